Background: an optimization exercise with open tools, aiming at small area. Do not read the settings as production practice.
In this exercise RTL edits were held to simulation tests only and were not proved equivalent to the original.
Runs are listed by start time; runs that overlapped did not see each other's results, and the first one shown may already differ from the original design.
Some runs may be left out. An edit can pass the tests and still lose a function that they never use.
Power and IR drop assume default switching activity.

==> config.mk <==
export PLATFORM = sky130hd
export DESIGN_NAME = rab
export DESIGN_NICKNAME = rab
export VERILOG_FILES = /design/flow/design.v
export SDC_FILE = /design/flow/constraint.sdc
export NUM_CORES = 4
export LEC_CHECK = 0
export CAP_MARGIN = 20
export CORE_MARGIN = 2
export CORE_UTILIZATION = 30
export PLACE_DENSITY = 0.6
export SLEW_MARGIN = 20
==> constraint.sdc <==
create_clock -name core_clock -period 12.0 [get_ports {clk}]
set_input_delay 2.4000 -clock core_clock [delete_from_list [all_inputs] [get_ports {clk}]]
set_output_delay 2.4000 -clock core_clock [all_outputs]
set_load 0.01 [all_outputs]
==> run.sh <==
#!/bin/bash
# synth_recipe.tcl (not shown) runs the flow's synth.tcl, then flattens the netlist and writes it again
# the make line also repeats each setting of config.mk as NAME=value (left out here)
make -C /OpenROAD-flow-scripts/flow DESIGN_CONFIG=/design/flow/config.mk WORK_HOME=/design/flow/orfs CLKGATE_MAP_FILE= SYNTH_SCRIPT=/design/flow/synth_recipe.tcl finish
==> design.v <==
module rab (
    input  wire        clk,
    input  wire        rst,
    input  wire        sub_valid,
    input  wire        sub_ctx,
    input  wire [31:0] sub_cmd,
    input  wire [31:0] sub_arg0,
    input  wire [31:0] sub_arg1,
    output wire [1:0]  busy,
    output wire [1:0]  done,
    output wire [2:0]  status0,
    output wire [31:0] result0,
    output wire [2:0]  status1,
    output wire [31:0] result1,
    output reg         bus_req,
    output reg         bus_we,
    output reg  [31:0] bus_addr,
    output reg  [31:0] bus_wdata,
    input  wire        bus_ack,
    input  wire [31:0] bus_rdata,
    input  wire        bus_err,
    output reg         irq_valid,
    output reg  [7:0]  irq_num,
    output reg  [2:0]  irq_prio,
    output reg         ntf_valid,
    output reg  [31:0] ntf_token
);
    localparam [3:0] OP_SETF = 4'h1, OP_GETF = 4'h2,
                     OP_GINIT = 4'h3, OP_GINITI = 4'h4, OP_GWRITE = 4'h5,
                     OP_GREAD = 4'h6, OP_GINTCLR = 4'h7,
                     OP_TCFG = 4'h8, OP_TARMP = 4'h9, OP_TARMI = 4'hA,
                     OP_TEN = 4'hB, OP_TPOLL = 4'hC, OP_TCLR = 4'hD;
    localparam [2:0] ST_OK = 3'd0, ST_ILLEGAL = 3'd1, ST_INVALID = 3'd2,
                     ST_NOTRDY = 3'd3, ST_NOTINIT = 3'd4, ST_OWN = 3'd5,
                     ST_BUSERR = 3'd6;
    localparam [1:0] GS_UNINIT = 2'd0, GS_BUSY = 2'd1, GS_READY = 2'd2,
                     GS_ARMED = 2'd3;
    localparam [2:0] TS_UNINIT = 3'd0, TS_BUSY = 3'd1, TS_CONF = 3'd2,
                     TS_ARMP = 3'd3, TS_ARMI = 3'd4;
    localparam [1:0] U_A = 2'd0, U_B = 2'd1, U_C = 2'd2;
    localparam [2:0] M_RTC = 3'd2;
    localparam [2:0] UK_NONE = 3'd0, UK_RMW = 3'd1, UK_W1C = 3'd2,
                     UK_GET = 3'd3, UK_ACT = 3'd4, UK_NTF = 3'd5;
    localparam [31:0] SYSCTL_BASE   = 32'h400FE000;
    localparam [31:0] GPIO_AHB_BASE = 32'h40058000;
    localparam [31:0] UNLOCK_KEY    = 32'h4C4F434B;
    reg        act     [0:1];
    reg [31:0] cmd_r   [0:1];
    reg [31:0] arg0_r  [0:1];
    reg [31:0] arg1_r  [0:1];
    reg [3:0]  step_r  [0:1];
    reg        ph_r    [0:1];    
    reg [31:0] old_r   [0:1];    
    reg [4:0]  sb_r    [0:1];    
    reg [2:0]  stat_r  [0:1];
    reg [31:0] res_r   [0:1];
    reg        done_r  [0:1];
    reg        lock;
    reg        lock_ctx;
    reg [1:0]  g_state [0:47];
    reg        g_dir   [0:47];
    reg [2:0]  g_prio  [0:47];
    reg [2:0]  t_state [0:23];
    reg [1:0]  t_usage [0:23];
    reg [2:0]  t_mode  [0:23];
    reg        t_dir   [0:23];
    reg [31:0] t_cb    [0:23];
    reg [2:0]  t_prio  [0:23];
    assign busy    = {act[1], act[0]};
    assign done    = {done_r[1], done_r[0]};
    assign status0 = stat_r[0];
    assign status1 = stat_r[1];
    assign result0 = res_r[0];
    assign result1 = res_r[1];
    function [31:0] tbase;
        input [3:0] b;
        begin
            if (b < 4'd8) tbase = 32'h40030000 + {16'd0, b, 12'h000};
            else          tbase = 32'h4004C000 + {16'd0, b - 4'd8, 12'h000};
        end
    endfunction
    function [7:0] timer_irq;
        input [3:0] b;
        input       l;
        reg   [7:0] a;
        begin
            case (b)
                4'd0:  a = 8'd19;
                4'd1:  a = 8'd21;
                4'd2:  a = 8'd23;
                4'd3:  a = 8'd35;
                4'd4:  a = 8'd70;
                4'd5:  a = 8'd92;
                4'd6:  a = 8'd94;
                4'd7:  a = 8'd96;
                4'd8:  a = 8'd98;
                4'd9:  a = 8'd100;
                4'd10: a = 8'd102;
                default: a = 8'd104;
            endcase
            timer_irq = a + {7'd0, l};
        end
    endfunction
    function [3:0] mode_enc;
        input [2:0] m;
        begin
            case (m)
                3'd0: mode_enc = 4'h1;
                3'd1: mode_enc = 4'h2;
                3'd2: mode_enc = 4'h0;
                3'd3: mode_enc = 4'h3;
                3'd4: mode_enc = 4'h7;
                default: mode_enc = 4'hA;
            endcase
        end
    endfunction
    function [4:0] status_bit;
        input       l;
        input [2:0] m;
        reg   [4:0] a;
        begin
            case (m)
                3'd0, 3'd1: a = 5'd0;
                3'd2:       a = 5'd3;
                3'd3:       a = 5'd1;
                default:    a = 5'd2;
            endcase
            status_bit = l ? a + 5'd8 : a;
        end
    endfunction
    function excluded_pin;
        input [2:0] p;
        input [2:0] n;
        begin
            excluded_pin = (p > 3'd5) ||
                           (p == 3'd4 && n >= 3'd6) ||
                           (p == 3'd5 && n >= 3'd5);
        end
    endfunction
    wire [3:0] a_op    = sub_cmd[31:28];
    wire [1:0] a_am    = sub_cmd[27:26];
    wire [4:0] a_start = sub_cmd[25:21];
    wire [5:0] a_width = sub_cmd[20:15];
    wire [2:0] a_port  = sub_cmd[27:25];
    wire [2:0] a_pin   = sub_cmd[24:22];
    wire [3:0] a_blk   = sub_cmd[27:24];
    wire [1:0] a_use   = sub_cmd[23:22];
    wire [2:0] a_mode  = sub_cmd[21:19];
    wire [5:0] a_gidx  = {a_port, a_pin};
    wire [4:0] a_tA    = {a_blk, 1'b0};
    wire [4:0] a_tB    = {a_blk, 1'b1};
    wire [4:0] a_t0    = {a_blk, (a_use == U_B)};
    reg [31:0] a_resmask;
    always @* begin
        case (a_op)
            OP_SETF, OP_GETF:               a_resmask = 32'h00007FFF;
            OP_GINIT:                       a_resmask = 32'h001FFFFF;
            OP_GINITI:                      a_resmask = 32'h0003FFFF;
            OP_GWRITE, OP_GREAD, OP_GINTCLR: a_resmask = 32'h003FFFFF;
            OP_TCFG:                        a_resmask = 32'h0003FFFF;
            OP_TARMI:                       a_resmask = 32'h0007FFFF;
            default:                        a_resmask = 32'h003FFFFF;
        endcase
    end
    wire a_is_timer = (a_op >= OP_TCFG) && (a_op <= OP_TCLR);
    wire a_is_gpio  = (a_op >= OP_GINIT) && (a_op <= OP_GINTCLR);
    wire a_illegal = (a_op == 4'h0) || (a_op >= 4'hE) ||
                     ((sub_cmd & a_resmask) != 32'd0) ||
                     (a_is_timer && a_use == 2'd3) ||
                     (a_op == OP_TCFG && a_mode >= 3'd6);
    wire a_geom_bad = (a_width == 6'd0) || (a_width > 6'd32) ||
                      ({1'b0, a_start} + a_width > 7'd32) ||
                      (sub_arg0[1:0] != 2'b00);
    wire [1:0] a_gstate = g_state[a_gidx];
    wire [2:0] a_st0    = t_state[a_t0];
    wire [1:0] a_us0    = t_usage[a_t0];
    wire [2:0] a_stA    = t_state[a_tA];
    wire [1:0] a_usA    = t_usage[a_tA];
    wire [2:0] a_stB    = t_state[a_tB];
    wire [1:0] a_usB    = t_usage[a_tB];
    wire a_exists = (a_st0 == TS_CONF || a_st0 == TS_ARMP || a_st0 == TS_ARMI) &&
                    (a_us0 == a_use);
    wire a_conflict =
        (a_use != U_C) ? ((a_st0 == TS_BUSY) ||
                          (a_st0 != TS_UNINIT && a_us0 != a_use))
                       : ((a_stA == TS_BUSY) || (a_stB == TS_BUSY) ||
                          (a_stA != TS_UNINIT && a_usA != U_C) ||
                          (a_stB != TS_UNINIT && a_usB != U_C));
    reg       a_end;
    reg [2:0] a_status;
    always @* begin
        a_end    = 1'b1;
        a_status = ST_OK;
        if (a_illegal) begin
            a_status = ST_ILLEGAL;
        end else if (a_op == OP_SETF) begin
            if (a_geom_bad || a_am == 2'b01) a_status = ST_INVALID;
            else                            a_end = 1'b0;
        end else if (a_op == OP_GETF) begin
            if (a_geom_bad) a_status = ST_INVALID;
            else            a_end = 1'b0;
        end else if (a_is_gpio) begin
            if (excluded_pin(a_port, a_pin)) a_status = ST_INVALID;
            else if (a_op == OP_GINIT || a_op == OP_GINITI) begin
                if (a_gstate == GS_BUSY) a_status = ST_OWN;
                else                     a_end = 1'b0;
            end else begin
                if (a_gstate != GS_READY && a_gstate != GS_ARMED)
                    a_status = ST_NOTINIT;
                else if (a_op == OP_GWRITE && sub_arg0 > 32'd1)
                    a_status = ST_OK;               
                else
                    a_end = 1'b0;
            end
        end else begin
            if (a_blk >= 4'd12) a_status = ST_INVALID;
            else if (a_op == OP_TCFG) begin
                if (a_mode == M_RTC && a_use != U_C) a_status = ST_INVALID;
                else if (a_conflict)                 a_status = ST_OWN;
                else                                 a_end = 1'b0;
            end else if (a_op == OP_TPOLL) begin
                if (!a_exists || a_st0 != TS_ARMP) a_status = ST_NOTINIT;
                else                               a_end = 1'b0;
            end else begin
                if (!a_exists)            a_status = ST_NOTINIT;
                else if (a_op == OP_TARMP) a_status = ST_OK;
                else                      a_end = 1'b0;
            end
        end
    end
    wire sel = lock ? lock_ctx : act[1];
    wire run = act[sel];
    wire [31:0] c_cmd  = cmd_r[sel];
    wire [31:0] c_arg0 = arg0_r[sel];
    wire [31:0] c_arg1 = arg1_r[sel];
    wire [3:0]  c_step = step_r[sel];
    wire        c_ph   = ph_r[sel];
    wire [31:0] c_old  = old_r[sel];
    wire [4:0]  c_sb   = sb_r[sel];
    wire [3:0] c_op    = c_cmd[31:28];
    wire [1:0] c_am    = c_cmd[27:26];
    wire [2:0] c_port  = c_cmd[27:25];
    wire [2:0] c_pin   = c_cmd[24:22];
    wire       c_gdir  = c_cmd[21];
    wire [2:0] c_gprio = c_cmd[20:18];
    wire [3:0] c_blk   = c_cmd[27:24];
    wire [1:0] c_use   = c_cmd[23:22];
    wire [2:0] c_mode  = c_cmd[21:19];
    wire       c_cdir  = c_cmd[18];
    wire       c_l0    = (c_use == U_B);
    wire [5:0] c_gidx  = {c_port, c_pin};
    wire [4:0] c_t0    = {c_blk, c_l0};
    wire [31:0] c_gbase = GPIO_AHB_BASE + {17'd0, c_port, 12'h000};
    wire [31:0] c_tbase = tbase(c_blk);
    wire        c_wide  = (c_blk >= 4'd6);
    wire [4:0]  c_gbit  = c_wide ? {1'b0, c_blk - 4'd6} : {1'b0, c_blk};
    wire [31:0] c_rcgc  = SYSCTL_BASE + (c_wide ? 32'h65C : 32'h604);
    wire [31:0] c_prr   = SYSCTL_BASE + (c_wide ? 32'hA5C : 32'hA04);
    wire [7:0]  c_gpirq = (c_port == 3'd5) ? 8'd30 : {5'd0, c_port};
    reg [2:0]  uk;
    reg [31:0] u_addr;
    reg [31:0] u_val;
    reg [4:0]  u_s;
    reg [5:0]  u_w;
    always @* begin
        uk     = UK_NONE;
        u_addr = 32'd0;
        u_val  = 32'd0;
        u_s    = 5'd0;
        u_w    = 6'd1;
        case (c_op)
            OP_SETF: begin
                uk     = (c_am == 2'b11) ? UK_W1C : UK_RMW;
                u_addr = c_arg0;
                u_val  = c_arg1;
                u_s    = c_cmd[25:21];
                u_w    = c_cmd[20:15];
            end
            OP_GETF: begin
                uk     = UK_GET;
                u_addr = c_arg0;
                u_s    = c_cmd[25:21];
                u_w    = c_cmd[20:15];
            end
            OP_GINIT, OP_GINITI: begin
                uk  = UK_RMW;
                u_s = {2'b00, c_pin};
                case (c_step)
                    4'd0:  begin u_addr = SYSCTL_BASE + 32'h608; u_val = 32'd1; u_s = {2'b00, c_port}; end
                    4'd1:  begin uk = UK_GET; u_addr = SYSCTL_BASE + 32'hA08; u_s = {2'b00, c_port}; end
                    4'd2:  begin u_addr = c_gbase + 32'h520; u_val = UNLOCK_KEY; u_s = 5'd0; u_w = 6'd32; end
                    4'd3:  begin u_addr = c_gbase + 32'h524; u_val = 32'd1; end
                    4'd4:  begin u_addr = c_gbase + 32'h400; u_val = {31'd0, c_gdir}; end
                    4'd5:  begin u_addr = c_gbase + 32'h510; u_val = 32'd1; end
                    4'd6:  begin u_addr = c_gbase + 32'h420; u_val = 32'd0; end
                    4'd7:  begin u_addr = c_gbase + 32'h51C; u_val = 32'd1; end
                    4'd8:  begin u_addr = c_gbase + 32'h528; u_val = 32'd0; end
                    4'd9:  begin u_addr = c_gbase + 32'h410; u_val = 32'd0; end
                    4'd10: begin u_addr = c_gbase + 32'h404; u_val = 32'd0; end
                    4'd11: begin u_addr = c_gbase + 32'h408; u_val = 32'd1; end
                    4'd12: begin uk = UK_W1C; u_addr = c_gbase + 32'h41C; u_val = 32'd1; end
                    4'd13: begin u_addr = c_gbase + 32'h410; u_val = 32'd1; end
                    default: uk = UK_ACT;
                endcase
            end
            OP_GWRITE: begin
                uk     = UK_RMW;
                u_addr = c_gbase + 32'h3FC;
                u_val  = c_arg0;
                u_s    = {2'b00, c_pin};
            end
            OP_GREAD: begin
                uk     = UK_GET;
                u_addr = c_gbase + 32'h3FC;
                u_s    = {2'b00, c_pin};
            end
            OP_GINTCLR: begin
                uk     = UK_W1C;
                u_addr = c_gbase + 32'h41C;
                u_val  = 32'd1;
                u_s    = {2'b00, c_pin};
            end
            OP_TCFG: begin
                uk = UK_RMW;
                case (c_step)
                    4'd0: begin u_addr = c_rcgc; u_val = 32'd1; u_s = c_gbit; end
                    4'd1: begin uk = UK_GET; u_addr = c_prr; u_s = c_gbit; end
                    4'd2: begin
                        u_addr = c_tbase;
                        u_val  = (c_use != U_C) ? 32'h4 :
                                 (c_mode == M_RTC) ? 32'h1 : 32'h0;
                        u_w    = 6'd3;
                    end
                    4'd3: begin u_addr = c_tbase + (c_l0 ? 32'h8 : 32'h4); u_val = {28'd0, mode_enc(c_mode)}; u_w = 6'd4; end
                    4'd4: begin u_addr = c_tbase + (c_l0 ? 32'h8 : 32'h4); u_val = {31'd0, c_cdir}; u_s = 5'd4; end
                    4'd5: begin u_addr = c_tbase + (c_l0 ? 32'h2C : 32'h28); u_val = c_arg0; u_w = 6'd32; end
                    4'd6: begin u_addr = c_tbase + 32'h8; u_val = {28'd0, mode_enc(c_mode)}; u_w = 6'd4; end
                    4'd7: begin u_addr = c_tbase + 32'h8; u_val = {31'd0, c_cdir}; u_s = 5'd4; end
                    default: begin u_addr = c_tbase + 32'h2C; u_val = c_arg1; u_w = 6'd32; end
                endcase
            end
            OP_TARMI: begin
                if (c_step == 4'd0) begin
                    uk = UK_RMW; u_addr = c_tbase + 32'h18; u_val = 32'd1; u_s = c_sb;
                end else begin
                    uk = UK_ACT;
                end
            end
            OP_TEN: begin
                uk     = UK_RMW;
                u_addr = c_tbase + 32'hC;
                u_val  = 32'd1;
                u_s    = (c_step == 4'd0 && !c_l0) ? 5'd0 : 5'd8;
            end
            OP_TPOLL: begin
                case (c_step)
                    4'd0: begin uk = UK_GET; u_addr = c_tbase + 32'h1C; u_s = c_sb; end
                    4'd1: uk = UK_NTF;
                    default: begin uk = UK_W1C; u_addr = c_tbase + 32'h24; u_val = 32'd1; u_s = c_sb; end
                endcase
            end
            OP_TCLR: begin
                uk     = UK_W1C;
                u_addr = c_tbase + 32'h24;
                u_val  = 32'd1;
                u_s    = c_sb;
            end
            default: uk = UK_NONE;
        endcase
    end
    wire [31:0] u_mask  = (u_w >= 6'd32) ? 32'hFFFFFFFF : ((32'd1 << u_w) - 32'd1);
    wire [31:0] u_fmask = u_mask << u_s;
    wire [31:0] u_field = (u_val & u_mask) << u_s;
    wire [31:0] u_merge = (c_old & ~u_fmask) | u_field;
    wire [31:0] u_get   = (bus_rdata >> u_s) & u_mask;
    always @* begin
        bus_req   = 1'b0;
        bus_we    = 1'b0;
        bus_addr  = u_addr;
        bus_wdata = 32'd0;
        irq_valid = 1'b0;
        irq_num   = 8'd0;
        irq_prio  = 3'd0;
        ntf_valid = 1'b0;
        ntf_token = 32'd0;
        if (run) begin
            case (uk)
                UK_RMW: begin
                    bus_req   = 1'b1;
                    bus_we    = c_ph;
                    bus_wdata = c_ph ? u_merge : 32'd0;
                end
                UK_W1C: begin
                    bus_req   = 1'b1;
                    bus_we    = 1'b1;
                    bus_wdata = u_field;
                end
                UK_GET: begin
                    bus_req   = 1'b1;
                end
                UK_ACT: begin
                    irq_valid = 1'b1;
                    if (c_op == OP_TARMI) begin
                        irq_num  = timer_irq(c_blk, c_l0);
                        irq_prio = c_mode;
                    end else begin
                        irq_num  = c_gpirq;
                        irq_prio = c_gprio;
                    end
                end
                UK_NTF: begin
                    ntf_valid = 1'b1;
                    ntf_token = t_cb[c_t0];
                end
                default: ;
            endcase
        end
    end
    wire u_bus   = (uk == UK_RMW) || (uk == UK_W1C) || (uk == UK_GET);
    wire u_done  = run && (u_bus ? bus_ack : (uk != UK_NONE));
    wire u_err   = run && u_bus && bus_ack && bus_err;
    wire u_rmwrd = (uk == UK_RMW) && !c_ph;     
    wire u_bit   = u_get[0];
    reg        n_fin;       
    reg [31:0] n_res;
    reg [3:0]  n_step;
    always @* begin
        n_fin  = 1'b0;
        n_res  = 32'd0;
        n_step = c_step + 4'd1;
        case (c_op)
            OP_SETF, OP_GWRITE, OP_GINTCLR, OP_TCLR: n_fin = 1'b1;
            OP_GETF, OP_GREAD: begin n_fin = 1'b1; n_res = u_get; end
            OP_GINIT, OP_GINITI: begin
                case (c_step)
                    4'd1: n_step = !u_bit ? 4'd1 :
                                   (c_port == 3'd5 && c_pin == 3'd0) ? 4'd2 : 4'd4;
                    4'd4: n_step = c_gdir ? 4'd6 : 4'd5;
                    4'd8: n_fin  = (c_op == OP_GINIT);
                    4'd14: n_fin = 1'b1;
                    default: ;
                endcase
            end
            OP_TCFG: begin
                case (c_step)
                    4'd1: n_step = u_bit ? 4'd2 : 4'd1;
                    4'd5: n_fin  = (c_use != U_C);
                    4'd8: n_fin  = 1'b1;
                    default: ;
                endcase
            end
            OP_TARMI: n_fin = (c_step == 4'd1);
            OP_TEN:   n_fin = (c_step == 4'd1) || (c_use != U_C);
            OP_TPOLL: begin
                case (c_step)
                    4'd0: n_fin = !u_bit;
                    4'd2: begin n_fin = 1'b1; n_res = 32'd1; end
                    default: ;
                endcase
            end
            default: n_fin = 1'b1;
        endcase
    end
    wire [4:0] a_sb = status_bit(a_use == U_B, t_mode[a_t0]);
    integer i;
    always @(posedge clk) begin
        if (rst) begin
            for (i = 0; i < 2; i = i + 1) begin
                act[i]    <= 1'b0;
                cmd_r[i]  <= 32'd0;
                arg0_r[i] <= 32'd0;
                arg1_r[i] <= 32'd0;
                step_r[i] <= 4'd0;
                ph_r[i]   <= 1'b0;
                old_r[i]  <= 32'd0;
                sb_r[i]   <= 5'd0;
                stat_r[i] <= ST_OK;
                res_r[i]  <= 32'd0;
                done_r[i] <= 1'b0;
            end
            lock     <= 1'b0;
            lock_ctx <= 1'b0;
            for (i = 0; i < 48; i = i + 1) begin
                g_state[i] <= GS_UNINIT;
                g_dir[i]   <= 1'b0;
                g_prio[i]  <= 3'd0;
            end
            for (i = 0; i < 24; i = i + 1) begin
                t_state[i] <= TS_UNINIT;
                t_usage[i] <= 2'd0;
                t_mode[i]  <= 3'd0;
                t_dir[i]   <= 1'b0;
                t_cb[i]    <= 32'd0;
                t_prio[i]  <= 3'd0;
            end
        end else begin
            done_r[0] <= 1'b0;
            done_r[1] <= 1'b0;
            lock     <= bus_req && !bus_ack;
            lock_ctx <= sel;
            if (sub_valid) begin
                cmd_r[sub_ctx]  <= sub_cmd;
                arg0_r[sub_ctx] <= sub_arg0;
                arg1_r[sub_ctx] <= sub_arg1;
                step_r[sub_ctx] <= 4'd0;
                ph_r[sub_ctx]   <= 1'b0;
                sb_r[sub_ctx]   <= a_sb;
                if (a_end) begin
                    stat_r[sub_ctx] <= a_status;
                    res_r[sub_ctx]  <= 32'd0;
                    done_r[sub_ctx] <= 1'b1;
                end else begin
                    act[sub_ctx] <= 1'b1;
                end
                if (!a_end || (a_op == OP_TARMP && a_status == ST_OK)) begin
                    case (a_op)
                        OP_GINIT, OP_GINITI: g_state[a_gidx] <= GS_BUSY;
                        OP_TCFG: begin
                            if (a_use != U_B) begin
                                t_state[a_tA] <= TS_BUSY;
                                t_usage[a_tA] <= a_use;
                                t_mode[a_tA]  <= a_mode;
                                t_dir[a_tA]   <= sub_cmd[18];
                                t_cb[a_tA]    <= 32'd0;
                                t_prio[a_tA]  <= 3'd0;
                            end
                            if (a_use != U_A) begin
                                t_state[a_tB] <= TS_BUSY;
                                t_usage[a_tB] <= a_use;
                                t_mode[a_tB]  <= a_mode;
                                t_dir[a_tB]   <= sub_cmd[18];
                                t_cb[a_tB]    <= 32'd0;
                                t_prio[a_tB]  <= 3'd0;
                            end
                        end
                        OP_TARMP: begin
                            if (a_use != U_B) begin
                                t_state[a_tA] <= TS_ARMP;
                                t_cb[a_tA]    <= sub_arg0;
                                t_prio[a_tA]  <= 3'd0;
                            end
                            if (a_use != U_A) begin
                                t_state[a_tB] <= TS_ARMP;
                                t_cb[a_tB]    <= sub_arg0;
                                t_prio[a_tB]  <= 3'd0;
                            end
                        end
                        default: ;
                    endcase
                end
            end
            if (u_done) begin
                if (u_err) begin
                    act[sel]    <= 1'b0;
                    stat_r[sel] <= ST_BUSERR;
                    res_r[sel]  <= 32'd0;
                    done_r[sel] <= 1'b1;
                    case (c_op)
                        OP_GINIT, OP_GINITI: begin
                            g_state[c_gidx] <= GS_UNINIT;
                            g_dir[c_gidx]   <= 1'b0;
                            g_prio[c_gidx]  <= 3'd0;
                        end
                        OP_TCFG: begin
                            if (c_use != U_B) begin
                                t_state[{c_blk, 1'b0}] <= TS_UNINIT;
                                t_usage[{c_blk, 1'b0}] <= 2'd0;
                                t_mode[{c_blk, 1'b0}]  <= 3'd0;
                                t_dir[{c_blk, 1'b0}]   <= 1'b0;
                                t_cb[{c_blk, 1'b0}]    <= 32'd0;
                                t_prio[{c_blk, 1'b0}]  <= 3'd0;
                            end
                            if (c_use != U_A) begin
                                t_state[{c_blk, 1'b1}] <= TS_UNINIT;
                                t_usage[{c_blk, 1'b1}] <= 2'd0;
                                t_mode[{c_blk, 1'b1}]  <= 3'd0;
                                t_dir[{c_blk, 1'b1}]   <= 1'b0;
                                t_cb[{c_blk, 1'b1}]    <= 32'd0;
                                t_prio[{c_blk, 1'b1}]  <= 3'd0;
                            end
                        end
                        default: ;
                    endcase
                end else if (u_rmwrd) begin
                    old_r[sel] <= bus_rdata;
                    ph_r[sel]  <= 1'b1;
                end else if (n_fin) begin
                    act[sel]    <= 1'b0;
                    stat_r[sel] <= ST_OK;
                    res_r[sel]  <= n_res;
                    done_r[sel] <= 1'b1;
                    case (c_op)
                        OP_GINIT: begin
                            g_state[c_gidx] <= GS_READY;
                            g_dir[c_gidx]   <= c_gdir;
                            g_prio[c_gidx]  <= 3'd0;
                        end
                        OP_GINITI: begin
                            g_state[c_gidx] <= GS_ARMED;
                            g_dir[c_gidx]   <= c_gdir;
                            g_prio[c_gidx]  <= c_gprio;
                        end
                        OP_TCFG: begin
                            if (c_use != U_B) t_state[{c_blk, 1'b0}] <= TS_CONF;
                            if (c_use != U_A) t_state[{c_blk, 1'b1}] <= TS_CONF;
                        end
                        OP_TARMI: begin
                            if (c_use != U_B) begin
                                t_state[{c_blk, 1'b0}] <= TS_ARMI;
                                t_prio[{c_blk, 1'b0}]  <= c_mode;
                                t_cb[{c_blk, 1'b0}]    <= 32'd0;
                            end
                            if (c_use != U_A) begin
                                t_state[{c_blk, 1'b1}] <= TS_ARMI;
                                t_prio[{c_blk, 1'b1}]  <= c_mode;
                                t_cb[{c_blk, 1'b1}]    <= 32'd0;
                            end
                        end
                        default: ;
                    endcase
                end else begin
                    step_r[sel] <= n_step;
                    ph_r[sel]   <= 1'b0;
                end
            end
        end
    end
endmodule
==> results.sh, run 1 <==
export IMPL_seqPwrFrac_pct=42.4
export IMPL_grt_pass1_vias=74800
export IMPL_clock_sink_count=1726
export IMPL_grt_usage_pct=24.7
export IMPL_yosys_warnings=1
export IMPL_vias_per_cell=5.86
export IMPL_drive_above_1_share_pct=9.07
export IMPL_hold_path_class="flop to flop"
export IMPL_antenna_found_initial=29
export IMPL_maxSlewViolCount=0
export IMPL_grt_ovfl_total=0
export IMPL_final_setup_tns_ps=0
export IMPL_synth_edf_count=502
export IMPL_max_freq_mhz=86.9
export IMPL_synth_common_cells="1,558 x nand2_1, 1,358 x nor2_1, 1,224 x dfxtp_1, 823 x clkbuf_1, 770 x a22oi_1"
export IMPL_setup_viol=0
export IMPL_postCtsSetupRepairBufs=0
export IMPL_reg2reg_from="act[1]"
export IMPL_tightest_slew_ps=1220
export IMPL_ant_nets=0
export IMPL_nFillCells=29900
export IMPL_crit_required_ps=9600
export IMPL_synth_cells=10200
export IMPL_clockBufferDepth=4
export IMPL_clockPowerShare_pct=42.2
export IMPL_clock_skew_ps=88.6
export IMPL_avgSynthCellArea_sq_um=8.56
export IMPL_rows=198
export IMPL_min_period_ps=11500
export IMPL_endpoint_kind="output port"
export IMPL_reg2reg_slack_ps=2790
export IMPL_cts_made_buffers=196
export IMPL_vdd_drop_max_mv=0.122
export IMPL_synthFlopType="dfxtp_1"
export IMPL_htreeDepth=4
export IMPL_coreArea_sq_um=290000
export IMPL_route_met3_wl_um=43400
export IMPL_multiInputGateArea_sq_um=44300
export IMPL_io_buffers=318
export IMPL_relSlewSlack_pct=18.5
export IMPL_area_growth_pct=15.2
export IMPL_synthArstFlopShare_pct=0
export IMPL_synthesis_area_sq_um=87300
export IMPL_grt_max_degree=155
export IMPL_synth_area_leaders="dfxtp_1 28%, edfxtp_1 17%, nand2_1 6.7%"
export IMPL_dr_wl_met2_um=161000
export IMPL_firstDrtPassIters=7
export IMPL_worstSetupStartpointType="flop"
export IMPL_place_gp_congestion=1.01
export IMPL_drc=0
export IMPL_netSwitchingPower_mw=4.23
export IMPL_fin_nets=10100
export IMPL_rsz0062_at_grt="false"
export IMPL_root_buffer="clkbuf_16"
export IMPL_ctsHoldBuffers=0
export IMPL_r2r_end="res_r[0][7]"
export IMPL_synth_top_area_share_pct=28.1
export IMPL_ctsResizeCount=0
export IMPL_synth_cell_type_count=98
export IMPL_cts_tree="done"
export IMPL_min_from="t_state[27][0]"
export IMPL_drt_wl_total_um=382000
export IMPL_hpwlAfterDp_um=244000
export IMPL_status="no timing/DRC/antenna violations"
export IMPL_register_area_sq_um=39600
export IMPL_grt_pass1_wl_um=546000
export IMPL_clk_transition_reported_paths_ps=60
export IMPL_die_area_sq_um=295000
export IMPL_fp_dieW_um=543
export IMPL_insertion_delay_ps=900
export IMPL_dp_cells=13700
export IMPL_intPower_mw=10.2
export IMPL_wl_met1_um=154000
export IMPL_synth_top_cell_by_area="dfxtp_1"
export IMPL_ioPinCount=319
export IMPL_finalNonFillerCells=14000
export IMPL_drtIter0Drc=12200
export IMPL_avgRoutedWirePerCell_um=27.2
export IMPL_worstSetupPathType="flop to output port"
export IMPL_synth_most_common_cell="nand2_1"
export IMPL_worstHoldEndpoint="t_state[27][0]"
export IMPL_vias=82100
export IMPL_hold_depth=1
export IMPL_top_layer_used="met5"
export IMPL_cp_data_arrival_time_ps=9100
export IMPL_pwr_share_comb_pct=15.4
export IMPL_leakage_nw=36.1
export IMPL_finalHoldViolCount=0
export IMPL_die_y_um=543
export IMPL_synth_seq_area_share_pct=45.3
export IMPL_switching_share_pct=29.2
export IMPL_finalCritPeriodShare_pct=95.9
export IMPL_powerDensity_nw_per_um2=144
export IMPL_drv_cap=0
export IMPL_ys_ff_latch=1726
export IMPL_start_util_pct=30.1
export IMPL_cp_max_fo=33
export IMPL_worstRegToRegCells=17
cell usage in the layout, fill, tap and decap left out, types with 151 or more instances in the layout:
cell type and count:
nand2_1 1554, nor2_1 1316, dfxtp_1 1224, a22oi_1 770, nand3_1 623, edfxtp_1 502, nor2b_1 342, a21oi_1 295
mux2i_1 291, clkdlybuf4s50_1 278, buf_4 266, and3_1 206, clkbuf_16 200, o21ai_0 173, a311oi_1 169, and2_1 162
a31oi_1 160, o211ai_1 151
cell families (layout without fill, tap and decap cells):
logic type,count (synthesis),after routing,share of synthesized area (%)
and+or+nand+nor,4652,4652,24.3
other,0,6,0
DFF,1726,1726,45.3
xor gates and xnor gates,14,14,0.141
adders and majority gates,33,33,0.482
AOI/OAI and AO/OA,2276,2276,18.6
buffers and inverters,1063,982,4.81
muxes,426,426,6.34
state kept, by name, indices dropped and copies added, names as in the netlist, 6 cells and up:
signal   cells
t_cb      1024
g_state    128
t_mode      96
t_state     96
arg0_r      64
arg1_r      64
old_r       64
res_r       64
t_usage     64
cmd_r       34
step_r       8
sb_r         6
stat_r       6
power groups by stage:
stage	Clock [mW]	Combinational, mW	Sequential [mW]
6_report	6.10	2.23	6.13
5_1_grt	6.39	2.28	6.13
4_1_cts	6.17	2.14	6.12
3_5_place_dp	0	2.13	6.25
3_3_place_gp	0	2.15	6.25
2_1_floorplan	0	1.18	6.23
worst max path at each step:
stage / from / end / slack, ps / cells after the start
finish: lock / bus_wdata[12] / 500 / 22
global route: lock / bus_wdata[12] / 80 / 22
CTS: lock / bus_wdata[12] / 630 / 22
detailed placement: lock / bus_wdata[12] / 1580 / 22
global placement: lock / bus_wdata[12] / 1430 / 22
floorplan: lock / bus_wdata[15] / 2020 / 31
cell type report:
class	instances	area share (%)
inverter	44	0.194
tap	3900	4.85
clock buffer	288	5.69
antenna	6	0.0149
clock inverter	55	0.657
timing repair buffer	595	5.20
multi-input combinational	7401	44.0
sequential	1726	39.4
critical path, stage by stage, from the launching register on:
cell and delay (ps):
dfxtp_1 460, mux2_8 520, mux2i_1 390, inv_1 120, ha_1 480, nor3_1 900, o211ai_1 250, a32oi_1 620
nor2_1 230, and3_1 350, inv_1 150, ha_1 180, clkinv_1 260, nor3_1 480, a32oi_1 170, a21oi_1 350
o21ai_0 290, mux2i_1 310, a21oi_1 200, nor2_1 150, nor3_1 60, o32ai_1 650, clkdlybuf4s50_1 670
metrics by stage:
stage	worst slack [ps]	hold slack, ps	instance area [sq um]	total power [mW]	util, %
after detailed placement	1580	434	94100	8.38	32.5
after global routing	76.7	457	101000	14.8	34.7
after floorplan	2020	421	87300	7.41	-
after CTS	629	441	101000	14.4	34.7
after global placement	1430	428	94100	8.40	32.4
final	497	443	101000	14.5	34.7
layer usage:
metal / up-vias / GRT usage [%]
li1: 36200 / -
met1: 39800 / 33.3
met2: 5141 / 36.3
met3: 924 / 5.99
met4: 20 / 13.0
met5: - / 0
==> inputs of run 2 (changes only) <==
==> design.v (replaced) <==
module rab (
    input  wire        clk,
    input  wire        rst,
    input  wire        sub_valid,
    input  wire        sub_ctx,
    input  wire [31:0] sub_cmd,
    input  wire [31:0] sub_arg0,
    input  wire [31:0] sub_arg1,
    output wire [1:0]  busy,
    output wire [1:0]  done,
    output wire [2:0]  status0,
    output wire [31:0] result0,
    output wire [2:0]  status1,
    output wire [31:0] result1,
    output reg         bus_req,
    output reg         bus_we,
    output reg  [31:0] bus_addr,
    output reg  [31:0] bus_wdata,
    input  wire        bus_ack,
    input  wire [31:0] bus_rdata,
    input  wire        bus_err,
    output reg         irq_valid,
    output reg  [7:0]  irq_num,
    output reg  [2:0]  irq_prio,
    output reg         ntf_valid,
    output reg  [31:0] ntf_token
);
    localparam [3:0] OP_SETF = 4'h1, OP_GETF = 4'h2,
                     OP_GINIT = 4'h3, OP_GINITI = 4'h4, OP_GWRITE = 4'h5,
                     OP_GREAD = 4'h6, OP_GINTCLR = 4'h7,
                     OP_TCFG = 4'h8, OP_TARMP = 4'h9, OP_TARMI = 4'hA,
                     OP_TEN = 4'hB, OP_TPOLL = 4'hC, OP_TCLR = 4'hD;
    localparam [2:0] ST_OK = 3'd0, ST_ILLEGAL = 3'd1, ST_INVALID = 3'd2,
                     ST_NOTINIT = 3'd4, ST_OWN = 3'd5, ST_BUSERR = 3'd6;
    localparam [1:0] U_A = 2'd0, U_B = 2'd1, U_C = 2'd2;
    localparam [2:0] M_RTC = 3'd2;
    localparam [2:0] UK_NONE = 3'd0, UK_RMW = 3'd1, UK_W1C = 3'd2,
                     UK_GET = 3'd3, UK_ACT = 3'd4, UK_NTF = 3'd5;
    localparam [31:0] UNLOCK_KEY = 32'h4C4F434B;
    reg        act0, act1;
    reg        done0, done1;
    reg [2:0]  st0_r, st1_r;
    reg [31:0] res0_r, res1_r;
    reg [16:0] cmd0, cmd1;          
    reg [31:0] x0_0, x0_1;          
    reg [31:0] x1_0, x1_1;          
    reg [31:0] lt_0, lt_1;          
    reg [3:0]  stp0, stp1;
    reg        ph0, ph1;
    reg [1:0]  sbc0, sbc1;          
    reg        lock0;               
    wire [47:0]  g_ok;
    wire [23:0]  t_ok;              
    wire [23:0]  t_armp;            
    wire [23:0]  t_uc;              
    wire [23:0]  t_ub;              
    wire [47:0]  t_code;            
    wire [767:0] t_cb;              
    assign busy    = {act1, act0};
    assign done    = {done1, done0};
    assign status0 = st0_r;
    assign status1 = st1_r;
    assign result0 = res0_r;
    assign result1 = res1_r;
    function [1:0] mode_code;
        input [2:0] m;
        begin
            case (m)
                3'd0, 3'd1: mode_code = 2'd0;
                3'd2:       mode_code = 2'd3;
                3'd3:       mode_code = 2'd1;
                default:    mode_code = 2'd2;
            endcase
        end
    endfunction
    function [3:0] mode_enc;
        input [2:0] m;
        begin
            case (m)
                3'd0: mode_enc = 4'h1;
                3'd1: mode_enc = 4'h2;
                3'd2: mode_enc = 4'h0;
                3'd3: mode_enc = 4'h3;
                3'd4: mode_enc = 4'h7;
                default: mode_enc = 4'hA;
            endcase
        end
    endfunction
    function [7:0] timer_irq;
        input [3:0] b;
        input       l;
        reg   [7:0] a;
        begin
            case (b)
                4'd0:  a = 8'd19;
                4'd1:  a = 8'd21;
                4'd2:  a = 8'd23;
                4'd3:  a = 8'd35;
                4'd4:  a = 8'd70;
                4'd5:  a = 8'd92;
                4'd6:  a = 8'd94;
                4'd7:  a = 8'd96;
                4'd8:  a = 8'd98;
                4'd9:  a = 8'd100;
                4'd10: a = 8'd102;
                default: a = 8'd104;
            endcase
            timer_irq = a + {7'd0, l};
        end
    endfunction
    function excluded_pin;
        input [2:0] p;
        input [2:0] n;
        begin
            excluded_pin = (p > 3'd5) ||
                           (p == 3'd4 && n >= 3'd6) ||
                           (p == 3'd5 && n >= 3'd5);
        end
    endfunction
    wire [3:0] a_op    = sub_cmd[31:28];
    wire [1:0] a_am    = sub_cmd[27:26];
    wire [4:0] a_start = sub_cmd[25:21];
    wire [5:0] a_width = sub_cmd[20:15];
    wire [2:0] a_port  = sub_cmd[27:25];
    wire [2:0] a_pin   = sub_cmd[24:22];
    wire [3:0] a_blk   = sub_cmd[27:24];
    wire [1:0] a_use   = sub_cmd[23:22];
    wire [2:0] a_mode  = sub_cmd[21:19];
    wire [5:0] a_gidx  = {a_port, a_pin};
    wire [4:0] a_tA    = {a_blk, 1'b0};
    wire [4:0] a_tB    = {a_blk, 1'b1};
    wire [4:0] a_t0    = {a_blk, (a_use == U_B)};
    reg [31:0] a_resmask;
    always @* begin
        case (a_op)
            OP_SETF, OP_GETF:               a_resmask = 32'h00007FFF;
            OP_GINIT:                       a_resmask = 32'h001FFFFF;
            OP_GINITI:                      a_resmask = 32'h0003FFFF;
            OP_GWRITE, OP_GREAD, OP_GINTCLR: a_resmask = 32'h003FFFFF;
            OP_TCFG:                        a_resmask = 32'h0003FFFF;
            OP_TARMI:                       a_resmask = 32'h0007FFFF;
            default:                        a_resmask = 32'h003FFFFF;
        endcase
    end
    wire a_is_timer = (a_op >= OP_TCFG) && (a_op <= OP_TCLR);
    wire a_is_gpio  = (a_op >= OP_GINIT) && (a_op <= OP_GINTCLR);
    wire a_illegal = (a_op == 4'h0) || (a_op >= 4'hE) ||
                     ((sub_cmd & a_resmask) != 32'd0) ||
                     (a_is_timer && a_use == 2'd3) ||
                     (a_op == OP_TCFG && a_mode >= 3'd6);
    wire a_geom_bad = (a_width == 6'd0) || (a_width > 6'd32) ||
                      ({1'b0, a_start} + a_width > 7'd32) ||
                      (sub_arg0[1:0] != 2'b00);
    wire [3:0] k_op  = cmd0[16:13];
    wire       k_gi  = act0 && (k_op == OP_GINIT || k_op == OP_GINITI);
    wire       k_tc  = act0 && (k_op == OP_TCFG);
    wire [3:0] k_blk = cmd0[12:9];
    wire [1:0] k_use = cmd0[8:7];
    wire a_gbusy = k_gi && (cmd0[12:7] == a_gidx);
    wire a_gok   = g_ok[a_gidx];
    wire a_bsame = k_tc && (k_blk == a_blk);
    wire a_busyA = a_bsame && (k_use != U_B);
    wire a_busyB = a_bsame && (k_use != U_A);
    wire a_busy0 = (a_use == U_B) ? a_busyB : a_busyA;
    wire       a_okA  = t_ok[a_tA];
    wire       a_okB  = t_ok[a_tB];
    wire       a_ok0  = t_ok[a_t0];
    wire [1:0] a_usA  = t_uc[a_tA] ? U_C : U_A;
    wire [1:0] a_usB  = t_uc[a_tB] ? U_C : t_ub[a_tB] ? U_B : U_A;
    wire [1:0] a_us0  = (a_use == U_B) ? a_usB : a_usA;
    wire a_exists = !a_busy0 && a_ok0 && (a_us0 == a_use);
    wire a_conflict =
        (a_use != U_C) ? (a_busy0 || (a_ok0 && a_us0 != a_use))
                       : (a_busyA || a_busyB ||
                          (a_okA && a_usA != U_C) ||
                          (a_okB && a_usB != U_C));
    reg       a_end;
    reg [2:0] a_status;
    always @* begin
        a_end    = 1'b1;
        a_status = ST_OK;
        if (a_illegal) begin
            a_status = ST_ILLEGAL;
        end else if (a_op == OP_SETF) begin
            if (a_geom_bad || a_am == 2'b01) a_status = ST_INVALID;
            else                            a_end = 1'b0;
        end else if (a_op == OP_GETF) begin
            if (a_geom_bad) a_status = ST_INVALID;
            else            a_end = 1'b0;
        end else if (a_is_gpio) begin
            if (excluded_pin(a_port, a_pin)) a_status = ST_INVALID;
            else if (a_op == OP_GINIT || a_op == OP_GINITI) begin
                if (a_gbusy) a_status = ST_OWN;
                else         a_end = 1'b0;
            end else begin
                if (a_gbusy || !a_gok)
                    a_status = ST_NOTINIT;
                else if (a_op == OP_GWRITE && sub_arg0 > 32'd1)
                    a_status = ST_OK;
                else
                    a_end = 1'b0;
            end
        end else begin
            if (a_blk >= 4'd12) a_status = ST_INVALID;
            else if (a_op == OP_TCFG) begin
                if (a_mode == M_RTC && a_use != U_C) a_status = ST_INVALID;
                else if (a_conflict)                 a_status = ST_OWN;
                else                                 a_end = 1'b0;
            end else if (a_op == OP_TPOLL) begin
                if (!a_exists || !t_armp[a_t0]) a_status = ST_NOTINIT;
                else                            a_end = 1'b0;
            end else begin
                if (!a_exists)             a_status = ST_NOTINIT;
                else if (a_op == OP_TARMP) a_status = ST_OK;
                else                       a_end = 1'b0;
            end
        end
    end
    wire a_acc   = sub_valid && !a_end;
    wire a_tcfg  = a_acc && (a_op == OP_TCFG);
    wire a_tarmp = sub_valid && a_end && (a_op == OP_TARMP) && (a_status == ST_OK);
    wire [1:0] a_sbc = t_code[a_t0*2 +: 2];
    wire sel = act1 && !lock0;
    wire run = sel || act0;
    wire [16:0] c_cmd  = sel ? cmd1 : cmd0;
    wire [31:0] c_arg0 = sel ? x0_1 : x0_0;
    wire [31:0] c_arg1 = sel ? x1_1 : x1_0;
    wire [31:0] c_lat  = sel ? lt_1 : lt_0;
    wire [3:0]  c_step = sel ? stp1 : stp0;
    wire        c_ph   = sel ? ph1  : ph0;
    wire [1:0]  c_sbc  = sel ? sbc1 : sbc0;
    wire [3:0] c_op    = c_cmd[16:13];
    wire [1:0] c_am    = c_cmd[12:11];
    wire [2:0] c_port  = c_cmd[12:10];
    wire [2:0] c_pin   = c_cmd[9:7];
    wire       c_gdir  = c_cmd[6];
    wire [2:0] c_gprio = c_cmd[5:3];
    wire [3:0] c_blk   = c_cmd[12:9];
    wire [1:0] c_use   = c_cmd[8:7];
    wire [2:0] c_mode  = c_cmd[6:4];
    wire       c_cdir  = c_cmd[3];
    wire       c_l0    = (c_use == U_B);
    wire [4:0] c_t0    = {c_blk, c_l0};
    wire [4:0] c_sb    = {1'b0, c_l0, 1'b0, c_sbc};
    wire [19:0] c_gpage = 20'h40058 + {17'd0, c_port};
    wire        c_wide  = (c_blk >= 4'd6);
    wire [19:0] c_tpage = (c_blk < 4'd8) ? {16'h4003, c_blk} : {16'h4004, c_blk + 4'h4};
    wire [4:0]  c_gbit  = c_wide ? {1'b0, c_blk - 4'd6} : {1'b0, c_blk};
    wire [7:0]  c_gpirq = (c_port == 3'd5) ? 8'd30 : {5'd0, c_port};
    reg [2:0]  uk;
    reg [19:0] u_page;
    reg [11:0] u_off;
    reg        u_arga;      
    reg [31:0] u_val;
    reg [4:0]  u_s;
    reg [5:0]  u_e;         
    always @* begin
        uk     = UK_NONE;
        u_page = c_gpage;
        u_off  = 12'h000;
        u_arga = 1'b0;
        u_val  = 32'd1;
        u_s    = 5'd0;
        u_e    = 6'd1;
        case (c_op)
            OP_SETF: begin
                uk     = (c_am == 2'b11) ? UK_W1C : UK_RMW;
                u_arga = 1'b1;
                u_val  = c_arg1;
                u_s    = c_cmd[10:6];
                u_e    = {1'b0, c_cmd[10:6]} + c_cmd[5:0];
            end
            OP_GETF: begin
                uk     = UK_GET;
                u_arga = 1'b1;
                u_s    = c_cmd[10:6];
                u_e    = {1'b0, c_cmd[10:6]} + c_cmd[5:0];
            end
            OP_GINIT, OP_GINITI: begin
                uk  = UK_RMW;
                u_s = {2'b00, c_pin};
                u_e = {3'b000, c_pin} + 6'd1;
                case (c_step)
                    4'd0:  begin u_page = 20'h400FE; u_off = 12'h608; u_s = {2'b00, c_port}; u_e = {3'b000, c_port} + 6'd1; end
                    4'd1:  begin uk = UK_GET; u_page = 20'h400FE; u_off = 12'hA08; u_s = {2'b00, c_port}; u_e = {3'b000, c_port} + 6'd1; end
                    4'd2:  begin u_off = 12'h520; u_val = UNLOCK_KEY; u_s = 5'd0; u_e = 6'd32; end
                    4'd3:  begin u_off = 12'h524; end
                    4'd4:  begin u_off = 12'h400; u_val = {31'd0, c_gdir}; end
                    4'd5:  begin u_off = 12'h510; end
                    4'd6:  begin u_off = 12'h420; u_val = 32'd0; end
                    4'd7:  begin u_off = 12'h51C; end
                    4'd8:  begin u_off = 12'h528; u_val = 32'd0; end
                    4'd9:  begin u_off = 12'h410; u_val = 32'd0; end
                    4'd10: begin u_off = 12'h404; u_val = 32'd0; end
                    4'd11: begin u_off = 12'h408; end
                    4'd12: begin uk = UK_W1C; u_off = 12'h41C; end
                    4'd13: begin u_off = 12'h410; end
                    default: uk = UK_ACT;
                endcase
            end
            OP_GWRITE: begin
                uk    = UK_RMW;
                u_off = 12'h3FC;
                u_val = c_arg0;
                u_s   = {2'b00, c_pin};
                u_e   = {3'b000, c_pin} + 6'd1;
            end
            OP_GREAD: begin
                uk    = UK_GET;
                u_off = 12'h3FC;
                u_s   = {2'b00, c_pin};
                u_e   = {3'b000, c_pin} + 6'd1;
            end
            OP_GINTCLR: begin
                uk    = UK_W1C;
                u_off = 12'h41C;
                u_s   = {2'b00, c_pin};
                u_e   = {3'b000, c_pin} + 6'd1;
            end
            OP_TCFG: begin
                uk     = UK_RMW;
                u_page = c_tpage;
                case (c_step)
                    4'd0: begin u_page = 20'h400FE; u_off = c_wide ? 12'h65C : 12'h604; u_s = c_gbit; u_e = {1'b0, c_gbit} + 6'd1; end
                    4'd1: begin uk = UK_GET; u_page = 20'h400FE; u_off = c_wide ? 12'hA5C : 12'hA04; u_s = c_gbit; u_e = {1'b0, c_gbit} + 6'd1; end
                    4'd2: begin
                        u_off = 12'h000;
                        u_val = (c_use != U_C) ? 32'h4 :
                                (c_mode == M_RTC) ? 32'h1 : 32'h0;
                        u_e   = 6'd3;
                    end
                    4'd3: begin u_off = c_l0 ? 12'h008 : 12'h004; u_val = {28'd0, mode_enc(c_mode)}; u_e = 6'd4; end
                    4'd4: begin u_off = c_l0 ? 12'h008 : 12'h004; u_val = {31'd0, c_cdir}; u_s = 5'd4; u_e = 6'd5; end
                    4'd5: begin u_off = c_l0 ? 12'h02C : 12'h028; u_val = c_arg0; u_e = 6'd32; end
                    4'd6: begin u_off = 12'h008; u_val = {28'd0, mode_enc(c_mode)}; u_e = 6'd4; end
                    4'd7: begin u_off = 12'h008; u_val = {31'd0, c_cdir}; u_s = 5'd4; u_e = 6'd5; end
                    default: begin u_off = 12'h02C; u_val = c_arg1; u_e = 6'd32; end
                endcase
            end
            OP_TARMI: begin
                u_page = c_tpage;
                if (c_step == 4'd0) begin
                    uk = UK_RMW; u_off = 12'h018; u_s = c_sb; u_e = {1'b0, c_sb} + 6'd1;
                end else begin
                    uk = UK_ACT;
                end
            end
            OP_TEN: begin
                uk     = UK_RMW;
                u_page = c_tpage;
                u_off  = 12'h00C;
                u_s    = (c_step == 4'd0 && !c_l0) ? 5'd0 : 5'd8;
                u_e    = (c_step == 4'd0 && !c_l0) ? 6'd1 : 6'd9;
            end
            OP_TPOLL: begin
                u_page = c_tpage;
                u_s    = c_sb;
                u_e    = {1'b0, c_sb} + 6'd1;
                case (c_step)
                    4'd0: begin uk = UK_GET; u_off = 12'h01C; end
                    4'd1: uk = UK_NTF;
                    default: begin uk = UK_W1C; u_off = 12'h024; end
                endcase
            end
            OP_TCLR: begin
                uk     = UK_W1C;
                u_page = c_tpage;
                u_off  = 12'h024;
                u_s    = c_sb;
                u_e    = {1'b0, c_sb} + 6'd1;
            end
            default: uk = UK_NONE;
        endcase
    end
    reg [31:0] u_fmask;
    integer j;
    always @* begin
        for (j = 0; j < 32; j = j + 1)
            u_fmask[j] = (j >= u_s) && (j < u_e);
    end
    wire u_isget = (uk == UK_GET);
    wire [31:0] rd_f = bus_rdata & u_fmask;
    reg  [31:0] rd_rev;
    always @* begin
        for (j = 0; j < 32; j = j + 1)
            rd_rev[j] = rd_f[31 - j];
    end
    wire [31:0] sh_in  = u_isget ? rd_rev : u_val;
    wire [31:0] sh_out = sh_in << u_s;
    reg  [31:0] u_get;
    always @* begin
        for (j = 0; j < 32; j = j + 1)
            u_get[j] = sh_out[31 - j];
    end
    wire [31:0] u_field = sh_out & u_fmask;
    wire [31:0] u_merge = (bus_rdata & ~u_fmask) | u_field;
    always @* begin
        bus_req   = 1'b0;
        bus_we    = 1'b0;
        bus_addr  = u_arga ? {c_arg0[31:2], 2'b00} : {u_page, u_off};
        bus_wdata = c_ph ? c_lat : u_field;
        irq_valid = 1'b0;
        irq_num   = (c_op == OP_TARMI) ? timer_irq(c_blk, c_l0) : c_gpirq;
        irq_prio  = (c_op == OP_TARMI) ? c_mode : c_gprio;
        ntf_valid = 1'b0;
        ntf_token = t_armp[c_t0] ? t_cb[c_t0*32 +: 32] : 32'd0;
        if (run) begin
            case (uk)
                UK_RMW: begin
                    bus_req = 1'b1;
                    bus_we  = c_ph;
                end
                UK_W1C: begin
                    bus_req = 1'b1;
                    bus_we  = 1'b1;
                end
                UK_GET:  bus_req   = 1'b1;
                UK_ACT:  irq_valid = 1'b1;
                UK_NTF:  ntf_valid = 1'b1;
                default: ;
            endcase
        end
    end
    wire u_bus   = (uk == UK_RMW) || (uk == UK_W1C) || (uk == UK_GET);
    wire u_done  = run && (u_bus ? bus_ack : (uk != UK_NONE));
    wire u_err   = run && u_bus && bus_ack && bus_err;
    wire u_rmwrd = (uk == UK_RMW) && !c_ph;
    wire u_bit   = u_get[0];
    reg        n_fin;
    reg        n_rget;      
    reg        n_rone;      
    reg [3:0]  n_step;
    always @* begin
        n_fin  = 1'b0;
        n_rget = 1'b0;
        n_rone = 1'b0;
        n_step = c_step + 4'd1;
        case (c_op)
            OP_SETF, OP_GWRITE, OP_GINTCLR, OP_TCLR: n_fin = 1'b1;
            OP_GETF, OP_GREAD: begin n_fin = 1'b1; n_rget = 1'b1; end
            OP_GINIT, OP_GINITI: begin
                case (c_step)
                    4'd1: n_step = !u_bit ? 4'd1 :
                                   (c_port == 3'd5 && c_pin == 3'd0) ? 4'd2 : 4'd4;
                    4'd4: n_step = c_gdir ? 4'd6 : 4'd5;
                    4'd8: n_fin  = (c_op == OP_GINIT);
                    4'd14: n_fin = 1'b1;
                    default: ;
                endcase
            end
            OP_TCFG: begin
                case (c_step)
                    4'd1: n_step = u_bit ? 4'd2 : 4'd1;
                    4'd5: n_fin  = (c_use != U_C);
                    4'd8: n_fin  = 1'b1;
                    default: ;
                endcase
            end
            OP_TARMI: n_fin = (c_step == 4'd1);
            OP_TEN:   n_fin = (c_step == 4'd1) || (c_use != U_C);
            OP_TPOLL: begin
                case (c_step)
                    4'd0: n_fin = !u_bit;
                    4'd2: begin n_fin = 1'b1; n_rone = 1'b1; end
                    default: ;
                endcase
            end
            default: n_fin = 1'b1;
        endcase
    end
    wire [31:0] n_res = n_rget ? u_get : {31'd0, n_rone};
    wire e_err  = u_done && u_err;
    wire e_rd   = u_done && !u_err && u_rmwrd;
    wire e_fin  = u_done && !u_err && !u_rmwrd && n_fin;
    wire e_step = u_done && !u_err && !u_rmwrd && !n_fin;
    wire e_end  = e_err || e_fin;
    wire acc0 = sub_valid && !sub_ctx;
    wire acc1 = sub_valid &&  sub_ctx;
    always @(posedge clk) begin
        if (acc0) begin
            cmd0 <= sub_cmd[31:15];
            x0_0 <= sub_arg0;
            x1_0 <= sub_arg1;
            sbc0 <= a_sbc;
        end
        if (acc1) begin
            cmd1 <= sub_cmd[31:15];
            x0_1 <= sub_arg0;
            x1_1 <= sub_arg1;
            sbc1 <= a_sbc;
        end
        if (e_rd && !sel) lt_0 <= u_merge;
        if (e_rd &&  sel) lt_1 <= u_merge;
        if (acc0)                     stp0 <= 4'd0;
        else if (e_step && !sel)      stp0 <= n_step;
        if (acc1)                     stp1 <= 4'd0;
        else if (e_step && sel)       stp1 <= n_step;
        if (acc0 || (e_step && !sel)) ph0 <= 1'b0;
        else if (e_rd && !sel)        ph0 <= 1'b1;
        if (acc1 || (e_step && sel))  ph1 <= 1'b0;
        else if (e_rd && sel)         ph1 <= 1'b1;
    end
    always @(posedge clk) begin
        if (rst) begin
            act0  <= 1'b0;
            act1  <= 1'b0;
            done0 <= 1'b0;
            done1 <= 1'b0;
            st0_r <= ST_OK;
            st1_r <= ST_OK;
            res0_r <= 32'd0;
            res1_r <= 32'd0;
            lock0 <= 1'b0;
        end else begin
            lock0 <= bus_req && !bus_ack && !sel;
            done0 <= (acc0 && a_end) || (e_end && !sel);
            done1 <= (acc1 && a_end) || (e_end && sel);
            if (acc0 && !a_end)      act0 <= 1'b1;
            else if (e_end && !sel)  act0 <= 1'b0;
            if (acc1 && !a_end)      act1 <= 1'b1;
            else if (e_end && sel)   act1 <= 1'b0;
            if (acc0 && a_end) begin
                st0_r  <= a_status;
                res0_r <= 32'd0;
            end else if (e_end && !sel) begin
                st0_r  <= e_err ? ST_BUSERR : ST_OK;
                res0_r <= e_err ? 32'd0 : n_res;
            end
            if (acc1 && a_end) begin
                st1_r  <= a_status;
                res1_r <= 32'd0;
            end else if (e_end && sel) begin
                st1_r  <= e_err ? ST_BUSERR : ST_OK;
                res1_r <= e_err ? 32'd0 : n_res;
            end
        end
    end
    wire e_gi   = (c_op == OP_GINIT || c_op == OP_GINITI);
    wire e_tc   = (c_op == OP_TCFG);
    wire e_ta   = (c_op == OP_TARMI);
    wire [5:0] c_gidx = {c_port, c_pin};
    genvar g;
    generate
        for (g = 0; g < 48; g = g + 1) begin : gp
            if ((g / 8 > 5) || (g / 8 == 4 && g % 8 >= 6) ||
                (g / 8 == 5 && g % 8 >= 5)) begin : ex
                assign g_ok[g] = 1'b0;
            end else begin : in
                reg ok;
                assign g_ok[g] = ok;
                always @(posedge clk) begin
                    if (rst)
                        ok <= 1'b0;
                    else if (e_end && e_gi && c_gidx == g)
                        ok <= !e_err;
                end
            end
        end
        for (g = 0; g < 24; g = g + 1) begin : tl
            reg [31:0] cb;
            reg [1:0]  code;
            reg        ok, armp, uc, ub;
            assign t_cb[g*32 +: 32] = cb;
            assign t_code[g*2 +: 2] = code;
            assign t_ok[g]   = ok;
            assign t_armp[g] = armp;
            assign t_uc[g]   = uc;
            assign t_ub[g]   = ub;
            wire a_cov = (a_blk == g / 2) &&
                         ((g % 2 == 0) ? (a_use != U_B) : (a_use != U_A));
            wire c_cov = (c_blk == g / 2) &&
                         ((g % 2 == 0) ? (c_use != U_B) : (c_use != U_A));
            wire e_wr  = c_cov && ((e_end && e_tc) || (e_fin && e_ta));
            always @(posedge clk) begin
                if (a_tarmp && a_cov)
                    cb <= sub_arg0;
                if (e_err && e_tc && c_cov)
                    code <= 2'd0;
                else if (a_tcfg && a_cov)
                    code <= mode_code(a_mode);
                if (e_err && e_tc && c_cov) begin
                    uc <= 1'b0;
                    ub <= 1'b0;
                end else if (a_tcfg && a_cov) begin
                    uc <= (a_use == U_C);
                    ub <= (g % 2 == 1) && (a_use == U_B);
                end
                if (e_wr)
                    armp <= 1'b0;
                else if (a_tcfg && a_cov)
                    armp <= 1'b0;
                else if (a_tarmp && a_cov)
                    armp <= 1'b1;
                if (rst)
                    ok <= 1'b0;
                else if (e_wr)
                    ok <= !e_err;
                else if (a_tarmp && a_cov)
                    ok <= 1'b1;
            end
        end
    endgenerate
endmodule
==> results.sh, run 2 <==
export IMPL_grtUsageMet1_pct=27.8
export IMPL_drt_wl_total_um=214000
export IMPL_r2r_end="tl[10].ok"
export IMPL_finalHoldViolCount=0
export IMPL_die_y_um=444
export IMPL_design_area_sq_um=68900
export IMPL_synth_top_cell_by_area="edfxtp_1"
export IMPL_hold_depth=2
export IMPL_ioPinCount=319
export IMPL_hold_path_class="flop to flop"
export IMPL_largest_reg_flops=768
export IMPL_ant_nets=0
export IMPL_avgSynthCellArea_sq_um=12.9
export IMPL_synth_edf_count=998
export IMPL_final_common_cell="edfxtp_1"
export IMPL_grt_pass1_vias=40700
export IMPL_synth_common_cells="998 x edfxtp_1, 571 x nand2_1, 298 x nor2_1, 260 x dfxtp_1, 231 x mux4_2"
export IMPL_final_cell_mix="998 x edfxtp_1, 571 x nand2_1, 311 x clkdlybuf4s50_1, 268 x nor2_1, 260 x dfxtp_1"
export IMPL_place_gp_congestion=0.998
export IMPL_root_buffer="clkbuf_16"
export IMPL_synth_cell_type_count=116
export IMPL_cts_made_buffers=133
export IMPL_area_growth_pct=18.8
export IMPL_ctsResizeCount=0
export IMPL_firstDrtPassIters=6
export IMPL_finalCritPeriodShare_pct=91.1
export IMPL_endpoint_kind="output port"
export IMPL_status="no timing/DRC/antenna violations"
export IMPL_synthFlopType="edfxtp_1"
export IMPL_relSlewSlack_pct=23.3
export IMPL_synthArstFlopShare_pct=0
export IMPL_clock_sink_count=1258
export IMPL_ys_ff_latch=1258
export IMPL_worstRegToRegCells=18
export IMPL_largestRegisters="tl.cb (768), tl.code (48), gp.in.ok (43)"
export IMPL_cp_data_arrival_time_ps=8530
export IMPL_synth_area_leaders="edfxtp_1 52%, dfxtp_1 9.0%, mux4_2 9.0%"
export IMPL_drive_above_1_share_pct=15.4
export IMPL_leakage_nw=23.0
export IMPL_htreeDepth=4
export IMPL_postCtsSetupRepairBufs=0
export IMPL_fin_nets=4953
export IMPL_vias_per_cell=5.65
export IMPL_synth_cells=4490
export IMPL_largest_register="tl.cb"
export IMPL_vias=41900
export IMPL_max_freq_mhz=91.5
export IMPL_maxSlewViolCount=0
export IMPL_min_period_ps=10930
export IMPL_insertion_delay_ps=780
export IMPL_fp_dieW_um=444
export IMPL_worstSetupStartpointType="flop"
export IMPL_setup_viol=0
export IMPL_top_usage_layer="met2"
export IMPL_clk_transition_reported_paths_ps=60
export IMPL_cts_tree="done"
export IMPL_yosys_warnings=1
export IMPL_reg2reg_slack_ps=4190
export IMPL_final_setup_tns_ps=0
export IMPL_placed_cell_area_sq_um=64500
export IMPL_start_util_pct=30.1
export IMPL_synth_most_common_cell="edfxtp_1"
export IMPL_clockBufferDepth=3
export IMPL_die_area_sq_um=197000
export IMPL_powerDensity_nw_per_um2=146
export IMPL_synth_seq_area_share_pct=60.7
export IMPL_ctsHoldBuffers=0
export IMPL_grt_use_met2_pct=34.2
export IMPL_hpwlAfterDp_um=148000
export IMPL_coreArea_sq_um=192000
export IMPL_drv_cap=0
export IMPL_avgRoutedWirePerCell_um=28.9
export IMPL_grt_ovfl_total=0
export IMPL_tightest_slew_ps=1150
export IMPL_grt_pass1_wl_um=305000
export IMPL_vdd_drop_max_mv=0.102
export IMPL_rows=161
export IMPL_cp_max_fo=30
export IMPL_crit_required_ps=9600
export IMPL_worstHoldEndpoint="res0_r[25]"
export IMPL_io_buffers=315
export IMPL_grt_usage_pct=21.2
export IMPL_drc=0
export IMPL_synthesis_area_sq_um=58000
export IMPL_antenna_found_initial=9
export IMPL_reg2reg_from="act1"
export IMPL_drtIter0Drc=4720
export IMPL_synth_top_area_share_pct=51.7
export IMPL_grtUsageMet3_pct=3.48
export IMPL_clock_skew_ps=38.4
export IMPL_grt_max_degree=80
export IMPL_rsz0062_at_grt="false"
export IMPL_worstSetupPathType="flop to output port"
export IMPL_min_from="res0_r[25]"
run 2: worst max path at each step:
stage | from | endpoint | slack [ps] | cells after the start
after global placement | act1 | bus_wdata[31] | 2030 | 18
final | act1 | bus_wdata[31] | 1070 | 18
after global routing | act1 | bus_wdata[27] | 810 | 20
after CTS | act1 | bus_wdata[29] | 1300 | 20
after detailed placement | act1 | bus_wdata[29] | 2160 | 20
after floorplan | lock0 | bus_wdata[30] | 2920 | 27
run 2: cells by family (layout without fill, tap and decap cells):
group / after synthesis / after routing / share of synthesized area [%]
xor gates and xnor gates: 20 / 20 / 0.302
muxes: 446 / 446 / 12.8
other: 1 / 9 / 0.00647
buffers and inverters: 405 / 797 / 2.90
and+or+nand+nor: 1397 / 1397 / 11.2
DFF: 1258 / 1258 / 60.7
adders and majority gates: 41 / 41 / 0.911
AOI/OAI and AO/OA: 922 / 922 / 11.3
run 2: per-stage QoR:
| stage | setup slack, ps | power [mW] | hold slack, ps | util (%) | instances |
|---|---|---|---|---|---|
| detailed placement | 2160 | 6.08 | 448 | 33.5 | 7166 |
| global route | 809 | 10.4 | 474 | 35.8 | 7414 |
| CTS | 1300 | 10.1 | 456 | 35.8 | 7407 |
| global placement | 2030 | 6.08 | 442 | 33.5 | 7165 |
| finish | 1070 | 10.1 | 455 | 35.8 | 7416 |
| floorplan | 2920 | 5.50 | 433 | - | 4492 |
run 2: metal layers:
layer / vias to the layer above / share of wire (%)
met2: 1949 / 47
met1: 21500 / 41
met3: 383 / 6.9
li1: 18000 / -
met4: 8 / 5.3
met5: - / 0.027
run 2: power by group:
group	switching [mW]	total (mW)	leakage (nW)	internal, mW
clock	1.77	4.08	2.10	2.31
sequential	0.0170	4.77	11.1	4.75
combinational	0.839	1.24	9.76	0.398
run 2: cell type report:
type,count,area (sq um)
Fill cell,18500,123000
Clock inverter,75,744
Antenna cell,6,15.0
Timing Repair Buffer,480,4420
Tap cell,2526,3160
Multi-Input combinational cell,2829,21500
Clock buffer,166,3580
Sequential cell,1258,35200
Inverter,76,304
run 2: worst max-delay path, cell delays in order (launching register included):
cell             delay [ps]
dfxtp_1                 660
and2b_4                 610
mux2i_1                 430
inv_1                   150
ha_1                    430
o21ai_0                 760
o221ai_1                320
a211oi_4                280
buf_4                   440
nand2_1                 290
a31oi_1                 750
a31oi_1                 240
nor3_1                  540
o22ai_1                 220
nor2_1                  320
o221a_4                 340
nand3_1                 140
o21ai_0                 200
clkdlybuf4s50_1         610
==> inputs of run 3 (changes only) <==
--- a/design.v
+++ b/design.v
@@ -148,8 +148,9 @@
                      ((sub_cmd & a_resmask) != 32'd0) ||
                      (a_is_timer && a_use == 2'd3) ||
                      (a_op == OP_TCFG && a_mode >= 3'd6);
+    wire [6:0] a_fend = {2'b00, a_start} + {1'b0, a_width};
     wire a_geom_bad = (a_width == 6'd0) || (a_width > 6'd32) ||
-                      ({1'b0, a_start} + a_width > 7'd32) ||
+                      (a_fend > 7'd32) ||
                       (sub_arg0[1:0] != 2'b00);
     wire [3:0] k_op  = cmd0[16:13];
     wire       k_gi  = act0 && (k_op == OP_GINIT || k_op == OP_GINITI);
@@ -217,6 +218,8 @@
         end
     end
     wire a_acc   = sub_valid && !a_end;
+    wire [16:0] a_cmd = {sub_cmd[31:21],
+                         (a_op == OP_SETF || a_op == OP_GETF) ? a_fend[5:0] : sub_cmd[20:15]};
     wire a_tcfg  = a_acc && (a_op == OP_TCFG);
     wire a_tarmp = sub_valid && a_end && (a_op == OP_TARMP) && (a_status == ST_OK);
     wire [1:0] a_sbc = t_code[a_t0*2 +: 2];
@@ -254,6 +257,7 @@
     reg [31:0] u_val;
     reg [4:0]  u_s;
     reg [5:0]  u_e;         
+    reg        u_one;       
     always @* begin
         uk     = UK_NONE;
         u_page = c_gpage;
@@ -262,28 +266,28 @@
         u_val  = 32'd1;
         u_s    = 5'd0;
         u_e    = 6'd1;
+        u_one  = 1'b1;
         case (c_op)
             OP_SETF: begin
                 uk     = (c_am == 2'b11) ? UK_W1C : UK_RMW;
                 u_arga = 1'b1;
                 u_val  = c_arg1;
                 u_s    = c_cmd[10:6];
-                u_e    = {1'b0, c_cmd[10:6]} + c_cmd[5:0];
+                u_e    = c_cmd[5:0]; u_one = 1'b0;
             end
             OP_GETF: begin
                 uk     = UK_GET;
                 u_arga = 1'b1;
                 u_s    = c_cmd[10:6];
-                u_e    = {1'b0, c_cmd[10:6]} + c_cmd[5:0];
+                u_e    = c_cmd[5:0]; u_one = 1'b0;
             end
             OP_GINIT, OP_GINITI: begin
                 uk  = UK_RMW;
                 u_s = {2'b00, c_pin};
-                u_e = {3'b000, c_pin} + 6'd1;
                 case (c_step)
-                    4'd0:  begin u_page = 20'h400FE; u_off = 12'h608; u_s = {2'b00, c_port}; u_e = {3'b000, c_port} + 6'd1; end
-                    4'd1:  begin uk = UK_GET; u_page = 20'h400FE; u_off = 12'hA08; u_s = {2'b00, c_port}; u_e = {3'b000, c_port} + 6'd1; end
-                    4'd2:  begin u_off = 12'h520; u_val = UNLOCK_KEY; u_s = 5'd0; u_e = 6'd32; end
+                    4'd0:  begin u_page = 20'h400FE; u_off = 12'h608; u_s = {2'b00, c_port}; end
+                    4'd1:  begin uk = UK_GET; u_page = 20'h400FE; u_off = 12'hA08; u_s = {2'b00, c_port}; end
+                    4'd2:  begin u_off = 12'h520; u_val = UNLOCK_KEY; u_s = 5'd0; u_e = 6'd32; u_one = 1'b0; end
                     4'd3:  begin u_off = 12'h524; end
                     4'd4:  begin u_off = 12'h400; u_val = {31'd0, c_gdir}; end
                     4'd5:  begin u_off = 12'h510; end
@@ -303,44 +307,41 @@
                 u_off = 12'h3FC;
                 u_val = c_arg0;
                 u_s   = {2'b00, c_pin};
-                u_e   = {3'b000, c_pin} + 6'd1;
             end
             OP_GREAD: begin
                 uk    = UK_GET;
                 u_off = 12'h3FC;
                 u_s   = {2'b00, c_pin};
-                u_e   = {3'b000, c_pin} + 6'd1;
             end
             OP_GINTCLR: begin
                 uk    = UK_W1C;
                 u_off = 12'h41C;
                 u_s   = {2'b00, c_pin};
-                u_e   = {3'b000, c_pin} + 6'd1;
             end
             OP_TCFG: begin
                 uk     = UK_RMW;
                 u_page = c_tpage;
                 case (c_step)
-                    4'd0: begin u_page = 20'h400FE; u_off = c_wide ? 12'h65C : 12'h604; u_s = c_gbit; u_e = {1'b0, c_gbit} + 6'd1; end
-                    4'd1: begin uk = UK_GET; u_page = 20'h400FE; u_off = c_wide ? 12'hA5C : 12'hA04; u_s = c_gbit; u_e = {1'b0, c_gbit} + 6'd1; end
+                    4'd0: begin u_page = 20'h400FE; u_off = c_wide ? 12'h65C : 12'h604; u_s = c_gbit; end
+                    4'd1: begin uk = UK_GET; u_page = 20'h400FE; u_off = c_wide ? 12'hA5C : 12'hA04; u_s = c_gbit; end
                     4'd2: begin
                         u_off = 12'h000;
                         u_val = (c_use != U_C) ? 32'h4 :
                                 (c_mode == M_RTC) ? 32'h1 : 32'h0;
-                        u_e   = 6'd3;
+                        u_e   = 6'd3; u_one = 1'b0;
                     end
-                    4'd3: begin u_off = c_l0 ? 12'h008 : 12'h004; u_val = {28'd0, mode_enc(c_mode)}; u_e = 6'd4; end
-                    4'd4: begin u_off = c_l0 ? 12'h008 : 12'h004; u_val = {31'd0, c_cdir}; u_s = 5'd4; u_e = 6'd5; end
-                    4'd5: begin u_off = c_l0 ? 12'h02C : 12'h028; u_val = c_arg0; u_e = 6'd32; end
-                    4'd6: begin u_off = 12'h008; u_val = {28'd0, mode_enc(c_mode)}; u_e = 6'd4; end
-                    4'd7: begin u_off = 12'h008; u_val = {31'd0, c_cdir}; u_s = 5'd4; u_e = 6'd5; end
-                    default: begin u_off = 12'h02C; u_val = c_arg1; u_e = 6'd32; end
+                    4'd3: begin u_off = c_l0 ? 12'h008 : 12'h004; u_val = {28'd0, mode_enc(c_mode)}; u_e = 6'd4; u_one = 1'b0; end
+                    4'd4: begin u_off = c_l0 ? 12'h008 : 12'h004; u_val = {31'd0, c_cdir}; u_s = 5'd4; end
+                    4'd5: begin u_off = c_l0 ? 12'h02C : 12'h028; u_val = c_arg0; u_e = 6'd32; u_one = 1'b0; end
+                    4'd6: begin u_off = 12'h008; u_val = {28'd0, mode_enc(c_mode)}; u_e = 6'd4; u_one = 1'b0; end
+                    4'd7: begin u_off = 12'h008; u_val = {31'd0, c_cdir}; u_s = 5'd4; end
+                    default: begin u_off = 12'h02C; u_val = c_arg1; u_e = 6'd32; u_one = 1'b0; end
                 endcase
             end
             OP_TARMI: begin
                 u_page = c_tpage;
                 if (c_step == 4'd0) begin
-                    uk = UK_RMW; u_off = 12'h018; u_s = c_sb; u_e = {1'b0, c_sb} + 6'd1;
+                    uk = UK_RMW; u_off = 12'h018; u_s = c_sb;
                 end else begin
                     uk = UK_ACT;
                 end
@@ -350,12 +351,10 @@
                 u_page = c_tpage;
                 u_off  = 12'h00C;
                 u_s    = (c_step == 4'd0 && !c_l0) ? 5'd0 : 5'd8;
-                u_e    = (c_step == 4'd0 && !c_l0) ? 6'd1 : 6'd9;
             end
             OP_TPOLL: begin
                 u_page = c_tpage;
                 u_s    = c_sb;
-                u_e    = {1'b0, c_sb} + 6'd1;
                 case (c_step)
                     4'd0: begin uk = UK_GET; u_off = 12'h01C; end
                     4'd1: uk = UK_NTF;
@@ -367,7 +366,6 @@
                 u_page = c_tpage;
                 u_off  = 12'h024;
                 u_s    = c_sb;
-                u_e    = {1'b0, c_sb} + 6'd1;
             end
             default: uk = UK_NONE;
         endcase
@@ -376,7 +374,7 @@
     integer j;
     always @* begin
         for (j = 0; j < 32; j = j + 1)
-            u_fmask[j] = (j >= u_s) && (j < u_e);
+            u_fmask[j] = (j >= u_s) && (u_one ? (j <= u_s) : (j < u_e));
     end
     wire u_isget = (uk == UK_GET);
     wire [31:0] rd_f = bus_rdata & u_fmask;
@@ -394,6 +392,13 @@
     end
     wire [31:0] u_field = sh_out & u_fmask;
     wire [31:0] u_merge = (bus_rdata & ~u_fmask) | u_field;
+    reg [31:0] tok_or;
+    integer l;
+    always @* begin
+        tok_or = 32'd0;
+        for (l = 0; l < 24; l = l + 1)
+            if (c_t0 == l && t_armp[l]) tok_or = tok_or | t_cb[l*32 +: 32];
+    end
     always @* begin
         bus_req   = 1'b0;
         bus_we    = 1'b0;
@@ -403,7 +408,7 @@
         irq_num   = (c_op == OP_TARMI) ? timer_irq(c_blk, c_l0) : c_gpirq;
         irq_prio  = (c_op == OP_TARMI) ? c_mode : c_gprio;
         ntf_valid = 1'b0;
-        ntf_token = t_armp[c_t0] ? t_cb[c_t0*32 +: 32] : 32'd0;
+        ntf_token = tok_or;
         if (run) begin
             case (uk)
                 UK_RMW: begin
@@ -478,13 +483,13 @@
     wire acc1 = sub_valid &&  sub_ctx;
     always @(posedge clk) begin
         if (acc0) begin
-            cmd0 <= sub_cmd[31:15];
+            cmd0 <= a_cmd;
             x0_0 <= sub_arg0;
             x1_0 <= sub_arg1;
             sbc0 <= a_sbc;
         end
         if (acc1) begin
-            cmd1 <= sub_cmd[31:15];
+            cmd1 <= a_cmd;
             x0_1 <= sub_arg0;
             x1_1 <= sub_arg1;
             sbc1 <= a_sbc;
--- a/config.mk
+++ b/config.mk
@@ -8,5 +8,8 @@
 export CAP_MARGIN = 20
 export CORE_MARGIN = 2
 export CORE_UTILIZATION = 30
+export CTS_BUF_LIST = sky130_fd_sc_hd__clkbuf_16
+export CTS_CLUSTER_DIAMETER = 60
+export CTS_CLUSTER_SIZE = 24
 export PLACE_DENSITY = 0.6
 export SLEW_MARGIN = 20
==> results.sh, run 3 <==
export IMPL_ctsHoldBuffers=0
export IMPL_finalCritPeriodShare_pct=93.4
export IMPL_vdd_drop_max_mv=0.118
export IMPL_fin_nets=4797
export IMPL_yosys_warnings=1
export IMPL_maxSlewViolCount=0
export IMPL_clockBufferDepth=3
export IMPL_final_cell_mix="998 x edfxtp_1, 329 x nand2_1, 324 x nor2_1, 312 x clkdlybuf4s50_1, 260 x dfxtp_1"
export IMPL_ys_ff_latch=1258
export IMPL_synthFlopType="edfxtp_1"
export IMPL_synth_seq_area_share_pct=62.8
export IMPL_clock_skew_ps=68.3
export IMPL_synth_cell_type_count=121
export IMPL_largest_reg_flops=768
export IMPL_grt_usage_pct=22.6
export IMPL_ctsResizeCount=0
export IMPL_grt_ovfl_total=0
export IMPL_rows=158
export IMPL_start_util_pct=30.2
export IMPL_critPathMaxStageDelay_ps=1040
export IMPL_worstHoldEndpoint="tl[23].ub"
export IMPL_fin_ws_ps=796
export IMPL_cts_tree="done"
export IMPL_cpMostUsedCell="nor2_1"
export IMPL_io_buffers=315
export IMPL_synth_area_leaders="edfxtp_1 54%, dfxtp_1 9.3%, mux2i_1 3.6%"
export IMPL_crit_required_ps=9600
export IMPL_synthesis_area_sq_um=56000
export IMPL_coreArea_sq_um=185000
export IMPL_finalHoldViolCount=0
export IMPL_leakage_nw=22.0
export IMPL_drv_cap=0
export IMPL_intPower_mw=6.58
export IMPL_utilization_pct=35.3
export IMPL_largest_register="tl.cb"
export IMPL_antenna_found_initial=5
export IMPL_insertion_delay_ps=740
export IMPL_clock_sink_count=1258
export IMPL_worstPathCellList="nor2b_4, nor2_1, a21oi_1, ha_1, buf_4, or2_2, nor2_1, nor2_1, o22ai_1, a211o_2, nor3_1, o221ai_1, or2_2, o221a_2, nand2_1, o211ai_1, o31ai_1, clkdlybuf4s50_1"
export IMPL_max_freq_mhz=89.3
export IMPL_synth_top_area_share_pct=53.5
export IMPL_root_buffer="clkbuf_16"
export IMPL_grt_max_degree=83
export IMPL_setup_viol=0
export IMPL_cp_data_arrival_time_ps=8800
export IMPL_clockPowerShare_pct=36.3
export IMPL_htreeDepth=3
export IMPL_cp_max_fo=41
export IMPL_reg2reg_slack_ps=3720
export IMPL_synth_edf_count=998
export IMPL_switching_share_pct=26.6
export IMPL_worstSetupStartpointType="flop"
export IMPL_drive_above_1_share_pct=11.7
export IMPL_synth_common_cells="998 x edfxtp_1, 349 x nor2_1, 329 x nand2_1, 260 x dfxtp_1, 224 x clkbuf_1"
export IMPL_die_area_sq_um=190000
export IMPL_place_gp_congestion=0.973
export IMPL_fp_dieW_um=436
export IMPL_worstRegToRegCells=18
export IMPL_slowest_stage="nor3_1"
export IMPL_final_setup_tns_ps=0
export IMPL_vias_per_cell=5.88
export IMPL_synth_cells=4406
export IMPL_avgSynthCellArea_sq_um=12.7
export IMPL_worstSetupPathType="flop to output port"
export IMPL_status="no timing/DRC/antenna violations"
export IMPL_drtIter0Drc=5464
export IMPL_nFillCells=18000
export IMPL_powerDensity_nw_per_um2=137
export IMPL_synth_most_common_cell="edfxtp_1"
export IMPL_synth_top_cell_by_area="edfxtp_1"
export IMPL_drt_wl_total_um=224000
export IMPL_ioPinCount=319
export IMPL_firstDrtPassIters=6
export IMPL_pwr_share_comb_pct=10.6
export IMPL_min_period_ps=11200
export IMPL_seqPwrFrac_pct=53.1
export IMPL_min_from="tl[23].ub"
export IMPL_clk_transition_reported_paths_ps=80
export IMPL_cts_made_buffers=88
export IMPL_r2r_end="res1_r[9]"
export IMPL_grt_pass1_vias=40400
export IMPL_relSlewSlack_pct=17.8
export IMPL_pre_cts_ws_ps=1750
export IMPL_grt_pass1_wl_um=311000
export IMPL_reg2reg_from="act1"
export IMPL_hold_path_class="flop to flop"
export IMPL_synthArstFlopShare_pct=0
export IMPL_avgRoutedWirePerCell_um=31.1
export IMPL_ant_nets=0
export IMPL_area_growth_pct=16.9
export IMPL_netSwitchingPower_mw=2.38
export IMPL_die_y_um=436
export IMPL_largestRegisters="tl.cb (768), tl.code (48), gp.in.ok (43)"
export IMPL_drc=0
export IMPL_final_common_cell="edfxtp_1"
export IMPL_rsz0062_at_grt="false"
export IMPL_postCtsSetupRepairBufs=0
export IMPL_endpoint_kind="output port"
export IMPL_tightest_slew_ps=1230
export IMPL_vias=42300
export IMPL_hpwlAfterDp_um=148000
export IMPL_power_mw=8.96
export IMPL_hold_depth=2
-- run 3: cell types whose count changed after synthesis, moves of 26 or more --
| cell | previous run | this run |
|---|---|---|
| a211o_1 | 8 | 40 |
| a22o_1 | 5 | 139 |
| a22oi_1 | 16 | 78 |
| nand3_1 | 165 | 139 |
| nand2_1 | 571 | 329 |
| mux4_2 | 231 | 44 |
| a221oi_1 | 37 | 146 |
| nand4_1 | 39 | 70 |
| a32oi_1 | 42 | 9 |
| a21oi_1 | 228 | 174 |
| a222oi_1 | 1 | 32 |
| o21ai_0 | 116 | 75 |
| nor2_1 | 298 | 349 |
-- run 3: cell type report --
type	instances	area, sq um	area share (%)
Antenna cell	7	17.5	0.0268
Timing Repair Buffer	470	4300	6.57
Clock inverter	75	856	1.31
Sequential cell	1258	35200	53.7
Clock buffer	90	2250	3.44
Inverter	51	196	0.300
Tap cell	2480	3100	4.74
Multi-Input combinational cell	2763	19600	29.9
-- run 3: worst max path at each step --
stage / slack, ps / startpoint / to
finish: 800 / act1 / bus_wdata[26]
detailed placement: 1750 / act1 / bus_wdata[26]
CTS: 1000 / act1 / bus_wdata[26]
global route: 480 / act1 / bus_wdata[26]
global placement: 1930 / act1 / bus_wdata[26]
floorplan: 3420 / act1 / bus_wdata[16]
-- run 3: worst max-delay path: cells and delay by family, from the launching register on --
family | cells | cell delay [ps]
flip-flops | 1 | 620
AND/OR/NAND/NOR | 8 | 2940
adder cells (fa/ha/maj) | 1 | 550
buffers and inverters | 2 | 880
AO/OA/AOI/OAI | 7 | 3040
-- run 3: kinds of logic (layout without fill, tap and decap cells) --
family / after synthesis / in the layout / share of synthesized area, %
DFF: 1258 / 1258 / 62.8
and+or+nand+nor: 1240 / 1240 / 10.7
AOI/OAI and AO/OA: 1196 / 1196 / 16.5
buffers and inverters: 387 / 686 / 2.92
muxes: 276 / 276 / 6.07
adders and majority gates: 31 / 31 / 0.706
xor gates and xnor gates: 17 / 17 / 0.266
other: 1 / 10 / 0.00670
-- run 3: power by group through the flow --
| stage | combinational [mW] | clock (mW) | sequential (mW) |
|---|---|---|---|
| after floorplan | 0.462 | 0 | 4.85 |
| after global placement | 0.923 | 0 | 4.86 |
| after detailed placement | 0.921 | 0 | 4.86 |
| after CTS | 0.925 | 3.29 | 4.76 |
| after global routing | 0.982 | 3.44 | 4.76 |
| final | 0.947 | 3.25 | 4.76 |
-- run 3: routing by layer --
layer | track usage (%) | share of wire [%] | up-vias
li1 | - | - | 18000
met2 | 36.7 | 47 | 2280
met3 | 3.22 | 8.0 | 398
met5 | 0 | 0.011 | -
met1 | 30.0 | 40 | 21700
met4 | 10.2 | 4.7 | 4
-- run 3: stage by stage --
step | area, sq um | std cells | hold WS (ps)
after floorplan | 56000 | 4408 | 433
final | 65500 | 7194 | 461
after global routing | 65400 | 7188 | 485
after detailed placement | 62300 | 7022 | 447
after CTS | 65400 | 7187 | 458
after global placement | 62300 | 7020 | 441
==> inputs of run 4 (changes only) <==
--- a/config.mk
+++ b/config.mk
@@ -8,8 +8,8 @@
 export CAP_MARGIN = 20
 export CORE_MARGIN = 2
 export CORE_UTILIZATION = 30
-export CTS_BUF_LIST = sky130_fd_sc_hd__clkbuf_16
+export CTS_BUF_LIST = sky130_fd_sc_hd__clkbuf_8
 export CTS_CLUSTER_DIAMETER = 60
-export CTS_CLUSTER_SIZE = 24
+export CTS_CLUSTER_SIZE = 16
 export PLACE_DENSITY = 0.6
 export SLEW_MARGIN = 20
==> results.sh, run 4 <==
export IMPL_die_area_sq_um=190000
export IMPL_endpoint_kind="output port"
export IMPL_fp_dieW_um=436
export IMPL_synth_top_area_share_pct=53.5
export IMPL_utilization_pct=34.7
export IMPL_largestRegisters="tl.cb (768), tl.code (48), gp.in.ok (43)"
export IMPL_clk_transition_reported_paths_ps=90
export IMPL_ctsHoldBuffers=0
export IMPL_synthArstFlopShare_pct=0
export IMPL_critPathMaxStageDelay_ps=1010
export IMPL_synth_most_common_cell="edfxtp_1"
export IMPL_multiInputGateArea_sq_um=19600
export IMPL_worstPathCellList="nor2b_4, nor2_1, a21oi_1, ha_1, buf_4, or2_2, nor2_1, nor2_1, o22ai_1, a211o_2, nor3_1, o221ai_1, or2_2, o221a_2, nand2_1, o211ai_1, o31ai_1, clkdlybuf4s50_1"
export IMPL_grt_max_degree=83
export IMPL_die_y_um=436
export IMPL_synth_area_leaders="edfxtp_1 54%, dfxtp_1 9.3%, mux2i_1 3.6%"
export IMPL_drc=0
export IMPL_maxSlewViolCount=0
export IMPL_register_area_sq_um=35200
export IMPL_cpMostUsedCell="nor2_1"
export IMPL_rows=158
export IMPL_place_gp_congestion=0.973
export IMPL_avgSynthCellArea_sq_um=12.7
export IMPL_finalCritPeriodShare_pct=93.7
export IMPL_hpwlAfterDp_um=148000
export IMPL_fin_nets=4808
export IMPL_synthesis_area_sq_um=56000
export IMPL_vias=42200
export IMPL_min_period_ps=11240
export IMPL_clock_skew_ps=87.1
export IMPL_ys_ff_latch=1258
export IMPL_root_buffer="clkbuf_8"
export IMPL_postCtsSetupRepairBufs=0
export IMPL_io_buffers=315
export IMPL_clockBufferDepth=3
export IMPL_worstSetupPathType="flop to output port"
export IMPL_ioPinCount=319
export IMPL_drive_above_1_share_pct=11.3
export IMPL_coreArea_sq_um=185000
export IMPL_finalHoldViolCount=0
export IMPL_nFillCells=18200
export IMPL_insertion_delay_ps=900
export IMPL_grt_pass1_vias=40400
export IMPL_final_setup_tns_ps=0
export IMPL_firstDrtPassIters=7
export IMPL_synth_cells=4406
export IMPL_largest_reg_flops=768
export IMPL_synthFlopType="edfxtp_1"
export IMPL_vdd_drop_max_mv=0.0884
export IMPL_powerDensity_nw_per_um2=127
export IMPL_yosys_warnings=1
export IMPL_drtIter0Drc=5562
export IMPL_synth_edf_count=998
export IMPL_grt_ovfl_total=0
export IMPL_switching_share_pct=26.7
export IMPL_hold_path_class="flop to flop"
export IMPL_setup_viol=0
export IMPL_cp_data_arrival_time_ps=8840
export IMPL_final_common_cell="edfxtp_1"
export IMPL_cts_tree="done"
export IMPL_slowest_stage="nor3_1"
export IMPL_vias_per_cell=5.87
export IMPL_ant_nets=0
export IMPL_clock_sink_count=1258
export IMPL_leakage_nw=21.5
export IMPL_status="no timing/DRC/antenna violations"
export IMPL_antenna_found_initial=5
export IMPL_synth_seq_area_share_pct=62.8
export IMPL_rsz0062_at_grt="false"
export IMPL_avgRoutedWirePerCell_um=31.2
export IMPL_intPower_mw=5.97
export IMPL_cp_max_fo=41
export IMPL_netSwitchingPower_mw=2.18
export IMPL_ctsResizeCount=0
export IMPL_seqPwrFrac_pct=58.4
export IMPL_relSlewSlack_pct=17.1
export IMPL_worstSetupStartpointType="flop"
export IMPL_pwr_share_comb_pct=11.6
export IMPL_crit_required_ps=9600
export IMPL_drt_wl_total_um=224000
export IMPL_htreeDepth=3
export IMPL_largest_register="tl.cb"
export IMPL_area_growth_pct=14.8
export IMPL_final_cell_mix="998 x edfxtp_1, 329 x nand2_1, 324 x nor2_1, 312 x clkdlybuf4s50_1, 260 x dfxtp_1"
export IMPL_synth_cell_type_count=121
export IMPL_start_util_pct=30.2
export IMPL_clockPowerShare_pct=30.0
export IMPL_grt_usage_pct=22.7
export IMPL_max_freq_mhz=89.0
export IMPL_grt_pass1_wl_um=312000
export IMPL_cts_made_buffers=99
export IMPL_tightest_slew_ps=1240
export IMPL_drv_cap=0
export IMPL_synth_common_cells="998 x edfxtp_1, 349 x nor2_1, 329 x nand2_1, 260 x dfxtp_1, 224 x clkbuf_1"
export IMPL_synth_top_cell_by_area="edfxtp_1"
[run 4: cell types whose count changed in the layout (fill, tap and decap cells not counted), moves of 7 or more]
| cell | change |
|---|---|
| clkbuf_8 | +104 |
| clkbuf_16 | -90 |
| clkinvlp_4 | -8 |
| inv_1 | +8 |
| inv_8 | -8 |
| clkinv_8 | -7 |
[run 4: cell families (layout without fill, tap and decap cells)]
family,count (synthesis),count (layout),share of synthesized area [%]
AOI/OAI and AO/OA,1196,1196,16.5
xor gates and xnor gates,17,17,0.266
adders and majority gates,31,31,0.706
buffers and inverters,387,672,2.92
DFF,1258,1258,62.8
muxes,276,276,6.07
other,1,7,0.00670
and+or+nand+nor,1240,1240,10.7
[run 4: final cells by class]
| cell class | instances | share of cell area, % |
|---|---|---|
| diodes | 4 | 0.0156 |
| clock buffers | 104 | 2.23 |
| clock inverters | 47 | 0.769 |
| inverters | 51 | 0.306 |
| multi-input cells | 2763 | 30.4 |
| flip-flops and latches | 1258 | 54.7 |
| well taps | 2480 | 4.83 |
| repair buffers | 470 | 6.69 |
[run 4: metrics by stage]
stage | power, mW | cell area [sq um] | hold WS, ps | instances | setup slack [ps]
6_report | 8.15 | 64300 | 461 | 7177 | 761
2_1_floorplan | 5.32 | 56000 | 433 | 4408 | 3420
3_3_place_gp | 5.78 | 62300 | 441 | 7020 | 1930
3_5_place_dp | 5.78 | 62300 | 447 | 7022 | 1750
5_1_grt | 8.37 | 64300 | 488 | 7175 | 304
4_1_cts | 8.16 | 64200 | 462 | 7173 | 836
[run 4: worst max-delay path: cells and delay by family (launching register included)]
family | cells | cell delay [ps]
AOI/OAI and AO/OA | 7 | 2970
DFF | 1 | 620
adders and majority gates | 1 | 560
and+or+nand+nor | 8 | 2900
buffers and inverters | 2 | 890
[run 4: path summary, 6_finish.rpt]
check        slack, ps  cells past startpoint       endpoint      start
min reg2reg        460                      2      tl[20].uc  tl[20].uc
min                460                      2      tl[20].uc  tl[20].uc
max reg2reg       3830                     18      res1_r[9]       act1
max                760                     18  bus_wdata[26]       act1
[run 4: per-layer routing]
layer	global-route usage, %	wire, um	vias up
met5	0	48	-
met4	10.5	11600	8
met3	3.20	18100	446
met2	36.6	105000	2363
met1	30.1	89700	21400
li1	-	-	17900
[run 4: power groups by stage]
stage	logic, mW	clock network, mW	registers, mW
6_report	0.945	2.45	4.76
5_1_grt	0.982	2.63	4.77
4_1_cts	0.925	2.48	4.76
3_5_place_dp	0.921	0	4.86
3_3_place_gp	0.923	0	4.86
2_1_floorplan	0.462	0	4.85
==> inputs of run 5 (changes only) <==
==> flow/run.sh (new file) <==
#!/bin/bash
set -euo pipefail
bash standard.sh "BUFFER_PORTS_ARGS=-buffer_cell sky130_fd_sc_hd__buf_1" finish > flow_standard.log 2>&1
==> standard.sh (new file) <==
#!/bin/bash
# synth_recipe.tcl (not shown) runs the flow's synth.tcl, then flattens the netlist and writes it again
# the make line also repeats each setting of config.mk as NAME=value (left out here)
make -C /OpenROAD-flow-scripts/flow DESIGN_CONFIG=/design/flow/config.mk WORK_HOME=/design/flow/orfs CLKGATE_MAP_FILE= SYNTH_SCRIPT=/design/flow/synth_recipe.tcl "${@:-finish}"
removed: run.sh
==> results.sh, run 5 <==
export IMPL_endpoint_kind="output port"
export IMPL_drtIter0Drc=5779
export IMPL_clock_skew_ps=59.6
export IMPL_rows=158
export IMPL_reg2reg_slack_ps=4140
export IMPL_ctsResizeCount=0
export IMPL_crit_required_ps=9600
export IMPL_status="no timing/DRC/antenna violations"
export IMPL_synthArstFlopShare_pct=0
export IMPL_ctsHoldBuffers=0
export IMPL_cts_tree="done"
export IMPL_tightest_slew_ps=1190
export IMPL_avgRoutedWirePerCell_um=31.2
export IMPL_place_gp_congestion=1.01
export IMPL_placed_cell_area_sq_um=60400
export IMPL_coreArea_sq_um=185000
export IMPL_finalHoldViolCount=0
export IMPL_avgSynthCellArea_sq_um=12.7
export IMPL_drive_above_1_share_pct=11.3
export IMPL_postCtsSetupRepairBufs=0
export IMPL_largestRegisters="tl.cb (768), tl.code (48), gp.in.ok (43)"
export IMPL_min_from="tl[20].uc"
export IMPL_ioPinCount=319
export IMPL_grt_pass1_vias=40300
export IMPL_ant_nets=0
export IMPL_drt_wl_total_um=224000
export IMPL_fin_nets=4808
export IMPL_final_setup_tns_ps=0
export IMPL_max_freq_mhz=91.1
export IMPL_synth_most_common_cell="edfxtp_1"
export IMPL_worstSetupStartpointType="flop"
export IMPL_die_area_sq_um=190000
export IMPL_clockBufferDepth=3
export IMPL_final_common_cell="edfxtp_1"
export IMPL_synth_seq_area_share_pct=62.8
export IMPL_r2r_end="res0_r[11]"
export IMPL_leakage_nw=20.7
export IMPL_finalCritPeriodShare_pct=91.5
export IMPL_powerDensity_nw_per_um2=128
export IMPL_synthFlopType="edfxtp_1"
export IMPL_synth_top_cell_by_area="edfxtp_1"
export IMPL_hold_path_class="flop to flop"
export IMPL_grt_max_degree=77
export IMPL_synth_cell_type_count=121
export IMPL_hold_depth=2
export IMPL_utilization_pct=33.5
export IMPL_drv_cap=0
export IMPL_cp_max_fo=33
export IMPL_rsz0062_at_grt="false"
export IMPL_worstSetupPathType="flop to output port"
export IMPL_final_cell_mix="998 x edfxtp_1, 329 x nand2_1, 322 x nor2_1, 311 x buf_1, 260 x dfxtp_1"
export IMPL_antenna_found_initial=4
export IMPL_clock_sink_count=1258
export IMPL_area_growth_pct=11.0
export IMPL_largest_reg_flops=768
export IMPL_setup_viol=0
export IMPL_cts_made_buffers=98
export IMPL_fp_dieW_um=436
export IMPL_clk_transition_reported_paths_ps=100
export IMPL_vias_per_cell=5.89
export IMPL_drc=0
export IMPL_worstRegToRegCells=19
export IMPL_grt_usage_pct=22.6
export IMPL_synth_area_leaders="edfxtp_1 54%, dfxtp_1 9.3%, mux2i_1 3.6%"
export IMPL_maxSlewViolCount=0
export IMPL_synth_top_area_share_pct=53.5
export IMPL_design_area_sq_um=62100
export IMPL_firstDrtPassIters=7
export IMPL_grt_pass1_wl_um=310000
export IMPL_grt_ovfl_total=0
export IMPL_root_buffer="clkbuf_8"
export IMPL_cp_data_arrival_time_ps=8580
export IMPL_htreeDepth=3
export IMPL_synth_cells=4406
export IMPL_io_buffers=315
export IMPL_reg2reg_from="act1"
export IMPL_insertion_delay_ps=890
export IMPL_die_y_um=436
export IMPL_synthesis_area_sq_um=56000
export IMPL_start_util_pct=30.2
export IMPL_vdd_drop_max_mv=0.0916
export IMPL_relSlewSlack_pct=20.5
export IMPL_worstHoldEndpoint="tl[20].uc"
export IMPL_synth_common_cells="998 x edfxtp_1, 349 x nor2_1, 329 x nand2_1, 260 x dfxtp_1, 224 x clkbuf_1"
export IMPL_power_mw=7.97
export IMPL_largest_register="tl.cb"
export IMPL_synth_edf_count=998
export IMPL_ys_ff_latch=1258
export IMPL_vias=42300
export IMPL_yosys_warnings=1
export IMPL_hpwlAfterDp_um=145000
export IMPL_min_period_ps=10980
==> run 5: cell count changes in the layout (fill, tap and decap cells not counted), sizes merged <==
cell           previous run  this run
clkinv                   11        14
diode                     4         5
clkbuf                  104       103
clkinvlp                  2         0
bufinv                    6         1
inv                      79        82
clkdlybuf4s50           312         0
buf                     158       468
==> run 5: final cells by class <==
class,instances,area [sq um]
antenna,5,12.5
clock buffer,100,1380
clock inverter,46,365
fill,18400,123000
inverter,51,196
multi-input combinational,2763,19600
sequential,1258,35200
tap,2480,3100
timing repair buffer,471,2360
==> run 5: power by group <==
part | internal (mW) | leakage, nW | switching (mW)
Combinational | 0.220 | 8.61 | 0.681
Clock | 0.822 | 0.966 | 1.49
Sequential | 4.74 | 11.1 | 0.0188
==> run 5: routing by layer <==
metal	part of all wire, %	global-route usage, %
met3	7.8	2.97
met5	0.0098	0
met1	39	29.2
met4	5.3	11.3
met2	47	37.1
==> run 5: per-stage QoR <==
stage | hold slack (ps) | cells | setup slack, ps
after CTS | 461 | 7168 | 1170
final | 462 | 7174 | 1020
after global placement | 443 | 7022 | 2310
after floorplan | 433 | 4408 | 3420
after global routing | 488 | 7171 | 707
after detailed placement | 446 | 7022 | 2100
==> run 5: kinds of logic after synthesis <==
logic type	after synthesis	share of synthesized area, %
adder cells (fa/ha/maj)	31	0.706
buffers and inverters	387	2.92
XOR/XNOR	17	0.266
flip-flops	1258	62.8
AND/OR/NAND/NOR	1240	10.7
multiplexers	276	6.07
other	1	0.00670
AO/OA/AOI/OAI	1196	16.5
==> run 5: worst max-delay path, cell delays in order (launching register included) <==
cell and delay [ps]:
dfxtp_1 630, nor2b_4 860, mux2i_1 270, buf_4 230
clkinv_1 330, ha_1 440, inv_1 220, o2111ai_1 160
o211ai_1 280, and3_2 790, buf_4 400, nor4_1 120
o32a_1 500, a21oi_1 630, a21oi_1 380, o32ai_1 470
o211ai_1 410, nor2_1 230, a21o_1 180, buf_1 170
==> run 5: worst max-delay path by stage <==
| stage | start | to | slack, ps | cells past startpoint |
|---|---|---|---|---|
| finish | act1 | bus_wdata[27] | 1020 | 19 |
| detailed placement | act1 | bus_wdata[27] | 2100 | 19 |
| CTS | act1 | bus_wdata[27] | 1170 | 19 |
| global route | act1 | bus_wdata[27] | 710 | 18 |
| global placement | act1 | bus_wdata[27] | 2310 | 19 |
| floorplan | act1 | bus_wdata[16] | 3420 | 29 |
==> inputs of run 6 (changes only) <==
==> flow/run.sh (replaced) <==
#!/bin/bash
set -euo pipefail
bash standard.sh "BUFFER_PORTS_ARGS=-buffer_cell sky130_fd_sc_hd__buf_1" RECOVER_POWER=100 finish > flow_standard.log 2>&1
--- a/config.mk
+++ b/config.mk
@@ -7,9 +7,9 @@
 export LEC_CHECK = 0
 export CAP_MARGIN = 20
 export CORE_MARGIN = 2
-export CORE_UTILIZATION = 30
+export CORE_UTILIZATION = 50
 export CTS_BUF_LIST = sky130_fd_sc_hd__clkbuf_8
 export CTS_CLUSTER_DIAMETER = 60
 export CTS_CLUSTER_SIZE = 16
-export PLACE_DENSITY = 0.6
+export PLACE_DENSITY = 0.7
 export SLEW_MARGIN = 20
==> results.sh, run 6 <==
export IMPL_status="complete, but fails checks"
export IMPL_so_violations="max-capacitance violations, max-slew violations"
export IMPL_largestRegisters="tl.cb (768), tl.code (48), gp.in.ok (43)"
export IMPL_synth_xor_area_share_pct=0.266
export IMPL_synth_most_common_cell="edfxtp_1"
export IMPL_drv_cap=45
export IMPL_cp_data_arrival_time_ps=11420
export IMPL_tightest_slew_ps=3800
export IMPL_ctsResizeCount=0
export IMPL_setup_viol=0
export IMPL_ys_ff_latch=1258
export IMPL_critPathMaxStageDelay_ps=2250
export IMPL_io_buffers=315
export IMPL_wl_met1_um=78400
export IMPL_nFillCells=9428
export IMPL_crit_required_ps=12380
export IMPL_synth_area_leaders="edfxtp_1 54%, dfxtp_1 9.3%, mux2i_1 3.6%"
export IMPL_largest_register="tl.cb"
export IMPL_synth_top_cell_by_area="edfxtp_1"
export IMPL_vias=43000
export IMPL_firstDrtPassIters=8
export IMPL_synth_comb_area_leader="compound AO/OA/AOI/OAI gates"
export IMPL_drt_wl_total_um=203000
export IMPL_crit_buf_inv=4
export IMPL_synthArstFlopShare_pct=0
export IMPL_max_freq_mhz=90.6
export IMPL_ant_nets=0
export IMPL_finalNonFillerCells=6176
export IMPL_insertion_delay_ps=830
export IMPL_powerDensity_nw_per_um2=132
export IMPL_synth_common_cells="998 x edfxtp_1, 349 x nor2_1, 329 x nand2_1, 260 x dfxtp_1, 224 x clkbuf_1"
export IMPL_vias_per_cell=6.97
export IMPL_drive_above_1_share_pct=8.82
export IMPL_synth_cells=4406
export IMPL_cts_made_buffers=98
export IMPL_worstPathCellList="clkbuf_2, clkbuf_1, nand2_1, a211o_1, o2111ai_1, o211ai_1, a31o_2, nand3_1, o21ai_0, or3_1, nand4bb_1, clkbuf_1, nor2_1, clkbuf_1"
export IMPL_grt_max_degree=83
export IMPL_final_setup_tns_ps=0
export IMPL_worstRegToRegCells=19
export IMPL_final_cell_mix="998 x edfxtp_1, 342 x nor2_1, 329 x nand2_1, 304 x buf_1, 260 x dfxtp_1"
export IMPL_dp_cells=6028
export IMPL_synth_compound_area_share_pct=16.5
export IMPL_synthFlopType="edfxtp_1"
export IMPL_avgRoutedWirePerCell_um=32.9
export IMPL_worstSetupStartpointType="primary input"
export IMPL_fin_nets=4807
export IMPL_clockBufferDepth=3
export IMPL_synth_edf_count=998
export IMPL_htreeDepth=3
export IMPL_grt_usage_pct=34.5
export IMPL_grt_pass1_wl_um=290000
export IMPL_hold_path_class="flop to flop"
export IMPL_yosys_warnings=1
export IMPL_cts_tree="done"
export IMPL_rsz0062_at_grt="false"
export IMPL_synthesis_area_sq_um=56000
export IMPL_slowest_stage="clkbuf_1"
export IMPL_postCtsSetupRepairBufs=0
export IMPL_grt_ovfl_total=0
export IMPL_cp_depth=14
export IMPL_synth_top_area_share_pct=53.5
export IMPL_start_util_pct=50.5
export IMPL_cpMostUsedCell="clkbuf_1"
export IMPL_die_area_sq_um=115000
export IMPL_top_layer_used="met5"
export IMPL_area_growth_pct=7.98
export IMPL_grt_pass1_vias=40400
export IMPL_yosys_area_share_adder_pct=0.706
export IMPL_root_buffer="clkbuf_8"
export IMPL_die_y_um=339
export IMPL_synth_cell_type_count=121
export IMPL_hold_depth=2
export IMPL_hpwlAfterDp_um=129000
export IMPL_ctsHoldBuffers=0
export IMPL_maxSlewViolCount=1349
export IMPL_drtIter0Drc=7127
export IMPL_leakage_nw=20.3
export IMPL_endpoint_kind="flop"
export IMPL_place_gp_congestion=1.02
export IMPL_final_common_cell="edfxtp_1"
export IMPL_relSlewSlack_pct=-153
export IMPL_clock_skew_ps=56.0
export IMPL_finalCritPeriodShare_pct=92.0
export IMPL_dr_wl_met2_um=89000
export IMPL_finalHoldViolCount=0
export IMPL_worstSetupPathType="primary input to flop"
export IMPL_ioPinCount=319
export IMPL_cp_max_fo=48
export IMPL_clock_sink_count=1258
export IMPL_yosys_area_share_simple_pct=10.7
export IMPL_antenna_found_initial=6
export IMPL_avgSynthCellArea_sq_um=12.7
export IMPL_vdd_drop_max_mv=0.0777
export IMPL_min_period_ps=11040
export IMPL_fp_dieW_um=339
export IMPL_synth_seq_area_share_pct=62.8
export IMPL_crit_family="buffers and inverters"
export IMPL_rows=122
export IMPL_largest_reg_flops=768
export IMPL_synth_mux_area_share_pct=6.07
export IMPL_drc=0
export IMPL_clk_transition_reported_paths_ps=90
export IMPL_route_met3_wl_um=26200
export IMPL_coreArea_sq_um=111000
==> run 6: cell count changes in the layout (fill, tap and decap cells not counted), moves of 6 or more <==
cell / change
buf_1: -7
buf_4: -80
nor2_1: +20
mux2_1: +8
inv_1: -9
mux2_2: -6
nor2_4: -17
clkbuf_1: +84
==> run 6: final timing paths <==
check               from      endpoint  slack (ps)
max          sub_cmd[25]  tl[13].cb[6]         960
min            tl[15].ub     tl[15].ub         460
max reg2reg         act1    res1_r[11]        1930
min reg2reg    tl[15].ub     tl[15].ub         460
==> run 6: cell families (layout without fill, tap and decap cells) <==
group / count (synthesis) / count (layout)
DFF: 1258 / 1258
and+or+nand+nor: 1240 / 1240
AOI/OAI and AO/OA: 1196 / 1196
buffers and inverters: 387 / 664
muxes: 276 / 276
adders and majority gates: 31 / 31
xor gates and xnor gates: 17 / 17
other: 1 / 6
==> run 6: layout make-up <==
class	count	area [sq um]	share of cell area, %
well taps	1488	1860	3.08
repair buffers	470	2070	3.42
flip-flops and latches	1258	35200	58.2
clock buffers	102	1400	2.32
clock inverters	41	393	0.650
inverters	51	194	0.321
diodes	3	7.51	0.0124
multi-input cells	2763	19400	32.0
==> run 6: worst min-delay path, cell delays in order, from the launching register on <==
cell and delay [ps]:
dfxtp_1 320, nand2_1 50, a21oi_1 50
==> run 6: through the flow <==
stage                     worst slack [ps]  util, %  area [sq um]  hold WS (ps)  power (mW)
after floorplan                       3420        -         56000           433        5.32
after global placement                2510     53.3         59100           439        5.68
after detailed placement              2570     53.3         59100           447        5.68
after CTS                             1660     55.0         60900           460        7.94
after global routing                   673     54.6         60500           486        8.16
final                                  965     54.6         60500           458        7.96
==> run 6: power by group <==
part | internal [mW] | switching [mW] | total (mW)
Sequential | 4.75 | 0.0194 | 4.77
Combinational | 0.212 | 0.644 | 0.856
Clock | 0.894 | 1.44 | 2.33
Total | 5.85 | 2.10 | 7.96
==> run 6: layer usage <==
metal	vias up	global-route usage, %
met5	-	0
met4	6	13.6
met3	543	8.20
met2	3179	51.8
met1	21400	48.4
li1	17900	-
==> inputs of run 7 (changes only) <==
==> config.mk (replaced) <==
export PLATFORM = sky130hd
export DESIGN_NAME = rab
export DESIGN_NICKNAME = rab
export VERILOG_FILES = /design/flow/design.v
export SDC_FILE = /design/flow/constraint.sdc
export NUM_CORES = 4
export LEC_CHECK = 0
export CAP_MARGIN = 0
export CORE_MARGIN = 2
export CORE_UTILIZATION = 30
export CTS_BUF_LIST = sky130_fd_sc_hd__clkbuf_8
export CTS_CLUSTER_DIAMETER = 60
export CTS_CLUSTER_SIZE = 16
export PLACE_DENSITY = 0.6
export SLEW_MARGIN = 0
==> results.sh, run 7 <==
export IMPL_status="complete, but fails checks"
export IMPL_so_violations="max-capacitance violations, max-slew violations"
export IMPL_area_growth_pct=10.1
export IMPL_drtIter0Drc=5963
export IMPL_ctsHoldBuffers=0
export IMPL_synthFlopType="edfxtp_1"
export IMPL_rows=158
export IMPL_switching_share_pct=27.2
export IMPL_design_area_sq_um=61600
export IMPL_largest_register="tl.cb"
export IMPL_grt_ovfl_total=0
export IMPL_final_setup_tns_ps=0
export IMPL_cp_max_fo=48
export IMPL_worstSetupStartpointType="primary input"
export IMPL_ant_nets=0
export IMPL_die_area_sq_um=190000
export IMPL_utilization_pct=33.2
export IMPL_synth_most_common_cell="edfxtp_1"
export IMPL_synth_cells=4406
export IMPL_coreArea_sq_um=185000
export IMPL_finalNonFillerCells=7169
export IMPL_grt_use_met2_pct=36.9
export IMPL_hpwlAfterDp_um=145000
export IMPL_clockPowerShare_pct=28.7
export IMPL_cp_data_arrival_time_ps=12040
export IMPL_critPathMaxStageDelay_ps=2460
export IMPL_synth_edf_count=998
export IMPL_postCtsSetupRepairBufs=0
export IMPL_intPower_mw=5.78
export IMPL_netSwitchingPower_mw=2.16
export IMPL_drv_cap=47
export IMPL_worstPathCellList="clkbuf_2, clkbuf_1, nand2_1, a211o_1, o2111ai_1, o211ai_1, a31o_2, nand3_1, o21ai_0, or3_1, nand4bb_1, clkbuf_1, nor2_1, clkbuf_2"
export IMPL_finalHoldViolCount=0
export IMPL_start_util_pct=30.2
export IMPL_nFillCells=18500
export IMPL_firstDrtPassIters=6
export IMPL_synthArstFlopShare_pct=0
export IMPL_placed_cell_area_sq_um=60400
export IMPL_fin_nets=4806
export IMPL_clockBufferDepth=3
export IMPL_pwr_share_comb_pct=11.2
export IMPL_clock_sink_count=1258
export IMPL_drt_wl_total_um=224000
export IMPL_multiInputGateArea_sq_um=19400
export IMPL_largestRegisters="tl.cb (768), tl.code (48), gp.in.ok (43)"
export IMPL_synth_top_cell_by_area="edfxtp_1"
export IMPL_io_buffers=315
export IMPL_dp_cells=7022
export IMPL_relSlewSlack_pct=-153
export IMPL_synth_common_cells="998 x edfxtp_1, 349 x nor2_1, 329 x nand2_1, 260 x dfxtp_1, 224 x clkbuf_1"
export IMPL_grt_pass1_wl_um=310000
export IMPL_clk_transition_reported_paths_ps=100
export IMPL_power_mw=7.93
export IMPL_drc=0
export IMPL_final_common_cell="edfxtp_1"
export IMPL_drive_above_1_share_pct=8.92
export IMPL_avgRoutedWirePerCell_um=31.2
export IMPL_vias=42300
export IMPL_finalCritPeriodShare_pct=96.3
export IMPL_worstSetupPathType="primary input to flop"
export IMPL_cts_tree="done"
export IMPL_insertion_delay_ps=890
export IMPL_seqPwrFrac_pct=60.1
export IMPL_synth_seq_area_share_pct=62.8
export IMPL_grtUsageMet1_pct=29.1
export IMPL_grt_pass1_vias=40000
export IMPL_hold_path_class="flop to flop"
export IMPL_leakage_nw=20.4
export IMPL_endpoint_kind="flop"
export IMPL_antenna_found_initial=6
export IMPL_ioPinCount=319
export IMPL_clock_skew_ps=81.9
export IMPL_synthesis_area_sq_um=56000
export IMPL_synth_top_area_share_pct=53.5
export IMPL_powerDensity_nw_per_um2=129
export IMPL_top_usage_layer="met2"
export IMPL_vdd_drop_max_mv=0.0988
export IMPL_register_area_sq_um=35200
export IMPL_ys_ff_latch=1258
export IMPL_crit_required_ps=12490
export IMPL_grtUsageMet3_pct=3.13
export IMPL_grt_usage_pct=22.5
export IMPL_synth_area_leaders="edfxtp_1 54%, dfxtp_1 9.3%, mux2i_1 3.6%"
export IMPL_grt_max_degree=77
export IMPL_htreeDepth=3
export IMPL_slowest_stage="clkbuf_1"
export IMPL_avgSynthCellArea_sq_um=12.7
export IMPL_max_freq_mhz=86.6
export IMPL_vias_per_cell=5.91
export IMPL_synth_cell_type_count=121
export IMPL_final_cell_mix="998 x edfxtp_1, 336 x nor2_1, 329 x nand2_1, 302 x buf_1, 260 x dfxtp_1"
export IMPL_tightest_slew_ps=3790
export IMPL_ctsResizeCount=0
export IMPL_yosys_warnings=1
export IMPL_setup_viol=0
export IMPL_cts_made_buffers=97
export IMPL_min_period_ps=11550
export IMPL_maxSlewViolCount=1513
export IMPL_place_gp_congestion=1.01
export IMPL_largest_reg_flops=768
export IMPL_fp_dieW_um=436
export IMPL_root_buffer="clkbuf_8"
export IMPL_rsz0062_at_grt="false"
export IMPL_die_y_um=436
## run 7: cell counts after synthesis
No cell type changed its count.
## run 7: through the flow
step | worst slack, ps | hold WS, ps
after CTS | 1160 | 461
after detailed placement | 2110 | 447
after global placement | 2310 | 443
after floorplan | 3420 | 433
final | 447 | 464
after global routing | 387 | 484
## run 7: kinds of logic (layout without fill, tap and decap cells)
kind of cell    Yosys count  count (layout)  synth area share [%]
flops                  1258            1258                  62.8
simple gates           1240            1240                  10.7
compound gates         1196            1196                  16.5
buf+inv                 387             666                  2.92
mux                     276             276                  6.07
fa+ha+maj                31              31                 0.706
xor+xnor                 17              17                 0.266
other cells               1               5               0.00670
## run 7: area by class of cell
cell class                 instances  share of cell area (%)
antenna                            2                 0.00812
clock buffer                     100                    2.23
clock inverter                    45                   0.566
inverter                          51                   0.315
multi-input combinational       2763                    31.4
sequential                      1258                    57.1
tap                             2480                    5.03
timing repair buffer             470                    3.36
## run 7: worst paths after layout
| kind | to | slack [ps] | start | cells past startpoint |
|---|---|---|---|---|
| worst max-delay path | tl[23].cb[15] | 450 | sub_cmd[25] | 14 |
| worst min-delay path | tl[20].uc | 460 | tl[20].uc | 2 |
| worst max register to register | res1_r[9] | 1960 | act1 | 21 |
| worst min register to register | tl[20].uc | 460 | tl[20].uc | 2 |
## run 7: power groups by stage
stage	Clock, mW	Combinational [mW]	Sequential, mW
floorplan	0	0.462	4.85
detailed placement	0	0.871	4.86
global placement	0	0.873	4.86
finish	2.28	0.888	4.77
global route	2.46	0.919	4.77
CTS	2.32	0.874	4.76
## run 7: critical path, delay by kind of cell
family | cells | cell delay (ps)
buf+inv | 4 | 3930
compound gates | 5 | 1450
simple gates | 5 | 4150
## run 7: routing by layer
metal	share of wire, %	vias to the layer above	wire length, um
met5	0.015	-	34
met4	5.7	6	12800
met3	8.2	441	18300
met2	47	2411	105000
met1	39	21600	87300
li1	-	17900	-
==> inputs of run 8 (changes only) <==
--- a/design.v
+++ b/design.v
@@ -52,7 +52,7 @@
     wire [47:0]  g_ok;
     wire [23:0]  t_ok;              
     wire [23:0]  t_armp;            
-    wire [23:0]  t_uc;              
+    wire [11:0]  t_uc;              
     wire [23:0]  t_ub;              
     wire [47:0]  t_code;            
     wire [767:0] t_cb;              
@@ -166,8 +166,8 @@
     wire       a_okA  = t_ok[a_tA];
     wire       a_okB  = t_ok[a_tB];
     wire       a_ok0  = t_ok[a_t0];
-    wire [1:0] a_usA  = t_uc[a_tA] ? U_C : U_A;
-    wire [1:0] a_usB  = t_uc[a_tB] ? U_C : t_ub[a_tB] ? U_B : U_A;
+    wire [1:0] a_usA  = t_uc[a_blk] ? U_C : U_A;
+    wire [1:0] a_usB  = t_uc[a_blk] ? U_C : t_ub[a_tB] ? U_B : U_A;
     wire [1:0] a_us0  = (a_use == U_B) ? a_usB : a_usA;
     wire a_exists = !a_busy0 && a_ok0 && (a_us0 == a_use);
     wire a_conflict =
@@ -561,15 +561,24 @@
                 end
             end
         end
+        for (g = 0; g < 12; g = g + 1) begin : tb
+            reg uc;
+            assign t_uc[g] = uc;
+            always @(posedge clk) begin
+                if (e_err && e_tc && c_blk == g)
+                    uc <= 1'b0;
+                else if (a_tcfg && a_blk == g)
+                    uc <= (a_use == U_C);
+            end
+        end
         for (g = 0; g < 24; g = g + 1) begin : tl
             reg [31:0] cb;
             reg [1:0]  code;
-            reg        ok, armp, uc, ub;
+            reg        ok, armp, ub;
             assign t_cb[g*32 +: 32] = cb;
             assign t_code[g*2 +: 2] = code;
             assign t_ok[g]   = ok;
             assign t_armp[g] = armp;
-            assign t_uc[g]   = uc;
             assign t_ub[g]   = ub;
             wire a_cov = (a_blk == g / 2) &&
                          ((g % 2 == 0) ? (a_use != U_B) : (a_use != U_A));
@@ -583,13 +592,10 @@
                     code <= 2'd0;
                 else if (a_tcfg && a_cov)
                     code <= mode_code(a_mode);
-                if (e_err && e_tc && c_cov) begin
-                    uc <= 1'b0;
+                if (e_err && e_tc && c_cov)
                     ub <= 1'b0;
-                end else if (a_tcfg && a_cov) begin
-                    uc <= (a_use == U_C);
+                else if (a_tcfg && a_cov)
                     ub <= (g % 2 == 1) && (a_use == U_B);
-                end
                 if (e_wr)
                     armp <= 1'b0;
                 else if (a_tcfg && a_cov)
==> flow/run.sh (replaced) <==
#!/bin/bash
set -euo pipefail
bash standard.sh "BUFFER_PORTS_ARGS=-buffer_cell sky130_fd_sc_hd__buf_1" finish > flow_standard.log 2>&1
==> config.mk (replaced) <==
export PLATFORM = sky130hd
export DESIGN_NAME = rab
export DESIGN_NICKNAME = rab
export VERILOG_FILES = /design/flow/design.v
export SDC_FILE = /design/flow/constraint.sdc
export NUM_CORES = 4
export LEC_CHECK = 0
export CAP_MARGIN = 20
export CORE_MARGIN = 2
export CORE_UTILIZATION = 50
export CTS_BUF_LIST = sky130_fd_sc_hd__clkbuf_8
export CTS_CLUSTER_DIAMETER = 60
export CTS_CLUSTER_SIZE = 16
export PLACE_DENSITY = 0.7
export SLEW_MARGIN = 20
==> results.sh, run 8 <==
export IMPL_die_y_um=336
export IMPL_grt_usage_pct=35.3
export IMPL_utilization_pct=55.1
export IMPL_max_freq_mhz=90.2
export IMPL_grt_pass1_vias=39500
export IMPL_maxSlewViolCount=0
export IMPL_ctsResizeCount=0
export IMPL_powerDensity_nw_per_um2=131
export IMPL_hpwlAfterDp_um=129000
export IMPL_tightest_slew_ps=1210
export IMPL_ys_ff_latch=1246
export IMPL_pre_cts_ws_ps=1920
export IMPL_largest_reg_flops=768
export IMPL_cts_tree="done"
export IMPL_synth_cell_type_count=107
export IMPL_intPower_mw=5.81
export IMPL_largestRegisters="tl.cb (768), tl.code (48), gp.in.ok (43)"
export IMPL_grt_ovfl_total=0
export IMPL_clock_skew_ps=73.1
export IMPL_clock_sink_count=1246
export IMPL_io_buffers=315
export IMPL_start_util_pct=50.5
export IMPL_synth_seq_area_share_pct=63.4
export IMPL_synth_top_cell_by_area="edfxtp_1"
export IMPL_fp_dieW_um=336
export IMPL_avgSynthCellArea_sq_um=12.8
export IMPL_switching_share_pct=26.5
export IMPL_avgRoutedWirePerCell_um=33.5
export IMPL_fin_ws_ps=919
export IMPL_clk_transition_reported_paths_ps=110
export IMPL_fin_nets=4721
export IMPL_yosys_warnings=1
export IMPL_synth_cells=4309
export IMPL_min_period_ps=11080
export IMPL_synth_common_cells="998 x edfxtp_1, 299 x nor2_1, 265 x nand2_1, 248 x dfxtp_1, 243 x clkbuf_1"
export IMPL_ant_nets=0
export IMPL_antenna_found_initial=21
export IMPL_pwr_share_comb_pct=11.3
export IMPL_drt_wl_total_um=204000
export IMPL_vias_per_cell=6.91
export IMPL_rows=121
export IMPL_ioPinCount=319
export IMPL_grtUsageMet3_pct=7.39
export IMPL_min_from="tl[20].code[1]"
export IMPL_endpoint_kind="output port"
export IMPL_synthArstFlopShare_pct=0
export IMPL_synthFlopType="edfxtp_1"
export IMPL_drc=0
export IMPL_vias=42100
export IMPL_netSwitchingPower_mw=2.10
export IMPL_finalCritPeriodShare_pct=92.3
export IMPL_coreArea_sq_um=109000
export IMPL_clockPowerShare_pct=29.0
export IMPL_leakage_nw=20.3
export IMPL_cp_data_arrival_time_ps=8680
export IMPL_final_common_cell="edfxtp_1"
export IMPL_drive_above_1_share_pct=10.6
export IMPL_worstSetupStartpointType="flop"
export IMPL_synthesis_area_sq_um=55100
export IMPL_worstSetupPathType="flop to output port"
export IMPL_crit_path_start="act1"
export IMPL_postCtsSetupRepairBufs=0
export IMPL_drtIter0Drc=6281
export IMPL_final_cell_mix="998 x edfxtp_1, 308 x buf_1, 292 x nor2_1, 265 x nand2_1, 248 x dfxtp_1"
export IMPL_grt_pass1_wl_um=287000
export IMPL_clockBufferDepth=3
export IMPL_root_buffer="clkbuf_8"
export IMPL_cts_made_buffers=97
export IMPL_top_usage_layer="met2"
export IMPL_seqPwrFrac_pct=59.7
export IMPL_relSlewSlack_pct=19.2
export IMPL_largest_register="tl.cb"
export IMPL_grtUsageMet1_pct=47.0
export IMPL_finalHoldViolCount=0
export IMPL_place_gp_congestion=1.00
export IMPL_crit_required_ps=9600
export IMPL_drv_cap=0
export IMPL_final_setup_tns_ps=0
export IMPL_htreeDepth=3
export IMPL_insertion_delay_ps=840
export IMPL_synth_top_area_share_pct=54.4
export IMPL_synth_area_leaders="edfxtp_1 54%, dfxtp_1 9.0%, mux2i_1 3.6%"
export IMPL_reg2reg_from="act1"
export IMPL_hold_path_class="flop to flop"
export IMPL_vdd_drop_max_mv=0.103
export IMPL_status="no timing/DRC/antenna violations"
export IMPL_grt_use_met2_pct=55.5
export IMPL_ctsHoldBuffers=0
export IMPL_die_area_sq_um=113000
export IMPL_setup_viol=0
export IMPL_synth_edf_count=998
export IMPL_rsz0062_at_grt="false"
export IMPL_grt_max_degree=69
export IMPL_synth_most_common_cell="edfxtp_1"
export IMPL_cp_max_fo=30
export IMPL_firstDrtPassIters=8
export IMPL_area_growth_pct=9.15
-- run 8: cell types whose count changed in the layout (fill, tap and decap cells not counted), moves of 25 or more --
cell and change:
nor2_1 -44, buf_4 +89, nor3_1 -25, nand2_1 -64, clkbuf_1 -79, o21ai_0 +56
-- run 8: worst max-delay path, cell delays in order (launching register included) --
cell,delay (ps)
dfxtp_1,690
nor2b_4,930
mux2i_1,520
inv_1,120
ha_1,450
or2_2,450
nor2_1,170
o21ai_0,100
a211oi_1,520
a211o_1,900
nand3_1,200
a2111oi_1,710
o21ai_0,220
o22ai_1,280
mux2_2,280
o221ai_1,200
a211oi_1,610
a41o_1,320
buf_1,160
-- run 8: area by class of cell --
class                   instances  area [sq um]
clock buffers                  99          1360
clock inverters                46           435
well taps                    1476          1850
inverters                      55           211
repair buffers                481          2440
diodes                          9          22.5
fillers                      9138         49000
flip-flops and latches       1246         34900
multi-input cells            2675         18900
-- run 8: metrics by stage --
| step | std cells | total power, mW | instance area, sq um | hold slack (ps) |
|---|---|---|---|---|
| floorplan | 4311 | 5.28 | 55100 | 432 |
| detailed placement | 5933 | 5.67 | 58300 | 450 |
| global route | 6084 | 8.10 | 60200 | 485 |
| CTS | 6078 | 7.88 | 60100 | 463 |
| global placement | 5933 | 5.68 | 58300 | 440 |
| finish | 6087 | 7.91 | 60200 | 461 |
-- run 8: worst paths after layout --
check	slack [ps]	endpoint	cells after the start
max reg2reg	3420	st1_r[1]	21
max	920	bus_wdata[29]	18
min reg2reg	460	tl[20].code[1]	2
min	460	tl[20].code[1]	2
-- run 8: cells by family after synthesis --
group | share of synthesized area [%]
flip-flops | 63.4
buffers and inverters | 2.88
multiplexers | 5.75
AND/OR/NAND/NOR | 9.83
AO/OA/AOI/OAI | 17.1
XOR/XNOR | 0.318
adder cells (fa/ha/maj) | 0.717
other | 0.00680
-- run 8: power by group through the flow --
stage,Clock [mW],Sequential [mW],Combinational (mW)
after floorplan,0,4.81,0.465
after global placement,0,4.82,0.861
after detailed placement,0,4.82,0.855
after CTS,2.30,4.72,0.859
after global routing,2.45,4.72,0.927
final,2.30,4.72,0.891
-- run 8: metal layers --
metal / vias to the layer above / share of wire [%]
li1: 17600 / -
met4: 6 / 5.0
met1: 20900 / 38
met3: 497 / 11
met2: 2983 / 46
met5: - / 0.024
==> inputs of run 9 (changes only) <==
--- a/config.mk
+++ b/config.mk
@@ -7,9 +7,9 @@
 export LEC_CHECK = 0
 export CAP_MARGIN = 20
 export CORE_MARGIN = 2
-export CORE_UTILIZATION = 50
+export CORE_UTILIZATION = 30
 export CTS_BUF_LIST = sky130_fd_sc_hd__clkbuf_8
 export CTS_CLUSTER_DIAMETER = 60
 export CTS_CLUSTER_SIZE = 16
-export PLACE_DENSITY = 0.7
+export PLACE_DENSITY = 0.6
 export SLEW_MARGIN = 20
==> results.sh, run 9 <==
export IMPL_setup_viol=0
export IMPL_largest_register="tl.cb"
export IMPL_min_period_ps=11250
export IMPL_hold_path_class="flop to flop"
export IMPL_synth_compound_area_share_pct=17.1
export IMPL_placed_cell_area_sq_um=59600
export IMPL_largest_reg_flops=768
export IMPL_tightest_slew_ps=1200
export IMPL_worstSetupPathType="flop to output port"
export IMPL_die_area_sq_um=187000
export IMPL_worstHoldEndpoint="tl[19].code[0]"
export IMPL_die_y_um=433
export IMPL_r2r_end="res1_r[6]"
export IMPL_grt_ovfl_total=0
export IMPL_grt_pass1_vias=39300
export IMPL_rows=157
export IMPL_ctsResizeCount=0
export IMPL_reg2reg_slack_ps=3420
export IMPL_synthArstFlopShare_pct=0
export IMPL_grt_usage_pct=22.6
export IMPL_synth_seq_area_share_pct=63.4
export IMPL_yosys_area_share_simple_pct=9.83
export IMPL_drc=0
export IMPL_ioPinCount=319
export IMPL_worstRegToRegCells=20
export IMPL_synth_common_cells="998 x edfxtp_1, 299 x nor2_1, 265 x nand2_1, 248 x dfxtp_1, 243 x clkbuf_1"
export IMPL_synth_comb_area_leader="compound AO/OA/AOI/OAI gates"
export IMPL_synth_edf_count=998
export IMPL_final_setup_tns_ps=0
export IMPL_drv_cap=0
export IMPL_hold_depth=2
export IMPL_antenna_found_initial=19
export IMPL_design_area_sq_um=61400
export IMPL_synth_most_common_cell="edfxtp_1"
export IMPL_clk_transition_reported_paths_ps=110
export IMPL_drtIter0Drc=5868
export IMPL_synthFlopType="edfxtp_1"
export IMPL_cp_data_arrival_time_ps=8850
export IMPL_worstSetupStartpointType="flop"
export IMPL_synthesis_area_sq_um=55100
export IMPL_insertion_delay_ps=900
export IMPL_endpoint_kind="output port"
export IMPL_finalHoldViolCount=0
export IMPL_clock_skew_ps=98.3
export IMPL_hpwlAfterDp_um=141000
export IMPL_clock_sink_count=1246
export IMPL_htreeDepth=3
export IMPL_largestRegisters="tl.cb (768), tl.code (48), gp.in.ok (43)"
export IMPL_area_growth_pct=11.4
export IMPL_yosys_area_share_adder_pct=0.717
export IMPL_grt_max_degree=81
export IMPL_leakage_nw=20.3
export IMPL_vdd_drop_max_mv=0.0813
export IMPL_min_from="tl[19].code[0]"
export IMPL_place_gp_congestion=0.950
export IMPL_finalNonFillerCells=7077
export IMPL_ctsHoldBuffers=0
export IMPL_fin_nets=4721
export IMPL_final_cell_mix="998 x edfxtp_1, 307 x buf_1, 293 x nor2_1, 265 x nand2_1, 248 x dfxtp_1"
export IMPL_fp_dieW_um=433
export IMPL_dp_cells=6919
export IMPL_cp_max_fo=31
export IMPL_finalCritPeriodShare_pct=93.7
export IMPL_clockBufferDepth=3
export IMPL_synth_xor_area_share_pct=0.318
export IMPL_start_util_pct=30.1
export IMPL_maxSlewViolCount=0
export IMPL_max_freq_mhz=88.9
export IMPL_avgSynthCellArea_sq_um=12.8
export IMPL_yosys_warnings=1
export IMPL_final_common_cell="edfxtp_1"
export IMPL_postCtsSetupRepairBufs=0
export IMPL_synth_area_leaders="edfxtp_1 54%, dfxtp_1 9.0%, mux2i_1 3.6%"
export IMPL_status="no timing/DRC/antenna violations"
export IMPL_io_buffers=315
export IMPL_powerDensity_nw_per_um2=130
export IMPL_rsz0062_at_grt="false"
export IMPL_synth_cell_type_count=107
export IMPL_reg2reg_from="act1"
export IMPL_crit_required_ps=9600
export IMPL_coreArea_sq_um=183000
export IMPL_drt_wl_total_um=219000
export IMPL_drive_above_1_share_pct=10.7
export IMPL_firstDrtPassIters=8
export IMPL_vias=41700
export IMPL_grt_pass1_wl_um=304000
export IMPL_synth_mux_area_share_pct=5.75
export IMPL_root_buffer="clkbuf_8"
export IMPL_synth_cells=4309
export IMPL_avgRoutedWirePerCell_um=31.0
export IMPL_cts_tree="done"
export IMPL_ys_ff_latch=1246
export IMPL_synth_top_area_share_pct=54.4
export IMPL_vias_per_cell=5.89
export IMPL_cts_made_buffers=99
export IMPL_ant_nets=0
export IMPL_synth_top_cell_by_area="edfxtp_1"
export IMPL_hold_slack_ps=463
export IMPL_relSlewSlack_pct=19.7
run 9: critical path: stages (launching register included):
cell and delay [ps]:
dfxtp_1 730, nor2b_4 420, buf_4 410, buf_4 460
mux2i_1 680, nand2_1 580, inv_1 580, o311a_1 420
or3_1 170, buf_4 310, nand4_1 130, a221oi_1 1000
a31oi_1 240, a211oi_1 320, a31oi_1 130, mux2_2 320
o211ai_1 240, o21ai_0 340, o22ai_1 290, buf_1 190
run 9: cell type report:
| cell class | count | area (sq um) |
|---|---|---|
| fillers | 18100 | 121000 |
| flip-flops and latches | 1246 | 34900 |
| multi-input cells | 2675 | 18900 |
| well taps | 2464 | 3080 |
| repair buffers | 479 | 2420 |
| clock buffers | 101 | 1390 |
| clock inverters | 48 | 442 |
| inverters | 55 | 211 |
| diodes | 9 | 22.5 |
run 9: how the worst max path moves through the flow:
stage,from,end,slack [ps]
4_1_cts,act1,bus_wdata[30],970
3_5_place_dp,act1,bus_wdata[30],1900
3_3_place_gp,act1,bus_wdata[30],2100
2_1_floorplan,sub_cmd[23],tl[13].cb[0],2640
5_1_grt,act1,bus_wdata[27],440
6_report,act1,bus_wdata[27],750
run 9: kinds of logic after synthesis:
logic type      Yosys count
other cells               1
mux                     268
xor+xnor                 20
flops                  1246
simple gates           1104
fa+ha+maj                31
compound gates         1249
buf+inv                 390
run 9: per-stage QoR:
| stage | total power, mW | setup slack (ps) | util (%) |
|---|---|---|---|
| after detailed placement | 5.71 | 1900 | 32.6 |
| after CTS | 8.01 | 971 | 33.6 |
| after global routing | 8.23 | 436 | 33.6 |
| final | 8.00 | 750 | 33.6 |
| after global placement | 5.71 | 2100 | 32.6 |
| after floorplan | 5.28 | 2640 | - |
run 9: power by group:
| part | leakage (nW) | switching (mW) | internal (mW) |
|---|---|---|---|
| clock | 0.985 | 1.50 | 0.863 |
| sequential | 11.0 | 0.0177 | 4.70 |
| combinational | 8.27 | 0.678 | 0.236 |
| total | 20.3 | 2.20 | 5.80 |
run 9: routing by layer:
metal | track usage [%] | vias up | share of wire (%)
met1 | 29.4 | 21200 | 39
met2 | 36.5 | 2482 | 46
met3 | 3.69 | 440 | 8.9
met5 | 0 | - | 0.034
li1 | - | 17600 | -
met4 | 10.8 | 10 | 5.4
==> inputs of run 10 (changes only) <==
--- a/config.mk
+++ b/config.mk
@@ -8,8 +8,8 @@
 export CAP_MARGIN = 20
 export CORE_MARGIN = 2
 export CORE_UTILIZATION = 30
-export CTS_BUF_LIST = sky130_fd_sc_hd__clkbuf_8
-export CTS_CLUSTER_DIAMETER = 60
-export CTS_CLUSTER_SIZE = 16
+export CTS_BUF_LIST = sky130_fd_sc_hd__clkbuf_16
+export CTS_CLUSTER_DIAMETER = 100
+export CTS_CLUSTER_SIZE = 30
 export PLACE_DENSITY = 0.6
 export SLEW_MARGIN = 20
==> results.sh, run 10 <==
export IMPL_worstSetupStartpointType="flop"
export IMPL_fin_nets=4672
export IMPL_vias_per_cell=5.90
export IMPL_worstSetupPathType="flop to output port"
export IMPL_drive_above_1_share_pct=9.35
export IMPL_hold_path_class="flop to flop"
export IMPL_synthesis_area_sq_um=55100
export IMPL_worstHoldEndpoint="tl[19].code[1]"
export IMPL_synth_top_cell_by_area="edfxtp_1"
export IMPL_synthArstFlopShare_pct=0
export IMPL_seqPwrFrac_pct=60.5
export IMPL_worstRegToRegCells=20
export IMPL_min_from="tl[19].code[1]"
export IMPL_avgSynthCellArea_sq_um=12.8
export IMPL_tightest_slew_ps=1200
export IMPL_cp_data_arrival_time_ps=8690
export IMPL_max_freq_mhz=90.2
export IMPL_root_buffer="clkbuf_16"
export IMPL_cts_tree="done"
export IMPL_setup_viol=0
export IMPL_grt_pass1_wl_um=302000
export IMPL_synth_area_leaders="edfxtp_1 54%, dfxtp_1 9.0%, mux2i_1 3.6%"
export IMPL_reg2reg_from="act1"
export IMPL_rsz0062_at_grt="false"
export IMPL_rows=157
export IMPL_r2r_end="res1_r[5]"
export IMPL_intPower_mw=5.73
export IMPL_reg2reg_slack_ps=3300
export IMPL_vdd_drop_max_mv=0.112
export IMPL_largestRegisters="tl.cb (768), tl.code (48), gp.in.ok (43)"
export IMPL_synth_top_area_share_pct=54.4
export IMPL_final_cell_mix="998 x edfxtp_1, 307 x buf_1, 293 x nor2_1, 265 x nand2_1, 248 x dfxtp_1"
export IMPL_largest_register="tl.cb"
export IMPL_hold_depth=2
export IMPL_drt_wl_total_um=218000
export IMPL_finalCritPeriodShare_pct=92.4
export IMPL_switching_share_pct=26.6
export IMPL_avgRoutedWirePerCell_um=31.1
export IMPL_powerDensity_nw_per_um2=128
export IMPL_power_mw=7.81
export IMPL_final_common_cell="edfxtp_1"
export IMPL_synth_most_common_cell="edfxtp_1"
export IMPL_hold_slack_ps=462
export IMPL_grt_pass1_vias=38900
export IMPL_area_growth_pct=10.9
export IMPL_synth_cells=4309
export IMPL_coreArea_sq_um=183000
export IMPL_yosys_warnings=1
export IMPL_insertion_delay_ps=740
export IMPL_grt_max_degree=81
export IMPL_synth_common_cells="998 x edfxtp_1, 299 x nor2_1, 265 x nand2_1, 248 x dfxtp_1, 243 x clkbuf_1"
export IMPL_fp_dieW_um=433
export IMPL_firstDrtPassIters=6
export IMPL_min_period_ps=11090
export IMPL_maxSlewViolCount=0
export IMPL_drc=0
export IMPL_clockBufferDepth=3
export IMPL_clockPowerShare_pct=27.8
export IMPL_status="no timing/DRC/antenna violations"
export IMPL_pwr_share_comb_pct=11.7
export IMPL_ctsHoldBuffers=0
export IMPL_relSlewSlack_pct=20.0
export IMPL_drtIter0Drc=5764
export IMPL_htreeDepth=2
export IMPL_hpwlAfterDp_um=141000
export IMPL_leakage_nw=20.1
export IMPL_final_setup_tns_ps=0
export IMPL_synth_seq_area_share_pct=63.4
export IMPL_synth_cell_type_count=107
export IMPL_cts_made_buffers=50
export IMPL_ys_ff_latch=1246
export IMPL_drv_cap=0
export IMPL_finalHoldViolCount=0
export IMPL_die_area_sq_um=187000
export IMPL_grt_usage_pct=22.3
export IMPL_antenna_found_initial=18
export IMPL_clock_skew_ps=72.9
export IMPL_crit_required_ps=9600
export IMPL_synth_edf_count=998
export IMPL_die_y_um=433
export IMPL_start_util_pct=30.1
export IMPL_cp_max_fo=31
export IMPL_endpoint_kind="output port"
export IMPL_ctsResizeCount=0
export IMPL_ant_nets=0
export IMPL_ioPinCount=319
export IMPL_clk_transition_reported_paths_ps=120
export IMPL_io_buffers=315
export IMPL_vias=41400
export IMPL_netSwitchingPower_mw=2.08
export IMPL_postCtsSetupRepairBufs=0
export IMPL_synthFlopType="edfxtp_1"
export IMPL_clock_sink_count=1246
export IMPL_place_gp_congestion=0.950
export IMPL_grt_ovfl_total=0
export IMPL_largest_reg_flops=768
[run 10: changes by cell type in the layout (fill, tap and decap cells not counted), sizes merged]
cell      change
clkinvlp      -2
clkinv        -6
bufinv        -2
clkbuf       -51
inv           -8
diode         -3
[run 10: metrics by stage]
stage / setup WS (ps) / area (sq um) / util (%) / instances
after floorplan: 2640 / 55100 / - / 4311
after global placement: 2100 / 59600 / 32.6 / 6919
after detailed placement: 1900 / 59600 / 32.6 / 6919
after CTS: 1100 / 61100 / 33.4 / 6999
after global routing: 573 / 61100 / 33.4 / 7004
final: 911 / 61100 / 33.4 / 7005
[run 10: cells by family (layout without fill, tap and decap cells)]
group	Yosys count	after routing	share of synthesized area, %
AO/OA/AOI/OAI	1249	1249	17.1
flip-flops	1246	1246	63.4
AND/OR/NAND/NOR	1104	1104	9.83
buffers and inverters	390	614	2.88
multiplexers	268	268	5.75
adder cells (fa/ha/maj)	31	31	0.717
XOR/XNOR	20	20	0.318
other	1	9	0.00680
[run 10: how the worst max path moves through the flow]
stage | from | end | cells after the start
finish | act1 | bus_wdata[27] | 19
global route | act1 | bus_wdata[27] | 19
CTS | act1 | bus_wdata[30] | 19
detailed placement | act1 | bus_wdata[30] | 19
global placement | act1 | bus_wdata[30] | 19
floorplan | sub_cmd[23] | tl[13].cb[0] | 13
[run 10: metal layers]
layer  share of wire, %  wire (um)  up-vias  global-route usage [%]
met4                5.4      11800        8                    10.6
met3                8.7      18900      427                    2.82
li1                   -          -    17500                       -
met1                 39      85000    21000                    29.3
met2                 47     102000     2419                    36.7
met5              0.023         49        -                       0
[run 10: power by group through the flow]
stage,Combinational (mW),Clock (mW),Sequential (mW)
6_report,0.914,2.17,4.72
5_1_grt,0.950,2.33,4.73
4_1_cts,0.892,2.21,4.72
3_5_place_dp,0.888,0,4.82
3_3_place_gp,0.891,0,4.82
2_1_floorplan,0.465,0,4.81
[run 10: critical path, cell delays in order (launching register included)]
cell and delay (ps):
dfxtp_1 740, nor2b_4 430, buf_4 410, buf_4 450
mux2i_1 660, nand2_1 580, inv_1 570, o311a_1 420
or3_1 170, buf_4 310, nand4_1 130, a221oi_1 970
a31oi_1 240, a211oi_1 310, a31oi_1 120, mux2_2 320
o211ai_1 230, o21ai_0 340, o22ai_1 300, buf_1 190
[run 10: final cells by class]
type,instances,area [sq um]
antenna,6,15.0
clock buffer,50,1250
clock inverter,30,263
fill,18100,122000
inverter,55,211
multi-input combinational,2675,18900
sequential,1246,34900
tap,2464,3080
timing repair buffer,479,2420
==> inputs of run 11 (changes only) <==
--- a/config.mk
+++ b/config.mk
@@ -8,8 +8,8 @@
 export CAP_MARGIN = 20
 export CORE_MARGIN = 2
 export CORE_UTILIZATION = 30
-export CTS_BUF_LIST = sky130_fd_sc_hd__clkbuf_16
-export CTS_CLUSTER_DIAMETER = 100
-export CTS_CLUSTER_SIZE = 30
+export CTS_BUF_LIST = sky130_fd_sc_hd__clkbuf_4
+export CTS_CLUSTER_DIAMETER = 40
+export CTS_CLUSTER_SIZE = 8
 export PLACE_DENSITY = 0.6
 export SLEW_MARGIN = 20
==> results.sh, run 11 <==
export IMPL_status="no timing/DRC/antenna violations"
export IMPL_largest_register="tl.cb"
export IMPL_fin_nets=4811
export IMPL_critPathMaxStageDelay_ps=970
export IMPL_grtUsageMet1_pct=29.5
export IMPL_htreeDepth=4
export IMPL_seqPwrFrac_pct=56.8
export IMPL_grt_max_degree=81
export IMPL_synth_cell_type_count=107
export IMPL_clockPowerShare_pct=32.2
export IMPL_synth_most_common_cell="edfxtp_1"
export IMPL_pwr_share_comb_pct=11.0
export IMPL_fp_dieW_um=433
export IMPL_grtUsageMet3_pct=3.95
export IMPL_area_growth_pct=12.2
export IMPL_fin_ws_ps=449
export IMPL_crit_buf_inv=5
export IMPL_utilization_pct=33.8
export IMPL_die_area_sq_um=187000
export IMPL_drt_wl_total_um=220000
export IMPL_top_usage_layer="met2"
export IMPL_vias_per_cell=5.87
export IMPL_design_area_sq_um=61900
export IMPL_powerDensity_nw_per_um2=134
export IMPL_crit_family="compound AO/OA/AOI/OAI gates"
export IMPL_min_period_ps=11550
export IMPL_clk_transition_reported_paths_ps=90
export IMPL_drive_above_1_share_pct=13.3
export IMPL_netSwitchingPower_mw=2.25
export IMPL_io_buffers=315
export IMPL_leakage_nw=20.6
export IMPL_hold_slack_ps=461
export IMPL_vdd_drop_max_mv=0.0708
export IMPL_intPower_mw=6.06
export IMPL_slowest_stage="a221oi_1"
export IMPL_coreArea_sq_um=183000
export IMPL_grt_use_met2_pct=36.6
export IMPL_cp_max_fo=31
export IMPL_maxSlewViolCount=0
export IMPL_cts_tree="done"
export IMPL_power_mw=8.31
export IMPL_worstSetupStartpointType="flop"
export IMPL_ys_ff_latch=1246
export IMPL_largest_reg_flops=768
export IMPL_final_setup_tns_ps=0
export IMPL_clock_skew_ps=133
export IMPL_hpwlAfterDp_um=141000
export IMPL_nFillCells=18100
export IMPL_synth_top_cell_by_area="edfxtp_1"
export IMPL_setup_viol=0
export IMPL_worstPathCellList="nor2b_4, buf_4, buf_4, mux2i_1, nand2_1, inv_1, o311a_1, or3_1, buf_4, nand4_1, a221oi_1, a31oi_1, a211oi_1, a31oi_1, mux2_2, o211ai_1, o21ai_0, o22ai_1, buf_1"
export IMPL_rows=157
export IMPL_ctsResizeCount=0
export IMPL_final_common_cell="edfxtp_1"
export IMPL_root_buffer="clkbuf_4"
export IMPL_finalHoldViolCount=0
export IMPL_ioPinCount=319
export IMPL_cpMostUsedCell="buf_4"
export IMPL_drtIter0Drc=5669
export IMPL_final_cell_mix="998 x edfxtp_1, 307 x buf_1, 293 x nor2_1, 265 x nand2_1, 248 x dfxtp_1"
export IMPL_pre_cts_ws_ps=1900
export IMPL_grt_usage_pct=22.7
export IMPL_relSlewSlack_pct=18.8
export IMPL_rsz0062_at_grt="false"
export IMPL_synth_edf_count=998
export IMPL_avgSynthCellArea_sq_um=12.8
export IMPL_clock_sink_count=1246
export IMPL_synth_seq_area_share_pct=63.4
export IMPL_yosys_warnings=1
export IMPL_grt_pass1_vias=40000
export IMPL_die_y_um=433
export IMPL_max_freq_mhz=86.6
export IMPL_place_gp_congestion=0.950
export IMPL_firstDrtPassIters=7
export IMPL_synth_top_area_share_pct=54.4
export IMPL_vias=42300
export IMPL_tightest_slew_ps=1210
export IMPL_finalNonFillerCells=7200
export IMPL_synth_area_leaders="edfxtp_1 54%, dfxtp_1 9.0%, mux2i_1 3.6%"
export IMPL_cp_data_arrival_time_ps=9150
export IMPL_worstSetupPathType="flop to output port"
export IMPL_synthesis_area_sq_um=55100
export IMPL_synth_common_cells="998 x edfxtp_1, 299 x nor2_1, 265 x nand2_1, 248 x dfxtp_1, 243 x clkbuf_1"
export IMPL_dp_cells=6919
export IMPL_switching_share_pct=27.0
export IMPL_antenna_found_initial=18
export IMPL_insertion_delay_ps=1300
export IMPL_finalCritPeriodShare_pct=96.3
export IMPL_start_util_pct=30.1
export IMPL_cts_made_buffers=189
export IMPL_hold_path_class="flop to flop"
export IMPL_avgRoutedWirePerCell_um=30.6
export IMPL_grt_pass1_wl_um=306000
export IMPL_ant_nets=0
export IMPL_crit_required_ps=9600
export IMPL_synth_cells=4309
export IMPL_synthFlopType="edfxtp_1"
export IMPL_largestRegisters="tl.cb (768), tl.code (48), gp.in.ok (43)"
export IMPL_clockBufferDepth=3
export IMPL_drv_cap=0
export IMPL_ctsHoldBuffers=0
export IMPL_placed_cell_area_sq_um=59600
export IMPL_endpoint_kind="output port"
export IMPL_synthArstFlopShare_pct=0
export IMPL_grt_ovfl_total=0
export IMPL_postCtsSetupRepairBufs=0
export IMPL_drc=0
-- run 11: cell count changes in the layout (fill, tap and decap cells not counted), sizes merged --
cell,previous run,this run
clkinv,7,23
clkbuf,58,232
clkinvlp,0,3
inv,78,63
bufinv,0,11
diode,6,12
-- run 11: logic make-up (layout without fill, tap and decap cells) --
family | Yosys count | in the layout | synth area share, %
flops | 1246 | 1246 | 63.4
mux | 268 | 268 | 5.75
buf+inv | 390 | 803 | 2.88
fa+ha+maj | 31 | 31 | 0.717
xor+xnor | 20 | 20 | 0.318
other cells | 1 | 15 | 0.00680
simple gates | 1104 | 1104 | 9.83
compound gates | 1249 | 1249 | 17.1
-- run 11: cell type report --
| type | count | area, sq um | area share [%] |
|---|---|---|---|
| repair buffers | 479 | 2420 | 3.92 |
| flip-flops and latches | 1246 | 34900 | 56.5 |
| diodes | 12 | 30.0 | 0.0485 |
| well taps | 2464 | 3080 | 4.98 |
| inverters | 55 | 211 | 0.342 |
| multi-input cells | 2675 | 18900 | 30.6 |
| clock inverters | 45 | 581 | 0.938 |
| clock buffers | 224 | 1680 | 2.72 |
-- run 11: path summary, 6_finish.rpt --
kind / slack, ps / depth (start not counted) / to / from
worst max-delay path: 450 / 19 / bus_wdata[27] / act1
worst min-delay path: 460 / 2 / tl[19].code[1] / tl[19].code[1]
worst max register to register: 3400 / 20 / res1_r[5] / act1
worst min register to register: 460 / 2 / tl[19].code[1] / tl[19].code[1]
-- run 11: worst register-to-register path: cells and delay by family, from the launching register on --
| kind | cells | cell delay [ps] |
|---|---|---|
| flip-flops | 1 | 720 |
| multiplexers | 2 | 1280 |
| buffers and inverters | 3 | 1000 |
| AO/OA/AOI/OAI | 6 | 2220 |
| AND/OR/NAND/NOR | 8 | 2930 |
| adder cells (fa/ha/maj) | 1 | 450 |
-- run 11: metal layers --
layer	part of all wire [%]	wire, um	vias to the layer above
li1	-	-	17900
met1	39	86200	21400
met2	46	102000	2525
met3	9.2	20200	467
met4	5.3	11600	6
met5	0.015	34	-
-- run 11: power groups by stage --
stage	logic (mW)	registers (mW)	clock network, mW
2_1_floorplan	0.465	4.81	0
3_3_place_gp	0.891	4.82	0
3_5_place_dp	0.888	4.82	0
4_1_cts	0.892	4.72	2.72
5_1_grt	0.951	4.73	2.90
6_report	0.916	4.72	2.67
==> inputs of run 12 (changes only) <==
==> flow/run.sh (replaced) <==
#!/bin/bash
set -euo pipefail
bash standard.sh "BUFFER_PORTS_ARGS=-buffer_cell sky130_fd_sc_hd__buf_1" "PRE_GLOBAL_PLACE_TCL=$PWD/flow/pre_gpl.tcl" finish > flow_standard.log 2>&1
==> flow/pre_gpl.tcl (new file) <==
# Remove the synthesis buffers before placement (as timing-driven placement does).
remove_buffers
--- a/config.mk
+++ b/config.mk
@@ -8,8 +8,9 @@
 export CAP_MARGIN = 20
 export CORE_MARGIN = 2
 export CORE_UTILIZATION = 30
-export CTS_BUF_LIST = sky130_fd_sc_hd__clkbuf_4
-export CTS_CLUSTER_DIAMETER = 40
-export CTS_CLUSTER_SIZE = 8
+export CTS_BUF_LIST = sky130_fd_sc_hd__clkbuf_8
+export CTS_CLUSTER_DIAMETER = 60
+export CTS_CLUSTER_SIZE = 16
+export GPL_TIMING_DRIVEN = 0
 export PLACE_DENSITY = 0.6
 export SLEW_MARGIN = 20
==> results.sh, run 12 <==
export IMPL_cp_max_fo=24
export IMPL_ioPinCount=319
export IMPL_htreeDepth=3
export IMPL_largest_register="tl.cb"
export IMPL_synth_most_common_cell="edfxtp_1"
export IMPL_tightest_slew_ps=1200
export IMPL_grt_pass1_vias=39300
export IMPL_finalCritPeriodShare_pct=96.8
export IMPL_io_buffers=315
export IMPL_ant_nets=0
export IMPL_firstDrtPassIters=7
export IMPL_r2r_end="res0_r[1]"
export IMPL_insertion_delay_ps=910
export IMPL_die_y_um=433
export IMPL_pwr_share_comb_pct=11.2
export IMPL_final_cell_mix="998 x edfxtp_1, 292 x nor2_1, 280 x buf_1, 265 x nand2_1, 247 x dfxtp_1"
export IMPL_vias_per_cell=5.88
export IMPL_leakage_nw=20.9
export IMPL_ctsHoldBuffers=0
export IMPL_finalHoldViolCount=0
export IMPL_grt_ovfl_total=0
export IMPL_synthesis_area_sq_um=55100
export IMPL_seqPwrFrac_pct=58.4
export IMPL_clock_sink_count=1246
export IMPL_avgSynthCellArea_sq_um=12.8
export IMPL_crit_required_ps=9600
export IMPL_intPower_mw=5.89
export IMPL_avgRoutedWirePerCell_um=29.9
export IMPL_fp_dieW_um=433
export IMPL_dp_cells=6958
export IMPL_synthFlopType="edfxtp_1"
export IMPL_antenna_found_initial=30
export IMPL_crit_path_start="act1"
export IMPL_synth_top_area_share_pct=54.4
export IMPL_area_growth_pct=13.9
export IMPL_coreArea_sq_um=183000
export IMPL_clk_transition_reported_paths_ps=90
export IMPL_cts_tree="done"
export IMPL_setup_viol=0
export IMPL_worstRegToRegCells=22
export IMPL_synth_cells=4309
export IMPL_synth_cell_type_count=107
export IMPL_synth_area_leaders="edfxtp_1 54%, dfxtp_1 9.0%, mux2i_1 3.6%"
export IMPL_nFillCells=18000
export IMPL_relSlewSlack_pct=19.9
export IMPL_endpoint="bus_wdata[31]"
export IMPL_grt_max_degree=70
export IMPL_start_util_pct=30.1
export IMPL_cp_data_arrival_time_ps=9220
export IMPL_drc=0
export IMPL_largest_reg_flops=768
export IMPL_largestRegisters="tl.cb (768), tl.code (48), gp.in.ok (43)"
export IMPL_endpoint_kind="output port"
export IMPL_min_period_ps=11620
export IMPL_clock_skew_ps=92.5
export IMPL_synth_seq_area_share_pct=63.4
export IMPL_rows=157
export IMPL_powerDensity_nw_per_um2=129
export IMPL_final_common_cell="edfxtp_1"
export IMPL_synth_edf_count=998
export IMPL_power_mw=8.09
export IMPL_maxSlewViolCount=0
export IMPL_vias=41900
export IMPL_synth_common_cells="998 x edfxtp_1, 299 x nor2_1, 265 x nand2_1, 248 x dfxtp_1, 243 x clkbuf_1"
export IMPL_hpwlAfterDp_um=147000
export IMPL_rsz0062_at_grt="false"
export IMPL_status="no timing/DRC/antenna violations"
export IMPL_cts_made_buffers=101
export IMPL_worstSetupStartpointType="flop"
export IMPL_drv_cap=0
export IMPL_root_buffer="clkbuf_8"
export IMPL_yosys_warnings=1
export IMPL_die_area_sq_um=187000
export IMPL_netSwitchingPower_mw=2.20
export IMPL_ys_ff_latch=1246
export IMPL_reg2reg_slack_ps=3160
export IMPL_drt_wl_total_um=213000
export IMPL_max_freq_mhz=86.0
export IMPL_synth_top_cell_by_area="edfxtp_1"
export IMPL_synthArstFlopShare_pct=0
export IMPL_grt_usage_pct=21.9
export IMPL_switching_share_pct=27.2
export IMPL_clockPowerShare_pct=30.4
export IMPL_finalNonFillerCells=7118
export IMPL_grt_pass1_wl_um=297000
export IMPL_vdd_drop_max_mv=0.0884
export IMPL_place_gp_congestion=0.964
export IMPL_drive_above_1_share_pct=12.8
export IMPL_hold_path_class="flop to flop"
export IMPL_drtIter0Drc=5813
export IMPL_reg2reg_from="act1"
export IMPL_worstSetupPathType="flop to output port"
export IMPL_clockBufferDepth=3
export IMPL_fin_nets=4762
run 12: cell count changes in the layout (fill, tap and decap cells not counted), moves of 12 or more:
cell,change
buf_1,-27
buf_16,+20
buf_2,+73
clkbuf_4,-224
and4_2,-12
buf_12,+23
buf_4,-89
and4_4,+12
buf_6,+26
clkbuf_8,+102
run 12: kinds of logic (layout without fill, tap and decap cells):
kind of cell | after synthesis | count (layout) | share of synthesized area, %
AO/OA/AOI/OAI | 1249 | 1249 | 17.1
flip-flops | 1246 | 1246 | 63.4
AND/OR/NAND/NOR | 1104 | 1104 | 9.83
buffers and inverters | 390 | 725 | 2.88
multiplexers | 268 | 268 | 5.75
adder cells (fa/ha/maj) | 31 | 31 | 0.717
XOR/XNOR | 20 | 20 | 0.318
other | 1 | 11 | 0.00680
run 12: worst max-delay path, stage by stage, from the launching register on:
cell and delay, ps:
dfxtp_2 610, nor2b_4 620, buf_12 270, buf_12 220, mux2i_2 690, inv_1 420
ha_1 340, inv_1 180, a211oi_1 110, nor3_1 490, xnor2_1 230, a211o_2 610
nand4_1 290, a32oi_1 130, mux2i_1 850, o211ai_1 440, mux2i_1 720, nor2_1 270
nor3_1 350, nand2_1 90, o21ai_0 190, buf_1 210
run 12: area by class of cell:
class / instances / area, sq um / share of cell area (%)
antenna: 8 / 20.0 / 0.0319
clock buffer: 102 / 1400 / 2.24
tap: 2464 / 3080 / 4.91
multi-input combinational: 2675 / 19100 / 30.5
timing repair buffer: 518 / 3460 / 5.51
inverter: 55 / 224 / 0.357
clock inverter: 50 / 538 / 0.857
sequential: 1246 / 34900 / 55.6
run 12: how the worst min path moves through the flow:
stage,end,cells past startpoint,startpoint,slack (ps)
3_5_place_dp,res1_r[4],1,res1_r[4],450
5_1_grt,tl[10].code[0],2,tl[10].code[0],490
2_1_floorplan,tl[4].code[0],2,tl[4].code[0],430
4_1_cts,tl[21].code[0],2,tl[21].code[0],460
3_3_place_gp,tl[23].code[1],2,tl[23].code[1],440
6_report,tl[21].code[0],2,tl[21].code[0],460
run 12: through the flow:
| step | worst slack [ps] | TNS, ps | hold WS [ps] | cell area [sq um] | utilization [%] |
|---|---|---|---|---|---|
| floorplan | 2640 | 0 | 432 | 55100 | - |
| global placement | -15300 | -7946050 | 444 | 58000 | 31.7 |
| detailed placement | 520 | 0 | 447 | 60800 | 33.2 |
| CTS | 111 | 0 | 461 | 62700 | 34.3 |
| global route | 209 | 0 | 486 | 62800 | 34.3 |
| finish | 378 | 0 | 459 | 62800 | 34.3 |
run 12: metal layers:
metal  routed length [um]  vias up  part of all wire [%]  global-route usage (%)
li1                     -    17700                     -                       -
met1                83500    21200                    39                    28.5
met2                99900     2474                    47                    35.9
met3                18600      429                   8.7                    3.50
met4                10800        6                   5.1                    9.74
met5                   40        -                 0.019                       0
run 12: power groups by stage:
stage                     logic, mW  registers [mW]  clock network (mW)
final                         0.906            4.72                2.46
after global routing          0.948            4.73                2.64
after CTS                     0.882            4.72                2.49
after detailed placement      0.877            4.82                   0
after global placement        0.829            4.82                   0
after floorplan               0.465            4.81                   0
run 12: repair_timing:
action                     in CTS  in global routing
setup buffers                   0                  0
setup endpoints to repair       3                  9
gates resized for setup         5                  4
==> inputs of run 13 (changes only) <==
==> flow/run.sh (replaced) <==
#!/bin/bash
set -euo pipefail
bash standard.sh "BUFFER_PORTS_ARGS=-buffer_cell sky130_fd_sc_hd__buf_1" finish > flow_standard.log 2>&1
--- a/config.mk
+++ b/config.mk
@@ -8,9 +8,8 @@
 export CAP_MARGIN = 20
 export CORE_MARGIN = 2
 export CORE_UTILIZATION = 30
-export CTS_BUF_LIST = sky130_fd_sc_hd__clkbuf_8
-export CTS_CLUSTER_DIAMETER = 60
-export CTS_CLUSTER_SIZE = 16
-export GPL_TIMING_DRIVEN = 0
+export CTS_BUF_LIST = sky130_fd_sc_hd__clkbuf_16
+export CTS_CLUSTER_DIAMETER = 80
+export CTS_CLUSTER_SIZE = 24
 export PLACE_DENSITY = 0.6
 export SLEW_MARGIN = 20
removed: flow/pre_gpl.tcl
==> results.sh, run 13 <==
export IMPL_fp_dieW_um=433
export IMPL_dp_cells=6919
export IMPL_vias=41600
export IMPL_die_area_sq_um=187000
export IMPL_ctsHoldBuffers=0
export IMPL_synth_comb_area_leader="compound AO/OA/AOI/OAI gates"
export IMPL_start_util_pct=30.1
export IMPL_hold_path_class="flop to flop"
export IMPL_pre_cts_ws_ps=1900
export IMPL_cts_tree="done"
export IMPL_yosys_area_share_simple_pct=9.83
export IMPL_min_period_ps=11020
export IMPL_synthArstFlopShare_pct=0
export IMPL_grt_usage_pct=22.5
export IMPL_cp_max_fo=31
export IMPL_clock_skew_ps=63.7
export IMPL_hold_depth=2
export IMPL_slowest_stage="a221oi_1"
export IMPL_synth_edf_count=998
export IMPL_setup_viol=0
export IMPL_crit_family="compound AO/OA/AOI/OAI gates"
export IMPL_synth_compound_area_share_pct=17.1
export IMPL_fin_nets=4689
export IMPL_final_setup_tns_ps=0
export IMPL_worstSetupStartpointType="flop"
export IMPL_firstDrtPassIters=10
export IMPL_synth_most_common_cell="edfxtp_1"
export IMPL_utilization_pct=33.7
export IMPL_maxSlewViolCount=0
export IMPL_cts_made_buffers=67
export IMPL_vias_per_cell=5.92
export IMPL_power_mw=8.20
export IMPL_crit_buf_inv=5
export IMPL_finalNonFillerCells=7023
export IMPL_antenna_found_initial=17
export IMPL_fin_ws_ps=982
export IMPL_worstSetupPathType="flop to output port"
export IMPL_drt_wl_total_um=218000
export IMPL_worstPathCellList="nor2b_4, buf_4, buf_4, mux2i_1, nand2_1, inv_1, o311a_1, or3_1, buf_4, nand4_1, a221oi_1, a31oi_1, a211oi_1, a31oi_1, mux2_2, o211ai_1, o21ai_0, o22ai_1, buf_1"
export IMPL_cp_depth=19
export IMPL_register_area_sq_um=34900
export IMPL_largestRegisters="tl.cb (768), tl.code (48), gp.in.ok (43)"
export IMPL_synth_cells=4309
export IMPL_powerDensity_nw_per_um2=133
export IMPL_final_cell_mix="998 x edfxtp_1, 307 x buf_1, 293 x nor2_1, 265 x nand2_1, 248 x dfxtp_1"
export IMPL_yosys_area_share_adder_pct=0.717
export IMPL_coreArea_sq_um=183000
export IMPL_avgSynthCellArea_sq_um=12.8
export IMPL_postCtsSetupRepairBufs=0
export IMPL_area_growth_pct=11.8
export IMPL_clockBufferDepth=3
export IMPL_placed_cell_area_sq_um=59600
export IMPL_synth_area_leaders="edfxtp_1 54%, dfxtp_1 9.0%, mux2i_1 3.6%"
export IMPL_grt_max_degree=81
export IMPL_cp_data_arrival_time_ps=8620
export IMPL_relSlewSlack_pct=19.0
export IMPL_leakage_nw=20.3
export IMPL_crit_required_ps=9600
export IMPL_synthesis_area_sq_um=55100
export IMPL_multiInputGateArea_sq_um=18900
export IMPL_grt_pass1_wl_um=303000
export IMPL_drv_cap=0
export IMPL_hpwlAfterDp_um=141000
export IMPL_ioPinCount=319
export IMPL_cpMostUsedCell="buf_4"
export IMPL_drive_above_1_share_pct=9.89
export IMPL_drc=0
export IMPL_synth_mux_area_share_pct=5.75
export IMPL_insertion_delay_ps=720
export IMPL_largest_reg_flops=768
export IMPL_tightest_slew_ps=1220
export IMPL_nFillCells=18000
export IMPL_finalHoldViolCount=0
export IMPL_hold_slack_ps=460
export IMPL_critPathMaxStageDelay_ps=980
export IMPL_grt_pass1_vias=39100
export IMPL_largest_register="tl.cb"
export IMPL_endpoint_kind="output port"
export IMPL_synthFlopType="edfxtp_1"
export IMPL_rsz0062_at_grt="false"
export IMPL_yosys_warnings=1
export IMPL_avgRoutedWirePerCell_um=31.1
export IMPL_vdd_drop_max_mv=0.0890
export IMPL_place_gp_congestion=0.950
export IMPL_htreeDepth=3
export IMPL_ys_ff_latch=1246
export IMPL_finalCritPeriodShare_pct=91.8
export IMPL_drtIter0Drc=5687
export IMPL_clk_transition_reported_paths_ps=90
export IMPL_grt_ovfl_total=0
export IMPL_max_freq_mhz=90.8
export IMPL_synth_xor_area_share_pct=0.318
export IMPL_status="no timing/DRC/antenna violations"
export IMPL_design_area_sq_um=61600
export IMPL_ant_nets=0
export IMPL_die_y_um=433
export IMPL_clock_sink_count=1246
export IMPL_ctsResizeCount=0
export IMPL_synth_top_cell_by_area="edfxtp_1"
export IMPL_root_buffer="clkbuf_16"
export IMPL_synth_common_cells="998 x edfxtp_1, 299 x nor2_1, 265 x nand2_1, 248 x dfxtp_1, 243 x clkbuf_1"
export IMPL_worstRegToRegCells=20
export IMPL_synth_seq_area_share_pct=63.4
export IMPL_synth_cell_type_count=107
export IMPL_final_common_cell="edfxtp_1"
export IMPL_io_buffers=315
export IMPL_synth_top_area_share_pct=54.4
export IMPL_rows=157
[run 13: cell counts after synthesis]
Identical to the previous run, type by type.
[run 13: cells by family (layout without fill, tap and decap cells)]
group | after synthesis | in the layout
buffers and inverters | 390 | 631
other | 1 | 10
XOR/XNOR | 20 | 20
flip-flops | 1246 | 1246
AND/OR/NAND/NOR | 1104 | 1104
AO/OA/AOI/OAI | 1249 | 1249
multiplexers | 268 | 268
adder cells (fa/ha/maj) | 31 | 31
[run 13: final cells by class]
cell class | instances | area share (%)
well taps | 2464 | 5.00
clock inverters | 27 | 0.447
diodes | 7 | 0.0284
repair buffers | 479 | 3.93
clock buffers | 70 | 2.84
multi-input cells | 2675 | 30.7
flip-flops and latches | 1246 | 56.7
inverters | 55 | 0.343
[run 13: where the power goes]
group,leakage [nW],internal (mW),switching (mW)
combinational,8.27,0.236,0.678
clock,1.02,1.10,1.47
sequential,11.0,4.70,0.0178
total,20.3,6.03,2.17
[run 13: metal layers]
layer / global-route usage (%) / wire length [um]
met5: 0 / 47
met1: 29.3 / 85200
met2: 36.6 / 102000
met3: 3.27 / 19000
met4: 10.9 / 11800
[run 13: path summary, 6_finish.rpt]
path | start | to | slack [ps]
worst max register to register | act1 | res1_r[1] | 3350
worst min register to register | tl[19].code[1] | tl[19].code[1] | 460
worst max-delay path | act1 | bus_wdata[27] | 980
worst min-delay path | tl[19].code[1] | tl[19].code[1] | 460
[run 13: worst min-delay path, stage by stage (launching register included)]
cell and delay (ps):
dfxtp_1 320, nand2_1 50, a21oi_1 50
==> inputs of run 14 (changes only) <==
==> config.mk (replaced) <==
export PLATFORM = sky130hd
export DESIGN_NAME = rab
export DESIGN_NICKNAME = rab
export VERILOG_FILES = /design/flow/design.v
export SDC_FILE = /design/flow/constraint.sdc
export NUM_CORES = 4
export LEC_CHECK = 0
export CAP_MARGIN = 0
export CORE_MARGIN = 2
export CORE_UTILIZATION = 30
export CTS_BUF_LIST = sky130_fd_sc_hd__clkbuf_8
export CTS_CLUSTER_DIAMETER = 60
export CTS_CLUSTER_SIZE = 16
export PLACE_DENSITY = 0.6
export SLEW_MARGIN = 0
==> results.sh, run 14 <==
export IMPL_firstDrtPassIters=8
export IMPL_largestRegisters="tl.cb (768), tl.code (48), gp.in.ok (43)"
export IMPL_ctsHoldBuffers=0
export IMPL_hpwlAfterDp_um=141000
export IMPL_synthFlopType="edfxtp_1"
export IMPL_largest_reg_flops=768
export IMPL_max_freq_mhz=89.0
export IMPL_worstSetupStartpointType="flop"
export IMPL_min_period_ps=11240
export IMPL_synth_common_cells="998 x edfxtp_1, 299 x nor2_1, 265 x nand2_1, 248 x dfxtp_1, 243 x clkbuf_1"
export IMPL_final_common_cell="edfxtp_1"
export IMPL_synthesis_area_sq_um=55100
export IMPL_route_met3_wl_um=19600
export IMPL_ioPinCount=319
export IMPL_powerDensity_nw_per_um2=130
export IMPL_crit_family="compound AO/OA/AOI/OAI gates"
export IMPL_fp_dieW_um=433
export IMPL_ys_ff_latch=1246
export IMPL_die_y_um=433
export IMPL_placed_cell_area_sq_um=59600
export IMPL_worstPathCellList="nor2b_4, buf_4, buf_4, mux2i_1, nand2_1, inv_1, o311a_1, or3_1, buf_4, nand4_1, a221oi_1, a31oi_1, a211oi_1, a31oi_1, mux2_2, o211ai_1, o21ai_0, o22ai_1, buf_1"
export IMPL_leakage_nw=20.3
export IMPL_antenna_found_initial=19
export IMPL_crit_buf_inv=5
export IMPL_finalCritPeriodShare_pct=93.7
export IMPL_worstSetupPathType="flop to output port"
export IMPL_crit_required_ps=9600
export IMPL_setup_viol=0
export IMPL_netSwitchingPower_mw=2.20
export IMPL_seqPwrFrac_pct=59.0
export IMPL_grt_usage_pct=22.6
export IMPL_final_setup_tns_ps=0
export IMPL_tightest_slew_ps=1310
export IMPL_htreeDepth=3
export IMPL_maxSlewViolCount=0
export IMPL_postCtsSetupRepairBufs=0
export IMPL_root_buffer="clkbuf_8"
export IMPL_hold_path_class="flop to flop"
export IMPL_die_area_sq_um=187000
export IMPL_clock_skew_ps=98.6
export IMPL_synth_top_area_share_pct=54.4
export IMPL_rows=157
export IMPL_clockPowerShare_pct=29.6
export IMPL_synth_seq_area_share_pct=63.4
export IMPL_insertion_delay_ps=900
export IMPL_area_growth_pct=11.4
export IMPL_largest_register="tl.cb"
export IMPL_finalHoldViolCount=0
export IMPL_avgRoutedWirePerCell_um=31.0
export IMPL_critPathMaxStageDelay_ps=990
export IMPL_start_util_pct=30.1
export IMPL_avgSynthCellArea_sq_um=12.8
export IMPL_cts_made_buffers=99
export IMPL_switching_share_pct=27.5
export IMPL_grt_max_degree=81
export IMPL_cpMostUsedCell="buf_4"
export IMPL_synth_most_common_cell="edfxtp_1"
export IMPL_grt_pass1_wl_um=304000
export IMPL_slowest_stage="a221oi_1"
export IMPL_ant_nets=0
export IMPL_synth_edf_count=998
export IMPL_vias_per_cell=5.90
export IMPL_yosys_warnings=1
export IMPL_top_layer_used="met5"
export IMPL_drv_cap=0
export IMPL_final_cell_mix="998 x edfxtp_1, 310 x buf_1, 293 x nor2_1, 265 x nand2_1, 248 x dfxtp_1"
export IMPL_drtIter0Drc=5868
export IMPL_status="no timing/DRC/antenna violations"
export IMPL_grt_pass1_vias=39300
export IMPL_ctsResizeCount=0
export IMPL_clk_transition_reported_paths_ps=110
export IMPL_vdd_drop_max_mv=0.0814
export IMPL_synthArstFlopShare_pct=0
export IMPL_synth_cells=4309
export IMPL_relSlewSlack_pct=12.9
export IMPL_grt_ovfl_total=0
export IMPL_rsz0062_at_grt="false"
export IMPL_wl_met1_um=85800
export IMPL_endpoint_kind="output port"
export IMPL_clockBufferDepth=3
export IMPL_clock_sink_count=1246
export IMPL_place_gp_congestion=0.950
export IMPL_cp_data_arrival_time_ps=8840
export IMPL_intPower_mw=5.80
export IMPL_coreArea_sq_um=183000
export IMPL_drt_wl_total_um=219000
export IMPL_dr_wl_met2_um=102000
export IMPL_vias=41800
export IMPL_hold_slack_ps=463
export IMPL_drive_above_1_share_pct=10.6
export IMPL_io_buffers=315
export IMPL_cp_max_fo=31
export IMPL_fin_nets=4721
export IMPL_synth_top_cell_by_area="edfxtp_1"
export IMPL_synth_cell_type_count=107
export IMPL_drc=0
export IMPL_design_area_sq_um=61400
export IMPL_synth_area_leaders="edfxtp_1 54%, dfxtp_1 9.0%, mux2i_1 3.6%"
export IMPL_pwr_share_comb_pct=11.4
export IMPL_cts_tree="done"
-- run 14: path summary, 6_finish.rpt --
path / start / slack, ps / cells after the start / to
worst max-delay path: act1 / 760 / 19 / bus_wdata[27]
worst min-delay path: tl[19].code[0] / 460 / 2 / tl[19].code[0]
worst min register to register: tl[19].code[0] / 460 / 2 / tl[19].code[0]
worst max register to register: act1 / 3410 / 19 / res1_r[6]
-- run 14: logic make-up after synthesis --
logic type	Yosys count	synth area share (%)
adder cells (fa/ha/maj)	31	0.717
AO/OA/AOI/OAI	1249	17.1
AND/OR/NAND/NOR	1104	9.83
buffers and inverters	390	2.88
multiplexers	268	5.75
flip-flops	1246	63.4
XOR/XNOR	20	0.318
other	1	0.00680
-- run 14: through the flow --
stage                     setup WS, ps  total power, mW  utilization [%]  std cells
after floorplan                   2640             5.28                -       4311
final                              759             8.00             33.6       7077
after detailed placement          1900             5.71             32.6       6919
after global placement            2100             5.71             32.6       6919
after CTS                          971             8.01             33.6       7068
after global routing               436             8.23             33.6       7075
-- run 14: cell type report --
type	count	area, sq um
timing repair buffer	479	2420
antenna	9	22.5
fill	18100	121000
clock buffer	101	1390
tap	2464	3080
clock inverter	48	442
multi-input combinational	2675	18900
inverter	55	211
sequential	1246	34900
-- run 14: power by group through the flow --
stage | Clock (mW) | Combinational, mW | Sequential [mW]
floorplan | 0 | 0.465 | 4.81
global placement | 0 | 0.891 | 4.82
detailed placement | 0 | 0.888 | 4.82
CTS | 2.40 | 0.892 | 4.72
global route | 2.55 | 0.950 | 4.73
finish | 2.37 | 0.913 | 4.72
-- run 14: tightest hold or removal path: stages (launching register included) --
cell	delay, ps
dfxtp_1	330
nand2_1	50
a21oi_1	50
-- run 14: layer usage --
| layer | GRT usage (%) | up-vias |
|---|---|---|
| met5 | 0 | - |
| met4 | 10.8 | 10 |
| met3 | 3.69 | 444 |
| met2 | 36.5 | 2526 |
| met1 | 29.4 | 21200 |
| li1 | - | 17600 |
==> inputs of run 15 (changes only) <==
--- a/config.mk
+++ b/config.mk
@@ -5,11 +5,12 @@
 export SDC_FILE = /design/flow/constraint.sdc
 export NUM_CORES = 4
 export LEC_CHECK = 0
-export CAP_MARGIN = 0
+export ABC_AREA = 1
+export CAP_MARGIN = 20
 export CORE_MARGIN = 2
 export CORE_UTILIZATION = 30
 export CTS_BUF_LIST = sky130_fd_sc_hd__clkbuf_8
 export CTS_CLUSTER_DIAMETER = 60
 export CTS_CLUSTER_SIZE = 16
 export PLACE_DENSITY = 0.6
-export SLEW_MARGIN = 0
+export SLEW_MARGIN = 20
==> results.sh, run 15 <==
export IMPL_status="no timing/DRC/antenna violations"
export IMPL_max_freq_mhz=97.9
export IMPL_worstSetupStartpointType="flop"
export IMPL_vias_per_cell=5.29
export IMPL_fp_dieW_um=436
export IMPL_power_mw=8.27
export IMPL_vias=44800
export IMPL_grt_pass1_wl_um=298000
export IMPL_multiInputGateArea_sq_um=18500
export IMPL_place_gp_congestion=1.03
export IMPL_top_usage_layer="met2"
export IMPL_cts_tree="done"
export IMPL_rows=158
export IMPL_synthFlopType="edfxtp_1"
export IMPL_maxSlewViolCount=0
export IMPL_htreeDepth=3
export IMPL_die_area_sq_um=190000
export IMPL_slowest_stage="dfxtp_1"
export IMPL_synth_comb_area_leader="simple AND/OR/NAND/NOR gates"
export IMPL_finalCritPeriodShare_pct=85.1
export IMPL_synth_most_common_cell="nand2_1"
export IMPL_clockBufferDepth=3
export IMPL_setup_viol=0
export IMPL_synth_top_area_share_pct=53.4
export IMPL_final_cell_mix="1,205 x nand2_1, 998 x edfxtp_1, 645 x nor2_1, 455 x inv_1, 418 x nand3_1"
export IMPL_drv_cap=0
export IMPL_nFillCells=18900
export IMPL_area_growth_pct=11.8
export IMPL_fin_nets=6075
export IMPL_reg2reg_from="act1"
export IMPL_ctsResizeCount=0
export IMPL_hpwlAfterDp_um=143000
export IMPL_antenna_found_initial=17
export IMPL_grt_max_degree=84
export IMPL_yosys_warnings=1
export IMPL_yosys_area_share_simple_pct=20.9
export IMPL_ioPinCount=319
export IMPL_synth_cells=5624
export IMPL_postCtsSetupRepairBufs=0
export IMPL_io_buffers=315
export IMPL_cts_made_buffers=105
export IMPL_ys_ff_latch=1246
export IMPL_final_setup_tns_ps=0
export IMPL_min_from="tb[0].uc"
export IMPL_synth_xor_area_share_pct=0.125
export IMPL_min_period_ps=10220
export IMPL_crit_family="simple AND/OR/NAND/NOR gates"
export IMPL_avgSynthCellArea_sq_um=9.97
export IMPL_drtIter0Drc=5008
export IMPL_synth_area_leaders="edfxtp_1 53%, dfxtp_1 8.9%, nand2_1 8.1%"
export IMPL_crit_required_ps=9600
export IMPL_tightest_slew_ps=1250
export IMPL_relSlewSlack_pct=16.0
export IMPL_critPathMaxStageDelay_ps=910
export IMPL_grt_usage_pct=21.2
export IMPL_clk_transition_reported_paths_ps=110
export IMPL_clock_sink_count=1246
export IMPL_grt_ovfl_total=0
export IMPL_synth_seq_area_share_pct=62.3
export IMPL_powerDensity_nw_per_um2=132
export IMPL_root_buffer="clkbuf_8"
export IMPL_endpoint_kind="output port"
export IMPL_cp_data_arrival_time_ps=7820
export IMPL_firstDrtPassIters=8
export IMPL_cp_max_fo=71
export IMPL_grt_use_met2_pct=34.6
export IMPL_ctsHoldBuffers=0
export IMPL_largestRegisters="tl.cb (768), tl.code (48), gp.in.ok (43)"
export IMPL_synth_cell_type_count=72
export IMPL_synth_top_cell_by_area="edfxtp_1"
export IMPL_cpMostUsedCell="nand2_1"
export IMPL_insertion_delay_ps=950
export IMPL_worstSetupPathType="flop to output port"
export IMPL_synth_mux_area_share_pct=0.647
export IMPL_hold_slack_ps=467
export IMPL_largest_reg_flops=768
export IMPL_final_common_cell="nand2_1"
export IMPL_drt_wl_total_um=208000
export IMPL_clock_skew_ps=109
export IMPL_register_area_sq_um=34900
export IMPL_coreArea_sq_um=186000
export IMPL_synth_compound_area_share_pct=9.97
export IMPL_ant_nets=0
export IMPL_rsz0062_at_grt="false"
export IMPL_grtUsageMet3_pct=3.02
export IMPL_grt_pass1_vias=42700
export IMPL_drive_above_1_share_pct=7.91
export IMPL_crit_path_start="act1"
export IMPL_hold_path_class="flop to flop"
export IMPL_start_util_pct=30.2
export IMPL_grtUsageMet1_pct=27.3
export IMPL_synth_edf_count=998
export IMPL_drc=0
export IMPL_synthesis_area_sq_um=56100
export IMPL_avgRoutedWirePerCell_um=24.6
export IMPL_yosys_area_share_adder_pct=0.705
export IMPL_largest_register="tl.cb"
export IMPL_crit_buf_inv=5
export IMPL_die_y_um=436
export IMPL_finalHoldViolCount=0
export IMPL_synthArstFlopShare_pct=0
export IMPL_synth_common_cells="1,205 x nand2_1, 998 x edfxtp_1, 677 x nor2_1, 448 x inv_1, 419 x nand3_1"
export IMPL_vdd_drop_max_mv=0.0942
export IMPL_leakage_nw=22.7
run 15: worst register-to-register path, delay by kind of cell, from the launching register on:
kind                       cells  cell delay (ps)
AOI/OAI and AO/OA              2              900
adders and majority gates      1              390
buffers and inverters          5              880
DFF                            1              910
and+or+nand+nor               26             4690
run 15: cell families (layout without fill, tap and decap cells):
family	Yosys count	count (layout)
other	1	16
DFF	1246	1246
buffers and inverters	741	1081
xor gates and xnor gates	8	8
AOI/OAI and AO/OA	877	877
muxes	36	36
and+or+nand+nor	2684	2684
adders and majority gates	31	31
run 15: path summary, 6_finish.rpt:
path | to | cells after the start | slack [ps]
worst max-delay path | bus_wdata[31] | 27 | 1780
worst min-delay path | tb[0].uc | 2 | 470
worst max register to register | res0_r[2] | 34 | 4230
worst min register to register | tb[0].uc | 2 | 470
run 15: per-stage QoR:
step                setup WS [ps]  std cells  instance area, sq um  util (%)
floorplan                    4520       5626                 56100         -
global placement             2960       8281                 60400      32.6
detailed placement           2900       8281                 60400      32.6
CTS                          1920       8444                 62600      33.7
global route                 1370       8455                 62700      33.8
finish                       1780       8459                 62700      33.8
run 15: metal layers:
metal	vias to the layer above	wire length (um)	share of wire, %
li1	20300	-	-
met3	421	14800	7.1
met5	-	36	0.017
met2	2041	97400	47
met1	22000	84300	41
met4	6	11600	5.6
run 15: where the power goes:
| group | internal, mW | switching [mW] | total (mW) |
|---|---|---|---|
| combinational | 0.209 | 0.743 | 0.953 |
| clock | 1.03 | 1.57 | 2.60 |
| sequential | 4.70 | 0.0124 | 4.72 |
| total | 5.95 | 2.32 | 8.27 |
run 15: cell type report:
class,count,area share (%)
timing repair buffer,439,3.41
sequential,1246,55.7
clock buffer,107,2.35
inverter,479,2.88
antenna,13,0.0519
clock inverter,56,1.11
multi-input combinational,3639,29.5
tap,2480,4.95
==> inputs of run 16 (changes only) <==
==> config.mk (replaced) <==
export PLATFORM = sky130hd
export DESIGN_NAME = rab
export DESIGN_NICKNAME = rab
export VERILOG_FILES = /design/flow/design.v
export SDC_FILE = /design/flow/constraint.sdc
export NUM_CORES = 4
export LEC_CHECK = 0
export CAP_MARGIN = 20
export CORE_MARGIN = 2
export CORE_UTILIZATION = 30
export CTS_BUF_LIST = sky130_fd_sc_hd__clkbuf_8
export CTS_CLUSTER_DIAMETER = 40
export CTS_CLUSTER_SIZE = 18
export PLACE_DENSITY = 0.6
export SLEW_MARGIN = 20
==> results.sh, run 16 <==
export IMPL_synth_cells=4309
export IMPL_hold_depth=2
export IMPL_wl_met1_um=86200
export IMPL_register_area_sq_um=34900
export IMPL_grt_max_degree=81
export IMPL_synth_area_leaders="edfxtp_1 54%, dfxtp_1 9.0%, mux2i_1 3.6%"
export IMPL_worstSetupStartpointType="flop"
export IMPL_design_area_sq_um=62600
export IMPL_place_gp_congestion=0.950
export IMPL_grt_usage_pct=22.7
export IMPL_synth_top_area_share_pct=54.4
export IMPL_finalCritPeriodShare_pct=93.9
export IMPL_r2r_end="res1_r[5]"
export IMPL_firstDrtPassIters=9
export IMPL_synth_top_cell_by_area="edfxtp_1"
export IMPL_setup_viol=0
export IMPL_multiInputGateArea_sq_um=18900
export IMPL_cp_max_fo=31
export IMPL_fin_nets=4760
export IMPL_avgRoutedWirePerCell_um=30.6
export IMPL_status="no timing/DRC/antenna violations"
export IMPL_dr_wl_met2_um=103000
export IMPL_crit_required_ps=9600
export IMPL_finalNonFillerCells=7181
export IMPL_avgSynthCellArea_sq_um=12.8
export IMPL_reg2reg_from="act1"
export IMPL_drc=0
export IMPL_start_util_pct=30.1
export IMPL_antenna_found_initial=20
export IMPL_finalHoldViolCount=0
export IMPL_synthFlopType="edfxtp_1"
export IMPL_drive_above_1_share_pct=12.9
export IMPL_synthesis_area_sq_um=55100
export IMPL_synth_cell_type_count=107
export IMPL_yosys_warnings=1
export IMPL_endpoint_kind="output port"
export IMPL_ctsResizeCount=0
export IMPL_postCtsSetupRepairBufs=0
export IMPL_clockBufferDepth=3
export IMPL_insertion_delay_ps=950
export IMPL_route_met3_wl_um=19300
export IMPL_tightest_slew_ps=1340
export IMPL_vdd_drop_max_mv=0.0786
export IMPL_top_layer_used="met5"
export IMPL_ant_nets=0
export IMPL_hold_slack_ps=457
export IMPL_ioPinCount=319
export IMPL_worstRegToRegCells=20
export IMPL_largest_register="tl.cb"
export IMPL_worstSetupPathType="flop to output port"
export IMPL_grt_pass1_wl_um=305000
export IMPL_powerDensity_nw_per_um2=140
export IMPL_min_period_ps=11260
export IMPL_synth_seq_area_share_pct=63.4
export IMPL_synth_common_cells="998 x edfxtp_1, 299 x nor2_1, 265 x nand2_1, 248 x dfxtp_1, 243 x clkbuf_1"
export IMPL_worstHoldEndpoint="tl[19].code[1]"
export IMPL_area_growth_pct=13.6
export IMPL_vias_per_cell=5.87
export IMPL_cts_tree="done"
export IMPL_reg2reg_slack_ps=3370
export IMPL_rows=157
export IMPL_nFillCells=18000
export IMPL_largest_reg_flops=768
export IMPL_leakage_nw=20.9
export IMPL_synthArstFlopShare_pct=0
export IMPL_final_common_cell="edfxtp_1"
export IMPL_grt_ovfl_total=0
export IMPL_cts_made_buffers=138
export IMPL_max_freq_mhz=88.8
export IMPL_relSlewSlack_pct=10.1
export IMPL_placed_cell_area_sq_um=59600
export IMPL_clk_transition_reported_paths_ps=80
export IMPL_dp_cells=6919
export IMPL_hpwlAfterDp_um=141000
export IMPL_final_cell_mix="998 x edfxtp_1, 307 x buf_1, 293 x nor2_1, 265 x nand2_1, 248 x dfxtp_1"
export IMPL_die_area_sq_um=187000
export IMPL_hold_path_class="flop to flop"
export IMPL_grt_pass1_vias=39800
export IMPL_largestRegisters="tl.cb (768), tl.code (48), gp.in.ok (43)"
export IMPL_clock_sink_count=1246
export IMPL_drv_cap=0
export IMPL_ctsHoldBuffers=0
export IMPL_fp_dieW_um=433
export IMPL_htreeDepth=4
export IMPL_clock_skew_ps=70.0
export IMPL_synth_most_common_cell="edfxtp_1"
export IMPL_coreArea_sq_um=183000
export IMPL_die_y_um=433
export IMPL_final_setup_tns_ps=0
export IMPL_rsz0062_at_grt="false"
export IMPL_io_buffers=315
export IMPL_drtIter0Drc=5848
export IMPL_min_from="tl[19].code[1]"
export IMPL_ys_ff_latch=1246
export IMPL_drt_wl_total_um=220000
export IMPL_cp_data_arrival_time_ps=8860
export IMPL_synth_edf_count=998
export IMPL_vias=42100
export IMPL_maxSlewViolCount=0
export IMPL_root_buffer="clkbuf_8"
==> run 16: changes by cell type after synthesis, sizes merged, moves of 131 or more <==
cell | previous run | this run
nand3 | 432 | 137
nand4 | 185 | 54
mux2i | 34 | 201
o21ai | 315 | 142
inv | 474 | 54
nor2 | 705 | 302
nand2 | 1246 | 267
==> run 16: kinds of logic after synthesis <==
family | synth area share (%)
other | 0.00680
adders and majority gates | 0.717
DFF | 63.4
muxes | 5.75
AOI/OAI and AO/OA | 17.1
xor gates and xnor gates | 0.318
and+or+nand+nor | 9.83
buffers and inverters | 2.88
==> run 16: stage by stage <==
| stage | power (mW) | utilization (%) | setup WS, ps |
|---|---|---|---|
| detailed placement | 5.71 | 32.6 | 1900 |
| finish | 8.77 | 34.3 | 735 |
| floorplan | 5.28 | - | 2640 |
| global placement | 5.71 | 32.6 | 2100 |
| CTS | 8.79 | 34.2 | 905 |
| global route | 9.02 | 34.2 | 387 |
==> run 16: cell type report <==
cell class              count  area share, %
diodes                      9         0.0360
inverters                  55          0.338
well taps                2464           4.92
multi-input cells        2675           30.2
repair buffers            479           3.87
flip-flops and latches   1246           55.8
clock buffers             143           3.14
clock inverters           110           1.71
==> run 16: where the power goes <==
part           total, mW  switching (mW)  internal (mW)
clock               3.14            1.81           1.33
combinational      0.915           0.679          0.236
sequential          4.72          0.0178           4.70
==> run 16: critical path, cell delays in order (launching register included) <==
cell      delay [ps]
dfxtp_1          720
nor2b_4          420
buf_4            410
buf_4            460
mux2i_1          670
nand2_1          570
inv_1            570
o311a_1          420
or3_1            170
buf_4            320
nand4_1          130
a221oi_1         980
a311o_1          330
a32oi_1          150
mux2i_1          320
a221oi_1         190
a21oi_1          510
nand3_1          190
a21oi_1          230
buf_1            190
==> run 16: worst max-delay path by stage <==
stage	start	end	slack (ps)
after CTS	act1	bus_wdata[30]	910
after global placement	act1	bus_wdata[30]	2100
after floorplan	sub_cmd[23]	tl[13].cb[0]	2640
after detailed placement	act1	bus_wdata[30]	1900
after global routing	act1	bus_wdata[27]	390
final	act1	bus_wdata[30]	740
==> run 16: layer usage <==
metal | global-route usage [%] | vias up
met2 | 36.8 | 2535
met1 | 29.4 | 21400
met3 | 3.71 | 461
met4 | 11.3 | 8
met5 | 0 | -
li1 | - | 17800
==> inputs of run 17 (changes only) <==
--- a/config.mk
+++ b/config.mk
@@ -7,9 +7,9 @@
 export LEC_CHECK = 0
 export CAP_MARGIN = 20
 export CORE_MARGIN = 2
-export CORE_UTILIZATION = 30
+export CORE_UTILIZATION = 40
 export CTS_BUF_LIST = sky130_fd_sc_hd__clkbuf_8
-export CTS_CLUSTER_DIAMETER = 40
-export CTS_CLUSTER_SIZE = 18
-export PLACE_DENSITY = 0.6
+export CTS_CLUSTER_DIAMETER = 60
+export CTS_CLUSTER_SIZE = 16
+export PLACE_DENSITY = 0.9
 export SLEW_MARGIN = 20
==> results.sh, run 17 <==
export IMPL_status="no timing/DRC/antenna violations"
export IMPL_rows=136
export IMPL_hpwlAfterDp_um=135000
export IMPL_clockBufferDepth=3
export IMPL_synth_most_common_cell="edfxtp_1"
export IMPL_drtIter0Drc=8248
export IMPL_crit_path_start="act1"
export IMPL_root_buffer="clkbuf_8"
export IMPL_drt_wl_total_um=207000
export IMPL_start_util_pct=40.2
export IMPL_fin_nets=4713
export IMPL_rsz0062_at_grt="false"
export IMPL_firstDrtPassIters=10
export IMPL_grt_max_degree=81
export IMPL_setup_viol=0
export IMPL_cp_max_fo=23
export IMPL_final_cell_mix="998 x edfxtp_1, 310 x buf_1, 292 x nor2_1, 265 x nand2_1, 248 x dfxtp_1"
export IMPL_cts_tree="done"
export IMPL_powerDensity_nw_per_um2=131
export IMPL_synthArstFlopShare_pct=0
export IMPL_synthFlopType="edfxtp_1"
export IMPL_worstSetupPathType="flop to output port"
export IMPL_cts_made_buffers=95
export IMPL_reg2reg_from="act1"
export IMPL_drive_above_1_share_pct=9.85
export IMPL_slowest_stage="o211ai_1"
export IMPL_synth_edf_count=998
export IMPL_hold_slack_ps=465
export IMPL_grt_pass1_wl_um=290000
export IMPL_clock_sink_count=1246
export IMPL_min_from="tl[7].code[0]"
export IMPL_vias_per_cell=6.85
export IMPL_synth_top_cell_by_area="edfxtp_1"
export IMPL_synth_seq_area_share_pct=63.4
export IMPL_ys_ff_latch=1246
export IMPL_synth_common_cells="998 x edfxtp_1, 299 x nor2_1, 265 x nand2_1, 248 x dfxtp_1, 243 x clkbuf_1"
export IMPL_ctsResizeCount=0
export IMPL_final_setup_tns_ps=0
export IMPL_clock_skew_ps=45.3
export IMPL_worstPathCellList="nor2b_4, mux2i_1, inv_1, ha_1, or2_2, nor2_1, o21ai_0, a211oi_1, a211o_1, nand4_1, a32oi_1, mux2i_1, o211ai_1, nor2_1, a2bb2oi_1, o21ai_0, o22ai_1, buf_1"
export IMPL_finalCritPeriodShare_pct=93.5
export IMPL_grt_ovfl_total=0
export IMPL_hold_path_class="flop to flop"
export IMPL_synthesis_area_sq_um=55100
export IMPL_final_common_cell="edfxtp_1"
export IMPL_synth_area_leaders="edfxtp_1 54%, dfxtp_1 9.0%, mux2i_1 3.6%"
export IMPL_design_area_sq_um=60400
export IMPL_htreeDepth=3
export IMPL_critPathMaxStageDelay_ps=900
export IMPL_fp_dieW_um=375
export IMPL_insertion_delay_ps=890
export IMPL_place_gp_congestion=1.05
export IMPL_crit_buf_inv=2
export IMPL_utilization_pct=44.1
export IMPL_ioPinCount=319
export IMPL_antenna_found_initial=21
export IMPL_ctsHoldBuffers=0
export IMPL_crit_family="compound AO/OA/AOI/OAI gates"
export IMPL_avgRoutedWirePerCell_um=32.4
export IMPL_tightest_slew_ps=1190
export IMPL_relSlewSlack_pct=20.4
export IMPL_yosys_warnings=1
export IMPL_synth_top_area_share_pct=54.4
export IMPL_postCtsSetupRepairBufs=0
export IMPL_largestRegisters="tl.cb (768), tl.code (48), gp.in.ok (43)"
export IMPL_synth_cell_type_count=107
export IMPL_synth_cells=4309
export IMPL_finalHoldViolCount=0
export IMPL_ant_nets=0
export IMPL_vdd_drop_max_mv=0.143
export IMPL_io_buffers=315
export IMPL_avgSynthCellArea_sq_um=12.8
export IMPL_worstSetupStartpointType="flop"
export IMPL_area_growth_pct=9.63
export IMPL_cp_data_arrival_time_ps=8820
export IMPL_largest_reg_flops=768
export IMPL_clk_transition_reported_paths_ps=110
export IMPL_min_period_ps=11220
export IMPL_die_area_sq_um=141000
export IMPL_die_y_um=375
export IMPL_endpoint_kind="output port"
export IMPL_grt_usage_pct=28.1
export IMPL_drc=0
export IMPL_leakage_nw=20.2
export IMPL_crit_required_ps=9600
export IMPL_drv_cap=0
export IMPL_placed_cell_area_sq_um=58700
export IMPL_largest_register="tl.cb"
export IMPL_max_freq_mhz=89.1
export IMPL_maxSlewViolCount=0
export IMPL_vias=43800
export IMPL_grt_pass1_vias=41000
export IMPL_coreArea_sq_um=137000
[run 17: cell counts after synthesis]
No cell type changed its count.
[run 17: kinds of logic after synthesis]
| kind of cell | share of synthesized area, % |
|---|---|
| fa+ha+maj | 0.717 |
| flops | 63.4 |
| compound gates | 17.1 |
| buf+inv | 2.88 |
| simple gates | 9.83 |
| xor+xnor | 0.318 |
| mux | 5.75 |
| other cells | 0.00680 |
[run 17: per-layer routing]
layer  wire length (um)  global-route usage, %  vias to the layer above
met5                111                  0.103                        -
met4              13300                   14.9                       18
met3              33300                   10.1                      942
met2              89500                   42.4                     4224
met1              71200                   35.5                    21100
li1                   -                      -                    17600
[run 17: cell type report]
type / count / area (sq um)
antenna: 12 / 30.0
clock buffer: 99 / 1360
sequential: 1246 / 34900
tap: 1794 / 2240
fill: 12000 / 76700
inverter: 55 / 211
multi-input combinational: 2675 / 18900
timing repair buffer: 475 / 2390
clock inverter: 47 / 365
[run 17: path summary, 6_finish.rpt]
kind / to / slack, ps / cells after the start
max: bus_wdata[27] / 780 / 18
min: tl[7].code[0] / 460 / 2
min reg2reg: tl[7].code[0] / 460 / 2
max reg2reg: res1_r[14] / 3270 / 18
[run 17: through the flow]
stage,worst slack (ps),instances,power [mW]
floorplan,2640,4311,5.28
global placement,2090,6244,5.69
detailed placement,1860,6245,5.69
CTS,922,6391,7.84
global route,391,6395,8.05
finish,780,6403,7.90
[run 17: tightest hold or removal path, stage by stage (launching register included)]
cell	delay [ps]
dfxtp_1	320
nand2_1	50
a21oi_1	60
[run 17: power by group]
| part | total [mW] | switching (mW) | internal, mW |
|---|---|---|---|
| clock network | 2.26 | 1.43 | 0.829 |
| registers | 4.72 | 0.0197 | 4.70 |
| logic | 0.916 | 0.682 | 0.235 |

[re-timing with driven ports]
The results above use ideal ports. As a check the final layouts listed here were re-extracted and re-timed, cells and wires unchanged. Step 1 sets driving cells, clkbuf_16 on the clock port and buf_2 on the other inputs (assumed; they add their load-dependent delay and slew). Step 2, shift: input delay + t, output delay - t, t = (earliest + latest rising clock arrival at the registers) / 2. This alone moves slack from input paths to output paths. Three values: ideal ports, drivers, drivers and shift; two values: the first two.
run	t, ns	setup WS [ns]	worst hold slack (ns)	worst setup path at the end	pins driven straight from the clock port
run 1	0.936	0.497 / 0.420 / 1.356	0.443 / 0.443 / 0.443	register to output	1
run 2	0.842	1.067 / 0.990 / 1.832	0.455 / 0.455 / 0.455	register to output	1
run 3	0.794	0.796 / 0.711 / 1.505	0.461 / 0.461 / 0.461	register to output	1
run 4	0.944	0.761 / 0.675 / 1.619	0.461 / 0.461 / 0.461	register to output	1
run 5	0.941	1.025 / 0.942 / 1.883	0.462 / 0.462 / 0.462	register to output	1
run 6	0.867	0.965 / 0.900 / 0.141	0.458 / 0.458 / 0.458	input to register	1
run 7	0.929	0.447 / 0.508 / -0.422	0.464 / 0.464 / 0.464	input to register	1
run 8	0.883	0.919 / 0.844 / 1.727	0.461 / 0.461 / 0.461	register to output	1
run 9	0.925	0.750 / 0.678 / 1.604	0.463 / 0.463 / 0.463	register to output	1
run 10	0.787	0.911 / 0.830 / 1.618	0.462 / 0.462 / 0.462	register to output	1
run 11	1.300	0.449 / 0.383 / 1.683	0.461 / 0.461 / 0.461	register to output	1
run 12	0.940	0.378 / 0.307 / 1.247	0.459 / 0.459 / 0.459	register to output	1
run 13	0.770	0.982 / 0.902 / 1.672	0.460 / 0.460 / 0.460	register to output	1
run 14	0.927	0.759 / 0.687 / 1.614	0.463 / 0.463 / 0.463	register to output	1
run 15	0.986	1.784 / 1.701 / 2.687	0.467 / 0.467 / 0.467	register to output	1
run 16	0.978	0.735 / 0.663 / 1.641	0.457 / 0.457 / 0.457	register to output	1
run 17	0.932	0.780 / 0.712 / 1.645	0.465 / 0.465 / 0.465	register to output	1
The setup slack of run 7, which loses most, moves by +0.061 ns with the drivers and by -0.869 ns with both steps.
